Background: an optimization exercise with open tools, aiming at small area, a short achievable clock period and few clock cycles. Do not read the settings as production practice. At most, simulation tests tie the RTL to the original design; equivalence was not proved. Order is by start time. A run may have started before the one above it ended, and the first run may already hold edits. The series may have gaps, and a smaller design here may also do less where the tests do not look. No functional check of the RTL was part of runs 5 to 11, 15 to 18, 20, 21, 23, 25, 26 and 28.

**design/flow/run.sh**
```bash
#!/bin/bash
# synth_recipe.tcl (not shown) runs the flow's synth.tcl, then flattens the netlist and writes it again
# the make line also repeats each setting of config.mk as NAME=value (left out here)
make -C /OpenROAD-flow-scripts/flow DESIGN_CONFIG=/design/flow/config.mk WORK_HOME=/design/flow/orfs CLKGATE_MAP_FILE= SYNTH_SCRIPT=/design/flow/synth_recipe.tcl finish
```
**design/flow/config.mk**
```make
export PLATFORM = sky130hd
export DESIGN_NAME = bk_unpack
export DESIGN_NICKNAME = bk_unpack
export VERILOG_FILES = /design/flow/design.v
export SDC_FILE = /design/flow/constraint.sdc
export NUM_CORES = 4
export LEC_CHECK = 0
export CAP_MARGIN = 20
export CORE_MARGIN = 2
export CORE_UTILIZATION = 40
export SLEW_MARGIN = 20
```
**design/flow/constraint.sdc**
```tcl
create_clock -name core_clock -period 6.0 [get_ports {clk}]
set_input_delay 1.2000 -clock core_clock [delete_from_list [all_inputs] [get_ports {clk}]]
set_output_delay 1.2000 -clock core_clock [all_outputs]
set_load 0.01 [all_outputs]
```
**design/flow/design.v**
```verilog
module bk_unpack (
    input  wire        clk,
    input  wire        rst,             
    input  wire        start,           
    input  wire [15:0] packed_size,
    input  wire [15:0] unpacked_size,
    input  wire [15:0] buf_len,
    output wire        idle,
    output reg         done,            
    output reg  [3:0]  status,
    output reg         mem_req,
    output reg         mem_we,
    output reg  [15:0] mem_addr,
    output reg  [7:0]  mem_wdata,
    input  wire        mem_gnt,
    input  wire [7:0]  mem_rdata
);
    localparam [3:0] ST_OK        = 4'd0,
                     ST_CHECKSUM  = 4'd1,
                     ST_TRAILER   = 4'd3,
                     ST_BUFSMALL  = 4'd4,
                     ST_SIZE      = 4'd5,
                     ST_READBND   = 4'd6,
                     ST_WRITEBND  = 4'd7,
                     ST_REFBND    = 4'd8;
    localparam [4:0] S_IDLE     = 5'd0,
                     S_WREQ     = 5'd1,    
                     S_WDATA    = 5'd2,    
                     S_LEN      = 5'd3,    
                     S_CRC      = 5'd4,    
                     S_CHUNK    = 5'd5,    
                     S_TOP      = 5'd6,    
                     S_GETBITS  = 5'd7,    
                     S_REFILL   = 5'd8,    
                     S_B1       = 5'd9,
                     S_B2       = 5'd10,
                     S_C        = 5'd11,
                     S_CNT110   = 5'd12,
                     S_LITCNT   = 5'd13,
                     S_OFF      = 5'd14,
                     S_LIT      = 5'd15,
                     S_LITWR    = 5'd16,
                     S_REF      = 5'd17,
                     S_REFRD    = 5'd18,
                     S_REFDATA  = 5'd19,
                     S_REFWR    = 5'd20,
                     S_FINISH   = 5'd21;
    reg  [4:0]  state;
    reg  [4:0]  wret;         
    reg  [4:0]  gret;         
    reg  [15:0] r_unpacked;
    reg  signed [17:0] src;   
    reg  signed [17:0] dst;   
    reg  signed [17:0] rem;   
    reg  [31:0] chunk;
    reg  [31:0] crc;
    reg  [31:0] word;
    reg  [1:0]  bidx;         
    reg  [3:0]  nbits;        
    reg  [11:0] acc;          
    reg  [8:0]  count;
    reg  [11:0] offset;
    reg  [7:0]  rbyte;
    reg         lit_mode;     
    assign idle = (state == S_IDLE);
    wire [31:0] word_next = {word[23:0], mem_rdata};
    wire signed [17:0] ref_addr = dst + $signed({6'd0, offset});
    always @(posedge clk) begin
        if (rst) begin
            state    <= S_IDLE;
            done     <= 1'b0;
            status   <= ST_OK;
            mem_req  <= 1'b0;
            mem_we   <= 1'b0;
        end else begin
            done <= 1'b0;
            case (state)
            S_IDLE: begin
                mem_req <= 1'b0;
                if (start) begin
                    r_unpacked <= unpacked_size;
                    if (packed_size < 16'd12) begin
                        status <= ST_TRAILER;
                        done   <= 1'b1;
                    end else if (packed_size > buf_len || unpacked_size > buf_len) begin
                        status <= ST_BUFSMALL;
                        done   <= 1'b1;
                    end else begin
                        src   <= $signed({2'b00, packed_size}) - 18'sd4;
                        bidx  <= 2'd0;
                        wret  <= S_LEN;
                        state <= S_WREQ;
                    end
                end
            end
            S_WREQ: begin
                mem_req  <= 1'b1;
                mem_we   <= 1'b0;
                mem_addr <= src[15:0] + {14'd0, bidx};
                if (mem_req && mem_gnt) begin
                    mem_req <= 1'b0;
                    state   <= S_WDATA;
                end
            end
            S_WDATA: begin
                word <= word_next;
                bidx <= bidx + 2'd1;
                if (bidx == 2'd3) begin
                    src   <= src - 18'sd4;
                    state <= wret;
                end else begin
                    state <= S_WREQ;
                end
            end
            S_LEN: begin
                if (word != {16'd0, r_unpacked}) begin
                    status <= ST_SIZE;
                    done   <= 1'b1;
                    state  <= S_IDLE;
                end else begin
                    rem   <= $signed({2'b00, r_unpacked});
                    dst   <= $signed({2'b00, r_unpacked}) - 18'sd1;
                    wret  <= S_CRC;
                    state <= S_WREQ;
                end
            end
            S_CRC: begin
                crc   <= word;
                wret  <= S_CHUNK;
                state <= S_WREQ;
            end
            S_CHUNK: begin
                chunk <= word;
                crc   <= crc ^ word;
                state <= S_TOP;
            end
            S_GETBITS: begin
                if (nbits == 4'd0) begin
                    state <= gret;
                end else if (chunk[31:1] != 31'd0) begin
                    acc   <= {acc[10:0], chunk[0]};
                    chunk <= chunk >> 1;
                    nbits <= nbits - 4'd1;
                end else if (src < 0) begin
                    status <= ST_READBND;
                    done   <= 1'b1;
                    state  <= S_IDLE;
                end else begin
                    bidx  <= 2'd0;
                    wret  <= S_REFILL;
                    state <= S_WREQ;
                end
            end
            S_REFILL: begin
                crc   <= crc ^ word;
                acc   <= {acc[10:0], word[0]};
                chunk <= {1'b1, word[31:1]};
                nbits <= nbits - 4'd1;
                state <= S_GETBITS;
            end
            S_TOP: begin
                if (rem <= 0) begin
                    state <= S_FINISH;
                end else begin
                    nbits <= 4'd1;
                    gret  <= S_B1;
                    acc   <= 12'd0;
                    state <= S_GETBITS;
                end
            end
            S_B1: begin
                if (acc[0] == 1'b0) begin
                    nbits <= 4'd1;
                    gret  <= S_B2;
                    acc   <= 12'd0;
                end else begin
                    nbits <= 4'd2;
                    gret  <= S_C;
                    acc   <= 12'd0;
                end
                state <= S_GETBITS;
            end
            S_B2: begin
                if (acc[0] == 1'b0) begin           
                    nbits    <= 4'd3;
                    lit_mode <= 1'b0;
                    gret     <= S_LITCNT;
                    acc      <= 12'd0;
                end else begin                      
                    count <= 9'd2;
                    nbits <= 4'd8;
                    gret  <= S_OFF;
                    acc   <= 12'd0;
                end
                state <= S_GETBITS;
            end
            S_C: begin
                case (acc[1:0])
                2'd0: begin count <= 9'd3; nbits <= 4'd9;  gret <= S_OFF;    acc <= 12'd0; end
                2'd1: begin count <= 9'd4; nbits <= 4'd10; gret <= S_OFF;    acc <= 12'd0; end
                2'd2: begin                nbits <= 4'd8;  gret <= S_CNT110; acc <= 12'd0; end
                default: begin lit_mode <= 1'b1; nbits <= 4'd8; gret <= S_LITCNT; acc <= 12'd0; end
                endcase
                state <= S_GETBITS;
            end
            S_CNT110: begin
                count <= {1'b0, acc[7:0]} + 9'd1;
                nbits <= 4'd12;
                gret  <= S_OFF;
                acc   <= 12'd0;
                state <= S_GETBITS;
            end
            S_LITCNT: begin
                if (lit_mode) begin
                    count <= {1'b0, acc[7:0]} + 9'd9;
                    rem   <= rem - $signed({9'd0, acc[7:0]}) - 18'sd9;
                end else begin
                    count <= {6'd0, acc[2:0]} + 9'd1;
                    rem   <= rem - $signed({15'd0, acc[2:0]}) - 18'sd1;
                end
                state <= S_LIT;
            end
            S_OFF: begin
                offset <= acc;
                rem    <= rem - $signed({9'd0, count});
                state  <= S_REF;
            end
            S_LIT: begin
                if (count == 9'd0) begin
                    state <= S_TOP;
                end else begin
                    nbits <= 4'd8;
                    gret  <= S_LITWR;
                    acc   <= 12'd0;
                    state <= S_GETBITS;
                end
            end
            S_LITWR: begin
                if (dst < 0) begin
                    status <= ST_WRITEBND;
                    done   <= 1'b1;
                    state  <= S_IDLE;
                end else begin
                    mem_req   <= 1'b1;
                    mem_we    <= 1'b1;
                    mem_addr  <= dst[15:0];
                    mem_wdata <= acc[7:0];
                    if (mem_req && mem_gnt) begin
                        mem_req <= 1'b0;
                        mem_we  <= 1'b0;
                        dst     <= dst - 18'sd1;
                        count   <= count - 9'd1;
                        state   <= S_LIT;
                    end
                end
            end
            S_REF: begin
                if (count == 9'd0) begin
                    state <= S_TOP;
                end else if (dst < 0) begin
                    status <= ST_WRITEBND;
                    done   <= 1'b1;
                    state  <= S_IDLE;
                end else if (ref_addr >= $signed({2'b00, r_unpacked})) begin
                    status <= ST_REFBND;
                    done   <= 1'b1;
                    state  <= S_IDLE;
                end else begin
                    state <= S_REFRD;
                end
            end
            S_REFRD: begin
                mem_req  <= 1'b1;
                mem_we   <= 1'b0;
                mem_addr <= ref_addr[15:0];
                if (mem_req && mem_gnt) begin
                    mem_req <= 1'b0;
                    state   <= S_REFDATA;
                end
            end
            S_REFDATA: begin
                rbyte <= mem_rdata;
                state <= S_REFWR;
            end
            S_REFWR: begin
                mem_req   <= 1'b1;
                mem_we    <= 1'b1;
                mem_addr  <= dst[15:0];
                mem_wdata <= rbyte;
                if (mem_req && mem_gnt) begin
                    mem_req <= 1'b0;
                    mem_we  <= 1'b0;
                    dst     <= dst - 18'sd1;
                    count   <= count - 9'd1;
                    state   <= S_REF;
                end
            end
            S_FINISH: begin
                status <= (crc != 32'd0) ? ST_CHECKSUM : ST_OK;
                done   <= 1'b1;
                state  <= S_IDLE;
            end
            default: state <= S_IDLE;
            endcase
        end
    end
endmodule
```
==> flow_metrics.tcl, run 1 <==
set metrics [dict create \
    status "finished clean" \
    fin_crit_ns 4.502 \
    crit_path_end_kind "flip-flop" \
    reg2regPathDepth 15 \
    fmax_mhz 222.1 \
    first_iter_violations 1237 \
    whs_endpoint "offset[11]" \
    finalCritPeriodShare_pct 75.04 \
    synth_top_cell_area_share_pct 45.35 \
    netlist_area_mm2 0.01636 \
    fin_cells 2286 \
    pre_cts_ws_ns 1.576 \
    fin_tns_setup_ns 0 \
    cts_hold_buf 0 \
    vias 13080 \
    grt-ovfl-total 0 \
    wl_per_cell_um 21.16 \
    clkTransAtPathRegs_ns 0.07 \
    cp_data_arrival_time_ns 4.98 \
    cts_resized 0 \
    clockRootBuffer "clkbuf_16" \
    synthXorXnorAreaFrac_pct 8.300 \
    synth_area_leader_cell "edfxtp_1" \
    drt_first_pass_iters 5 \
    syn_to_final_growth_pct 15.15 \
    io_pins 92 \
    clk_latency_ns 0.58 \
    grt_max_degree 38 \
    cts_buffer_depth 3 \
    worst_ep_required_time_ns 6.48 \
    cap_violations 0 \
    finalHoldViolations 0 \
    hold_path.class "reg2reg" \
    synthSimpleGateAreaFrac_pct 17.49 \
    path_class "reg2reg" \
    grtUsageTotal_pct 22.60 \
    die_h_um 206.2 \
    htree_levels 1 \
    coreArea_mm2 0.04055 \
    synth_nets 1818 \
    rr_startpoint "dst[2]" \
    timing.final.max_slew_violations 0 \
    postCtsSetupBuffers 0 \
    crit_fanout 6 \
    worst_slew_pin_slew_ns 1.086 \
    synth_warnings 1 \
    yosys-top-cells-area "edfxtp_1, ha_1, xnor2_1, nand2_1, nor2_1" \
    hold_ws_ns 0.4208 \
    antenna_found_initial 0 \
    synth_cells 1651 \
    cts_num_sinks 259 \
    placed_cells 2231 \
    synth_comb_area_leader "simple AND/OR/NAND/NOR gates" \
    setup_viol 0 \
    drc 0 \
    routabilityCongestion 0.9553 \
    critPathLaunchType "flip-flop" \
    grt_pass1_wl_mm 73.29 \
    yosysSeqAreaShare_pct 46.81 \
    hold_path_depth 0 \
    via_per_inst 5.722 \
    drive_above_1_share_pct 6.157 \
    synth_fa_ha_area_share_pct 8.460 \
    slew_headroom_pct 27.35 \
    portBuffers 91 \
    ff2ff_setup_slack_ns 1.50 \
    post-dp-hpwl_mm 36.10 \
    numCtsBuffers 30 \
    die-width_um 206.2 \
    cts_tree "done" \
    ys_async_sr_fraction_pct 0 \
    synth_edf_count 247 \
    antenna_left 0 \
    dieArea_mm2 0.04253 \
    layout_setup_ws_ns 1.498 \
    rsz0062_at_grt "false" \
    final_nets 1898 \
    avgSynthCellArea_um2 9.907 \
    diodes 0 \
    worstHoldStart "acc[11]" \
    rows 74 \
    synth.distinct_cells 73 \
    initial_core_util_pct 40.33 \
    synthMuxAreaShare_pct 0.8567 \
    fin_skew_ns 0.01982 \
    yosys_register_bits 259 \
    synth_compound_area_share_pct 14.01 \
    drt_wl_total_mm 48.38 \
    first_global_vias 12450 \
    worstReg2RegEnd "status[1]" \
    synth_flop_cell "edfxtp_1" \
]
## state kept, by name (all words and copies together), names as in the netlist, 2 cells and up
| register | count |
|---|---|
| chunk | 32 |
| status | 4 |
| state | 5 |
| rem | 18 |
| acc | 12 |
| wret | 4 |
| rbyte | 8 |
| r_unpacked | 16 |
| nbits | 4 |
| gret | 5 |
| bidx | 2 |
| src | 18 |
| crc | 32 |
| mem_wdata | 8 |
| word | 32 |
| mem_addr | 16 |
| offset | 12 |
| dst | 18 |
| count | 9 |
## area by class of cell
cell class	instances	area [um^2]
inverter	102	382.9
clock buffer	32	758.2
sequential	259	7657
timing repair buffer	113	1076
multi-input combinational	1225	8084
clock inverter	23	211.5
fill	3860	21720
tap	532	665.6
## synthesized netlist by cell type, types with 4 or more instances
cell      number
dfxtp_1       12
or2_2          8
o211ai_1       9
inv_1        101
a22oi_1       40
nand3_1       34
or4_1         10
nor3_1        51
xnor2_1      110
edfxtp_1     247
o22ai_1       11
o31ai_1        5
buf_1          4
mux2_2         8
nor4_1        40
a221o_1       23
nand3b_1       7
a21oi_1       89
o221ai_1       5
ha_1         101
or3_1         12
xor2_1        45
nand2_1      206
a21o_1        12
a211oi_1      17
nor2_1       143
nand4_1       20
o21ai_0       69
mux2i_1        5
clkbuf_1      57
fa_1           6
a221oi_1       6
nand2b_1      19
and2_1        15
a31oi_1       12
o21a_1         7
and3_1        10
nor2b_1       21
## cells by family after synthesis
| group | count (synthesis) |
|---|---|
| and+or+nand+nor | 606 |
| AOI/OAI and AO/OA | 344 |
| DFF | 259 |
| buffers and inverters | 167 |
| xor gates and xnor gates | 155 |
| adders and majority gates | 107 |
| muxes | 13 |
## critical path: stages, from the launching register on
cell      delay [ns]
edfxtp_1        0.48
ha_1            0.37
nor2b_1         0.16
o31a_2          0.32
o211ai_1        0.36
nand2_1         0.21
and3_1          0.25
xor2_1          0.16
ha_1            0.32
nand2_1         0.07
nor3_1          0.19
o41ai_1         0.09
and3_2          0.21
a22o_1          0.32
or4_4           0.60
a221oi_1        0.32
## cell usage in the layout (no fill, tap or decap), drive strengths merged, types with 14 or more instances in the layout
cell / synthesis / final
edfxtp: 247 / 247
nand2: 206 / 206
nor2: 143 / 143
xnor2: 110 / 110
inv: 102 / 103
ha: 101 / 101
clkdlybuf4s50: 0 / 91
a21oi: 89 / 89
o21ai: 70 / 70
nor3: 51 / 51
xor2: 45 / 45
nor4: 41 / 41
a22oi: 40 / 40
nand3: 34 / 34
clkbuf: 57 / 32
a221o: 23 / 23
buf: 7 / 22
nor2b: 21 / 21
nand4: 20 / 20
nand2b: 19 / 19
a211oi: 17 / 17
and2: 16 / 16
a21o: 14 / 14
clkinv: 0 / 14
## how the worst max path moves through the flow
stage / startpoint / end / slack, ns / depth (start not counted)
CTS: dst[2] / status[1] / 1.58 / 15
floorplan: rst / chunk[0] / 0.33 / 3
detailed placement: packed_size[12] / wret[3] / 1.58 / 10
global placement: dst[2] / status[0] / 1.68 / 15
finish: dst[2] / status[1] / 1.50 / 15
global route: dst[2] / status[0] / 1.30 / 15
## per-stage QoR
step           util (%)  area (um^2)
3_5_place_dp      44.05        17870
2_1_floorplan         -        16360
6_report          46.45        18840
3_3_place_gp      44.04        17860
5_1_grt           46.45        18840
4_1_cts           46.45        18840
## layer usage
layer	GRT usage [%]	part of all wire (%)
met1	32.20	45
met2	35.34	45
met3	3.721	7.9
met4	6.607	2.6
met5	0	0
Testbench counts, summed over its fixed seeds: cycles 678,570.
Power of run 1 is not shown: the default activity estimate is doubtful for this run.
==> inputs of run 2 (changes only) <==
==> design/flow/design.v (replaced) <==
module bk_unpack (
    input  wire        clk,
    input  wire        rst,             
    input  wire        start,           
    input  wire [15:0] packed_size,
    input  wire [15:0] unpacked_size,
    input  wire [15:0] buf_len,
    output wire        idle,
    output reg         done,            
    output reg  [3:0]  status,
    output reg         mem_req,
    output reg         mem_we,
    output reg  [15:0] mem_addr,
    output reg  [7:0]  mem_wdata,
    input  wire        mem_gnt,
    input  wire [7:0]  mem_rdata
);
    localparam [3:0] ST_OK        = 4'd0,
                     ST_CHECKSUM  = 4'd1,
                     ST_TRAILER   = 4'd3,
                     ST_BUFSMALL  = 4'd4,
                     ST_SIZE      = 4'd5,
                     ST_READBND   = 4'd6,
                     ST_WRITEBND  = 4'd7,
                     ST_REFBND    = 4'd8;
    localparam [2:0] S_IDLE = 3'd0,
                     S_TRL  = 3'd1,    
                     S_NORM = 3'd2,    
                     S_HDR  = 3'd3,    
                     S_H2   = 3'd4,    
                     S_LIT  = 3'd5,    
                     S_REF  = 3'd6,    
                     S_FIN  = 3'd7;    
    reg  [2:0]  st;
    reg  [15:0] rptr;      
    reg  [2:0]  pf_iss;    
    reg  [2:0]  nx_cnt;    
    reg  [31:0] nxt;
    reg  [31:0] chunk;
    reg  [31:0] crc;
    reg  [5:0]  pos;       
    reg         fresh;     
    reg         hz_pre;    
    reg  [16:0] dst;       
    reg  [12:0] nmd;       
    reg  [1:0]  tw;        
    reg  [8:0]  cnt;       
    reg  [11:0] off;
    reg  [1:0]  q;         
    reg         hv;
    reg  [7:0]  hold;
    reg         rfirst;
    reg         w1;        
    reg         rdv;       
    reg         rdk;       
    reg         op_pf;     
    assign idle = (st == S_IDLE);
    wire sfree    = ~mem_req | mem_gnt;
    wire acc      = mem_req & mem_gnt;
    wire pf_arr   = rdv & rdk;
    wire rf_arr   = rdv & ~rdk;
    wire nx_valid = nx_cnt[2];
    wire rptr_ok  = |rptr[15:2];    
    wire [15:0] rptr_m1 = rptr - 16'd1;
    wire active   = (st != S_IDLE) && (st != S_FIN);
    wire pf_want  = active && !pf_iss[2] && ((pf_iss != 3'd0) || rptr_ok);
    wire exhausted = (pf_iss == 3'd0) && !rptr_ok;
    wire [43:0] w0  = {nxt[11:0], chunk};
    wire [27:0] w1s = pos[4] ? w0[43:16] : w0[27:0];
    wire [19:0] w2s = pos[3] ? w1s[27:8] : w1s[19:0];
    wire [15:0] w3s = pos[2] ? w2s[19:4] : w2s[15:0];
    wire [13:0] w4s = pos[1] ? w3s[15:2] : w3s[13:0];
    wire [12:0] w5s = pos[0] ? w4s[13:1] : w4s[12:0];
    wire [12:0] f   = pos[5] ? nxt[12:0] : w5s;
    wire [5:0] p1  = pos + 6'd1;
    wire [5:0] p5  = pos + 6'd5;
    wire [5:0] p8  = pos + 6'd8;
    wire [5:0] p10 = pos + 6'd10;
    wire [5:0] p11 = pos + 6'd11;
    wire [5:0] p12 = pos + 6'd12;
    wire [5:0] p13 = pos + 6'd13;
    wire x5  = pos > 6'd27;
    wire x8  = pos > 6'd24;
    wire x10 = pos > 6'd22;
    wire x11 = pos > 6'd21;
    wire x12 = pos > 6'd20;
    wire x13 = pos > 6'd19;
    reg  [5:0]  hp;        
    reg         hx;        
    reg  [1:0]  hkind;     
    reg  [8:0]  hcnt;
    reg  [11:0] hoff;
    always @* begin
        hoff = 12'd0;
        if (!f[0]) begin
            if (!f[1]) begin
                hp = p5;  hx = x5;  hkind = 2'd0; hcnt = {6'd0, f[2], f[3], f[4]};
            end else begin
                hp = p10; hx = x10; hkind = 2'd1; hcnt = 9'd1;
                hoff = {4'd0, f[2], f[3], f[4], f[5], f[6], f[7], f[8], f[9]};
            end
        end else begin
            case ({f[1], f[2]})
            2'b00: begin
                hp = p12; hx = x12; hkind = 2'd1; hcnt = 9'd2;
                hoff = {3'd0, f[3], f[4], f[5], f[6], f[7], f[8], f[9], f[10], f[11]};
            end
            2'b01: begin
                hp = p13; hx = x13; hkind = 2'd1; hcnt = 9'd3;
                hoff = {2'd0, f[3], f[4], f[5], f[6], f[7], f[8], f[9], f[10], f[11], f[12]};
            end
            2'b10: begin
                hp = p11; hx = x11; hkind = 2'd2;
                hcnt = {1'b0, f[3], f[4], f[5], f[6], f[7], f[8], f[9], f[10]};
            end
            default: begin
                hp = p11; hx = x11; hkind = 2'd0;
                hcnt = {1'b0, f[3], f[4], f[5], f[6], f[7], f[8], f[9], f[10]} + 9'd8;
            end
            endcase
        end
    end
    wire [5:0]  npos = (st == S_HDR) ? hp : (st == S_H2) ? p12 : p8;
    wire        xing = (st == S_HDR) ? hx : (st == S_H2) ? x12 : x8;
    wire [5:0]  pos_n = {npos[5] & ~xing, npos[4:0]};
    wire [16:0] dmr    = dst - {1'b0, rptr};
    wire        hz_now = dmr[16] | (dmr[15:2] == 14'd0);
    wire        hazard = xing && nx_valid && !fresh && hz_pre;
    wire        bits_ok = (!xing || nx_valid) && !hazard;
    wire        nobits  = xing && !nx_valid && exhausted;
    wire [7:0]  lbyte = {f[0], f[1], f[2], f[3], f[4], f[5], f[6], f[7]};
    wire [16:0] ra      = dst + ({5'd0, off} - {15'd0, q});
    wire        bnd_bad = ~nmd[12] & (off >= nmd[11:0]);
    wire        off1    = (off == 12'd1);
    wire        dst_ge_q = ~dst[16] & ((q == 2'd0) | ((q == 2'd1) & (|dst[15:0])) | (|dst[15:1]));
    wire        r_ok    = off1 ? (!w1 && q == 2'd0)
                               : (cnt >= {7'd0, q}) && dst_ge_q;
    wire        must_w  = hv | (rf_arr & (q == 2'd2));
    wire        w_ok    = (off1 && w1) || hv || rf_arr;
    wire        lit_go  = (st == S_LIT) && bits_ok && !dst[16] && sfree && !pf_want;
    wire        ref_w   = (st == S_REF) && !(rfirst && bnd_bad) && !dst[16] && sfree &&
                          (must_w || (!pf_want && !r_ok && w_ok));
    wire        wr_go   = lit_go | ref_w;
    always @(posedge clk) begin
        if (rst) begin
            st      <= S_IDLE;
            done    <= 1'b0;
            status  <= ST_OK;
            mem_req <= 1'b0;
            mem_we  <= 1'b0;
            rdv     <= 1'b0;
        end else begin
            done   <= 1'b0;
            rdv    <= acc & ~mem_we;
            rdk    <= op_pf;
            hz_pre <= hz_now;
            if (acc) mem_req <= 1'b0;
            if (pf_arr) begin
                nxt    <= {mem_rdata, nxt[31:8]};
                nx_cnt <= nx_cnt + 3'd1;
            end
            if (sfree && pf_want && !(st == S_REF && must_w)) begin
                mem_req  <= 1'b1;
                mem_we   <= 1'b0;
                mem_addr <= rptr_m1;
                op_pf    <= 1'b1;
                rptr     <= rptr_m1;
                pf_iss   <= pf_iss + 3'd1;
            end
            if (wr_go) begin
                mem_req  <= 1'b1;
                mem_we   <= 1'b1;
                mem_addr <= dst[15:0];
                op_pf    <= 1'b0;
                dst      <= dst - 17'd1;
                cnt      <= cnt - 9'd1;
                if (!nmd[12]) nmd <= nmd + 13'd1;
                if (cnt == 9'd0) st <= S_HDR;
            end
            case (st)
            S_IDLE: begin
                mem_req <= 1'b0;
                if (start) begin
                    if (packed_size < 16'd12) begin
                        status <= ST_TRAILER;
                        done   <= 1'b1;
                    end else if (packed_size > buf_len || unpacked_size > buf_len) begin
                        status <= ST_BUFSMALL;
                        done   <= 1'b1;
                    end else begin
                        rptr   <= packed_size;
                        pf_iss <= 3'd0;
                        nx_cnt <= 3'd0;
                        dst    <= {1'b0, unpacked_size};
                        crc    <= 32'd0;
                        tw     <= 2'd0;
                        fresh  <= 1'b0;
                        st     <= S_TRL;
                    end
                end
            end
            S_TRL: begin
                if (nx_valid) begin
                    nx_cnt <= 3'd0;
                    pf_iss <= 3'd0;
                    tw     <= tw + 2'd1;
                    if (tw == 2'd0) begin
                        if (nxt != {15'd0, dst}) begin
                            status  <= ST_SIZE;
                            done    <= 1'b1;
                            mem_req <= 1'b0;
                            st      <= S_IDLE;
                        end
                    end else begin
                        crc <= crc ^ nxt;
                        if (tw == 2'd2) begin
                            chunk <= nxt;
                            pos   <= 6'd0;
                            dst   <= dst - 17'd1;
                            nmd   <= 13'd1;
                            st    <= S_NORM;
                        end
                    end
                end
            end
            S_NORM: begin
                if (pos[5]) begin
                    st <= S_HDR;
                end else begin
                    chunk <= {chunk[30:0], 1'b0};
                    pos   <= p1;
                    if (chunk[31]) st <= S_HDR;
                end
            end
            S_HDR, S_H2, S_LIT: begin
                if (st == S_HDR && dst[16]) begin
                    st <= S_FIN;
                end else if (hazard) begin
                    rptr   <= rptr + 16'd4;
                    pf_iss <= 3'd0;
                    nx_cnt <= 3'd0;
                    fresh  <= 1'b1;
                end else if (nobits) begin
                    status  <= ST_READBND;
                    done    <= 1'b1;
                    mem_req <= 1'b0;
                    st      <= S_IDLE;
                end else if (bits_ok && st == S_LIT && dst[16]) begin
                    status  <= ST_WRITEBND;
                    done    <= 1'b1;
                    mem_req <= 1'b0;
                    st      <= S_IDLE;
                end else if (bits_ok && (st != S_LIT || lit_go)) begin
                    pos <= pos_n;
                    if (xing) begin
                        chunk  <= nxt;
                        crc    <= crc ^ nxt;
                        nx_cnt <= 3'd0;
                        pf_iss <= 3'd0;
                        fresh  <= 1'b0;
                    end
                    if (st == S_HDR) begin
                        cnt    <= hcnt;
                        off    <= hoff;
                        q      <= 2'd0;
                        hv     <= 1'b0;
                        w1     <= 1'b0;
                        rfirst <= 1'b1;
                        st     <= (hkind == 2'd0) ? S_LIT : (hkind == 2'd1) ? S_REF : S_H2;
                    end else if (st == S_H2) begin
                        off <= {f[0], f[1], f[2], f[3], f[4], f[5], f[6], f[7], f[8], f[9], f[10], f[11]};
                        st  <= S_REF;
                    end else begin
                        mem_wdata <= lbyte;
                    end
                end
            end
            S_REF: begin
                if (rf_arr) begin
                    hold <= mem_rdata;
                    hv   <= 1'b1;
                end
                if (rfirst && bnd_bad) begin
                    status  <= ST_REFBND;
                    done    <= 1'b1;
                    mem_req <= 1'b0;
                    st      <= S_IDLE;
                end else if (dst[16] && q == 2'd0) begin
                    status  <= ST_WRITEBND;
                    done    <= 1'b1;
                    mem_req <= 1'b0;
                    st      <= S_IDLE;
                end else begin
                    rfirst <= 1'b0;
                    if (ref_w) begin
                        if (!(off1 && w1)) begin
                            mem_wdata <= hv ? hold : mem_rdata;
                            q  <= q - 2'd1;
                            hv <= hv & rf_arr;
                        end
                        w1 <= 1'b1;
                    end else if (sfree && !pf_want && r_ok) begin
                        mem_req  <= 1'b1;
                        mem_we   <= 1'b0;
                        mem_addr <= ra[15:0];
                        op_pf    <= 1'b0;
                        q        <= q + 2'd1;
                    end
                end
            end
            S_FIN: begin
                if (!(mem_req && mem_we && !mem_gnt)) begin
                    status  <= (crc != 32'd0) ? ST_CHECKSUM : ST_OK;
                    done    <= 1'b1;
                    mem_req <= 1'b0;
                    st      <= S_IDLE;
                end
            end
            default: st <= S_IDLE;
            endcase
        end
    end
endmodule
==> flow_metrics.tcl, run 2 <==
set metrics [dict create \
    antenna_found_initial 0 \
    grt_util_met2_pct 39.54 \
    drt_wl_total_mm 55.53 \
    crit_slowest_cell "edfxtp_1" \
    yosysSeqAreaShare_pct 38.90 \
    cap_violations 0 \
    synth_fa_ha_area_share_pct 8.242 \
    critPathLaunchType "flip-flop" \
    initial_core_util_pct 40.48 \
    io_pins 92 \
    drc 0 \
    portBuffers 91 \
    status "finished clean" \
    synth_cells 1822 \
    synth_nets 1994 \
    fin_skew_ns 0.01774 \
    synth.most_common_cell "edfxtp_1" \
    postCtsSetupBuffers 0 \
    cts_resized 0 \
    synthMuxAreaShare_pct 8.508 \
    diodes 0 \
    fmax_mhz 188.1 \
    die-width_um 212.5 \
    rsz0062_at_grt "false" \
    ys_async_sr_fraction_pct 0 \
    cts_tree "done" \
    n_fill_cell 4191 \
    cp_data_arrival_time_ns 5.51 \
    rows 76 \
    first_global_vias 14240 \
    synth_commonest_cells "edfxtp_1, nand2_1, nor2_1" \
    grtUsageMet1_pct 34.21 \
    synthSimpleGateAreaFrac_pct 16.58 \
    timing.final.max_slew_violations 0 \
    synth_area_leader_cell "edfxtp_1" \
    synthXorXnorAreaFrac_pct 7.804 \
    critPathMostFrequentCell "o21ai_2" \
    syn_to_final_growth_pct 13.68 \
    multi_input_area_mm2 0.009958 \
    grtUsageTotal_pct 24.46 \
    crit_fanout 32 \
    yosys_register_bits 229 \
    wl_per_cell_um 22.38 \
    netlist_area_mm2 0.01740 \
    numCtsBuffers 26 \
    reg.largest.list "chunk x32, crc x32, nxt x32" \
    synth_comb_area_leader "simple AND/OR/NAND/NOR gates" \
    via_per_inst 5.989 \
    grt_busiest_layer "met2" \
    final_common_cell "edfxtp_1" \
    fin_crit_ns 5.315 \
    antenna_left 0 \
    cts_num_sinks 229 \
    drt_first_pass_iters 5 \
    cts_buffer_depth 3 \
    cp_slowest_stage_delay_ns 1.02 \
    post-dp-hpwl_mm 40.72 \
    crit_path_end_kind "flip-flop" \
    grt_util_met3_pct 3.220 \
    routabilityCongestion 0.9266 \
    register_area_mm2 0.006766 \
    avgSynthCellArea_um2 9.548 \
    clkTransAtPathRegs_ns 0.06 \
    clockRootBuffer "clkbuf_16" \
    dieArea_mm2 0.04518 \
    path_class "reg2reg" \
    drive_above_1_share_pct 9.019 \
    hold_path.class "reg2reg" \
    worst_slew_pin_slew_ns 1.052 \
    grt_pass1_wl_mm 85.17 \
    coreArea_mm2 0.04298 \
    synth_top_cell_area_share_pct 37.63 \
    htree_levels 1 \
    finalCritPeriodShare_pct 88.58 \
    synth.distinct_cells 84 \
    slew_headroom_pct 29.70 \
    vias 14860 \
    worst_ep_required_time_ns 6.20 \
    grt-ovfl-total 0 \
    finalHoldViolations 0 \
    synth_edf_count 218 \
    cts_hold_buf 0 \
    die_h_um 212.5 \
    setup_viol 0 \
    synth_warnings 1 \
    clk_latency_ns 0.56 \
    synth_flop_cell "edfxtp_1" \
    first_iter_violations 1603 \
    synth_compound_area_share_pct 15.75 \
    final_cell_mix "edfxtp_1, nand2_1, nor2_1" \
    grt_max_degree 61 \
    fin_tns_setup_ns 0 \
    yosys-top-cells-area "edfxtp_1, ha_1, xnor2_1, nand2_1, nor2_1" \
    final_nets 2048 \
    path_cells "mux4_1 -> mux2_2 -> mux4_2 -> and4_4 -> a211o_1 -> o21ai_2 -> o21ai_2 -> a21o_1 -> or3_4 -> nor2_2 -> buf_4" \
]
-- run 2: cell count changes after synthesis, moves of 18 or more --
cell / before / now
clkbuf_1: 57 / 80
mux4_2: 0 / 27
xnor2_1: 110 / 128
xor2_1: 45 / 27
a221o_1: 23 / 0
o211ai_1: 9 / 28
edfxtp_1: 247 / 218
nor3_1: 51 / 69
a31oi_1: 12 / 33
mux2i_1: 5 / 29
nor2_1: 143 / 163
mux2_2: 8 / 48
nand2_1: 206 / 171
a21oi_1: 89 / 113
-- run 2: metrics by stage --
| step | utilization (%) | setup slack (ns) | hold slack (ns) | cells | cell area [um^2] |
|---|---|---|---|---|---|
| floorplan | - | 0.2167 | 0.4272 | 1822 | 17420 |
| global placement | 44.12 | 0.7794 | 0.4555 | 2433 | 18960 |
| detailed placement | 44.12 | 0.7338 | 0.4573 | 2433 | 18960 |
| CTS | 46.00 | 0.6973 | 0.4713 | 2481 | 19770 |
| global route | 46.01 | 0.4233 | 0.4840 | 2481 | 19780 |
| finish | 46.01 | 0.6850 | 0.4695 | 2481 | 19780 |
-- run 2: layout make-up --
class / instances / share of cell area, %
sequential: 229 / 34.21
multi-input combinational: 1406 / 50.35
clock buffer: 38 / 3.726
tap: 585 / 3.701
clock inverter: 10 / 0.3669
inverter: 88 / 1.677
timing repair buffer: 125 / 5.960
-- run 2: layer usage --
| metal | vias up | share of wire [%] | wire, um |
|---|---|---|---|
| met2 | 642 | 46 | 25760 |
| met4 | 0 | 3.1 | 1698 |
| li1 | 6898 | - | - |
| met1 | 7197 | 44 | 24200 |
| met5 | - | 0 | 0 |
| met3 | 122 | 7.0 | 3875 |
-- run 2: cell families (layout without fill, tap and decap cells) --
group                      Yosys count  after routing
xor gates and xnor gates           155            155
muxes                              106            106
adders and majority gates          113            113
and+or+nand+nor                    605            605
buffers and inverters              187            261
DFF                                229            229
AOI/OAI and AO/OA                  427            427
-- run 2: worst paths after layout --
path,start,endpoint,slack [ns],cells after the start
worst min-delay path,op_pf,rdk,0.47,0
worst min register to register,op_pf,rdk,0.47,0
worst max register to register,pos[3],chunk[22],0.68,11
worst max-delay path,pos[3],chunk[22],0.68,11
-- run 2: critical path, delay by kind of cell (launching register included) --
kind / cells / cell delay, ns
muxes: 3 / 1.50
and+or+nand+nor: 3 / 0.73
DFF: 1 / 1.02
AOI/OAI and AO/OA: 4 / 1.31
buffers and inverters: 1 / 0.37
Testbench counts for the RTL of run 2, summed over its fixed seeds: cycles 117,608.
Power of run 2 is not shown: the default activity estimate is doubtful for this run.
==> inputs of run 3 (changes only) <==
--- a/design/flow/design.v
+++ b/design/flow/design.v
@@ -11,7 +11,7 @@
     output reg         mem_req,
     output reg         mem_we,
     output reg  [15:0] mem_addr,
-    output reg  [7:0]  mem_wdata,
+    output wire [7:0]  mem_wdata,
     input  wire        mem_gnt,
     input  wire [7:0]  mem_rdata
 );
@@ -46,19 +46,19 @@
     reg  [1:0]  tw;        
     reg  [8:0]  cnt;       
     reg  [11:0] off;
-    reg  [1:0]  q;         
-    reg         hv;
-    reg  [7:0]  hold;
     reg         rfirst;
-    reg         w1;        
+    reg  [7:0]  wd_q;      
+    reg         wd_rd;     
     reg         rdv;       
     reg         rdk;       
     reg         op_pf;     
     assign idle = (st == S_IDLE);
+    assign mem_wdata = wd_rd ? mem_rdata : wd_q;
     wire sfree    = ~mem_req | mem_gnt;
     wire acc      = mem_req & mem_gnt;
     wire pf_arr   = rdv & rdk;
-    wire rf_arr   = rdv & ~rdk;
+    wire ref_rd   = mem_req & ~mem_we & ~op_pf;    
+    wire ref_racc = ref_rd & mem_gnt;
     wire nx_valid = nx_cnt[2];
     wire rptr_ok  = |rptr[15:2];    
     wire [15:0] rptr_m1 = rptr - 16'd1;
@@ -129,17 +129,10 @@
     wire        bits_ok = (!xing || nx_valid) && !hazard;
     wire        nobits  = xing && !nx_valid && exhausted;
     wire [7:0]  lbyte = {f[0], f[1], f[2], f[3], f[4], f[5], f[6], f[7]};
-    wire [16:0] ra      = dst + ({5'd0, off} - {15'd0, q});
+    wire [16:0] ra      = dst + {5'd0, off};
     wire        bnd_bad = ~nmd[12] & (off >= nmd[11:0]);
-    wire        off1    = (off == 12'd1);
-    wire        dst_ge_q = ~dst[16] & ((q == 2'd0) | ((q == 2'd1) & (|dst[15:0])) | (|dst[15:1]));
-    wire        r_ok    = off1 ? (!w1 && q == 2'd0)
-                               : (cnt >= {7'd0, q}) && dst_ge_q;
-    wire        must_w  = hv | (rf_arr & (q == 2'd2));
-    wire        w_ok    = (off1 && w1) || hv || rf_arr;
     wire        lit_go  = (st == S_LIT) && bits_ok && !dst[16] && sfree && !pf_want;
-    wire        ref_w   = (st == S_REF) && !(rfirst && bnd_bad) && !dst[16] && sfree &&
-                          (must_w || (!pf_want && !r_ok && w_ok));
+    wire        ref_w   = (st == S_REF) && ref_racc;
     wire        wr_go   = lit_go | ref_w;
     always @(posedge clk) begin
         if (rst) begin
@@ -159,7 +152,11 @@
                 nxt    <= {mem_rdata, nxt[31:8]};
                 nx_cnt <= nx_cnt + 3'd1;
             end
-            if (sfree && pf_want && !(st == S_REF && must_w)) begin
+            if (mem_req && mem_we && wd_rd) begin
+                wd_q  <= mem_rdata;
+                wd_rd <= 1'b0;
+            end
+            if (sfree && pf_want && !ref_w) begin
                 mem_req  <= 1'b1;
                 mem_we   <= 1'b0;
                 mem_addr <= rptr_m1;
@@ -172,6 +169,7 @@
                 mem_we   <= 1'b1;
                 mem_addr <= dst[15:0];
                 op_pf    <= 1'b0;
+                wd_rd    <= ref_w;
                 dst      <= dst - 17'd1;
                 cnt      <= cnt - 9'd1;
                 if (!nmd[12]) nmd <= nmd + 13'd1;
@@ -262,49 +260,34 @@
                     if (st == S_HDR) begin
                         cnt    <= hcnt;
                         off    <= hoff;
-                        q      <= 2'd0;
-                        hv     <= 1'b0;
-                        w1     <= 1'b0;
                         rfirst <= 1'b1;
                         st     <= (hkind == 2'd0) ? S_LIT : (hkind == 2'd1) ? S_REF : S_H2;
                     end else if (st == S_H2) begin
                         off <= {f[0], f[1], f[2], f[3], f[4], f[5], f[6], f[7], f[8], f[9], f[10], f[11]};
                         st  <= S_REF;
                     end else begin
-                        mem_wdata <= lbyte;
+                        wd_q <= lbyte;
                     end
                 end
             end
             S_REF: begin
-                if (rf_arr) begin
-                    hold <= mem_rdata;
-                    hv   <= 1'b1;
-                end
                 if (rfirst && bnd_bad) begin
                     status  <= ST_REFBND;
                     done    <= 1'b1;
                     mem_req <= 1'b0;
                     st      <= S_IDLE;
-                end else if (dst[16] && q == 2'd0) begin
+                end else if (dst[16] && !ref_rd) begin
                     status  <= ST_WRITEBND;
                     done    <= 1'b1;
                     mem_req <= 1'b0;
                     st      <= S_IDLE;
                 end else begin
                     rfirst <= 1'b0;
-                    if (ref_w) begin
-                        if (!(off1 && w1)) begin
-                            mem_wdata <= hv ? hold : mem_rdata;
-                            q  <= q - 2'd1;
-                            hv <= hv & rf_arr;
-                        end
-                        w1 <= 1'b1;
-                    end else if (sfree && !pf_want && r_ok) begin
+                    if (sfree && !pf_want && !ref_rd) begin
                         mem_req  <= 1'b1;
                         mem_we   <= 1'b0;
                         mem_addr <= ra[15:0];
                         op_pf    <= 1'b0;
-                        q        <= q + 2'd1;
                     end
                 end
             end
==> flow_metrics.tcl, run 3 <==
set metrics [dict create \
    status "finished clean" \
    yosys_register_bits 218 \
    die-width_um 208.4 \
    drt_wl_total_mm 54.17 \
    cts_resized 0 \
    antenna_found_initial 0 \
    via_per_inst 5.948 \
    slew_headroom_pct 24.79 \
    critPathBufInv 1 \
    clockRootBuffer "clkbuf_16" \
    portBuffers 91 \
    worst_ep_required_time_ns 6.22 \
    worstReg2RegEnd "chunk[27]" \
    synth_area_leader_cell "edfxtp_1" \
    final_common_cell "nand2_1" \
    synth_nets 1976 \
    syn_to_final_growth_pct 14.70 \
    first_global_vias 14030 \
    antenna_left 0 \
    drive_above_1_share_pct 9.120 \
    initial_core_util_pct 40.73 \
    crit_slowest_cell "edfxtp_1" \
    rows 74 \
    crit_fanout 32 \
    hold_path.class "reg2reg" \
    netlist_area_mm2 0.01671 \
    ys_async_sr_fraction_pct 0 \
    synth_edf_count 207 \
    crit_end "chunk[27]" \
    grt_max_degree 37 \
    cts_hold_buf 0 \
    postCtsSetupBuffers 0 \
    dieArea_mm2 0.04342 \
    worst_slew_pin_slew_ns 1.120 \
    clk_latency_ns 0.57 \
    clkTransAtPathRegs_ns 0.06 \
    setup_viol 0 \
    grtUsageTotal_pct 24.60 \
    post-dp-hpwl_mm 40.62 \
    fin_skew_ns 0.03087 \
    path_cells "mux2_2 -> mux4_2 -> a221oi_4 -> nand3_1 -> a2111oi_1 -> nand2b_1 -> o41ai_1 -> a211o_1 -> or2_2 -> a211oi_4 -> buf_4" \
    ff2ff_setup_slack_ns 0.94 \
    cap_violations 0 \
    timing.final.max_slew_violations 0 \
    coreArea_mm2 0.04102 \
    avgSynthCellArea_um2 9.199 \
    synth_warnings 1 \
    synth_commonest_cells "nand2_1, edfxtp_1, nor2_1" \
    final_cell_mix "nand2_1, edfxtp_1, nor2_1" \
    vias 14450 \
    critPathTopFamily "compound AO/OA/AOI/OAI gates" \
    synth_cells 1816 \
    critPathLaunchType "flip-flop" \
    rr_startpoint "pos[3]" \
    crit_start "pos[3]" \
    cp_slowest_stage_delay_ns 0.96 \
    synth.distinct_cells 90 \
    synth.most_common_cell "nand2_1" \
    finalHoldViolations 0 \
    yosys-top-cells-area "edfxtp_1, ha_1, nand2_1, xnor2_1, nor2_1" \
    path_class "reg2reg" \
    cts_tree "done" \
    crit_path_end_kind "flip-flop" \
    yosysSeqAreaShare_pct 38.53 \
    numCtsBuffers 26 \
    synth_top_cell_area_share_pct 37.21 \
    cts_num_sinks 218 \
    rsz0062_at_grt "false" \
    fmax_mhz 197.5 \
    finalCritPeriodShare_pct 84.38 \
    routabilityCongestion 0.9656 \
    diodes 0 \
    path_depth 11 \
    fin_crit_ns 5.063 \
    reg2regPathDepth 11 \
    reg.largest.list "chunk x32, crc x32, nxt x32" \
    n_fill_cell 3930 \
    die_h_um 208.4 \
    drt_first_pass_iters 8 \
    final_nets 2037 \
    io_pins 92 \
    wl_per_cell_um 22.30 \
    cp_data_arrival_time_ns 5.28 \
    cts_buffer_depth 3 \
    grt_pass1_wl_mm 83.88 \
    htree_levels 1 \
    drc 0 \
    first_iter_violations 1217 \
    grt-ovfl-total 0 \
    synth_flop_cell "edfxtp_1" \
    fin_tns_setup_ns 0 \
]
## run 3: area by class of cell
class / instances / area, um^2 / area share (%)
clock buffers: 32 / 758.2 / 3.957
clock inverters: 16 / 157.7 / 0.8227
flip-flops and latches: 218 / 6436 / 33.59
multi-input cells: 1412 / 9563 / 49.91
inverters: 83 / 312.8 / 1.632
repair buffers: 136 / 1269 / 6.621
well taps: 532 / 665.6 / 3.474
## run 3: layer usage
metal	vias to the layer above	track usage [%]	wire, um
met4	0	8.534	2040
met2	530	42.36	25980
li1	6809	-	-
met5	-	0	0
met3	103	2.536	2871
met1	7006	32.18	23270
## run 3: how the worst min path moves through the flow
stage                     end  slack [ns]       from  cells after the start
floorplan                 rdk        0.48      op_pf                      0
global placement    status[2]        0.51  status[2]                      2
detailed placement        rdk        0.53      op_pf                      0
CTS                 status[2]        0.54  status[2]                      2
global route        status[2]        0.56  status[2]                      2
finish              status[2]        0.53  status[2]                      2
## run 3: metrics by stage
stage,utilization [%],hold slack (ns),setup WS (ns),cells,cell area [um^2]
after floorplan,-,0.4769,0.06910,1816,16710
after global placement,44.42,0.5141,0.9710,2380,18220
after detailed placement,44.42,0.5253,0.8979,2380,18220
after CTS,46.65,0.5418,0.8676,2428,19130
after global routing,46.72,0.5592,0.5567,2429,19160
final,46.72,0.5286,0.9371,2429,19160
## run 3: cells by family after synthesis
kind of cell | after synthesis | synth area share, %
AO/OA/AOI/OAI | 436 | 17.47
XOR/XNOR | 125 | 6.553
adder cells (fa/ha/maj) | 100 | 7.579
buffers and inverters | 186 | 4.501
flip-flops | 218 | 38.53
multiplexers | 87 | 6.808
AND/OR/NAND/NOR | 664 | 18.56
## run 3: worst register-to-register path, delay by kind of cell, from the launching register on
kind                   cells  cell delay (ns)
buffers and inverters      1             0.41
and+or+nand+nor            3             0.77
muxes                      2             0.93
DFF                        1             0.96
AOI/OAI and AO/OA          5             1.62
Testbench counts for the RTL of run 3, summed over its fixed seeds: cycles 117,871.
Power of run 3 is not shown: the default activity estimate is doubtful for this run.
==> inputs of run 4 (changes only) <==
--- a/design/flow/config.mk
+++ b/design/flow/config.mk
@@ -8,4 +8,5 @@
 export CAP_MARGIN = 20
 export CORE_MARGIN = 2
 export CORE_UTILIZATION = 40
+export SETUP_SLACK_MARGIN = 2.0
 export SLEW_MARGIN = 20
==> flow_metrics.tcl, run 4 <==
set metrics [dict create \
    status "finished clean" \
    numCtsBuffers 27 \
    grt_max_degree 75 \
    synth_edf_count 207 \
    yosys_register_bits 218 \
    path_class "reg2reg" \
    hold_path.class "reg2reg" \
    drive_above_1_share_pct 13.07 \
    antenna_found_initial 0 \
    n_fill_cell 3806 \
    first_global_vias 14320 \
    cp_data_arrival_time_ns 4.54 \
    post-dp-hpwl_mm 39.95 \
    fin_crit_ns 4.242 \
    critPathBufInv 1 \
    netlist_area_mm2 0.01671 \
    worstHoldStart "status[2]" \
    crit_path_end_kind "flip-flop" \
    synth_commonest_cells "nand2_1, edfxtp_1, nor2_1" \
    reg.largest.list "chunk x32, crc x32, nxt x32" \
    fin_skew_ns 0.03051 \
    cp_slowest_stage_delay_ns 0.55 \
    rr_startpoint "pos[3]" \
    htree_levels 1 \
    slew_headroom_pct 39.40 \
    final_common_cell "nand2_1" \
    die-width_um 208.4 \
    synth_nets 1976 \
    cts_num_sinks 218 \
    routabilityCongestion 0.9351 \
    portBuffers 91 \
    setup_viol 0 \
    synth_area_leader_cell "edfxtp_1" \
    clk_latency_ns 0.57 \
    avgSynthCellArea_um2 9.199 \
    synth_top_cell_area_share_pct 37.21 \
    clockRootBuffer "clkbuf_16" \
    critPathLaunchType "flip-flop" \
    timing.final.max_slew_violations 0 \
    crit_fanout 6 \
    synth_cells 1816 \
    wl_per_cell_um 22.62 \
    drc 0 \
    cts_tree "done" \
    cap_violations 0 \
    crit_start "pos[3]" \
    drt_wl_total_mm 55.99 \
    coreArea_mm2 0.04102 \
    cts_buffer_depth 3 \
    antenna_left 0 \
    worst_ep_required_time_ns 6.30 \
    final_cell_mix "nand2_1, edfxtp_1, nor2_1" \
    yosysSeqAreaShare_pct 38.53 \
    clkTransAtPathRegs_ns 0.07 \
    first_iter_violations 1496 \
    drt_first_pass_iters 6 \
    crit_slowest_cell "or4b_4" \
    worst_slew_pin_slew_ns 0.9007 \
    vias 14830 \
    via_per_inst 5.990 \
    grtUsageTotal_pct 25.18 \
    grt_pass1_wl_mm 85.44 \
    fmax_mhz 235.8 \
    yosys-top-cells-area "edfxtp_1, ha_1, nand2_1, xnor2_1, nor2_1" \
    fin_area_mm2 0.01999 \
    synth.most_common_cell "nand2_1" \
    grt-ovfl-total 0 \
    finalCritPeriodShare_pct 70.70 \
    io_pins 92 \
    final_nets 2086 \
    synth_warnings 1 \
    synth_flop_cell "edfxtp_1" \
    rsz0062_at_grt "true" \
    die_h_um 208.4 \
    ys_async_sr_fraction_pct 0 \
    finalHoldViolations 0 \
    dieArea_mm2 0.04342 \
    initial_core_util_pct 40.73 \
    path_cells "buf_6 -> mux2_4 -> mux4_2 -> a221oi_4 -> a21oi_1 -> o211a_1 -> or4b_4 -> a21oi_4 -> mux2_2 -> a221o_1 -> a22o_1" \
    synth.distinct_cells 90 \
    fin_tns_setup_ns 0 \
    diodes 0 \
    critPathTopFamily "compound AO/OA/AOI/OAI gates" \
    placed_area_mm2 0.01834 \
    syn_to_final_growth_pct 19.63 \
    rows 74 \
]
==> run 4: stage by stage <==
step,instances,setup WS (ns),hold WS (ns),utilization (%)
6_report,2475,1.758,0.5128,48.72
5_1_grt,2475,1.664,0.5270,48.72
4_1_cts,2463,1.782,0.5137,48.20
3_5_place_dp,2379,0.9567,0.5042,44.71
3_3_place_gp,2379,1.040,0.4933,44.71
2_1_floorplan,1816,1.638,0.4769,-
==> run 4: kinds of logic after synthesis <==
logic type	count (synthesis)	synth area share, %
and+or+nand+nor	664	18.56
xor gates and xnor gates	125	6.553
adders and majority gates	100	7.579
DFF	218	38.53
buffers and inverters	186	4.501
muxes	87	6.808
AOI/OAI and AO/OA	436	17.47
==> run 4: worst register-to-register path, cell delays in order (launching register included) <==
cell and delay, ns:
edfxtp_1 0.49, buf_6 0.19, mux2_4 0.31, mux4_2 0.52, a221oi_4 0.36, a21oi_1 0.11
o211a_1 0.27, or4b_4 0.55, a21oi_4 0.28, mux2_2 0.39, a221o_1 0.30, a22o_1 0.20
==> run 4: final timing paths <==
kind | end | slack (ns) | cells after the start
setup / recovery | rptr[5] | 1.76 | 11
hold / removal | status[2] | 0.51 | 2
setup reg to reg | rptr[5] | 1.76 | 11
hold reg to reg | status[2] | 0.51 | 2
==> run 4: area by class of cell <==
| type | instances | area (um^2) | area share [%] |
|---|---|---|---|
| inverters | 83 | 331.6 | 1.659 |
| well taps | 532 | 665.6 | 3.331 |
| multi-input cells | 1412 | 9852 | 49.30 |
| repair buffers | 184 | 1857 | 9.291 |
| flip-flops and latches | 218 | 6437 | 32.21 |
| clock buffers | 39 | 760.7 | 3.806 |
| clock inverters | 7 | 81.33 | 0.4069 |
==> run 4: repair_timing <==
action                     4_1_cts  5_1_grt
setup endpoints to repair      168      125
hold buffers                     0        0
setup buffers                   34       10
resized for setup               40       24
cloned                           4        2
pin swaps                       16        9
==> run 4: layer usage <==
| metal | global-route usage, % | routed length [um] | share of wire (%) |
|---|---|---|---|
| met1 | 34.08 | 24390 | 44 |
| met2 | 40.93 | 25850 | 46 |
| met3 | 2.868 | 3307 | 5.9 |
| met4 | 10.57 | 2443 | 4.4 |
| met5 | 0 | 0 | 0 |
Power of run 4 is not shown: the default activity estimate is doubtful for this run.
==> inputs of run 5 (changes only) <==
--- a/design/flow/design.v
+++ b/design/flow/design.v
@@ -40,6 +40,8 @@
     reg  [31:0] crc;
     reg  [5:0]  pos;       
     reg         fresh;     
+    reg         rrq;       
+    reg         commit_d;  
     reg         hz_pre;    
     reg  [16:0] dst;       
     reg  [12:0] nmd;       
@@ -125,13 +127,22 @@
     wire [5:0]  pos_n = {npos[5] & ~xing, npos[4:0]};
     wire [16:0] dmr    = dst - {1'b0, rptr};
     wire        hz_now = dmr[16] | (dmr[15:2] == 14'd0);
-    wire        hazard = xing && nx_valid && !fresh && hz_pre;
-    wire        bits_ok = (!xing || nx_valid) && !hazard;
-    wire        nobits  = xing && !nx_valid && exhausted;
+    wire        cok     = nx_valid & (fresh | ~hz_pre);    
+    wire        hz_stall = nx_valid & ~fresh & hz_pre;
+    wire        dec_st  = (st == S_HDR) | (st == S_H2) | (st == S_LIT);
+    wire        hdr_end = (st == S_HDR) & dst[16];         
+    wire        lit_slot = sfree & ~pf_want;
+    wire        dec_en  = ((st == S_HDR) & ~dst[16]) | (st == S_H2) |
+                          ((st == S_LIT) & ~dst[16] & lit_slot);
+    wire        go      = dec_en & (~xing | cok);           
+    wire        commit  = dec_en & xing & cok;
+    wire        need_rr = dec_st & ~hdr_end & xing & hz_stall & ~rrq;
+    wire        nobits  = dec_st & ~hdr_end & xing & ~nx_valid & exhausted;
+    wire        lit_f7  = (st == S_LIT) & dst[16] & (~xing | nx_valid);
     wire [7:0]  lbyte = {f[0], f[1], f[2], f[3], f[4], f[5], f[6], f[7]};
     wire [16:0] ra      = dst + {5'd0, off};
     wire        bnd_bad = ~nmd[12] & (off >= nmd[11:0]);
-    wire        lit_go  = (st == S_LIT) && bits_ok && !dst[16] && sfree && !pf_want;
+    wire        lit_go  = go & (st == S_LIT);
     wire        ref_w   = (st == S_REF) && ref_racc;
     wire        wr_go   = lit_go | ref_w;
     always @(posedge clk) begin
@@ -142,11 +153,28 @@
             mem_req <= 1'b0;
             mem_we  <= 1'b0;
             rdv     <= 1'b0;
+            rrq     <= 1'b0;
+            commit_d <= 1'b0;
         end else begin
             done   <= 1'b0;
             rdv    <= acc & ~mem_we;
             rdk    <= op_pf;
             hz_pre <= hz_now;
+            rrq    <= need_rr;
+            commit_d <= commit;
+            if (commit) chunk <= nxt;
+            if (commit_d) begin
+                crc    <= crc ^ chunk;
+                nx_cnt <= 3'd0;
+                pf_iss <= 3'd0;
+                fresh  <= 1'b0;
+            end
+            if (rrq) begin
+                rptr   <= rptr + 16'd4;
+                pf_iss <= 3'd0;
+                nx_cnt <= 3'd0;
+                fresh  <= 1'b1;
+            end
             if (acc) mem_req <= 1'b0;
             if (pf_arr) begin
                 nxt    <= {mem_rdata, nxt[31:8]};
@@ -231,32 +259,21 @@
                 end
             end
             S_HDR, S_H2, S_LIT: begin
-                if (st == S_HDR && dst[16]) begin
+                if (hdr_end) begin
                     st <= S_FIN;
-                end else if (hazard) begin
-                    rptr   <= rptr + 16'd4;
-                    pf_iss <= 3'd0;
-                    nx_cnt <= 3'd0;
-                    fresh  <= 1'b1;
                 end else if (nobits) begin
                     status  <= ST_READBND;
                     done    <= 1'b1;
                     mem_req <= 1'b0;
                     st      <= S_IDLE;
-                end else if (bits_ok && st == S_LIT && dst[16]) begin
+                end else if (lit_f7) begin
                     status  <= ST_WRITEBND;
                     done    <= 1'b1;
                     mem_req <= 1'b0;
                     st      <= S_IDLE;
-                end else if (bits_ok && (st != S_LIT || lit_go)) begin
+                end
+                if (go) begin
                     pos <= pos_n;
-                    if (xing) begin
-                        chunk  <= nxt;
-                        crc    <= crc ^ nxt;
-                        nx_cnt <= 3'd0;
-                        pf_iss <= 3'd0;
-                        fresh  <= 1'b0;
-                    end
                     if (st == S_HDR) begin
                         cnt    <= hcnt;
                         off    <= hoff;
--- a/design/flow/config.mk
+++ b/design/flow/config.mk
@@ -8,5 +8,5 @@
 export CAP_MARGIN = 20
 export CORE_MARGIN = 2
 export CORE_UTILIZATION = 40
-export SETUP_SLACK_MARGIN = 2.0
+export SETUP_SLACK_MARGIN = 2.5
 export SLEW_MARGIN = 20
==> flow_metrics.tcl, run 5 <==
set metrics [dict create \
    crit_fanout 4 \
    htree_levels 1 \
    drt_wl_total_mm 57.91 \
    antenna_found_initial 1 \
    synth_top_cell_area_share_pct 36.76 \
    cts_buffer_depth 3 \
    path_class "reg2reg" \
    post-dp-hpwl_mm 39.06 \
    fin_tns_setup_ns 0 \
    worst_slew_pin_slew_ns 1.031 \
    cp_data_arrival_time_ns 4.07 \
    fin_cells 2495 \
    synth.distinct_cells 87 \
    drc 0 \
    synth_commonest_cells "edfxtp_1, nand2_1, o21ai_0" \
    synth_area_leader_cell "edfxtp_1" \
    timing.final.max_slew_violations 0 \
    cts_num_sinks 220 \
    setup_viol 0 \
    grt_max_degree 92 \
    routabilityCongestion 0.9910 \
    rsz0062_at_grt "true" \
    path_depth 14 \
    rows 75 \
    critPathBufInv 2 \
    syn_to_final_growth_pct 25.19 \
    portBuffers 91 \
    yosys_register_bits 220 \
    netlist_area_mm2 0.01691 \
    slew_headroom_pct 31.10 \
    placed_cells 2350 \
    initial_core_util_pct 40.40 \
    coreArea_mm2 0.04185 \
    worst_ep_required_time_ns 6.43 \
    final_cell_mix "edfxtp_1, nand2_1, o21ai_0" \
    first_iter_violations 1472 \
    clk_latency_ns 0.56 \
    crit_path_end_kind "flip-flop" \
    ff2ff_setup_slack_ns 2.36 \
    fin_crit_ns 3.638 \
    clkTransAtPathRegs_ns 0.07 \
    reg2regPathDepth 14 \
    crit_start "pos[3]" \
    yosys-top-cells-area "edfxtp_1, ha_1, xnor2_1, o21ai_0, nand2_1" \
    grtUsageTotal_pct 25.01 \
    pre_cts_ws_ns 1.634 \
    crit_end "pos[4]" \
    via_per_inst 6.142 \
    grt_pass1_wl_mm 85.65 \
    finalCritPeriodShare_pct 60.63 \
    rr_startpoint "pos[3]" \
    critPathLaunchType "flip-flop" \
    wl_per_cell_um 23.21 \
    status "finished clean" \
    hold_ws_ns 0.5282 \
    synth_edf_count 207 \
    path_cells "buf_6 -> mux4_2 -> mux4_2 -> nor2_4 -> a211oi_4 -> mux2i_4 -> nor2_4 -> buf_6 -> ha_4 -> a211oi_4 -> mux2i_1 -> mux2i_1 -> mux2_4 -> nand3_2" \
    synth_warnings 1 \
    cap_violations 0 \
    drive_above_1_share_pct 19.28 \
    fin_skew_ns 0.01220 \
    yosysSeqAreaShare_pct 38.30 \
    n_fill_cell 3749 \
    final_nets 2100 \
    numCtsBuffers 27 \
    dieArea_mm2 0.04394 \
    drt_first_pass_iters 5 \
    antenna_left 0 \
    io_pins 92 \
    fmax_mhz 274.9 \
    die-width_um 209.6 \
    finalHoldViolations 0 \
    synth_cells 1796 \
    synth.most_common_cell "edfxtp_1" \
    synth_nets 1957 \
    grt-ovfl-total 0 \
    critPathTopFamily "multiplexers" \
    layout_setup_ws_ns 2.362 \
    vias 15330 \
    clockRootBuffer "clkbuf_16" \
    synth_flop_cell "edfxtp_1" \
    worstReg2RegEnd "pos[4]" \
    crit_slowest_cell "mux4_2" \
    first_global_vias 14350 \
    hold_path.class "reg2reg" \
    reg.largest.list "chunk x32, crc x32, nxt x32" \
    avgSynthCellArea_um2 9.415 \
    cp_slowest_stage_delay_ns 0.56 \
    cts_tree "done" \
    ys_async_sr_fraction_pct 0 \
    final_common_cell "edfxtp_1" \
    die_h_um 209.6 \
]
[run 5: through the flow]
step | instance area [um^2] | utilization (%)
2_1_floorplan | 17170 | -
3_3_place_gp | 18560 | 44.35
3_5_place_dp | 18560 | 44.35
4_1_cts | 20120 | 48.08
5_1_grt | 21170 | 50.58
6_report | 21170 | 50.58
[run 5: logic make-up (layout without fill, tap and decap cells)]
family	after synthesis	after routing	share of synthesized area, %
other cells	0	1	0
compound gates	471	471	18.42
xor+xnor	155	155	8.028
buf+inv	195	352	4.528
mux	88	88	6.926
fa+ha+maj	101	101	7.562
simple gates	566	568	16.24
flops	220	220	38.30
[run 5: routing by layer]
layer	GRT usage, %	share of wire, %	up-vias
li1	-	-	6983
met1	33.74	42	7395
met2	40.26	46	758
met3	4.040	7.7	187
met4	9.954	4.6	2
met5	0	0.014	-
[run 5: worst reg2reg max path, cell delays in order (launching register included)]
cell and delay, ns:
edfxtp_1 0.45, buf_6 0.14, mux4_2 0.50, mux4_2 0.56, nor2_4 0.19, a211oi_4 0.07, mux2i_4 0.21, nor2_4 0.08
buf_6 0.12, ha_4 0.24, a211oi_4 0.23, mux2i_1 0.15, mux2i_1 0.19, mux2_4 0.32, nand3_2 0.06
[run 5: timing repair]
item                       4_1_cts  5_1_grt
resized for setup              123      113
setup buffers                   38       44
gates cloned                     6       11
hold buffers                     0        0
setup endpoints to repair      184      149
pin swaps                       33       68
[run 5: cell type report]
| class | instances | area (um^2) | share of cell area [%] |
|---|---|---|---|
| Tap cell | 539 | 674.4 | 3.186 |
| Timing Repair Buffer | 217 | 2261 | 10.68 |
| Clock buffer | 33 | 698.2 | 3.298 |
| Clock inverter | 12 | 110.1 | 0.5201 |
| Antenna cell | 1 | 2.502 | 0.01182 |
| Inverter | 90 | 365.4 | 1.726 |
| Sequential cell | 220 | 6479 | 30.60 |
| Multi-Input combinational cell | 1383 | 10580 | 49.98 |
[run 5: worst min path at each step]
stage | from | endpoint | cells after the start
after floorplan | op_pf | rdk | 0
after global placement | status[1] | status[1] | 2
after detailed placement | status[1] | status[1] | 2
after CTS | status[1] | status[1] | 2
after global routing | status[1] | status[1] | 2
final | status[1] | status[1] | 2
Power of run 5 is not shown: the default activity estimate is doubtful for this run.
==> inputs of run 6 (changes only) <==
--- a/design/flow/config.mk
+++ b/design/flow/config.mk
@@ -8,5 +8,5 @@
 export CAP_MARGIN = 20
 export CORE_MARGIN = 2
 export CORE_UTILIZATION = 40
-export SETUP_SLACK_MARGIN = 2.5
+export SETUP_SLACK_MARGIN = 2.0
 export SLEW_MARGIN = 20
==> flow_metrics.tcl, run 6 <==
set metrics [dict create \
    final_common_cell "edfxtp_1" \
    rr_startpoint "pos[3]" \
    fin_skew_ns 0.02261 \
    hold_path_depth 0 \
    synth_top_cell_area_share_pct 36.76 \
    synth_edf_count 207 \
    yosys_register_bits 220 \
    finalHoldViolations 0 \
    antenna_found_initial 2 \
    reg.largest.list "chunk x32, crc x32, nxt x32" \
    synth_cells 1796 \
    reg2regPathDepth 11 \
    worstReg2RegEnd "off[10]" \
    io_pins 92 \
    yosys-top-cells-area "edfxtp_1, ha_1, xnor2_1, o21ai_0, nand2_1" \
    worst_ep_required_time_ns 6.20 \
    cts_hold_buf 0 \
    coreArea_mm2 0.04185 \
    cp_data_arrival_time_ns 4.09 \
    htree_levels 1 \
    final_cell_mix "edfxtp_1, nand2_1, o21ai_0" \
    via_per_inst 6.019 \
    drc 0 \
    hold_path.class "reg2reg" \
    initial_core_util_pct 40.40 \
    synth_area_leader_cell "edfxtp_1" \
    first_iter_violations 1290 \
    cts_tree "done" \
    synth.most_common_cell "edfxtp_1" \
    wl_per_cell_um 22.58 \
    clockRootBuffer "clkbuf_16" \
    synth_flop_cell "edfxtp_1" \
    crit_slowest_cell "and3_1" \
    ys_async_sr_fraction_pct 0 \
    clkTransAtPathRegs_ns 0.06 \
    status "finished clean" \
    vias 14650 \
    critPathLaunchType "flip-flop" \
    die_h_um 209.6 \
    synth_warnings 1 \
    worstHoldStart "op_pf" \
    die-width_um 209.6 \
    timing.final.max_slew_violations 0 \
    synth.distinct_cells 87 \
    cts_num_sinks 220 \
    setup_viol 0 \
    diodes 0 \
    drt_first_pass_iters 6 \
    routabilityCongestion 0.9183 \
    clk_latency_ns 0.57 \
    crit_path_end_kind "flip-flop" \
    post-dp-hpwl_mm 39.81 \
    drt_wl_total_mm 54.93 \
    whs_endpoint "rdk" \
    grtUsageTotal_pct 24.62 \
    grt_pass1_wl_mm 84.40 \
    slew_headroom_pct 29.80 \
    portBuffers 91 \
    cts_buffer_depth 3 \
    rows 75 \
    fin_crit_ns 3.892 \
    fin_tns_setup_ns 0 \
    first_global_vias 14080 \
    drive_above_1_share_pct 10.67 \
    yosysSeqAreaShare_pct 38.30 \
    grt-ovfl-total 0 \
    netlist_area_mm2 0.01691 \
    antenna_left 0 \
    cp_slowest_stage_delay_ns 0.52 \
    synth_nets 1957 \
    synth_commonest_cells "edfxtp_1, nand2_1, o21ai_0" \
    numCtsBuffers 28 \
    crit_start "pos[3]" \
    path_class "reg2reg" \
    ff2ff_setup_slack_ns 2.11 \
    n_fill_cell 3941 \
    hold_ws_ns 0.4899 \
    crit_fanout 12 \
    final_nets 2035 \
    syn_to_final_growth_pct 15.58 \
    fmax_mhz 257.0 \
    rsz0062_at_grt "true" \
    dieArea_mm2 0.04394 \
    cap_violations 0 \
    path_cells "buf_12 -> buf_4 -> mux2i_1 -> mux4_2 -> o2bb2ai_1 -> nor3_2 -> o211a_1 -> nand2_1 -> a21oi_1 -> o31a_1 -> and3_1" \
    finalCritPeriodShare_pct 64.86 \
    avgSynthCellArea_um2 9.415 \
    worst_slew_pin_slew_ns 1.053 \
    grt_max_degree 85 \
]
## run 6: cell counts after synthesis
No cell type changed its count.
## run 6: repair_timing
action                                  4_1_cts  5_1_grt
setup buffers                                 7       23
endpoints found under the setup margin       97       93
pin swaps                                     0        2
gates resized for setup                       1       13
## run 6: kinds of logic after synthesis
family | after synthesis | synth area share [%]
fa+ha+maj | 101 | 7.562
buf+inv | 195 | 4.528
xor+xnor | 155 | 8.028
simple gates | 566 | 16.24
compound gates | 471 | 18.42
flops | 220 | 38.30
mux | 88 | 6.926
## run 6: how the worst max path moves through the flow
stage / slack, ns / end / cells after the start
5_1_grt: 1.97 / status[0] / 12
6_report: 2.11 / off[10] / 11
4_1_cts: 2.01 / pos[5] / 15
3_5_place_dp: 1.49 / pos[5] / 16
3_3_place_gp: 1.59 / nx_cnt[0] / 12
2_1_floorplan: 1.87 / off[0] / 2
## run 6: final cells by class
type | count | area (um^2) | area share, %
clock buffers | 38 | 789.5 | 4.040
clock inverters | 12 | 68.82 | 0.3521
repair buffers | 153 | 1425 | 7.292
flip-flops and latches | 220 | 6479 | 33.15
multi-input cells | 1381 | 9766 | 49.97
well taps | 539 | 674.4 | 3.451
inverters | 90 | 341.6 | 1.748
## run 6: per-layer routing
metal  up-vias  routed length [um]  track usage [%]
li1       6841                   -                -
met1      7103               24080            33.94
met2       591               25250            39.63
met3       108                3782            3.771
met4         2                1805            8.315
met5         -                  13                0
## run 6: per-stage QoR
stage          worst slack [ns]  area, um^2  std cells  utilization (%)
2_1_floorplan             1.872       16910       1796                -
3_3_place_gp              1.593       18360       2351            43.87
3_5_place_dp              1.495       18380       2352            43.92
4_1_cts                   2.011       19310       2409            46.14
5_1_grt                   1.968       19540       2433            46.70
6_report                  2.108       19540       2433            46.70
## run 6: critical path, delay by kind of cell (launching register included)
kind | cells | cell delay, ns
compound gates | 4 | 1.10
simple gates | 3 | 0.99
mux | 2 | 0.68
flops | 1 | 0.41
buf+inv | 2 | 0.35
Power of run 6 is not shown: the default activity estimate is doubtful for this run.
==> inputs of run 7 (changes only) <==
--- a/design/flow/design.v
+++ b/design/flow/design.v
@@ -42,11 +42,14 @@
     reg         fresh;     
     reg         rrq;       
     reg         commit_d;  
+    reg         f6_r;      
+    reg         f7_r;      
     reg         hz_pre;    
     reg  [16:0] dst;       
     reg  [12:0] nmd;       
     reg  [1:0]  tw;        
     reg  [8:0]  cnt;       
+    reg         x9;        
     reg  [11:0] off;
     reg         rfirst;
     reg  [7:0]  wd_q;      
@@ -117,7 +120,7 @@
             end
             default: begin
                 hp = p11; hx = x11; hkind = 2'd0;
-                hcnt = {1'b0, f[3], f[4], f[5], f[6], f[7], f[8], f[9], f[10]} + 9'd8;
+                hcnt = {1'b0, f[3], f[4], f[5], f[6], f[7], f[8], f[9], f[10]};
             end
             endcase
         end
@@ -125,24 +128,29 @@
     wire [5:0]  npos = (st == S_HDR) ? hp : (st == S_H2) ? p12 : p8;
     wire        xing = (st == S_HDR) ? hx : (st == S_H2) ? x12 : x8;
     wire [5:0]  pos_n = {npos[5] & ~xing, npos[4:0]};
-    wire [16:0] dmr    = dst - {1'b0, rptr};
-    wire        hz_now = dmr[16] | (dmr[15:2] == 14'd0);
+    wire        sel_ra = (st == S_REF) & ~ref_rd;
+    wire [17:0] sum_x  = {dst, 1'b1} + (sel_ra ? {5'd0, off, 1'b0} : {1'b1, ~rptr, 1'b1});
+    wire [16:0] sum    = sum_x[17:1];
+    wire        hz_now = sum[16] | (sum[15:2] == 14'd0);
     wire        cok     = nx_valid & (fresh | ~hz_pre);    
     wire        hz_stall = nx_valid & ~fresh & hz_pre;
     wire        dec_st  = (st == S_HDR) | (st == S_H2) | (st == S_LIT);
     wire        hdr_end = (st == S_HDR) & dst[16];         
     wire        lit_slot = sfree & ~pf_want;
-    wire        dec_en  = ((st == S_HDR) & ~dst[16]) | (st == S_H2) |
-                          ((st == S_LIT) & ~dst[16] & lit_slot);
-    wire        go      = dec_en & (~xing | cok);           
-    wire        commit  = dec_en & xing & cok;
+    wire        en_hdr  = (st == S_HDR) & ~dst[16];
+    wire        en_h2   = (st == S_H2);
+    wire        en_lit  = (st == S_LIT) & ~dst[16] & lit_slot;
+    wire        go_hdr  = en_hdr & (~hx | cok);
+    wire        go_h2   = en_h2 & (~x12 | cok);
+    wire        go_lit  = en_lit & (~x8 | cok);
+    wire        go      = go_hdr | go_h2 | go_lit;          
+    wire        commit  = (en_hdr & hx & cok) | (en_h2 & x12 & cok) | (en_lit & x8 & cok);
     wire        need_rr = dec_st & ~hdr_end & xing & hz_stall & ~rrq;
     wire        nobits  = dec_st & ~hdr_end & xing & ~nx_valid & exhausted;
-    wire        lit_f7  = (st == S_LIT) & dst[16] & (~xing | nx_valid);
+    wire        lit_f7  = (st == S_LIT) & dst[16] & (~x8 | nx_valid);
     wire [7:0]  lbyte = {f[0], f[1], f[2], f[3], f[4], f[5], f[6], f[7]};
-    wire [16:0] ra      = dst + {5'd0, off};
     wire        bnd_bad = ~nmd[12] & (off >= nmd[11:0]);
-    wire        lit_go  = go & (st == S_LIT);
+    wire        lit_go  = go_lit;
     wire        ref_w   = (st == S_REF) && ref_racc;
     wire        wr_go   = lit_go | ref_w;
     always @(posedge clk) begin
@@ -155,12 +163,16 @@
             rdv     <= 1'b0;
             rrq     <= 1'b0;
             commit_d <= 1'b0;
+            f6_r    <= 1'b0;
+            f7_r    <= 1'b0;
         end else begin
             done   <= 1'b0;
             rdv    <= acc & ~mem_we;
             rdk    <= op_pf;
-            hz_pre <= hz_now;
+            if (!sel_ra) hz_pre <= hz_now;
             rrq    <= need_rr;
+            f6_r   <= nobits & ~f6_r & ~f7_r;
+            f7_r   <= lit_f7 & ~f6_r & ~f7_r;
             commit_d <= commit;
             if (commit) chunk <= nxt;
             if (commit_d) begin
@@ -201,7 +213,14 @@
                 dst      <= dst - 17'd1;
                 cnt      <= cnt - 9'd1;
                 if (!nmd[12]) nmd <= nmd + 13'd1;
-                if (cnt == 9'd0) st <= S_HDR;
+                if (cnt == 9'd0) begin
+                    if (x9) begin
+                        cnt <= 9'd7;
+                        x9  <= 1'b0;
+                    end else begin
+                        st  <= S_HDR;
+                    end
+                end
             end
             case (st)
             S_IDLE: begin
@@ -261,13 +280,8 @@
             S_HDR, S_H2, S_LIT: begin
                 if (hdr_end) begin
                     st <= S_FIN;
-                end else if (nobits) begin
-                    status  <= ST_READBND;
-                    done    <= 1'b1;
-                    mem_req <= 1'b0;
-                    st      <= S_IDLE;
-                end else if (lit_f7) begin
-                    status  <= ST_WRITEBND;
+                end else if (f6_r | f7_r) begin
+                    status  <= f6_r ? ST_READBND : ST_WRITEBND;
                     done    <= 1'b1;
                     mem_req <= 1'b0;
                     st      <= S_IDLE;
@@ -276,6 +290,7 @@
                     pos <= pos_n;
                     if (st == S_HDR) begin
                         cnt    <= hcnt;
+                        x9     <= f[0] & f[1] & f[2];
                         off    <= hoff;
                         rfirst <= 1'b1;
                         st     <= (hkind == 2'd0) ? S_LIT : (hkind == 2'd1) ? S_REF : S_H2;
@@ -303,7 +318,7 @@
                     if (sfree && !pf_want && !ref_rd) begin
                         mem_req  <= 1'b1;
                         mem_we   <= 1'b0;
-                        mem_addr <= ra[15:0];
+                        mem_addr <= sum[15:0];
                         op_pf    <= 1'b0;
                     end
                 end
--- a/design/flow/config.mk
+++ b/design/flow/config.mk
@@ -8,5 +8,5 @@
 export CAP_MARGIN = 20
 export CORE_MARGIN = 2
 export CORE_UTILIZATION = 40
-export SETUP_SLACK_MARGIN = 2.0
+export SETUP_SLACK_MARGIN = 2.5
 export SLEW_MARGIN = 20
==> flow_metrics.tcl, run 7 <==
set metrics [dict create \
    synth_comb_area_leader "compound AO/OA/AOI/OAI gates" \
    antenna_left 0 \
    grt_pass1_wl_mm 87.26 \
    final_common_cell "edfxtp_1" \
    multi_input_area_mm2 0.01051 \
    slew_headroom_pct 30.44 \
    synth_fa_ha_area_share_pct 6.786 \
    grt_max_degree 106 \
    n_fill_cell 3725 \
    fin_crit_ns 3.665 \
    crit_fanout 7 \
    path_class "reg2reg" \
    diodes 0 \
    synthXorXnorAreaFrac_pct 4.792 \
    cts_num_sinks 223 \
    avgSynthCellArea_um2 9.479 \
    ys_async_sr_fraction_pct 0 \
    critPathBufInv 3 \
    first_global_vias 14380 \
    vias 15310 \
    worst_slew_pin_slew_ns 1.043 \
    netlist_area_mm2 0.01682 \
    cts_buffer_depth 3 \
    die-width_um 209.0 \
    drc 0 \
    crit_slowest_cell "or3b_4" \
    cts_tree "done" \
    crit_path_end_kind "flip-flop" \
    grt-ovfl-total 0 \
    status "finished clean" \
    coreArea_mm2 0.04176 \
    antenna_found_initial 3 \
    synth_nets 1924 \
    first_iter_violations 1586 \
    numCtsBuffers 28 \
    clk_latency_ns 0.59 \
    grtUsageTotal_pct 25.58 \
    io_pins 92 \
    synthSimpleGateAreaFrac_pct 15.77 \
    initial_core_util_pct 40.27 \
    finalHoldViolations 0 \
    yosys_register_bits 223 \
    syn_to_final_growth_pct 25.03 \
    post-dp-hpwl_mm 39.32 \
    rows 75 \
    rsz0062_at_grt "true" \
    yosysSeqAreaShare_pct 38.93 \
    synth_edf_count 208 \
    htree_levels 1 \
    synth_commonest_cells "nor2_1, edfxtp_1, nand2_1" \
    cp_data_arrival_time_ns 3.97 \
    drt_wl_total_mm 58.06 \
    die_h_um 209.0 \
    cts_hold_buf 0 \
    fin_tns_setup_ns 0 \
    fmax_mhz 272.9 \
    synth.distinct_cells 88 \
    critPathTopFamily "compound AO/OA/AOI/OAI gates" \
    drt_first_pass_iters 6 \
    portBuffers 91 \
    synth_cells 1774 \
    setup_viol 0 \
    final_cell_mix "edfxtp_1, nor2_1, nand2_1" \
    fin_skew_ns 0.03806 \
    synth_warnings 1 \
    finalCritPeriodShare_pct 61.08 \
    routabilityCongestion 0.9160 \
    synth_top_cell_area_share_pct 37.14 \
    wl_per_cell_um 23.57 \
    via_per_inst 6.217 \
    synthMuxAreaShare_pct 8.720 \
    hold_path.class "reg2reg" \
    drive_above_1_share_pct 21.26 \
    register_area_mm2 0.006551 \
    cp_slowest_stage_delay_ns 0.45 \
    timing.final.max_slew_violations 0 \
    clockRootBuffer "clkbuf_16" \
    synth_area_leader_cell "edfxtp_1" \
    dieArea_mm2 0.04370 \
    critPathLaunchType "flip-flop" \
    worst_ep_required_time_ns 6.30 \
    cap_violations 0 \
    clkTransAtPathRegs_ns 0.06 \
    synth_compound_area_share_pct 20.42 \
    final_nets 2053 \
    reg.largest.list "chunk x32, crc x32, nxt x32" \
    synth_flop_cell "edfxtp_1" \
    yosys-top-cells-area "edfxtp_1, ha_1, nor2_1, nand2_1, mux4_2" \
    path_cells "or3b_4 -> nand2_8 -> inv_12 -> buf_12 -> nand2_4 -> o21ai_4 -> ha_4 -> a21o_1 -> a21o_1 -> a221o_1 -> a222oi_1 -> buf_4 -> a21oi_2 -> a211o_1 -> a21oi_2 -> xnor2_1 -> o31ai_2" \
    synth.most_common_cell "nor2_1" \
]
## run 7: changes by cell type in the layout (fill, tap and decap cells not counted), moves of 26 or more
cell,before,now
xnor2_1,120,56
a31oi_1,13,43
buf_4,55,84
nor2_1,129,199
o21ai_0,141,96
ha_1,99,63
inv_1,87,51
dlygate4sd2_1,0,26
clkdlybuf4s50_1,91,49
## run 7: worst reg2reg max path, stage by stage, from the launching register on
cell and delay [ns]:
edfxtp_1 0.40, or3b_4 0.45, nand2_8 0.10, inv_12 0.05
buf_12 0.13, nand2_4 0.07, o21ai_4 0.06, ha_4 0.24
a21o_1 0.16, a21o_1 0.17, a221o_1 0.31, a222oi_1 0.33
buf_4 0.20, a21oi_2 0.09, a211o_1 0.29, a21oi_2 0.13
xnor2_1 0.14, o31ai_2 0.09
## run 7: what timing repair did
action	in CTS	in global routing
gates resized for setup	175	93
setup buffers	42	40
cloned	7	1
endpoints found under the setup margin	208	153
pin swaps	43	46
## run 7: per-stage QoR
step           setup WS, ns  util, %  instance area (um^2)  instances  hold slack (ns)
5_1_grt               2.193    50.35                 21030       2463           0.5258
3_5_place_dp          1.344    43.77                 18280       2322           0.4882
2_1_floorplan         2.394        -                 16960       1774           0.4770
3_3_place_gp          1.440    43.77                 18280       2322           0.4902
6_report              2.335    50.35                 21030       2463           0.5044
4_1_cts               2.395    48.64                 20310       2422           0.4993
## run 7: cell type report
class                           instances  share of cell area (%)
Clock buffer                           31                   3.487
Sequential cell                       223                   31.16
Multi-Input combinational cell       1371                   49.98
Tap cell                              539                   3.208
Inverter                               72                   1.428
Timing Repair Buffer                  206                   9.736
Timing Repair inverter                  1                 0.04166
Clock inverter                         20                  0.9581
## run 7: logic make-up after synthesis
kind of cell / after synthesis
AOI/OAI and AO/OA: 512
xor gates and xnor gates: 92
adders and majority gates: 90
buffers and inverters: 181
DFF: 223
muxes: 101
and+or+nand+nor: 575
## run 7: metal layers
metal / up-vias / track usage (%) / share of wire [%]
li1: 6974 / - / -
met1: 7542 / 36.87 / 43
met2: 705 / 40.37 / 46
met3: 92 / 3.652 / 8.5
met4: 0 / 6.675 / 2.4
met5: - / 0 / 0
## run 7: worst paths after layout
path / startpoint / to / slack (ns) / depth (start not counted)
hold reg to reg: status[0] / status[0] / 0.50 / 2
setup / recovery: op_pf / hz_pre / 2.34 / 17
hold / removal: status[0] / status[0] / 0.50 / 2
setup reg to reg: op_pf / hz_pre / 2.34 / 17
Power of run 7 is not shown: the default activity estimate is doubtful for this run.
==> inputs of run 8 (changes only) <==
--- a/design/flow/config.mk
+++ b/design/flow/config.mk
@@ -8,5 +8,5 @@
 export CAP_MARGIN = 20
 export CORE_MARGIN = 2
 export CORE_UTILIZATION = 40
-export SETUP_SLACK_MARGIN = 2.5
+export SETUP_SLACK_MARGIN = 2.0
 export SLEW_MARGIN = 20
==> flow_metrics.tcl, run 8 <==
set metrics [dict create \
    finalHoldViolations 0 \
    synth_cells 1774 \
    fin_crit_ns 3.903 \
    via_per_inst 6.211 \
    critPathBufInv 2 \
    yosysSeqAreaShare_pct 38.93 \
    rows 75 \
    clkTransAtPathRegs_ns 0.06 \
    clk_latency_ns 0.57 \
    antenna_found_initial 0 \
    drc 0 \
    synth_compound_area_share_pct 20.42 \
    path_cells "clkdlybuf4s50_1 -> mux2_2 -> clkdlybuf4s50_1" \
    hold_path.class "reg2reg" \
    first_global_vias 13950 \
    netlist_area_mm2 0.01682 \
    yosys-top-cells-area "edfxtp_1, ha_1, nor2_1, nand2_1, mux4_2" \
    coreArea_mm2 0.04176 \
    yosys_register_bits 223 \
    synth_fa_ha_area_share_pct 6.786 \
    reg.largest.list "chunk x32, crc x32, nxt x32" \
    grt_busiest_layer "met2" \
    crit_path_end_kind "output pin" \
    antenna_left 0 \
    synth_area_leader_cell "edfxtp_1" \
    cts_hold_buf 0 \
    fin_tns_setup_ns 0 \
    final_cell_mix "edfxtp_1, nor2_1, nand2_1" \
    synth.distinct_cells 88 \
    synth_comb_area_leader "compound AO/OA/AOI/OAI gates" \
    grt_max_degree 103 \
    path_class "in2out" \
    vias 14930 \
    grt_pass1_wl_mm 85.76 \
    cp_data_arrival_time_ns 2.70 \
    diodes 0 \
    first_iter_violations 1620 \
    wl_per_cell_um 23.68 \
    drt_wl_total_mm 56.91 \
    synthXorXnorAreaFrac_pct 4.792 \
    numCtsBuffers 27 \
    clockRootBuffer "clkbuf_16" \
    cts_tree "done" \
    post-dp-hpwl_mm 40.15 \
    crit_end "mem_wdata[0]" \
    worst_ep_required_time_ns 4.80 \
    crit_fanout 3 \
    synth_flop_cell "edfxtp_1" \
    grtUsageMet1_pct 37.29 \
    final_nets 1993 \
    cts_num_sinks 223 \
    rsz0062_at_grt "false" \
    htree_levels 1 \
    routabilityCongestion 0.9772 \
    slew_headroom_pct 29.25 \
    synth_edf_count 208 \
    worst_slew_pin_slew_ns 1.061 \
    critPathTopFamily "buffers and inverters" \
    grt_util_met3_pct 3.592 \
    grt_util_met2_pct 38.53 \
    rr_startpoint "pos[1]" \
    syn_to_final_growth_pct 16.91 \
    cp_slowest_stage_delay_ns 0.64 \
    setup_viol 0 \
    io_pins 92 \
    avgSynthCellArea_um2 9.479 \
    synth.most_common_cell "nor2_1" \
    die-width_um 209.0 \
    worstReg2RegEnd "pos[5]" \
    portBuffers 91 \
    fmax_mhz 256.2 \
    critPathMostFrequentCell "clkdlybuf4s50_1" \
    ys_async_sr_fraction_pct 0 \
    synth_commonest_cells "nor2_1, edfxtp_1, nand2_1" \
    finalCritPeriodShare_pct 65.04 \
    crit_start "mem_rdata[0]" \
    initial_core_util_pct 40.27 \
    fin_skew_ns 0.01787 \
    reg2regPathDepth 10 \
    grtUsageTotal_pct 25.28 \
    synthMuxAreaShare_pct 8.720 \
    drt_first_pass_iters 6 \
    final_common_cell "edfxtp_1" \
    synth_warnings 1 \
    drive_above_1_share_pct 13.63 \
    ff2ff_setup_slack_ns 2.10 \
    cap_violations 0 \
    path_depth 3 \
    synth_nets 1924 \
    grt-ovfl-total 0 \
    crit_slowest_cell "clkdlybuf4s50_1" \
    synthSimpleGateAreaFrac_pct 15.77 \
    die_h_um 209.0 \
    cts_buffer_depth 3 \
    critPathLaunchType "primary input" \
    hold_path_depth 2 \
    hold_ws_ns 0.5179 \
    dieArea_mm2 0.04370 \
    timing.final.max_slew_violations 0 \
    synth_top_cell_area_share_pct 37.14 \
    status "finished clean" \
]
run 8: cell counts after synthesis:
Identical to the previous run, type by type.
run 8: worst min-delay path by stage:
stage	slack, ns	end	start
floorplan	0.47	rdk	op_pf
global placement	0.50	rdk	op_pf
detailed placement	0.51	rdk	op_pf
CTS	0.52	rdk	op_pf
global route	0.54	rdk	op_pf
finish	0.52	status[0]	status[0]
run 8: worst register-to-register path, delay by kind of cell, from the launching register on:
kind,cells,cell delay (ns)
flops,1,0.54
simple gates,3,0.85
compound gates,2,0.58
mux,4,1.29
buf+inv,1,0.29
run 8: what timing repair did:
action	in CTS	in global routing
setup buffers	12	13
gates cloned	1	2
pin swaps	4	14
endpoints found under the setup margin	122	100
gates resized for setup	16	69
run 8: cell families (layout without fill, tap and decap cells):
logic type	Yosys count	in the layout
mux	101	101
compound gates	512	512
fa+ha+maj	90	90
flops	223	223
xor+xnor	92	92
buf+inv	181	271
simple gates	575	575
run 8: per-stage QoR:
step | area, um^2 | instances | setup WS [ns] | utilization, %
2_1_floorplan | 16820 | 1774 | 2.099 | -
3_3_place_gp | 18170 | 2325 | 1.187 | 43.51
3_5_place_dp | 18170 | 2325 | 1.032 | 43.51
4_1_cts | 19200 | 2388 | 1.919 | 45.98
5_1_grt | 19660 | 2403 | 1.965 | 47.08
6_report | 19660 | 2403 | 2.097 | 47.08
run 8: layout make-up:
class / count / area [um^2]
Clock buffer: 33 / 698.2
Clock inverter: 17 / 137.6
Fill cell: 3943 / 22100
Inverter: 72 / 281.5
Multi-Input combinational cell: 1370 / 9846
Sequential cell: 223 / 6559
Tap cell: 539 / 674.4
Timing Repair Buffer: 149 / 1463
run 8: per-layer routing:
layer | vias up | share of wire (%)
met1 | 7308 | 44
met5 | - | 0
met4 | 0 | 2.7
met3 | 100 | 8.2
li1 | 6849 | -
met2 | 668 | 45
Power of run 8 is not shown: the default activity estimate is doubtful for this run.
==> inputs of run 9 (changes only) <==
--- a/design/flow/design.v
+++ b/design/flow/design.v
@@ -145,6 +145,7 @@
     wire        go_lit  = en_lit & (~x8 | cok);
     wire        go      = go_hdr | go_h2 | go_lit;          
     wire        commit  = (en_hdr & hx & cok) | (en_h2 & x12 & cok) | (en_lit & x8 & cok);
+    wire        trl_take = (st == S_TRL) & nx_valid & ~commit_d & (tw[1] ^ tw[0]);
     wire        need_rr = dec_st & ~hdr_end & xing & hz_stall & ~rrq;
     wire        nobits  = dec_st & ~hdr_end & xing & ~nx_valid & exhausted;
     wire        lit_f7  = (st == S_LIT) & dst[16] & (~x8 | nx_valid);
@@ -173,8 +174,8 @@
             rrq    <= need_rr;
             f6_r   <= nobits & ~f6_r & ~f7_r;
             f7_r   <= lit_f7 & ~f6_r & ~f7_r;
-            commit_d <= commit;
-            if (commit) chunk <= nxt;
+            commit_d <= commit | trl_take;
+            if (commit | trl_take) chunk <= nxt;
             if (commit_d) begin
                 crc    <= crc ^ chunk;
                 nx_cnt <= 3'd0;
@@ -245,26 +246,22 @@
                 end
             end
             S_TRL: begin
-                if (nx_valid) begin
-                    nx_cnt <= 3'd0;
-                    pf_iss <= 3'd0;
-                    tw     <= tw + 2'd1;
+                if (nx_valid && !commit_d) begin
+                    tw <= tw + 2'd1;
                     if (tw == 2'd0) begin
+                        nx_cnt <= 3'd0;
+                        pf_iss <= 3'd0;
                         if (nxt != {15'd0, dst}) begin
                             status  <= ST_SIZE;
                             done    <= 1'b1;
                             mem_req <= 1'b0;
                             st      <= S_IDLE;
                         end
-                    end else begin
-                        crc <= crc ^ nxt;
-                        if (tw == 2'd2) begin
-                            chunk <= nxt;
-                            pos   <= 6'd0;
-                            dst   <= dst - 17'd1;
-                            nmd   <= 13'd1;
-                            st    <= S_NORM;
-                        end
+                    end else if (tw == 2'd2) begin
+                        pos   <= 6'd0;
+                        dst   <= dst - 17'd1;
+                        nmd   <= 13'd1;
+                        st    <= S_NORM;
                     end
                 end
             end
--- a/design/flow/config.mk
+++ b/design/flow/config.mk
@@ -7,6 +7,6 @@
 export LEC_CHECK = 0
 export CAP_MARGIN = 20
 export CORE_MARGIN = 2
-export CORE_UTILIZATION = 40
-export SETUP_SLACK_MARGIN = 2.0
+export CORE_UTILIZATION = 65
+export SETUP_SLACK_MARGIN = 2.5
 export SLEW_MARGIN = 20
==> flow_metrics.tcl, run 9 <==
set metrics [dict create \
    crit_slowest_cell "o41ai_4" \
    die_h_um 163.6 \
    grt_max_degree 156 \
    synth_area_leader_cell "edfxtp_1" \
    vias 16770 \
    dieArea_mm2 0.02676 \
    synth_warnings 1 \
    critPathLaunchType "flip-flop" \
    cp_slowest_stage_delay_ns 0.68 \
    n_fill_cell 1389 \
    cts_hold_buf 0 \
    first_iter_violations 3040 \
    synth_fa_ha_area_share_pct 6.894 \
    synthSimpleGateAreaFrac_pct 18.94 \
    grt_pass1_wl_mm 86.93 \
    hold_path.class "reg2reg" \
    final_nets 2090 \
    antenna_left 0 \
    drc 0 \
    synth_top_cell_area_share_pct 37.74 \
    synthXorXnorAreaFrac_pct 5.874 \
    synth_flop_cell "edfxtp_1" \
    grt-ovfl-total 0 \
    cts_buffer_depth 3 \
    synth_nets 1923 \
    clockRootBuffer "clkbuf_16" \
    synth_cells 1773 \
    first_global_vias 14990 \
    routabilityCongestion 0.9901 \
    cts_num_sinks 223 \
    synth_comb_area_leader "simple AND/OR/NAND/NOR gates" \
    critPathMostFrequentCell "buf_4" \
    rr_startpoint "pos[4]" \
    clk_latency_ns 0.56 \
    synth.distinct_cells 80 \
    via_per_inst 7.322 \
    fin_tns_setup_ns 0 \
    wl_per_cell_um 27.23 \
    yosys_register_bits 223 \
    htree_levels 1 \
    yosysSeqAreaShare_pct 39.55 \
    crit_start "pos[4]" \
    setup_viol 0 \
    ys_async_sr_fraction_pct 0 \
    status "finished clean" \
    reg2regPathDepth 13 \
    drt_wl_total_mm 62.39 \
    drive_above_1_share_pct 22.09 \
    path_cells "buf_12 -> buf_4 -> mux2i_1 -> a222oi_1 -> and4_1 -> a2111oi_4 -> mux2i_2 -> o41ai_4 -> buf_4 -> o21ai_4 -> buf_6 -> nor2_4 -> o32ai_2" \
    path_class "reg2reg" \
    die-width_um 163.6 \
    worstReg2RegEnd "cnt[7]" \
    initial_core_util_pct 65.92 \
    drt_first_pass_iters 11 \
    numCtsBuffers 27 \
    rsz0062_at_grt "true" \
    slew_headroom_pct 22.37 \
    rows 58 \
    coreArea_mm2 0.02511 \
    timing.final.max_slew_violations 0 \
    worst_slew_pin_slew_ns 1.132 \
    cp_data_arrival_time_ns 4.16 \
    critPathTopFamily "compound AO/OA/AOI/OAI gates" \
    synthMuxAreaShare_pct 5.934 \
    antenna_found_initial 2 \
    synth.most_common_cell "edfxtp_1" \
    finalHoldViolations 0 \
    netlist_area_mm2 0.01655 \
    cap_violations 0 \
    synth_edf_count 208 \
    syn_to_final_growth_pct 27.49 \
    post-dp-hpwl_mm 37.07 \
    crit_end "cnt[7]" \
    worst_ep_required_time_ns 6.25 \
    avgSynthCellArea_um2 9.335 \
    final_common_cell "edfxtp_1" \
    crit_path_end_kind "flip-flop" \
    synth_commonest_cells "edfxtp_1, nor2_1, nand2_1" \
    fmax_mhz 255.8 \
    path_depth 13 \
    finalCritPeriodShare_pct 65.15 \
    clkTransAtPathRegs_ns 0.07 \
    fin_crit_ns 3.909 \
    critPathBufInv 4 \
    cts_tree "done" \
    synth_compound_area_share_pct 18.32 \
    ff2ff_setup_slack_ns 2.09 \
    io_pins 92 \
    grtUsageTotal_pct 42.45 \
    fin_skew_ns 0.01461 \
    reg.largest.list "chunk x32, crc x32, nxt x32" \
    portBuffers 91 \
    yosys-top-cells-area "edfxtp_1, ha_1, nor2_1, nand2_1, a21oi_1" \
    crit_fanout 8 \
    final_cell_mix "edfxtp_1, nor2_1, nand2_1" \
]
[run 9: cell count changes after synthesis, moves of 16 or more]
cell,delta
nor3b_1,+34
a22o_1,-30
nor2_1,-35
a21oi_1,+27
a21o_1,-37
xor2_1,+21
a221oi_1,-30
a31oi_1,-27
o21ai_0,-16
o31a_1,+31
o21a_1,+29
or3_1,+22
[run 9: how the worst min path moves through the flow]
| stage | startpoint | end | slack [ns] | cells after the start |
|---|---|---|---|---|
| 2_1_floorplan | nxt[20] | nxt[12] | 0.45 | 0 |
| 3_3_place_gp | nxt[17] | nxt[9] | 0.47 | 0 |
| 3_5_place_dp | status[3] | status[3] | 0.48 | 2 |
| 4_1_cts | nxt[17] | nxt[9] | 0.48 | 0 |
| 5_1_grt | nxt[17] | nxt[9] | 0.51 | 0 |
| 6_report | nxt[17] | nxt[9] | 0.49 | 0 |
[run 9: final cells by class]
cell class / instances / area, um^2 / share of cell area (%)
antenna: 1 / 2.502 / 0.01186
clock buffer: 28 / 679.4 / 3.220
clock inverter: 21 / 290.3 / 1.376
inverter: 67 / 285.3 / 1.352
multi-input combinational: 1384 / 10560 / 50.06
sequential: 223 / 6558 / 31.08
tap: 330 / 412.9 / 1.957
timing repair buffer: 234 / 2287 / 10.84
timing repair inverter: 3 / 22.52 / 0.1067
[run 9: what timing repair did]
action / in CTS / in global routing
setup buffers: 66 / 43
endpoints found under the hold margin: 0 / 0
pin swaps: 74 / 90
cloned: 13 / 8
endpoints found under the setup margin: 203 / 178
gates resized for setup: 132 / 171
[run 9: stage by stage]
stage | utilization, % | cells | setup WS, ns | cell area (um^2) | hold WS (ns)
floorplan | - | 1773 | 1.741 | 16660 | 0.4509
global placement | 70.55 | 2111 | 1.370 | 17710 | 0.4712
detailed placement | 70.55 | 2111 | 1.197 | 17710 | 0.4755
CTS | 79.35 | 2239 | 2.429 | 19920 | 0.4821
global route | 84.03 | 2290 | 2.102 | 21100 | 0.5107
finish | 84.04 | 2291 | 2.091 | 21100 | 0.4876
[run 9: logic make-up (layout without fill, tap and decap cells)]
family,count (synthesis),in the layout
simple gates,636,641
compound gates,457,465
flops,223,223
buf+inv,179,353
xor+xnor,111,111
fa+ha+maj,90,90
mux,77,77
other cells,0,1
[run 9: per-layer routing]
layer | up-vias | wire length (um) | global-route usage, %
li1 | 7008 | - | -
met1 | 7828 | 22380 | 59.52
met4 | 0 | 3897 | 18.34
met3 | 396 | 9480 | 10.39
met2 | 1542 | 26630 | 62.79
met5 | - | 0 | 0
[run 9: worst reg2reg max path: stages, from the launching register on]
cell	delay [ns]
edfxtp_1	0.42
buf_12	0.17
buf_4	0.14
mux2i_1	0.15
a222oi_1	0.55
and4_1	0.32
a2111oi_4	0.08
mux2i_2	0.20
o41ai_4	0.68
buf_4	0.26
o21ai_4	0.10
buf_6	0.16
nor2_4	0.21
o32ai_2	0.15
Power of run 9 is not shown: the default activity estimate is doubtful for this run.
==> inputs of run 10 (changes only) <==
--- a/design/flow/config.mk
+++ b/design/flow/config.mk
@@ -8,5 +8,5 @@
 export CAP_MARGIN = 20
 export CORE_MARGIN = 2
 export CORE_UTILIZATION = 65
-export SETUP_SLACK_MARGIN = 2.5
+export SETUP_SLACK_MARGIN = 2.0
 export SLEW_MARGIN = 20
==> flow_metrics.tcl, run 10 <==
set metrics [dict create \
    status "finished clean" \
    htree_levels 1 \
    syn_to_final_growth_pct 13.47 \
    clk_latency_ns 0.56 \
    grt_max_degree 156 \
    rows 58 \
    vias 15080 \
    synth_area_leader_cell "edfxtp_1" \
    hold_path_depth 0 \
    drt_first_pass_iters 8 \
    yosys_register_bits 223 \
    portBuffers 91 \
    setup_viol 0 \
    clockRootBuffer "clkbuf_16" \
    cap_violations 0 \
    fin_tns_setup_ns 0 \
    grt_pass1_wl_mm 80.28 \
    path_class "reg2reg" \
    rsz0062_at_grt "true" \
    cts_buffer_depth 3 \
    crit_path_end_kind "flip-flop" \
    critPathLaunchType "flip-flop" \
    cp_slowest_stage_delay_ns 0.56 \
    antenna_left 0 \
    slew_headroom_pct 25.20 \
    rr_startpoint "pos[3]" \
    crit_slowest_cell "o41a_4" \
    wl_met3_mm 6.813 \
    io_pins 92 \
    final_nets 1982 \
    synth_warnings 1 \
    reg2regPathDepth 11 \
    yosys-top-cells-area "edfxtp_1, ha_1, nor2_1, nand2_1, a21oi_1" \
    dr.max_layer_used "met5" \
    path_cells "buf_4 -> or2_2 -> o22ai_2 -> nor2_1 -> a2111oi_4 -> mux2i_2 -> o41ai_4 -> buf_4 -> o41a_4 -> o21a_1 -> o31a_1" \
    cp_data_arrival_time_ns 4.17 \
    finalCritPeriodShare_pct 64.80 \
    cts_hold_buf 0 \
    reg.largest.list "chunk x32, crc x32, nxt x32" \
    synth_top_cell_area_share_pct 37.74 \
    clkTransAtPathRegs_ns 0.07 \
    synth_cells 1773 \
    final_cell_mix "edfxtp_1, nor2_1, nand2_1" \
    initial_core_util_pct 65.92 \
    n_fill_cell 1784 \
    synth_edf_count 208 \
    wl_met1_mm 21.18 \
    avgSynthCellArea_um2 9.335 \
    finalHoldViolations 0 \
    die_h_um 163.6 \
    antenna_found_initial 1 \
    whs_endpoint "nxt[11]" \
    wl_met2_mm 22.96 \
    worstHoldStart "nxt[19]" \
    synth_commonest_cells "edfxtp_1, nor2_1, nand2_1" \
    diodes 0 \
    synth.most_common_cell "edfxtp_1" \
    timing.final.max_slew_violations 0 \
    cts_num_sinks 223 \
    wl_per_cell_um 24.30 \
    worst_slew_pin_slew_ns 1.112 \
    netlist_area_mm2 0.01655 \
    routabilityCongestion 0.9923 \
    die-width_um 163.6 \
    first_iter_violations 2274 \
    post-dp-hpwl_mm 37.03 \
    drive_above_1_share_pct 8.860 \
    ff2ff_setup_slack_ns 2.11 \
    numCtsBuffers 25 \
    grt-ovfl-total 0 \
    synth_flop_cell "edfxtp_1" \
    crit_fanout 32 \
    yosysSeqAreaShare_pct 39.55 \
    first_global_vias 13990 \
    worst_ep_required_time_ns 6.28 \
    critPathMostFrequentCell "buf_4" \
    grtUsageTotal_pct 38.99 \
    ys_async_sr_fraction_pct 0 \
    fin_crit_ns 3.888 \
    dieArea_mm2 0.02676 \
    synth_nets 1923 \
    synth.distinct_cells 80 \
    drt_wl_total_mm 53.01 \
    final_common_cell "edfxtp_1" \
    hold_path.class "reg2reg" \
    via_per_inst 6.915 \
    fmax_mhz 257.2 \
    cts_tree "done" \
    drc 0 \
    coreArea_mm2 0.02511 \
    worstReg2RegEnd "chunk[26]" \
    fin_skew_ns 0.02979 \
]
-- run 10: kinds of logic after synthesis --
family	Yosys count	share of synthesized area [%]
adders and majority gates	90	6.895
and+or+nand+nor	636	18.94
buffers and inverters	179	4.483
xor gates and xnor gates	111	5.874
AOI/OAI and AO/OA	457	18.33
muxes	77	5.934
DFF	223	39.55
-- run 10: worst max path at each step --
stage / cells after the start / end / from / slack (ns)
floorplan: 5 / pos[0] / rst / 1.74
global placement: 11 / crc[18] / packed_size[13] / 1.36
detailed placement: 10 / chunk[15] / pos[4] / 1.21
CTS: 11 / chunk[19] / rptr[2] / 2.02
global route: 16 / hz_pre / op_pf / 1.98
finish: 11 / chunk[26] / pos[3] / 2.11
-- run 10: worst max-delay path, delay by kind of cell (launching register included) --
family	cells	cell delay, ns
and+or+nand+nor	2	0.48
DFF	1	0.49
AOI/OAI and AO/OA	6	1.89
muxes	1	0.31
buffers and inverters	2	0.45
-- run 10: what timing repair did --
item | CTS | global route
setup buffers | 7 | 15
gates resized for setup | 18 | 22
pin swaps | 1 | 3
cloned | 1 | 1
endpoints found under the setup margin | 119 | 98
-- run 10: layout make-up --
class | count | area, um^2 | area share, %
multi-input combinational | 1373 | 9440 | 50.27
sequential | 223 | 6555 | 34.90
timing repair buffer | 142 | 1351 | 7.195
clock buffer | 35 | 663.1 | 3.531
tap | 330 | 412.9 | 2.199
inverter | 67 | 265.3 | 1.412
clock inverter | 11 | 92.59 | 0.4930
-- run 10: layer usage --
layer | up-vias | GRT usage [%]
li1 | 6758 | -
met1 | 7175 | 57.62
met2 | 981 | 57.38
met3 | 165 | 7.517
met4 | 2 | 13.48
met5 | - | 0
-- run 10: per-stage QoR --
stage / hold slack (ns) / std cells / utilization, % / instance area (um^2) / worst slack, ns
after global routing: 0.5068 / 2181 / 74.80 / 18780 / 1.983
after floorplan: 0.4509 / 1773 / - / 16560 / 1.740
after detailed placement: 0.4677 / 2111 / 70.24 / 17640 / 1.205
after CTS: 0.4851 / 2165 / 73.85 / 18540 / 2.024
final: 0.4832 / 2181 / 74.80 / 18780 / 2.112
after global placement: 0.4693 / 2111 / 70.24 / 17640 / 1.365
Power of run 10 is not shown: the default activity estimate is doubtful for this run.
==> inputs of run 11 (changes only) <==
--- a/design/flow/design.v
+++ b/design/flow/design.v
@@ -23,6 +23,7 @@
                      ST_READBND   = 4'd6,
                      ST_WRITEBND  = 4'd7,
                      ST_REFBND    = 4'd8;
+    localparam [5:0] PF_AT = 6'd8;
     localparam [2:0] S_IDLE = 3'd0,
                      S_TRL  = 3'd1,    
                      S_NORM = 3'd2,    
@@ -136,7 +137,9 @@
     wire        hz_stall = nx_valid & ~fresh & hz_pre;
     wire        dec_st  = (st == S_HDR) | (st == S_H2) | (st == S_LIT);
     wire        hdr_end = (st == S_HDR) & dst[16];         
-    wire        lit_slot = sfree & ~pf_want;
+    wire        pf_urgent = ~((st == S_HDR) | (st == S_H2) | (st == S_LIT) | (st == S_REF)) | (pos >= PF_AT);
+    wire        pf_first  = pf_want & pf_urgent;
+    wire        lit_slot = sfree & ~pf_first;
     wire        en_hdr  = (st == S_HDR) & ~dst[16];
     wire        en_h2   = (st == S_H2);
     wire        en_lit  = (st == S_LIT) & ~dst[16] & lit_slot;
@@ -154,6 +157,7 @@
     wire        lit_go  = go_lit;
     wire        ref_w   = (st == S_REF) && ref_racc;
     wire        wr_go   = lit_go | ref_w;
+    wire        ref_r   = (st == S_REF) & sfree & ~pf_first & ~ref_rd & ~(rfirst & bnd_bad) & ~dst[16];
     always @(posedge clk) begin
         if (rst) begin
             st      <= S_IDLE;
@@ -197,7 +201,7 @@
                 wd_q  <= mem_rdata;
                 wd_rd <= 1'b0;
             end
-            if (sfree && pf_want && !ref_w) begin
+            if (sfree && pf_want && !ref_w && (pf_urgent || !(lit_go || ref_r))) begin
                 mem_req  <= 1'b1;
                 mem_we   <= 1'b0;
                 mem_addr <= rptr_m1;
@@ -312,7 +316,7 @@
                     st      <= S_IDLE;
                 end else begin
                     rfirst <= 1'b0;
-                    if (sfree && !pf_want && !ref_rd) begin
+                    if (ref_r) begin
                         mem_req  <= 1'b1;
                         mem_we   <= 1'b0;
                         mem_addr <= sum[15:0];
--- a/design/flow/config.mk
+++ b/design/flow/config.mk
@@ -7,6 +7,6 @@
 export LEC_CHECK = 0
 export CAP_MARGIN = 20
 export CORE_MARGIN = 2
-export CORE_UTILIZATION = 65
-export SETUP_SLACK_MARGIN = 2.0
+export CORE_UTILIZATION = 75
+export SETUP_SLACK_MARGIN = 2.2
 export SLEW_MARGIN = 20
==> flow_metrics.tcl, run 11 <==
set metrics [dict create \
    ys_async_sr_fraction_pct 0 \
    clockRootBuffer "clkbuf_16" \
    cts_num_sinks 223 \
    routabilityCongestion 1.014 \
    yosys_register_bits 223 \
    synth_nets 2027 \
    numCtsBuffers 26 \
    synth_top_cell_area_share_pct 36.50 \
    synth_commonest_cells "nor2_1, edfxtp_1, nand2_1" \
    drt_wl_total_mm 62.73 \
    crit_path_end_kind "flip-flop" \
    yosysSeqAreaShare_pct 38.26 \
    rows 55 \
    htree_levels 1 \
    coreArea_mm2 0.02250 \
    drc 0 \
    synth_edf_count 208 \
    fin_tns_setup_ns 0 \
    io_pins 92 \
    synth.distinct_cells 89 \
    fin_skew_ns 0.02353 \
    wl_per_cell_um 27.34 \
    dieArea_mm2 0.02404 \
    worst_ep_required_time_ns 6.38 \
    clkTransAtPathRegs_ns 0.06 \
    synth.most_common_cell "nor2_1" \
    critPathLaunchType "flip-flop" \
    die-width_um 155.0 \
    path_class "reg2reg" \
    placed_area_mm2 0.01821 \
    antenna_found_initial 6 \
    first_global_vias 15970 \
    avgSynthCellArea_um2 9.125 \
    grtUsageTotal_pct 46.52 \
    initial_core_util_pct 76.04 \
    utilization_pct 90.06 \
    fmax_mhz 246.7 \
    via_per_inst 7.741 \
    synth_cells 1875 \
    cp_data_arrival_time_ns 4.43 \
    netlist_area_mm2 0.01711 \
    post-dp-hpwl_mm 38.00 \
    clk_latency_ns 0.57 \
    timing.final.max_slew_violations 0 \
    cap_violations 0 \
    worst_slew_pin_slew_ns 1.093 \
    pre_cts_ws_ns 0.9814 \
    grt_pass1_wl_mm 87.52 \
    synth_warnings 1 \
    yosys-top-cells-area "edfxtp_1, ha_1, nor2_1, nand2_1, xor2_1" \
    finalCritPeriodShare_pct 67.55 \
    fin_crit_ns 4.053 \
    vias 17760 \
    status "finished clean" \
    final_common_cell "nor2_1" \
    drive_above_1_share_pct 15.45 \
    hold_path.class "reg2reg" \
    die_h_um 155.0 \
    synth_area_leader_cell "edfxtp_1" \
    portBuffers 91 \
    finalHoldViolations 0 \
    slew_headroom_pct 26.55 \
    layout_setup_ws_ns 1.947 \
    drt_first_pass_iters 13 \
    final_nets 2139 \
    setup_viol 0 \
    fin_area_mm2 0.02027 \
    grt_max_degree 155 \
    first_iter_violations 3603 \
    rsz0062_at_grt "true" \
    grt-ovfl-total 0 \
    synth_flop_cell "edfxtp_1" \
    crit_fanout 8 \
    reg.largest.list "chunk x32, crc x32, nxt x32" \
    antenna_left 0 \
    cts_tree "done" \
    cts_buffer_depth 3 \
    syn_to_final_growth_pct 18.45 \
    final_cell_mix "nor2_1, edfxtp_1, nand2_1" \
]
-- run 11: cell type report --
type                       instances  area (um^2)
clock buffer                      29        661.9
fill                             973         2236
sequential                       223         6551
antenna                            2        5.005
multi-input combinational       1475        10330
clock inverter                    19        211.5
tap                              285        356.6
timing repair inverter             1        6.256
timing repair buffer             189         1856
inverter                          71        291.5
-- run 11: timing repair --
item,4_1_cts,5_1_grt
pin swaps,13,36
cloned,3,8
setup endpoints to repair,150,163
gates resized for setup,42,84
setup buffers,21,42
hold buffers,0,0
-- run 11: final timing paths --
| kind | to | cells past startpoint | slack, ns | from |
|---|---|---|---|---|
| worst max-delay path | hz_pre | 16 | 1.95 | op_pf |
| worst min-delay path | status[3] | 1 | 0.51 | status[3] |
| worst max register to register | hz_pre | 16 | 1.95 | op_pf |
| worst min register to register | status[3] | 1 | 0.51 | status[3] |
-- run 11: worst max-delay path, cell delays in order, from the launching register on --
cell and delay, ns:
edfxtp_1 0.42, or3b_4 0.44, and2_4 0.24, buf_4 0.15
nor2_1 0.09, a21o_1 0.13, inv_1 0.07, fa_2 0.36
nor2b_1 0.17, o21a_1 0.23, a21o_1 0.20, nand2_2 0.10
xnor2_2 0.17, nor4b_2 0.38, nand4_1 0.14, and4b_1 0.31
a41o_1 0.28
-- run 11: per-stage QoR --
step,std cells,hold slack [ns]
2_1_floorplan,1875,0.4682
6_report,2294,0.5073
4_1_cts,2242,0.5006
3_3_place_gp,2170,0.4831
5_1_grt,2292,0.5175
3_5_place_dp,2170,0.4830
-- run 11: cells by family after synthesis --
logic type | Yosys count | synth area share (%)
fa+ha+maj | 92 | 6.815
compound gates | 407 | 15.88
flops | 223 | 38.26
mux | 99 | 7.422
simple gates | 753 | 21.20
buf+inv | 181 | 4.285
xor+xnor | 120 | 6.143
-- run 11: metal layers --
| metal | part of all wire (%) | track usage (%) |
|---|---|---|
| met5 | 0.021 | 0 |
| met4 | 7.4 | 20.06 |
| met3 | 18 | 14.23 |
| met2 | 42 | 71.05 |
| met1 | 32 | 61.88 |
Power of run 11 is not shown: the default activity estimate is doubtful for this run.
==> inputs of run 12 (changes only) <==
--- a/design/flow/design.v
+++ b/design/flow/design.v
@@ -67,7 +67,7 @@
     wire ref_racc = ref_rd & mem_gnt;
     wire nx_valid = nx_cnt[2];
     wire rptr_ok  = |rptr[15:2];    
-    wire [15:0] rptr_m1 = rptr - 16'd1;
+    wire [15:0] pf_addr = rptr + {14'h3fff, ~pf_iss[1:0]};    
     wire active   = (st != S_IDLE) && (st != S_FIN);
     wire pf_want  = active && !pf_iss[2] && ((pf_iss != 3'd0) || rptr_ok);
     wire exhausted = (pf_iss == 3'd0) && !rptr_ok;
@@ -132,7 +132,7 @@
     wire        sel_ra = (st == S_REF) & ~ref_rd;
     wire [17:0] sum_x  = {dst, 1'b1} + (sel_ra ? {5'd0, off, 1'b0} : {1'b1, ~rptr, 1'b1});
     wire [16:0] sum    = sum_x[17:1];
-    wire        hz_now = sum[16] | (sum[15:2] == 14'd0);
+    wire        hz_now = sum[16];
     wire        cok     = nx_valid & (fresh | ~hz_pre);    
     wire        hz_stall = nx_valid & ~fresh & hz_pre;
     wire        dec_st  = (st == S_HDR) | (st == S_H2) | (st == S_LIT);
@@ -182,12 +182,12 @@
             if (commit | trl_take) chunk <= nxt;
             if (commit_d) begin
                 crc    <= crc ^ chunk;
+                rptr   <= {rptr[15:2] - 14'd1, rptr[1:0]};
                 nx_cnt <= 3'd0;
                 pf_iss <= 3'd0;
                 fresh  <= 1'b0;
             end
             if (rrq) begin
-                rptr   <= rptr + 16'd4;
                 pf_iss <= 3'd0;
                 nx_cnt <= 3'd0;
                 fresh  <= 1'b1;
@@ -204,9 +204,8 @@
             if (sfree && pf_want && !ref_w && (pf_urgent || !(lit_go || ref_r))) begin
                 mem_req  <= 1'b1;
                 mem_we   <= 1'b0;
-                mem_addr <= rptr_m1;
+                mem_addr <= pf_addr;
                 op_pf    <= 1'b1;
-                rptr     <= rptr_m1;
                 pf_iss   <= pf_iss + 3'd1;
             end
             if (wr_go) begin
@@ -255,6 +254,7 @@
                     if (tw == 2'd0) begin
                         nx_cnt <= 3'd0;
                         pf_iss <= 3'd0;
+                        rptr   <= {rptr[15:2] - 14'd1, rptr[1:0]};
                         if (nxt != {15'd0, dst}) begin
                             status  <= ST_SIZE;
                             done    <= 1'b1;
--- a/design/flow/config.mk
+++ b/design/flow/config.mk
@@ -7,6 +7,6 @@
 export LEC_CHECK = 0
 export CAP_MARGIN = 20
 export CORE_MARGIN = 2
-export CORE_UTILIZATION = 75
-export SETUP_SLACK_MARGIN = 2.2
+export CORE_UTILIZATION = 65
+export SETUP_SLACK_MARGIN = 2.0
 export SLEW_MARGIN = 20
==> flow_metrics.tcl, run 12 <==
set metrics [dict create \
    cts_num_sinks 223 \
    grtUsageTotal_pct 37.23 \
    grt_pass1_wl_mm 76.36 \
    die_h_um 161.8 \
    crit_fanout 7 \
    finalCritPeriodShare_pct 65.58 \
    fin_cells 2164 \
    critPathLaunchType "primary input" \
    n_fill_cell 1663 \
    wl_met3_mm 6.238 \
    first_iter_violations 2108 \
    finalHoldViolations 0 \
    clk_latency_ns 0.54 \
    worst_ep_required_time_ns 6.28 \
    portBuffers 91 \
    cp_data_arrival_time_ns 4.21 \
    yosysSeqAreaShare_pct 40.45 \
    reg.largest.list "chunk x32, crc x32, nxt x32" \
    antenna_left 0 \
    vias 14670 \
    synth_cells 1738 \
    cts_buffer_depth 3 \
    fin_skew_ns 0.02460 \
    status "finished clean" \
    cts_hold_buf 0 \
    drc 0 \
    initial_core_util_pct 66.36 \
    multi_input_area_mm2 0.009194 \
    fmax_mhz 254.1 \
    wl_per_cell_um 23.42 \
    rows 57 \
    synth_edf_count 208 \
    syn_to_final_growth_pct 16.17 \
    crit_path_end_kind "flip-flop" \
    post-dp-hpwl_mm 35.44 \
    via_per_inst 6.778 \
    synth.most_common_cell "nand2_1" \
    grt_max_degree 157 \
    dieArea_mm2 0.02618 \
    final_cell_mix "nand2_1, edfxtp_1, nor2_1" \
    avgSynthCellArea_um2 9.313 \
    path_class "in2reg" \
    routabilityCongestion 0.9761 \
    synth_top_cell_area_share_pct 38.59 \
    synth_warnings 1 \
    drive_above_1_share_pct 10.11 \
    final_common_cell "nand2_1" \
    coreArea_mm2 0.02439 \
    synth_nets 1891 \
    first_global_vias 13640 \
    dr.max_layer_used "met4" \
    worst_slew_pin_slew_ns 1.059 \
    hold_path.class "reg2reg" \
    synth_area_leader_cell "edfxtp_1" \
    numCtsBuffers 26 \
    placed_cells 2088 \
    crit_slowest_cell "clkdlybuf4s50_1" \
    cap_violations 0 \
    drt_wl_total_mm 50.69 \
    htree_levels 1 \
    setup_viol 0 \
    wl_met2_mm 22.13 \
    synth_commonest_cells "nand2_1, edfxtp_1, nor2_1" \
    cts_tree "done" \
    critPathTopFamily "compound AO/OA/AOI/OAI gates" \
    antenna_found_initial 0 \
    synth_flop_cell "edfxtp_1" \
    utilization_pct 77.09 \
    slew_headroom_pct 29.43 \
    ys_async_sr_fraction_pct 0 \
    critPathBufInv 2 \
    timing.final.max_slew_violations 0 \
    grt-ovfl-total 0 \
    drt_first_pass_iters 6 \
    io_pins 92 \
    synth.distinct_cells 76 \
    netlist_area_mm2 0.01619 \
    yosys-top-cells-area "edfxtp_1, ha_1, nand2_1, nor2_1, mux2i_1" \
    cp_slowest_stage_delay_ns 0.45 \
    die-width_um 161.8 \
    yosys_register_bits 223 \
    register_area_mm2 0.006554 \
    clkTransAtPathRegs_ns 0.06 \
    path_cells "clkdlybuf4s50_1 -> inv_1 -> ha_1 -> a211oi_1 -> o221ai_1 -> nand4_1 -> a311oi_2 -> nor3_1 -> o221a_2 -> and3_4 -> nand2b_2 -> nor2_1 -> a221o_1" \
    rsz0062_at_grt "true" \
    final_nets 1972 \
    clockRootBuffer "clkbuf_16" \
    fin_tns_setup_ns 0 \
    wl_met1_mm 20.49 \
    fin_crit_ns 3.935 \
]
## run 12: cell types whose count changed in the layout (fill, tap and decap cells not counted), moves of 18 or more
cell,previous run,this run
nand2_1,188,214
mux2_2,41,22
a21o_1,26,8
o21ai_0,96,78
nor2_1,233,186
o31ai_1,35,8
xnor2_1,49,68
xor2_1,70,52
nor4_1,86,27
mux2i_1,36,65
a211oi_1,10,34
or3_1,44,18
buf_4,75,40
o21ai_1,8,53
## run 12: area by class of cell
class                      instances  area share, %
antenna                            1        0.01331
clock buffer                      32          3.966
clock inverter                    16          1.091
inverter                          63          1.324
multi-input combinational       1361          48.90
sequential                       223          34.86
tap                              324          2.156
timing repair buffer             144          7.699
## run 12: path summary, 6_finish.rpt
check | startpoint | endpoint | slack, ns | cells past startpoint
worst max-delay path | buf_len[2] | rptr[2] | 2.07 | 13
worst min-delay path | nxt[31] | nxt[23] | 0.49 | 0
worst max register to register | pos[3] | chunk[2] | 2.12 | 13
worst min register to register | nxt[31] | nxt[23] | 0.49 | 0
## run 12: routing by layer
metal | GRT usage [%] | vias up
met5 | 0 | -
met1 | 54.26 | 6950
met3 | 6.665 | 130
met4 | 13.64 | 0
met2 | 56.00 | 1021
li1 | - | 6567
## run 12: repair_timing
action / 4_1_cts / 5_1_grt
gates cloned: 1 / 3
setup buffers: 8 / 15
pin swaps: 1 / 7
endpoints found under the hold margin: 0 / 0
setup endpoints to repair: 87 / 92
gates resized for setup: 23 / 27
## run 12: through the flow
stage / hold WS, ns / cell area (um^2) / setup WS (ns)
global placement: 0.4647 / 17380 / 1.326
global route: 0.4942 / 18800 / 1.937
floorplan: 0.4496 / 16210 / 1.795
finish: 0.4880 / 18800 / 2.065
CTS: 0.4866 / 18510 / 1.959
detailed placement: 0.4722 / 17380 / 1.142
## run 12: kinds of logic after synthesis
| kind of cell | after synthesis | share of synthesized area (%) |
|---|---|---|
| buffers and inverters | 155 | 3.950 |
| muxes | 113 | 8.473 |
| and+or+nand+nor | 634 | 18.02 |
| xor gates and xnor gates | 120 | 6.494 |
| AOI/OAI and AO/OA | 400 | 15.29 |
| adders and majority gates | 93 | 7.328 |
| DFF | 223 | 40.45 |
Testbench counts for the RTL of run 12, summed over its fixed seeds: cycles 117,870.
Power of run 12 is not shown: the default activity estimate is doubtful for this run.
==> inputs of run 13 (changes only) <==
==> design/flow/flow/run.sh (new file) <==
#!/bin/bash
# Layout: the standard ORFS flow (standard.sh, unchanged synthesis and
# steps), with the port buffers that global placement inserts made
# sky130_fd_sc_hd__buf_1 cells instead of the default pick. Every input and
# output port still gets its own buffer. make's output goes to
# standard_flow.log; each ORFS step keeps its own log under orfs/logs/.
set -euo pipefail
export BUFFER_PORTS_ARGS="-buffer_cell sky130_fd_sc_hd__buf_1"
bash ./standard.sh > standard_flow.log 2>&1
==> design/flow/standard.sh (new file) <==
#!/bin/bash
# synth_recipe.tcl (not shown) runs the flow's synth.tcl, then flattens the netlist and writes it again
# the make line also repeats each setting of config.mk as NAME=value (left out here)
make -C /OpenROAD-flow-scripts/flow DESIGN_CONFIG=/design/flow/config.mk WORK_HOME=/design/flow/orfs CLKGATE_MAP_FILE= SYNTH_SCRIPT=/design/flow/synth_recipe.tcl "${@:-finish}"
removed: design/flow/run.sh
==> flow_metrics.tcl, run 13 <==
set metrics [dict create \
    crit_fanout 13 \
    n_fill_cell 1857 \
    grtUsageTotal_pct 36.35 \
    initial_core_util_pct 66.36 \
    fmax_mhz 257.5 \
    rsz0062_at_grt "true" \
    timing.final.max_slew_violations 0 \
    synth_comb_area_leader "simple AND/OR/NAND/NOR gates" \
    final_nets 1958 \
    synth.most_common_cell "nand2_1" \
    layout_setup_ws_ns 2.117 \
    critPathLaunchType "flip-flop" \
    diodes 0 \
    drc 0 \
    fin_tns_setup_ns 0 \
    grt_pass1_wl_mm 74.47 \
    synthXorXnorAreaFrac_pct 6.494 \
    synth_area_leader_cell "edfxtp_1" \
    avgSynthCellArea_um2 9.313 \
    antenna_found_initial 1 \
    multi_input_area_mm2 0.009128 \
    coreArea_mm2 0.02439 \
    via_per_inst 6.679 \
    fin_crit_ns 3.883 \
    synth_nets 1891 \
    vias 14340 \
    drive_above_1_share_pct 8.228 \
    wl_per_cell_um 22.72 \
    netlist_area_mm2 0.01619 \
    die_h_um 161.8 \
    finalHoldViolations 0 \
    status "finished clean" \
    clkTransAtPathRegs_ns 0.07 \
    syn_to_final_growth_pct 9.841 \
    drt_wl_total_mm 48.77 \
    synth_warnings 1 \
    register_area_mm2 0.006554 \
    path_class "reg2reg" \
    synth_fa_ha_area_share_pct 7.328 \
    cts_tree "done" \
    routabilityCongestion 0.9793 \
    setup_viol 0 \
    grt-ovfl-total 0 \
    first_iter_violations 2005 \
    slew_headroom_pct 31.07 \
    synth_cells 1738 \
    clockRootBuffer "clkbuf_16" \
    synth_compound_area_share_pct 15.29 \
    io_pins 92 \
    rows 57 \
    hold_path.class "reg2reg" \
    fin_skew_ns 0.01773 \
    htree_levels 1 \
    placed_area_mm2 0.01675 \
    cap_violations 0 \
    path_cells "nor3b_2 -> or2_4 -> inv_2 -> a21boi_1 -> inv_1 -> fa_1 -> nor2b_1 -> o21a_1 -> o21ai_0 -> a211oi_2 -> nor2_1 -> a211oi_2 -> a41oi_1 -> a21oi_1 -> xnor2_1 -> a21oi_1" \
    synth_flop_cell "edfxtp_1" \
    numCtsBuffers 26 \
    pre_cts_ws_ns 1.218 \
    reg.largest.list "chunk x32, crc x32, nxt x32" \
    synth_commonest_cells "nand2_1, edfxtp_1, nor2_1" \
    crit_path_end_kind "flip-flop" \
    cts_buffer_depth 3 \
    grt_max_degree 70 \
    post-dp-hpwl_mm 34.79 \
    cts_num_sinks 223 \
    worst_slew_pin_slew_ns 1.032 \
    yosys-top-cells-area "edfxtp_1, ha_1, nand2_1, nor2_1, mux2i_1" \
    drt_first_pass_iters 7 \
    placed_cells 2085 \
    yosys_register_bits 223 \
    dieArea_mm2 0.02618 \
    die-width_um 161.8 \
    final_common_cell "nand2_1" \
    first_global_vias 13200 \
    ys_async_sr_fraction_pct 0 \
    crit_slowest_cell "edfxtp_1" \
    cp_slowest_stage_delay_ns 0.45 \
    fin_cells 2147 \
    synth.distinct_cells 76 \
    yosysSeqAreaShare_pct 40.45 \
    synth_top_cell_area_share_pct 38.59 \
    worst_ep_required_time_ns 6.26 \
    clk_latency_ns 0.55 \
    fin_area_mm2 0.01778 \
    portBuffers 91 \
    final_cell_mix "nand2_1, edfxtp_1, nor2_1" \
    finalCritPeriodShare_pct 64.72 \
    synthMuxAreaShare_pct 8.472 \
    antenna_left 0 \
    synthSimpleGateAreaFrac_pct 18.02 \
    synth_edf_count 208 \
    cp_data_arrival_time_ns 4.14 \
]
==> run 13: cell counts after synthesis <==
No cell type changed its count.
==> run 13: routing by layer <==
layer	share of wire [%]	global-route usage (%)
met3	11	5.644
met2	43	54.20
met1	42	53.72
met5	0	0
met4	3.9	14.00
==> run 13: what timing repair did <==
action | 4_1_cts | 5_1_grt
setup buffers | 6 | 8
endpoints found under the setup margin | 76 | 121
hold buffers | 0 | 0
gates resized for setup | 16 | 23
gates cloned | 0 | 2
pin swaps | 2 | 1
==> run 13: layout make-up <==
cell class                      count  share of cell area, %
Multi-Input combinational cell   1361                  51.34
Clock buffer                       34                  3.948
Inverter                           63                  1.372
Timing Repair Buffer              130                  3.864
Clock inverter                     12                 0.3308
Sequential cell                   223                  36.86
Tap cell                          324                  2.280
==> run 13: worst max-delay path, delay by kind of cell (launching register included) <==
kind	cells	cell delay [ns]
compound gates	8	1.45
xor+xnor	1	0.15
fa+ha+maj	1	0.41
buf+inv	2	0.22
flops	1	0.45
simple gates	4	0.92
==> run 13: final timing paths <==
check | cells past startpoint | slack [ns] | end | startpoint
setup / recovery | 16 | 2.12 | mem_addr[15] | op_pf
hold reg to reg | 0 | 0.50 | nxt[15] | nxt[23]
setup reg to reg | 16 | 2.12 | mem_addr[15] | op_pf
hold / removal | 0 | 0.50 | nxt[15] | nxt[23]
==> run 13: cell families after synthesis <==
| family | Yosys count |
|---|---|
| flip-flops | 223 |
| XOR/XNOR | 120 |
| AND/OR/NAND/NOR | 634 |
| multiplexers | 113 |
| adder cells (fa/ha/maj) | 93 |
| AO/OA/AOI/OAI | 400 |
| buffers and inverters | 155 |
==> run 13: through the flow <==
stage	util, %	hold slack (ns)
after floorplan	-	0.4496
after global placement	68.68	0.4659
after detailed placement	68.68	0.4686
after CTS	72.19	0.4834
after global routing	72.89	0.5050
final	72.89	0.4965
Power of run 13 is not shown: the default activity estimate is doubtful for this run.
==> inputs of run 14 (changes only) <==
--- a/design/flow/config.mk
+++ b/design/flow/config.mk
@@ -8,5 +8,5 @@
 export CAP_MARGIN = 20
 export CORE_MARGIN = 2
 export CORE_UTILIZATION = 65
-export SETUP_SLACK_MARGIN = 2.0
+export SETUP_SLACK_MARGIN = 2.4
 export SLEW_MARGIN = 20
==> flow_metrics.tcl, run 14 <==
set metrics [dict create \
    path_cells "buf_4 -> clkbuf_16 -> mux4_2 -> a22oi_2 -> o311ai_2 -> buf_4 -> nor3_2 -> buf_4 -> o21ai_1 -> a31oi_4 -> o21ai_4 -> a311oi_4 -> buf_6 -> buf_12 -> mux2i_2 -> o21ai_1" \
    grt_util_met3_pct 8.350 \
    synth_fa_ha_area_share_pct 7.328 \
    dieArea_mm2 0.02618 \
    yosys_register_bits 223 \
    fin_tns_setup_ns 0 \
    initial_core_util_pct 66.36 \
    vias 14980 \
    clkTransAtPathRegs_ns 0.06 \
    netlist_area_mm2 0.01619 \
    synth_nets 1891 \
    critPathMostFrequentCell "buf_4" \
    final_common_cell "nand2_1" \
    drt_wl_total_mm 52.25 \
    fin_area_mm2 0.01874 \
    synth_edf_count 208 \
    synthMuxAreaShare_pct 8.472 \
    reg.largest.list "chunk x32, crc x32, nxt x32" \
    status "finished clean" \
    final_nets 2012 \
    cts_buffer_depth 3 \
    worst_ep_required_time_ns 6.25 \
    clockRootBuffer "clkbuf_16" \
    grt_util_met2_pct 57.35 \
    via_per_inst 6.802 \
    grt_max_degree 70 \
    drive_above_1_share_pct 13.75 \
    avgSynthCellArea_um2 9.313 \
    post-dp-hpwl_mm 35.51 \
    critPathTopFamily "compound AO/OA/AOI/OAI gates" \
    synth_flop_cell "edfxtp_1" \
    synth_comb_area_leader "simple AND/OR/NAND/NOR gates" \
    drc 0 \
    synthXorXnorAreaFrac_pct 6.494 \
    slew_headroom_pct 18.15 \
    crit_path_end_kind "flip-flop" \
    rsz0062_at_grt "true" \
    critPathLaunchType "flip-flop" \
    crit_fanout 11 \
    path_class "reg2reg" \
    numCtsBuffers 25 \
    cts_tree "done" \
    htree_levels 1 \
    rows 57 \
    synthSimpleGateAreaFrac_pct 18.02 \
    syn_to_final_growth_pct 15.77 \
    fin_crit_ns 3.704 \
    synth_warnings 1 \
    fmax_mhz 270.0 \
    synth.distinct_cells 76 \
    grt-ovfl-total 0 \
    finalCritPeriodShare_pct 61.73 \
    cp_data_arrival_time_ns 3.96 \
    setup_viol 0 \
    antenna_left 0 \
    clk_latency_ns 0.54 \
    multi_input_area_mm2 0.009483 \
    hold_path.class "reg2reg" \
    grt_busiest_layer "met2" \
    first_global_vias 13470 \
    synth_area_leader_cell "edfxtp_1" \
    die-width_um 161.8 \
    cap_violations 0 \
    grt_pass1_wl_mm 77.48 \
    synth.most_common_cell "nand2_1" \
    yosysSeqAreaShare_pct 40.45 \
    finalHoldViolations 0 \
    fin_skew_ns 0.01353 \
    cp_slowest_stage_delay_ns 0.40 \
    antenna_found_initial 0 \
    register_area_mm2 0.006554 \
    wl_per_cell_um 23.73 \
    first_iter_violations 2212 \
    synth_cells 1738 \
    crit_slowest_cell "edfxtp_1" \
    synth_compound_area_share_pct 15.29 \
    worst_slew_pin_slew_ns 1.215 \
    n_fill_cell 1681 \
    coreArea_mm2 0.02439 \
    final_cell_mix "nand2_1, edfxtp_1, nor2_1" \
    cts_num_sinks 223 \
    die_h_um 161.8 \
    drt_first_pass_iters 8 \
    synth_commonest_cells "nand2_1, edfxtp_1, nor2_1" \
    timing.final.max_slew_violations 0 \
    portBuffers 91 \
    placed_area_mm2 0.01679 \
    grtUsageTotal_pct 38.01 \
    io_pins 92 \
    routabilityCongestion 0.9818 \
    ys_async_sr_fraction_pct 0 \
    critPathBufInv 6 \
    yosys-top-cells-area "edfxtp_1, ha_1, nand2_1, nor2_1, mux2i_1" \
    grtUsageMet1_pct 54.83 \
    synth_top_cell_area_share_pct 38.59 \
]
==> run 14: cell count changes in the layout (fill, tap and decap cells not counted), sizes merged <==
cell	change
bufbuf	+2
a21o	+1
clkinv	-5
bufinv	+1
diode	+1
inv	+1
clkinvlp	+1
and3	+2
clkbuf	+5
buf	+46
==> run 14: worst register-to-register path: cells and delay by family, from the launching register on <==
kind            cells  cell delay (ns)
flops               1             0.40
compound gates      7             1.23
simple gates        1             0.15
mux                 2             0.61
buf+inv             6             1.04
==> run 14: cell families after synthesis <==
family	count (synthesis)
simple gates	634
compound gates	400
flops	223
buf+inv	155
xor+xnor	120
mux	113
fa+ha+maj	93
==> run 14: layout make-up <==
cell class	count	area share (%)
antenna	1	0.01335
clock buffer	35	3.592
clock inverter	10	0.4340
inverter	63	1.335
multi-input combinational	1364	50.61
sequential	223	34.98
tap	324	2.163
timing repair buffer	182	6.878
==> run 14: metrics by stage <==
| step | setup WS (ns) | util (%) | std cells | hold slack (ns) |
|---|---|---|---|---|
| after floorplan | 1.795 | - | 1738 | 0.4496 |
| after CTS | 2.310 | 73.72 | 2157 | 0.4784 |
| after global routing | 2.235 | 76.81 | 2201 | 0.5023 |
| after global placement | 1.544 | 68.85 | 2088 | 0.4642 |
| final | 2.296 | 76.82 | 2202 | 0.4914 |
| after detailed placement | 1.354 | 68.85 | 2088 | 0.4667 |
==> run 14: worst paths after layout <==
path | slack, ns | end | startpoint | cells past startpoint
max | 2.30 | chunk[16] | pos[3] | 16
min | 0.49 | nxt[15] | nxt[23] | 0
max reg2reg | 2.30 | chunk[16] | pos[3] | 16
min reg2reg | 0.49 | nxt[15] | nxt[23] | 0
==> run 14: what timing repair did <==
item	4_1_cts	5_1_grt
hold buffers	0	0
hold endpoints to repair	0	0
pin swaps	17	31
gates cloned	5	8
resized for setup	55	67
setup buffers	19	36
endpoints found under the setup margin	159	99
==> run 14: per-layer routing <==
layer / share of wire, % / up-vias
li1: - / 6651
met3: 13 / 172
met5: 0 / -
met4: 3.7 / 0
met1: 39 / 7095
met2: 44 / 1060
Power of run 14 is not shown: the default activity estimate is doubtful for this run.
==> inputs of run 15 (changes only) <==
--- a/design/flow/design.v
+++ b/design/flow/design.v
@@ -230,6 +230,13 @@
             S_IDLE: begin
                 mem_req <= 1'b0;
                 if (start) begin
+                    rptr   <= packed_size;
+                    pf_iss <= 3'd0;
+                    nx_cnt <= 3'd0;
+                    dst    <= {1'b0, unpacked_size};
+                    crc    <= 32'd0;
+                    tw     <= 2'd0;
+                    fresh  <= 1'b0;
                     if (packed_size < 16'd12) begin
                         status <= ST_TRAILER;
                         done   <= 1'b1;
@@ -237,13 +244,6 @@
                         status <= ST_BUFSMALL;
                         done   <= 1'b1;
                     end else begin
-                        rptr   <= packed_size;
-                        pf_iss <= 3'd0;
-                        nx_cnt <= 3'd0;
-                        dst    <= {1'b0, unpacked_size};
-                        crc    <= 32'd0;
-                        tw     <= 2'd0;
-                        fresh  <= 1'b0;
                         st     <= S_TRL;
                     end
                 end
--- a/design/flow/config.mk
+++ b/design/flow/config.mk
@@ -8,5 +8,5 @@
 export CAP_MARGIN = 20
 export CORE_MARGIN = 2
 export CORE_UTILIZATION = 65
-export SETUP_SLACK_MARGIN = 2.4
+export SETUP_SLACK_MARGIN = 2.2
 export SLEW_MARGIN = 20
==> flow_metrics.tcl, run 15 <==
set metrics [dict create \
    status "finished clean" \
    cp_data_arrival_time_ns 4.22 \
    synth_comb_area_leader "simple AND/OR/NAND/NOR gates" \
    yosysSeqAreaShare_pct 39.76 \
    clk_latency_ns 0.56 \
    rows 58 \
    crit_slowest_cell "a2111o_2" \
    grt_util_met2_pct 58.00 \
    grt_pass1_wl_mm 81.05 \
    yosys_register_bits 223 \
    slew_headroom_pct 36.46 \
    synth_warnings 1 \
    initial_core_util_pct 65.76 \
    critPathBufInv 2 \
    drt_first_pass_iters 6 \
    synth_compound_area_share_pct 15.59 \
    rsz0062_at_grt "true" \
    critPathTopFamily "compound AO/OA/AOI/OAI gates" \
    reg.largest.list "chunk x32, crc x32, nxt x32" \
    synth_flop_cell "edfxtp_1" \
    ff2ff_setup_slack_ns 2.25 \
    synthSimpleGateAreaFrac_pct 19.55 \
    rr_startpoint "pf_iss[1]" \
    final_cell_mix "nand2_1, edfxtp_1, nor2_1" \
    portBuffers 91 \
    setup_viol 0 \
    worstHoldStart "status[1]" \
    path_depth 12 \
    htree_levels 1 \
    reg2regPathDepth 12 \
    antenna_found_initial 1 \
    synthXorXnorAreaFrac_pct 6.703 \
    synth_cells 1782 \
    dieArea_mm2 0.02662 \
    fin_area_mm2 0.01866 \
    synth_edf_count 208 \
    first_iter_violations 2822 \
    grt_util_met3_pct 8.989 \
    netlist_area_mm2 0.01646 \
    first_global_vias 14170 \
    final_common_cell "nand2_1" \
    placed_area_mm2 0.01704 \
    post-dp-hpwl_mm 36.92 \
    fmax_mhz 266.3 \
    cts_buffer_depth 3 \
    yosys-top-cells-area "edfxtp_1, ha_1, nand2_1, o21ai_0, nor2_1" \
    critPathLaunchType "flip-flop" \
    syn_to_final_growth_pct 13.34 \
    grtUsageTotal_pct 39.35 \
    cts_num_sinks 223 \
    timing.final.max_slew_violations 0 \
    crit_fanout 6 \
    grtUsageMet1_pct 57.22 \
    synth.most_common_cell "nand2_1" \
    io_pins 92 \
    cts_hold_buf 0 \
    synth.distinct_cells 88 \
    grt-ovfl-total 0 \
    diodes 0 \
    synth_fa_ha_area_share_pct 7.205 \
    fin_crit_ns 3.754 \
    via_per_inst 6.798 \
    grt_max_degree 111 \
    die_h_um 163.2 \
    die-width_um 163.2 \
    fin_tns_setup_ns 0 \
    finalHoldViolations 0 \
    cts_tree "done" \
    avgSynthCellArea_um2 9.239 \
    synthMuxAreaShare_pct 7.326 \
    worst_ep_required_time_ns 6.47 \
    vias 15110 \
    routabilityCongestion 1.015 \
    ys_async_sr_fraction_pct 0 \
    fin_skew_ns 0.01319 \
    drt_wl_total_mm 53.29 \
    synth_commonest_cells "nand2_1, edfxtp_1, nor2_1" \
    drive_above_1_share_pct 12.63 \
    final_nets 2027 \
    numCtsBuffers 25 \
    synth_nets 1935 \
    hold_path_depth 2 \
    drc 0 \
    coreArea_mm2 0.02504 \
    finalCritPeriodShare_pct 62.57 \
    synth_top_cell_area_share_pct 37.94 \
    worst_slew_pin_slew_ns 0.9531 \
    hold_path.class "reg2reg" \
    crit_path_end_kind "flip-flop" \
    clockRootBuffer "clkbuf_16" \
    clkTransAtPathRegs_ns 0.07 \
    antenna_left 0 \
    cap_violations 0 \
    grt_busiest_layer "met2" \
    path_cells "inv_2 -> ha_1 -> or4bb_4 -> nor2_4 -> a31oi_4 -> a2111o_2 -> buf_4 -> a21bo_2 -> nor3_4 -> o21ai_0 -> a311o_1 -> o22ai_1" \
    crit_start "pf_iss[1]" \
    path_class "reg2reg" \
    cp_slowest_stage_delay_ns 0.61 \
    synth_area_leader_cell "edfxtp_1" \
    wl_per_cell_um 23.97 \
]
[run 15: cell types whose count changed after synthesis, sizes merged, moves of 8 or more]
cell and delta:
mux2i -21, a211oi -25, a21oi -11, a31oi +13, nand3 +35, nand4b +29, a22oi +10, nand2b -9
nand4 -10, o21a +14, nand2 +26, nor3 -12, nor2 -12, or3 -8
[run 15: area by class of cell]
class                           count  area, um^2
Clock buffer                       29       640.6
Clock inverter                     17       266.5
Fill cell                        1854        6377
Inverter                           64       261.5
Multi-Input combinational cell   1402        9593
Sequential cell                   223        6553
Tap cell                          330       412.9
Timing Repair Buffer              158       932.1
[run 15: worst paths after layout]
check / endpoint
setup / recovery: st[0]
hold / removal: status[1]
hold reg to reg: status[1]
setup reg to reg: st[0]
[run 15: through the flow]
stage,utilization (%),hold slack (ns),setup WS [ns],cells
floorplan,-,0.4435,1.908,1782
global placement,68.05,0.4649,1.238,2130
detailed placement,68.05,0.4890,1.097,2130
CTS,72.96,0.4976,2.205,2201
global route,74.53,0.5091,2.045,2223
finish,74.53,0.4963,2.246,2223
[run 15: kinds of logic after synthesis]
kind of cell | after synthesis
AO/OA/AOI/OAI | 407
AND/OR/NAND/NOR | 678
XOR/XNOR | 126
multiplexers | 96
adder cells (fa/ha/maj) | 93
buffers and inverters | 159
flip-flops | 223
[run 15: per-layer routing]
| metal | vias up | part of all wire, % |
|---|---|---|
| met3 | 175 | 13 |
| met1 | 7124 | 40 |
| met4 | 2 | 4.2 |
| met2 | 1086 | 42 |
| met5 | - | 0.026 |
| li1 | 6724 | - |
[run 15: worst register-to-register path, stage by stage (launching register included)]
cell and delay [ns]:
edfxtp_1 0.41, inv_2 0.12, ha_1 0.20, or4bb_4 0.58
nor2_4 0.13, a31oi_4 0.17, a2111o_2 0.61, buf_4 0.18
a21bo_2 0.28, nor3_4 0.29, o21ai_0 0.20, a311o_1 0.37
o22ai_1 0.13
[run 15: timing repair]
item,4_1_cts,5_1_grt
setup buffers,23,20
setup endpoints to repair,132,89
gates resized for setup,31,54
cloned,2,0
endpoints found under the hold margin,0,0
pin swaps,9,14
Power of run 15 is not shown: the default activity estimate is doubtful for this run.
==> inputs of run 16 (changes only) <==
--- a/design/flow/config.mk
+++ b/design/flow/config.mk
@@ -7,6 +7,6 @@
 export LEC_CHECK = 0
 export CAP_MARGIN = 20
 export CORE_MARGIN = 2
-export CORE_UTILIZATION = 65
+export CORE_UTILIZATION = 55
 export SETUP_SLACK_MARGIN = 2.2
 export SLEW_MARGIN = 20
==> flow_metrics.tcl, run 16 <==
set metrics [dict create \
    clkTransAtPathRegs_ns 0.07 \
    n_fill_cell 2514 \
    netlist_area_mm2 0.01646 \
    grt_max_degree 77 \
    fmax_mhz 267.8 \
    yosys-top-cells-area "edfxtp_1, ha_1, nand2_1, o21ai_0, nor2_1" \
    initial_core_util_pct 55.70 \
    clockRootBuffer "clkbuf_16" \
    syn_to_final_growth_pct 14.75 \
    crit_fanout 6 \
    final_cell_mix "nand2_1, edfxtp_1, nor2_1" \
    fin_tns_setup_ns 0 \
    antenna_found_initial 2 \
    drc 0 \
    synth_comb_area_leader "simple AND/OR/NAND/NOR gates" \
    portBuffers 91 \
    synth_area_leader_cell "edfxtp_1" \
    cts_tree "done" \
    yosys_register_bits 223 \
    avgSynthCellArea_um2 9.239 \
    final_nets 2044 \
    synthMuxAreaShare_pct 7.326 \
    wl_met3_mm 5.649 \
    setup_viol 0 \
    worstHoldStart "nxt[20]" \
    cts_num_sinks 223 \
    synth_compound_area_share_pct 15.59 \
    cts_hold_buf 0 \
    finalHoldViolations 0 \
    htree_levels 1 \
    drive_above_1_share_pct 13.40 \
    ff2ff_setup_slack_ns 2.27 \
    cap_violations 0 \
    crit_path_end_kind "flip-flop" \
    die-width_um 177.0 \
    status "finished clean" \
    die_h_um 177.0 \
    drt_first_pass_iters 7 \
    synth.distinct_cells 88 \
    grt-ovfl-total 0 \
    reg.largest.list "chunk x32, crc x32, nxt x32" \
    synthSimpleGateAreaFrac_pct 19.55 \
    ys_async_sr_fraction_pct 0 \
    diodes 0 \
    fin_skew_ns 0.01274 \
    synth_cells 1782 \
    numCtsBuffers 26 \
    clk_latency_ns 0.55 \
    synth_commonest_cells "nand2_1, edfxtp_1, nor2_1" \
    via_per_inst 6.403 \
    synth_warnings 1 \
    hold_ws_ns 0.4785 \
    first_global_vias 13800 \
    hold_path.class "reg2reg" \
    layout_setup_ws_ns 2.266 \
    synth_fa_ha_area_share_pct 7.205 \
    dr.max_layer_used "met5" \
    wl_met2_mm 22.90 \
    synth_nets 1935 \
    critPathLaunchType "flip-flop" \
    crit_start "pos[4]" \
    timing.final.max_slew_violations 0 \
    synth_flop_cell "edfxtp_1" \
    routabilityCongestion 0.9712 \
    synth_top_cell_area_share_pct 37.94 \
    grt_pass1_wl_mm 82.04 \
    register_area_mm2 0.006550 \
    path_class "reg2reg" \
    synth.most_common_cell "nand2_1" \
    pre_cts_ws_ns 0.9219 \
    cp_data_arrival_time_ns 4.02 \
    grtUsageTotal_pct 34.21 \
    cts_buffer_depth 3 \
    multi_input_area_mm2 0.009590 \
    final_common_cell "nand2_1" \
    coreArea_mm2 0.02956 \
    worst_ep_required_time_ns 6.29 \
    antenna_left 0 \
    first_iter_violations 1903 \
    rows 63 \
    finalCritPeriodShare_pct 62.24 \
    yosysSeqAreaShare_pct 39.76 \
    slew_headroom_pct 23.34 \
    wl_met1_mm 23.56 \
    drt_wl_total_mm 54.08 \
    fin_crit_ns 3.734 \
    synthXorXnorAreaFrac_pct 6.703 \
    rr_startpoint "pos[4]" \
    post-dp-hpwl_mm 38.52 \
    dieArea_mm2 0.03133 \
    synth_edf_count 208 \
    worst_slew_pin_slew_ns 1.146 \
    vias 14730 \
    rsz0062_at_grt "true" \
    utilization_pct 63.91 \
    io_pins 92 \
    wl_per_cell_um 23.50 \
]
run 16: area by class of cell:
type                    count  share of cell area, %
flip-flops and latches    223                  34.67
well taps                 390                  2.583
inverters                  64                  1.470
clock buffers              41                  4.398
clock inverters             7                 0.4967
multi-input cells        1401                  50.76
repair buffers            175                  5.616
run 16: path summary, 6_finish.rpt:
check / to / cells after the start
max: pos[5] / 17
min: nxt[12] / 0
max reg2reg: pos[5] / 17
min reg2reg: nxt[12] / 0
run 16: layer usage:
layer | track usage (%) | vias up
met2 | 49.25 | 794
met3 | 8.097 | 115
met4 | 11.33 | 4
met5 | 1.442 | -
met1 | 50.29 | 7056
li1 | - | 6764
run 16: timing repair:
item / CTS / global route
resized for setup: 25 / 58
hold endpoints to repair: 0 / 0
setup buffers: 26 / 33
gates cloned: 1 / 1
setup endpoints to repair: 136 / 95
pin swaps: 11 / 25
run 16: cells by family (layout without fill, tap and decap cells):
family                     Yosys count  count (layout)
and+or+nand+nor                    678             679
buffers and inverters              159             287
DFF                                223             223
muxes                               96              96
adders and majority gates           93              93
AOI/OAI and AO/OA                  407             407
xor gates and xnor gates           126             126
run 16: critical path, cell delays in order (launching register included):
cell,delay (ns)
edfxtp_1,0.44
buf_12,0.16
mux4_2,0.55
mux2_2,0.31
nand3_2,0.10
o21ai_4,0.09
o31a_2,0.39
nand2_4,0.11
ha_4,0.19
a21o_1,0.18
a21oi_2,0.20
o21ai_1,0.09
o311ai_1,0.10
o21ai_1,0.10
a31oi_1,0.14
a21oi_1,0.08
o21ai_1,0.12
o21ai_1,0.09
run 16: metrics by stage:
step | std cells | area, um^2
2_1_floorplan | 1782 | 16500
3_3_place_gp | 2192 | 17120
3_5_place_dp | 2192 | 17120
4_1_cts | 2267 | 18370
5_1_grt | 2301 | 18890
6_report | 2301 | 18890
Power of run 16 is not shown: the default activity estimate is doubtful for this run.
==> inputs of run 17 (changes only) <==
==> design/flow/config.mk (replaced) <==
export PLATFORM = sky130hd
export DESIGN_NAME = bk_unpack
export DESIGN_NICKNAME = bk_unpack
export VERILOG_FILES = /design/flow/design.v
export SDC_FILE = /design/flow/constraint.sdc
export NUM_CORES = 4
export LEC_CHECK = 0
export CAP_MARGIN = 0
export CORE_MARGIN = 2
export CORE_UTILIZATION = 65
export GPL_ROUTABILITY_DRIVEN = 0
export SETUP_SLACK_MARGIN = 2.2
export SLEW_MARGIN = 0
==> flow_metrics.tcl, run 17 <==
set metrics [dict create \
    path_class "reg2reg" \
    wl_per_cell_um 23.47 \
    clockRootBuffer "clkbuf_16" \
    critPathBufInv 2 \
    synth_edf_count 208 \
    drt_wl_total_mm 52.65 \
    cts_tree "done" \
    die-width_um 163.2 \
    utilization_pct 74.23 \
    finalCritPeriodShare_pct 64.05 \
    vias 15200 \
    dieArea_mm2 0.02662 \
    ff2ff_setup_slack_ns 2.16 \
    crit_fanout 7 \
    first_global_vias 14030 \
    post-dp-hpwl_mm 36.70 \
    first_iter_violations 2260 \
    via_per_inst 6.776 \
    drive_above_1_share_pct 13.07 \
    synth.most_common_cell "nand2_1" \
    crit_path_end_kind "flip-flop" \
    drt_first_pass_iters 9 \
    cts_hold_buf 0 \
    cp_slowest_stage_delay_ns 0.53 \
    path_depth 18 \
    cts_num_sinks 223 \
    yosys_register_bits 223 \
    crit_slowest_cell "mux4_2" \
    synth.distinct_cells 88 \
    fin_crit_ns 3.843 \
    clkTransAtPathRegs_ns 0.07 \
    initial_core_util_pct 65.76 \
    grt_max_degree 132 \
    worst_slew_pin_slew_ns 1.252 \
    cap_violations 0 \
    antenna_left 0 \
    final_cell_mix "nand2_1, edfxtp_1, nor2_1" \
    rsz0062_at_grt "true" \
    slew_headroom_pct 16.36 \
    yosys-top-cells-area "edfxtp_1, ha_1, nand2_1, o21ai_0, nor2_1" \
    avgSynthCellArea_um2 9.239 \
    grt_pass1_wl_mm 79.78 \
    ys_async_sr_fraction_pct 0 \
    netlist_area_mm2 0.01646 \
    antenna_found_initial 2 \
    portBuffers 91 \
    yosysSeqAreaShare_pct 39.76 \
    synth_top_cell_area_share_pct 37.94 \
    rr_startpoint "pos[4]" \
    fin_skew_ns 0.01569 \
    finalHoldViolations 0 \
    numCtsBuffers 25 \
    n_fill_cell 1834 \
    synth_commonest_cells "nand2_1, edfxtp_1, nor2_1" \
    status "finished clean" \
    critPathMostFrequentCell "o21ai_1" \
    crit_start "pos[4]" \
    path_cells "buf_6 -> buf_8 -> mux4_2 -> a22oi_2 -> o41a_1 -> o221ai_4 -> o21ai_4 -> nand2_2 -> ha_1 -> a21o_1 -> a21oi_2 -> o21ai_1 -> o311ai_1 -> o21ai_1 -> a31oi_1 -> a21oi_1 -> o21ai_1 -> o21ai_1" \
    critPathLaunchType "flip-flop" \
    die_h_um 163.2 \
    clk_latency_ns 0.54 \
    reg2regPathDepth 18 \
    diodes 0 \
    worst_ep_required_time_ns 6.27 \
    syn_to_final_growth_pct 12.89 \
    setup_viol 0 \
    synth_warnings 1 \
    grtUsageTotal_pct 38.94 \
    hold_path_depth 2 \
    io_pins 92 \
    multi_input_area_mm2 0.009553 \
    synth_flop_cell "edfxtp_1" \
    grt-ovfl-total 0 \
    drc 0 \
    synth_nets 1935 \
    register_area_mm2 0.006546 \
    fin_tns_setup_ns 0 \
    crit_end "pos[5]" \
    critPathTopFamily "compound AO/OA/AOI/OAI gates" \
    final_nets 2047 \
    worstReg2RegEnd "pos[5]" \
    htree_levels 1 \
    cp_data_arrival_time_ns 4.12 \
    coreArea_mm2 0.02504 \
    reg.largest.list "chunk x32, crc x32, nxt x32" \
    worstHoldStart "status[2]" \
    timing.final.max_slew_violations 0 \
    hold_path.class "reg2reg" \
    rows 58 \
    fmax_mhz 260.2 \
    cts_buffer_depth 3 \
    synth_cells 1782 \
    final_common_cell "nand2_1" \
    synth_area_leader_cell "edfxtp_1" \
]
## run 17: cell counts after synthesis
No cell type changed its count.
## run 17: logic make-up after synthesis
group / Yosys count / share of synthesized area [%]
compound gates: 407 / 15.59
xor+xnor: 126 / 6.703
fa+ha+maj: 93 / 7.205
buf+inv: 159 / 3.861
flops: 223 / 39.76
mux: 96 / 7.326
simple gates: 678 / 19.55
## run 17: per-stage QoR
stage / std cells / worst slack [ns] / hold slack [ns] / area [um^2]
finish: 2243 / 2.157 / 0.4901 / 18590
CTS: 2213 / 2.202 / 0.4972 / 18200
global placement: 2132 / 1.266 / 0.4771 / 17050
floorplan: 1782 / 1.908 / 0.4435 / 16500
global route: 2243 / 2.023 / 0.5221 / 18590
detailed placement: 2132 / 1.106 / 0.4832 / 17050
## run 17: worst reg2reg max path, delay by kind of cell (launching register included)
family                   cells  cell delay, ns
AO/OA/AOI/OAI               13            1.98
adder cells (fa/ha/maj)      1            0.28
multiplexers                 1            0.53
buffers and inverters        2            0.26
AND/OR/NAND/NOR              1            0.10
flip-flops                   1            0.41
## run 17: per-layer routing
layer  GRT usage (%)  share of wire [%]  routed length (um)  vias up
met1           55.99                 41               21330     7169
met2           57.21                 42               22060     1093
met5               0              0.030                  16        -
li1                -                  -                   -     6775
met4           17.06                5.0                2633        2
met3           7.745                 13                6604      160
## run 17: cell type report
type | instances | share of cell area [%]
clock inverter | 13 | 0.4915
sequential | 223 | 35.22
inverter | 64 | 1.394
tap | 330 | 2.222
multi-input combinational | 1402 | 51.40
timing repair buffer | 178 | 5.635
clock buffer | 33 | 3.635
## run 17: what timing repair did
action,in CTS,in global routing
setup endpoints to repair,135,85
resized for setup,29,54
pin swaps,12,18
cloned,2,0
setup buffers,33,30
## run 17: how the worst min path moves through the flow
stage                endpoint  slack (ns)
CTS                 status[2]        0.50
detailed placement  status[2]        0.48
finish              status[2]        0.49
floorplan             nxt[12]        0.44
global route          nxt[15]        0.52
global placement    status[2]        0.48
Power of run 17 is not shown: the default activity estimate is doubtful for this run.
==> inputs of run 18 (changes only) <==
--- a/design/flow/config.mk
+++ b/design/flow/config.mk
@@ -8,6 +8,5 @@
 export CAP_MARGIN = 0
 export CORE_MARGIN = 2
 export CORE_UTILIZATION = 65
-export GPL_ROUTABILITY_DRIVEN = 0
 export SETUP_SLACK_MARGIN = 2.2
 export SLEW_MARGIN = 0
==> flow_metrics.tcl, run 18 <==
set metrics [dict create \
    synth_cells 1782 \
    final_nets 2030 \
    coreArea_mm2 0.02504 \
    n_fill_cell 1861 \
    final_common_cell "nand2_1" \
    setup_viol 0 \
    antenna_found_initial 1 \
    fin_tns_setup_ns 0 \
    synth_area_leader_cell "edfxtp_1" \
    dieArea_mm2 0.02662 \
    finalCritPeriodShare_pct 62.71 \
    clkTransAtPathRegs_ns 0.07 \
    drt_wl_total_mm 53.69 \
    grt-ovfl-total 0 \
    netlist_area_mm2 0.01646 \
    hold_path.class "reg2reg" \
    htree_levels 1 \
    wl_met1_mm 21.25 \
    crit_path_end_kind "flip-flop" \
    cp_data_arrival_time_ns 4.23 \
    final_cell_mix "nand2_1, edfxtp_1, nor2_1" \
    path_class "reg2reg" \
    grtUsageTotal_pct 39.35 \
    antenna_left 0 \
    portBuffers 91 \
    drive_above_1_share_pct 12.61 \
    yosysSeqAreaShare_pct 39.76 \
    vias 15280 \
    ys_async_sr_fraction_pct 0 \
    synth_flop_cell "edfxtp_1" \
    wl_met2_mm 22.77 \
    post-dp-hpwl_mm 36.92 \
    path_cells "inv_2 -> ha_1 -> or4bb_4 -> nor2_4 -> a31oi_4 -> a2111o_2 -> buf_4 -> a21bo_2 -> nor3_4 -> o21ai_0 -> a311o_1 -> o22ai_1" \
    critPathTopFamily "compound AO/OA/AOI/OAI gates" \
    critPathLaunchType "flip-flop" \
    fin_crit_ns 3.763 \
    cts_hold_buf 0 \
    synth.distinct_cells 88 \
    drc 0 \
    synth_nets 1935 \
    critPathBufInv 2 \
    worst_ep_required_time_ns 6.47 \
    cts_num_sinks 223 \
    timing.final.max_slew_violations 0 \
    wl_per_cell_um 24.12 \
    synth_edf_count 208 \
    ff2ff_setup_slack_ns 2.24 \
    wl_met3_mm 7.380 \
    slew_headroom_pct 13.03 \
    clk_latency_ns 0.55 \
    yosys_register_bits 223 \
    die_h_um 163.2 \
    cts_buffer_depth 3 \
    finalHoldViolations 0 \
    die-width_um 163.2 \
    routabilityCongestion 1.015 \
    fmax_mhz 265.8 \
    grt_max_degree 111 \
    reg.largest.list "chunk x32, crc x32, nxt x32" \
    grt_pass1_wl_mm 81.05 \
    fin_skew_ns 0.01191 \
    syn_to_final_growth_pct 13.28 \
    synth_commonest_cells "nand2_1, edfxtp_1, nor2_1" \
    numCtsBuffers 25 \
    crit_fanout 6 \
    status "finished clean" \
    first_iter_violations 2638 \
    yosys-top-cells-area "edfxtp_1, ha_1, nand2_1, o21ai_0, nor2_1" \
    drt_first_pass_iters 6 \
    clockRootBuffer "clkbuf_16" \
    io_pins 92 \
    hold_ws_ns 0.4955 \
    initial_core_util_pct 65.76 \
    rows 58 \
    cp_slowest_stage_delay_ns 0.61 \
    first_global_vias 14170 \
    synth.most_common_cell "nand2_1" \
    avgSynthCellArea_um2 9.239 \
    cap_violations 0 \
    rsz0062_at_grt "true" \
    diodes 0 \
    synth_warnings 1 \
    dr.max_layer_used "met5" \
    synth_top_cell_area_share_pct 37.94 \
    cts_tree "done" \
    worst_slew_pin_slew_ns 1.301 \
    crit_slowest_cell "a2111o_2" \
    via_per_inst 6.866 \
]
[run 18: cell counts after synthesis]
No cell type changed its count.
[run 18: repair_timing]
| item | 4_1_cts | 5_1_grt |
|---|---|---|
| pin swaps | 9 | 21 |
| gates resized for setup | 31 | 58 |
| setup buffers | 23 | 23 |
| setup endpoints to repair | 132 | 89 |
| gates cloned | 2 | 2 |
[run 18: routing by layer]
| layer | vias to the layer above | global-route usage (%) |
|---|---|---|
| met4 | 2 | 13.56 |
| met1 | 7208 | 57.22 |
| met5 | - | 0 |
| met3 | 186 | 8.989 |
| met2 | 1146 | 58.00 |
| li1 | 6741 | - |
[run 18: area by class of cell]
type | instances | area, um^2 | area share (%)
inverter | 64 | 266.5 | 1.429
timing repair buffer | 161 | 932.1 | 4.998
clock buffer | 29 | 640.6 | 3.435
multi-input combinational | 1402 | 9579 | 51.36
clock inverter | 17 | 266.5 | 1.429
tap | 330 | 412.9 | 2.214
sequential | 223 | 6553 | 35.13
[run 18: kinds of logic after synthesis]
family	after synthesis	share of synthesized area, %
adders and majority gates	93	7.205
xor gates and xnor gates	126	6.703
AOI/OAI and AO/OA	407	15.59
DFF	223	39.76
and+or+nand+nor	678	19.55
buffers and inverters	159	3.861
muxes	96	7.326
[run 18: final timing paths]
| kind | startpoint | endpoint | cells after the start |
|---|---|---|---|
| min reg2reg | status[1] | status[1] | 2 |
| min | status[1] | status[1] | 2 |
| max | pf_iss[1] | st[0] | 12 |
| max reg2reg | pf_iss[1] | st[0] | 12 |
[run 18: worst register-to-register path, stage by stage, from the launching register on]
cell      delay, ns
edfxtp_1       0.41
inv_2          0.12
ha_1           0.20
or4bb_4        0.58
nor2_4         0.13
a31oi_4        0.18
a2111o_2       0.61
buf_4          0.18
a21bo_2        0.29
nor3_4         0.29
o21ai_0        0.19
a311o_1        0.36
o22ai_1        0.13
[run 18: per-stage QoR]
stage	area (um^2)	cells	worst slack (ns)	utilization, %
floorplan	16500	1782	1.908	-
global placement	17040	2130	1.238	68.05
detailed placement	17040	2130	1.097	68.05
CTS	18270	2201	2.205	72.96
global route	18650	2226	2.043	74.49
finish	18650	2226	2.237	74.49
Power of run 18 is not shown: the default activity estimate is doubtful for this run.
==> inputs of run 19 (changes only) <==
--- a/design/flow/design.v
+++ b/design/flow/design.v
@@ -53,6 +53,8 @@
     reg         x9;        
     reg  [11:0] off;
     reg         rfirst;
+    reg  [2:0]  c3;        
+    reg         c3v;
     reg  [7:0]  wd_q;      
     reg         wd_rd;     
     reg         rdv;       
@@ -71,13 +73,13 @@
     wire active   = (st != S_IDLE) && (st != S_FIN);
     wire pf_want  = active && !pf_iss[2] && ((pf_iss != 3'd0) || rptr_ok);
     wire exhausted = (pf_iss == 3'd0) && !rptr_ok;
-    wire [43:0] w0  = {nxt[11:0], chunk};
-    wire [27:0] w1s = pos[4] ? w0[43:16] : w0[27:0];
-    wire [19:0] w2s = pos[3] ? w1s[27:8] : w1s[19:0];
-    wire [15:0] w3s = pos[2] ? w2s[19:4] : w2s[15:0];
-    wire [13:0] w4s = pos[1] ? w3s[15:2] : w3s[13:0];
-    wire [12:0] w5s = pos[0] ? w4s[13:1] : w4s[12:0];
-    wire [12:0] f   = pos[5] ? nxt[12:0] : w5s;
+    wire [46:0] w0  = {nxt[14:0], chunk};
+    wire [30:0] w1s = pos[4] ? w0[46:16] : w0[30:0];
+    wire [22:0] w2s = pos[3] ? w1s[30:8] : w1s[22:0];
+    wire [18:0] w3s = pos[2] ? w2s[22:4] : w2s[18:0];
+    wire [16:0] w4s = pos[1] ? w3s[18:2] : w3s[16:0];
+    wire [15:0] w5s = pos[0] ? w4s[16:1] : w4s[15:0];
+    wire [15:0] f   = pos[5] ? nxt[15:0] : w5s;
     wire [5:0] p1  = pos + 6'd1;
     wire [5:0] p5  = pos + 6'd5;
     wire [5:0] p8  = pos + 6'd8;
@@ -96,32 +98,39 @@
     reg  [1:0]  hkind;     
     reg  [8:0]  hcnt;
     reg  [11:0] hoff;
+    reg  [2:0]  hc3;       
     always @* begin
         hoff = 12'd0;
-        if (!f[0]) begin
-            if (!f[1]) begin
+        if (!c3[0]) begin
+            if (!c3[1]) begin
                 hp = p5;  hx = x5;  hkind = 2'd0; hcnt = {6'd0, f[2], f[3], f[4]};
+                hc3 = f[7:5];
             end else begin
                 hp = p10; hx = x10; hkind = 2'd1; hcnt = 9'd1;
                 hoff = {4'd0, f[2], f[3], f[4], f[5], f[6], f[7], f[8], f[9]};
+                hc3 = f[12:10];
             end
         end else begin
-            case ({f[1], f[2]})
+            case (c3[2:1])
             2'b00: begin
                 hp = p12; hx = x12; hkind = 2'd1; hcnt = 9'd2;
                 hoff = {3'd0, f[3], f[4], f[5], f[6], f[7], f[8], f[9], f[10], f[11]};
+                hc3 = f[14:12];
             end
-            2'b01: begin
+            2'b10: begin
                 hp = p13; hx = x13; hkind = 2'd1; hcnt = 9'd3;
                 hoff = {2'd0, f[3], f[4], f[5], f[6], f[7], f[8], f[9], f[10], f[11], f[12]};
+                hc3 = f[15:13];
             end
-            2'b10: begin
+            2'b01: begin
                 hp = p11; hx = x11; hkind = 2'd2;
                 hcnt = {1'b0, f[3], f[4], f[5], f[6], f[7], f[8], f[9], f[10]};
+                hc3 = f[13:11];
             end
             default: begin
                 hp = p11; hx = x11; hkind = 2'd0;
                 hcnt = {1'b0, f[3], f[4], f[5], f[6], f[7], f[8], f[9], f[10]};
+                hc3 = f[13:11];
             end
             endcase
         end
@@ -129,6 +138,10 @@
     wire [5:0]  npos = (st == S_HDR) ? hp : (st == S_H2) ? p12 : p8;
     wire        xing = (st == S_HDR) ? hx : (st == S_H2) ? x12 : x8;
     wire [5:0]  pos_n = {npos[5] & ~xing, npos[4:0]};
+    wire [2:0]  c3_n  = (st == S_HDR) ? hc3 : (st == S_H2) ? f[14:12] : f[10:8];
+    wire        c3v_n = xing | nx_valid | ~(npos[5] | (npos[4:1] == 4'b1111));
+    wire        pos30 = pos[5] | (pos[4:1] == 4'b1111);
+    wire        c3_fill = (st == S_HDR) & ~dst[16] & ~c3v & (~pos30 | nx_valid);
     wire        sel_ra = (st == S_REF) & ~ref_rd;
     wire [17:0] sum_x  = {dst, 1'b1} + (sel_ra ? {5'd0, off, 1'b0} : {1'b1, ~rptr, 1'b1});
     wire [16:0] sum    = sum_x[17:1];
@@ -140,7 +153,7 @@
     wire        pf_urgent = ~((st == S_HDR) | (st == S_H2) | (st == S_LIT) | (st == S_REF)) | (pos >= PF_AT);
     wire        pf_first  = pf_want & pf_urgent;
     wire        lit_slot = sfree & ~pf_first;
-    wire        en_hdr  = (st == S_HDR) & ~dst[16];
+    wire        en_hdr  = (st == S_HDR) & ~dst[16] & c3v;
     wire        en_h2   = (st == S_H2);
     wire        en_lit  = (st == S_LIT) & ~dst[16] & lit_slot;
     wire        go_hdr  = en_hdr & (~hx | cok);
@@ -150,7 +163,8 @@
     wire        commit  = (en_hdr & hx & cok) | (en_h2 & x12 & cok) | (en_lit & x8 & cok);
     wire        trl_take = (st == S_TRL) & nx_valid & ~commit_d & (tw[1] ^ tw[0]);
     wire        need_rr = dec_st & ~hdr_end & xing & hz_stall & ~rrq;
-    wire        nobits  = dec_st & ~hdr_end & xing & ~nx_valid & exhausted;
+    wire        nobits  = (dec_st & ~hdr_end & xing & ~nx_valid & exhausted) |
+                          ((st == S_HDR) & ~dst[16] & ~c3v & pos30 & ~nx_valid & exhausted);
     wire        lit_f7  = (st == S_LIT) & dst[16] & (~x8 | nx_valid);
     wire [7:0]  lbyte = {f[0], f[1], f[2], f[3], f[4], f[5], f[6], f[7]};
     wire        bnd_bad = ~nmd[12] & (off >= nmd[11:0]);
@@ -188,6 +202,7 @@
                 fresh  <= 1'b0;
             end
             if (rrq) begin
+                c3v    <= 1'b0;
                 pf_iss <= 3'd0;
                 nx_cnt <= 3'd0;
                 fresh  <= 1'b1;
@@ -230,13 +245,6 @@
             S_IDLE: begin
                 mem_req <= 1'b0;
                 if (start) begin
-                    rptr   <= packed_size;
-                    pf_iss <= 3'd0;
-                    nx_cnt <= 3'd0;
-                    dst    <= {1'b0, unpacked_size};
-                    crc    <= 32'd0;
-                    tw     <= 2'd0;
-                    fresh  <= 1'b0;
                     if (packed_size < 16'd12) begin
                         status <= ST_TRAILER;
                         done   <= 1'b1;
@@ -244,6 +252,13 @@
                         status <= ST_BUFSMALL;
                         done   <= 1'b1;
                     end else begin
+                        rptr   <= packed_size;
+                        pf_iss <= 3'd0;
+                        nx_cnt <= 3'd0;
+                        dst    <= {1'b0, unpacked_size};
+                        crc    <= 32'd0;
+                        tw     <= 2'd0;
+                        fresh  <= 1'b0;
                         st     <= S_TRL;
                     end
                 end
@@ -265,6 +280,7 @@
                         pos   <= 6'd0;
                         dst   <= dst - 17'd1;
                         nmd   <= 13'd1;
+                        c3v   <= 1'b0;
                         st    <= S_NORM;
                     end
                 end
@@ -287,11 +303,17 @@
                     mem_req <= 1'b0;
                     st      <= S_IDLE;
                 end
+                if (c3_fill) begin
+                    c3  <= f[2:0];
+                    c3v <= 1'b1;
+                end
                 if (go) begin
                     pos <= pos_n;
+                    c3  <= c3_n;
+                    c3v <= c3v_n;
                     if (st == S_HDR) begin
                         cnt    <= hcnt;
-                        x9     <= f[0] & f[1] & f[2];
+                        x9     <= &c3;
                         off    <= hoff;
                         rfirst <= 1'b1;
                         st     <= (hkind == 2'd0) ? S_LIT : (hkind == 2'd1) ? S_REF : S_H2;
==> design/flow/config.mk (replaced) <==
export PLATFORM = sky130hd
export DESIGN_NAME = bk_unpack
export DESIGN_NICKNAME = bk_unpack
export VERILOG_FILES = /design/flow/design.v
export SDC_FILE = /design/flow/constraint.sdc
export NUM_CORES = 4
export LEC_CHECK = 0
export CAP_MARGIN = 20
export CORE_MARGIN = 2
export CORE_UTILIZATION = 65
export SETUP_SLACK_MARGIN = 2.7
export SLEW_MARGIN = 20
==> flow_metrics.tcl, run 19 <==
set metrics [dict create \
    status "finished clean" \
    antenna_found_initial 0 \
    avgSynthCellArea_um2 9.514 \
    final_nets 2044 \
    fin_cells 2241 \
    crit_slowest_cell "or4b_4" \
    grt-ovfl-total 0 \
    synth_edf_count 212 \
    crit_fanout 2 \
    io_pins 92 \
    synth_nets 1909 \
    yosys-top-cells-area "edfxtp_1, ha_1, nand2_1, nor2_1, mux4_2" \
    synth_flop_cell "edfxtp_1" \
    drt_wl_total_mm 56.16 \
    reg2regPathDepth 10 \
    yosys_register_bits 227 \
    final_cell_mix "edfxtp_1, nand2_1, nor2_1" \
    synth_warnings 1 \
    synth_area_leader_cell "edfxtp_1" \
    finalCritPeriodShare_pct 58.63 \
    critPathTopFamily "simple AND/OR/NAND/NOR gates" \
    path_class "reg2reg" \
    pre_cts_ws_ns 1.508 \
    wl_per_cell_um 25.06 \
    synth_top_cell_area_share_pct 38.10 \
    portBuffers 91 \
    cts_buffer_depth 3 \
    numCtsBuffers 27 \
    netlist_area_mm2 0.01671 \
    rsz0062_at_grt "true" \
    clockRootBuffer "clkbuf_16" \
    dieArea_mm2 0.02700 \
    critPathLaunchType "flip-flop" \
    cts_num_sinks 227 \
    clkTransAtPathRegs_ns 0.06 \
    synth.most_common_cell "edfxtp_1" \
    ys_async_sr_fraction_pct 0 \
    final_common_cell "edfxtp_1" \
    critPathBufInv 1 \
    critPathMostFrequentCell "or3_4" \
    via_per_inst 7.007 \
    reg.largest.list "chunk x32, crc x32, nxt x32" \
    vias 15700 \
    crit_end "dst[16]" \
    cp_data_arrival_time_ns 3.90 \
    post-dp-hpwl_mm 37.08 \
    grt_pass1_wl_mm 82.30 \
    die-width_um 164.3 \
    fin_skew_ns 0.02185 \
    path_depth 10 \
    cts_tree "done" \
    die_h_um 164.3 \
    clk_latency_ns 0.56 \
    worst_ep_required_time_ns 6.38 \
    crit_path_end_kind "flip-flop" \
    synth_commonest_cells "edfxtp_1, nand2_1, nor2_1" \
    worstReg2RegEnd "dst[16]" \
    hold_path.class "reg2reg" \
    drc 0 \
    coreArea_mm2 0.02518 \
    n_fill_cell 1617 \
    drt_first_pass_iters 9 \
    placed_cells 2106 \
    timing.final.max_slew_violations 0 \
    syn_to_final_growth_pct 20.12 \
    synth.distinct_cells 77 \
    first_global_vias 14530 \
    rows 58 \
    setup_viol 0 \
    slew_headroom_pct 21.70 \
    fin_tns_setup_ns 0 \
    diodes 0 \
    yosysSeqAreaShare_pct 39.90 \
    antenna_left 0 \
    routabilityCongestion 1.031 \
    first_iter_violations 2605 \
    synth_cells 1756 \
    cap_violations 0 \
    fmax_mhz 284.3 \
    cp_slowest_stage_delay_ns 0.49 \
    rr_startpoint "dst[0]" \
    htree_levels 1 \
    fin_crit_ns 3.518 \
    grt_max_degree 155 \
    layout_setup_ws_ns 2.482 \
    initial_core_util_pct 66.35 \
    crit_start "dst[0]" \
    path_cells "inv_2 -> ha_4 -> or3b_4 -> or3_4 -> or4b_4 -> or3_4 -> or3_4 -> or3_4 -> or3_4 -> o311ai_2" \
    worst_slew_pin_slew_ns 1.174 \
    finalHoldViolations 0 \
    drive_above_1_share_pct 20.30 \
    ff2ff_setup_slack_ns 2.48 \
    grtUsageTotal_pct 39.67 \
]
## run 19: per-layer routing
layer	track usage (%)	up-vias	routed length, um
met4	15.43	0	2700
met5	0	-	0
met1	56.15	7435	21560
met3	8.131	237	7349
li1	-	6820	-
met2	60.00	1211	24550
## run 19: worst min-delay path by stage
stage            start      end  slack (ns)  depth (start not counted)
5_1_grt        nxt[30]  nxt[22]        0.51                          0
6_report       nxt[30]  nxt[22]        0.49                          0
3_3_place_gp   nxt[31]  nxt[23]        0.47                          0
3_5_place_dp   nxt[30]  nxt[22]        0.47                          0
2_1_floorplan  nxt[20]  nxt[12]        0.45                          0
4_1_cts        nxt[30]  nxt[22]        0.49                          0
## run 19: worst reg2reg max path, cell delays in order, from the launching register on
cell and delay, ns:
edfxtp_1 0.44, inv_2 0.14, ha_4 0.15, or3b_4 0.38, or3_4 0.34, or4b_4 0.49, or3_4 0.34, or3_4 0.34
or3_4 0.33, or3_4 0.33, o311ai_2 0.07
## run 19: metrics by stage
stage | util [%] | instance area (um^2) | hold WS, ns
global route | 79.69 | 20070 | 0.5105
floorplan | - | 17030 | 0.4496
global placement | 69.53 | 17510 | 0.4717
finish | 79.69 | 20070 | 0.4901
detailed placement | 69.53 | 17510 | 0.4710
CTS | 75.60 | 19040 | 0.4904
## run 19: timing repair
action / in CTS / in global routing
cloned: 5 / 7
hold endpoints to repair: 0 / 0
setup endpoints to repair: 184 / 158
pin swaps: 22 / 40
hold buffers: 0 / 0
resized for setup: 79 / 136
setup buffers: 32 / 42
## run 19: area by class of cell
cell class | count | area (um^2) | area share, %
Clock buffer | 31 | 690.7 | 3.442
Multi-Input combinational cell | 1363 | 10330 | 51.48
Timing Repair Buffer | 194 | 1428 | 7.114
Sequential cell | 227 | 6676 | 33.27
Inverter | 78 | 332.8 | 1.658
Tap cell | 330 | 412.9 | 2.057
Clock inverter | 18 | 196.4 | 0.9789
## run 19: cells by family after synthesis
kind of cell	count (synthesis)	share of synthesized area, %
adders and majority gates	93	7.100
and+or+nand+nor	631	17.68
xor gates and xnor gates	111	5.819
buffers and inverters	170	3.924
AOI/OAI and AO/OA	401	15.64
DFF	227	39.90
muxes	123	9.930
Testbench counts for the RTL of run 19, summed over its fixed seeds: cycles 118,040.
Power of run 19 is not shown: the default activity estimate is doubtful for this run.
==> inputs of run 20 (changes only) <==
--- a/design/flow/design.v
+++ b/design/flow/design.v
@@ -103,8 +103,10 @@
         hoff = 12'd0;
         if (!c3[0]) begin
             if (!c3[1]) begin
-                hp = p5;  hx = x5;  hkind = 2'd0; hcnt = {6'd0, f[2], f[3], f[4]};
-                hc3 = f[7:5];
+                hp = p13; hx = x13;
+                hkind = ({f[2], f[3], f[4]} == 3'd0) ? 2'd3 : 2'd0;
+                hcnt = {6'd0, f[2], f[3], f[4]} - 9'd1;
+                hc3 = f[15:13];
             end else begin
                 hp = p10; hx = x10; hkind = 2'd1; hcnt = 9'd1;
                 hoff = {4'd0, f[2], f[3], f[4], f[5], f[6], f[7], f[8], f[9]};
@@ -153,7 +155,8 @@
     wire        pf_urgent = ~((st == S_HDR) | (st == S_H2) | (st == S_LIT) | (st == S_REF)) | (pos >= PF_AT);
     wire        pf_first  = pf_want & pf_urgent;
     wire        lit_slot = sfree & ~pf_first;
-    wire        en_hdr  = (st == S_HDR) & ~dst[16] & c3v;
+    wire        hdr_lit = ~c3[0] & ~c3[1];                 
+    wire        en_hdr  = (st == S_HDR) & ~dst[16] & c3v & (~hdr_lit | lit_slot);
     wire        en_h2   = (st == S_H2);
     wire        en_lit  = (st == S_LIT) & ~dst[16] & lit_slot;
     wire        go_hdr  = en_hdr & (~hx | cok);
@@ -168,7 +171,7 @@
     wire        lit_f7  = (st == S_LIT) & dst[16] & (~x8 | nx_valid);
     wire [7:0]  lbyte = {f[0], f[1], f[2], f[3], f[4], f[5], f[6], f[7]};
     wire        bnd_bad = ~nmd[12] & (off >= nmd[11:0]);
-    wire        lit_go  = go_lit;
+    wire        lit_go  = go_lit | (go_hdr & hdr_lit);
     wire        ref_w   = (st == S_REF) && ref_racc;
     wire        wr_go   = lit_go | ref_w;
     wire        ref_r   = (st == S_REF) & sfree & ~pf_first & ~ref_rd & ~(rfirst & bnd_bad) & ~dst[16];
@@ -316,7 +319,9 @@
                         x9     <= &c3;
                         off    <= hoff;
                         rfirst <= 1'b1;
-                        st     <= (hkind == 2'd0) ? S_LIT : (hkind == 2'd1) ? S_REF : S_H2;
+                        st     <= (hkind == 2'd0) ? S_LIT : (hkind == 2'd1) ? S_REF :
+                                  (hkind == 2'd2) ? S_H2 : S_HDR;
+                        if (hdr_lit) wd_q <= {f[5], f[6], f[7], f[8], f[9], f[10], f[11], f[12]};
                     end else if (st == S_H2) begin
                         off <= {f[0], f[1], f[2], f[3], f[4], f[5], f[6], f[7], f[8], f[9], f[10], f[11]};
                         st  <= S_REF;
--- a/design/flow/config.mk
+++ b/design/flow/config.mk
@@ -8,5 +8,5 @@
 export CAP_MARGIN = 20
 export CORE_MARGIN = 2
 export CORE_UTILIZATION = 65
-export SETUP_SLACK_MARGIN = 2.7
+export SETUP_SLACK_MARGIN = 2.0
 export SLEW_MARGIN = 20
==> flow_metrics.tcl, run 20 <==
set metrics [dict create \
    status "finished clean" \
    fmax_mhz 252.5 \
    yosys_register_bits 227 \
    first_iter_violations 2607 \
    io_pins 92 \
    pre_cts_ws_ns 1.314 \
    timing.final.max_slew_violations 0 \
    critPathLaunchType "flip-flop" \
    grt_max_degree 90 \
    htree_levels 1 \
    finalHoldViolations 0 \
    final_nets 2025 \
    cts_num_sinks 227 \
    final_cell_mix "nand2_1, edfxtp_1, nor2_1" \
    cts_hold_buf 0 \
    crit_slowest_cell "or4_4" \
    synth.distinct_cells 90 \
    worst_slew_pin_slew_ns 1.092 \
    fin_crit_ns 3.960 \
    fin_cells 2228 \
    avgSynthCellArea_um2 9.571 \
    grt-ovfl-total 0 \
    clk_latency_ns 0.55 \
    rsz0062_at_grt "true" \
    synth_edf_count 212 \
    antenna_left 0 \
    fin_tns_setup_ns 0 \
    rr_startpoint "rptr[3]" \
    synth_top_cell_area_share_pct 36.87 \
    critPathBufInv 3 \
    path_cells "inv_1 -> ha_1 -> nor4bb_2 -> nand4_1 -> buf_4 -> a311oi_4 -> nand4_2 -> o21a_4 -> buf_4 -> or4_4 -> or3_1 -> a21oi_1" \
    dieArea_mm2 0.02788 \
    worst_ep_required_time_ns 6.39 \
    wl_per_cell_um 24.62 \
    setup_viol 0 \
    synth_area_leader_cell "edfxtp_1" \
    vias 15750 \
    critPathTopFamily "simple AND/OR/NAND/NOR gates" \
    final_common_cell "nand2_1" \
    portBuffers 91 \
    coreArea_mm2 0.02606 \
    initial_core_util_pct 66.26 \
    cap_violations 0 \
    synth_commonest_cells "nand2_1, edfxtp_1, nor2_1" \
    ys_async_sr_fraction_pct 0 \
    antenna_found_initial 0 \
    numCtsBuffers 26 \
    fin_area_mm2 0.01901 \
    cp_slowest_stage_delay_ns 0.56 \
    fin_skew_ns 0.01579 \
    register_area_mm2 0.006668 \
    critPathMostFrequentCell "buf_4" \
    diodes 0 \
    cp_data_arrival_time_ns 4.35 \
    synth_warnings 1 \
    first_global_vias 14530 \
    reg.largest.list "chunk x32, crc x32, nxt x32" \
    drive_above_1_share_pct 11.04 \
    placed_cells 2154 \
    multi_input_area_mm2 0.009996 \
    crit_path_end_kind "flip-flop" \
    drt_first_pass_iters 6 \
    netlist_area_mm2 0.01727 \
    layout_setup_ws_ns 2.040 \
    yosysSeqAreaShare_pct 38.61 \
    drt_wl_total_mm 54.86 \
    n_fill_cell 1945 \
    grt_pass1_wl_mm 83.11 \
    crit_fanout 23 \
    synth.most_common_cell "nand2_1" \
    hold_path.class "reg2reg" \
    die-width_um 167.0 \
    placed_area_mm2 0.01779 \
    synth_flop_cell "edfxtp_1" \
    synth_nets 1956 \
    finalCritPeriodShare_pct 66.00 \
    cts_tree "done" \
    rows 59 \
    post-dp-hpwl_mm 39.40 \
    synth_cells 1804 \
    clockRootBuffer "clkbuf_16" \
    slew_headroom_pct 26.45 \
    routabilityCongestion 1.014 \
    via_per_inst 7.070 \
    crit_start "rptr[3]" \
    die_h_um 167.0 \
    yosys-top-cells-area "edfxtp_1, ha_1, mux4_2, nand2_1, mux2i_1" \
    clkTransAtPathRegs_ns 0.07 \
    ff2ff_setup_slack_ns 2.04 \
    cts_buffer_depth 3 \
    syn_to_final_growth_pct 10.12 \
    grtUsageTotal_pct 37.88 \
    drc 0 \
    worstHoldStart "nxt[30]" \
    path_class "reg2reg" \
]
run 20: changes by cell type after synthesis, sizes merged, moves of 11 or more:
cell    delta
buf       +24
clkbuf    -16
inv       -11
mux2i     +13
nand2     +14
nor3      -12
o21ai     +30
run 20: final timing paths:
| kind | to | cells past startpoint |
|---|---|---|
| max reg2reg | nmd[9] | 12 |
| max | nmd[9] | 12 |
| min | nxt[22] | 0 |
| min reg2reg | nxt[22] | 0 |
run 20: per-stage QoR:
stage	util, %	hold WS, ns
2_1_floorplan	-	0.4501
3_3_place_gp	68.28	0.4659
3_5_place_dp	68.28	0.4742
4_1_cts	72.07	0.4859
5_1_grt	72.96	0.5041
6_report	72.96	0.4831
run 20: worst reg2reg max path, cell delays in order (launching register included):
cell,delay [ns]
edfxtp_1,0.51
inv_1,0.16
ha_1,0.24
nor4bb_2,0.30
nand4_1,0.13
buf_4,0.21
a311oi_4,0.40
nand4_2,0.20
o21a_4,0.34
buf_4,0.27
or4_4,0.57
or3_1,0.32
a21oi_1,0.15
run 20: cell families after synthesis:
family          count (synthesis)  share of synthesized area (%)
flops                         227                          38.61
fa+ha+maj                      92                          6.754
simple gates                  625                          17.04
buf+inv                       168                          4.174
xor+xnor                      108                          5.479
mux                           136                          10.75
compound gates                448                          17.19
run 20: cell type report:
class,instances,share of cell area [%]
clock buffer,29,3.593
clock inverter,19,0.9477
inverter,68,1.428
multi-input combinational,1410,52.58
sequential,227,35.07
tap,335,2.205
timing repair buffer,139,4.153
timing repair inverter,1,0.02632
run 20: layer usage:
metal	GRT usage [%]	share of wire [%]
met1	55.47	40
met2	57.36	44
met3	7.248	12
met4	11.58	3.6
met5	0	0
run 20: repair_timing:
item                       in CTS  in global routing
setup endpoints to repair     120                 78
cloned                          1                  3
gates resized for setup        14                 20
pin swaps                       2                  4
setup buffers                  10                 12
Power of run 20 is not shown: the default activity estimate is doubtful for this run.
==> inputs of run 21 (changes only) <==
--- a/design/flow/config.mk
+++ b/design/flow/config.mk
@@ -8,5 +8,5 @@
 export CAP_MARGIN = 20
 export CORE_MARGIN = 2
 export CORE_UTILIZATION = 65
-export SETUP_SLACK_MARGIN = 2.0
+export SETUP_SLACK_MARGIN = 2.2
 export SLEW_MARGIN = 20
==> flow_metrics.tcl, run 21 <==
set metrics [dict create \
    htree_levels 1 \
    hold_ws_ns 0.4838 \
    drt_first_pass_iters 6 \
    cts_buffer_depth 3 \
    routabilityCongestion 1.006 \
    first_iter_violations 2287 \
    post-dp-hpwl_mm 39.93 \
    first_global_vias 14750 \
    antenna_left 0 \
    fin_crit_ns 3.793 \
    fin_skew_ns 0.01586 \
    reg.largest.list "chunk x32, crc x32, nxt x32" \
    clockRootBuffer "clkbuf_16" \
    finalHoldViolations 0 \
    layout_setup_ws_ns 2.207 \
    crit_slowest_cell "or4_1" \
    cts_num_sinks 227 \
    critPathBufInv 2 \
    final_cell_mix "nand2_1, edfxtp_1, nor2_1" \
    rr_startpoint "op_pf" \
    pre_cts_ws_ns 1.037 \
    coreArea_mm2 0.02606 \
    synth_nets 1956 \
    drive_above_1_share_pct 13.40 \
    slew_headroom_pct 32.09 \
    yosysSeqAreaShare_pct 38.61 \
    cp_data_arrival_time_ns 4.07 \
    initial_core_util_pct 66.26 \
    synth_area_leader_cell "edfxtp_1" \
    grtUsageTotal_pct 39.08 \
    drt_wl_total_mm 56.35 \
    crit_fanout 5 \
    synth_flop_cell "edfxtp_1" \
    yosys_register_bits 227 \
    cap_violations 0 \
    syn_to_final_growth_pct 12.28 \
    clk_latency_ns 0.56 \
    fmax_mhz 263.7 \
    numCtsBuffers 27 \
    fin_tns_setup_ns 0 \
    placed_cells 2156 \
    synth.distinct_cells 90 \
    dieArea_mm2 0.02788 \
    path_cells "or3b_4 -> nand2_4 -> clkinvlp_4 -> a21boi_1 -> inv_1 -> fa_1 -> nor2b_4 -> o31a_1 -> o2111ai_2 -> a21oi_2 -> nor3_1 -> or4_1 -> a31oi_2 -> a211oi_1" \
    worst_ep_required_time_ns 6.28 \
    synth_warnings 1 \
    drc 0 \
    ys_async_sr_fraction_pct 0 \
    worstHoldStart "status[2]" \
    grt_max_degree 100 \
    rsz0062_at_grt "true" \
    die_h_um 167.0 \
    rows 59 \
    diodes 0 \
    grt_pass1_wl_mm 85.00 \
    finalCritPeriodShare_pct 63.21 \
    crit_start "op_pf" \
    avgSynthCellArea_um2 9.571 \
    via_per_inst 7.019 \
    grt-ovfl-total 0 \
    wl_per_cell_um 25.01 \
    crit_path_end_kind "flip-flop" \
    final_common_cell "nand2_1" \
    worst_slew_pin_slew_ns 1.008 \
    timing.final.max_slew_violations 0 \
    path_class "reg2reg" \
    final_nets 2049 \
    die-width_um 167.0 \
    synth_edf_count 212 \
    yosys-top-cells-area "edfxtp_1, ha_1, mux4_2, nand2_1, mux2i_1" \
    synth.most_common_cell "nand2_1" \
    hold_path.class "reg2reg" \
    fin_cells 2253 \
    clkTransAtPathRegs_ns 0.06 \
    netlist_area_mm2 0.01727 \
    critPathTopFamily "simple AND/OR/NAND/NOR gates" \
    setup_viol 0 \
    cts_tree "done" \
    vias 15810 \
    cp_slowest_stage_delay_ns 0.52 \
    io_pins 92 \
    n_fill_cell 1902 \
    status "finished clean" \
    synth_top_cell_area_share_pct 36.87 \
    antenna_found_initial 3 \
    critPathLaunchType "flip-flop" \
    synth_cells 1804 \
    synth_commonest_cells "nand2_1, edfxtp_1, nor2_1" \
    portBuffers 91 \
]
run 21: cell counts after synthesis:
Identical to the previous run, type by type.
run 21: cell type report:
cell class	instances	area [um^2]	area share [%]
clock buffers	35	715.7	3.692
clock inverters	15	195.2	1.007
inverters	68	279.0	1.439
multi-input cells	1410	10110	52.14
flip-flops and latches	227	6680	34.46
well taps	335	419.2	2.162
repair buffers	163	988.4	5.099
run 21: cell families after synthesis:
kind of cell | synth area share (%)
AO/OA/AOI/OAI | 17.19
XOR/XNOR | 5.479
adder cells (fa/ha/maj) | 6.754
buffers and inverters | 4.174
flip-flops | 38.61
multiplexers | 10.75
AND/OR/NAND/NOR | 17.04
run 21: final timing paths:
kind	endpoint	slack (ns)	cells past startpoint
max	mem_addr[13]	2.21	14
min	status[2]	0.48	2
max reg2reg	mem_addr[13]	2.21	14
min reg2reg	status[2]	0.48	2
run 21: layer usage:
| layer | global-route usage (%) | up-vias | routed length (um) |
|---|---|---|---|
| met3 | 10.03 | 199 | 7605 |
| met1 | 54.43 | 7468 | 21630 |
| met4 | 14.77 | 2 | 2352 |
| li1 | - | 6988 | - |
| met5 | 0 | - | 13 |
| met2 | 59.13 | 1156 | 24740 |
run 21: through the flow:
stage	cell area [um^2]	util, %
finish	19380	74.39
CTS	18960	72.75
floorplan	17290	-
global placement	17790	68.26
detailed placement	17810	68.34
global route	19380	74.39
run 21: what timing repair did:
action                     in CTS  in global routing
hold buffers                    0                  0
setup endpoints to repair     171                133
gates cloned                    1                  2
resized for setup              36                 44
pin swaps                       5                 17
setup buffers                  16                 28
run 21: worst min-delay path: cells and delay by family, from the launching register on:
kind / cells / cell delay, ns
flops: 1 / 0.31
simple gates: 1 / 0.06
mux: 1 / 0.06
Power of run 21 is not shown: the default activity estimate is doubtful for this run.
==> inputs of run 22 (changes only) <==
--- a/design/flow/design.v
+++ b/design/flow/design.v
@@ -103,10 +103,8 @@
         hoff = 12'd0;
         if (!c3[0]) begin
             if (!c3[1]) begin
-                hp = p13; hx = x13;
-                hkind = ({f[2], f[3], f[4]} == 3'd0) ? 2'd3 : 2'd0;
-                hcnt = {6'd0, f[2], f[3], f[4]} - 9'd1;
-                hc3 = f[15:13];
+                hp = p5;  hx = x5;  hkind = 2'd0; hcnt = {6'd0, f[2], f[3], f[4]};
+                hc3 = f[7:5];
             end else begin
                 hp = p10; hx = x10; hkind = 2'd1; hcnt = 9'd1;
                 hoff = {4'd0, f[2], f[3], f[4], f[5], f[6], f[7], f[8], f[9]};
@@ -155,8 +153,7 @@
     wire        pf_urgent = ~((st == S_HDR) | (st == S_H2) | (st == S_LIT) | (st == S_REF)) | (pos >= PF_AT);
     wire        pf_first  = pf_want & pf_urgent;
     wire        lit_slot = sfree & ~pf_first;
-    wire        hdr_lit = ~c3[0] & ~c3[1];                 
-    wire        en_hdr  = (st == S_HDR) & ~dst[16] & c3v & (~hdr_lit | lit_slot);
+    wire        en_hdr  = (st == S_HDR) & ~dst[16] & c3v;
     wire        en_h2   = (st == S_H2);
     wire        en_lit  = (st == S_LIT) & ~dst[16] & lit_slot;
     wire        go_hdr  = en_hdr & (~hx | cok);
@@ -171,7 +168,7 @@
     wire        lit_f7  = (st == S_LIT) & dst[16] & (~x8 | nx_valid);
     wire [7:0]  lbyte = {f[0], f[1], f[2], f[3], f[4], f[5], f[6], f[7]};
     wire        bnd_bad = ~nmd[12] & (off >= nmd[11:0]);
-    wire        lit_go  = go_lit | (go_hdr & hdr_lit);
+    wire        lit_go  = go_lit;
     wire        ref_w   = (st == S_REF) && ref_racc;
     wire        wr_go   = lit_go | ref_w;
     wire        ref_r   = (st == S_REF) & sfree & ~pf_first & ~ref_rd & ~(rfirst & bnd_bad) & ~dst[16];
@@ -319,9 +316,7 @@
                         x9     <= &c3;
                         off    <= hoff;
                         rfirst <= 1'b1;
-                        st     <= (hkind == 2'd0) ? S_LIT : (hkind == 2'd1) ? S_REF :
-                                  (hkind == 2'd2) ? S_H2 : S_HDR;
-                        if (hdr_lit) wd_q <= {f[5], f[6], f[7], f[8], f[9], f[10], f[11], f[12]};
+                        st     <= (hkind == 2'd0) ? S_LIT : (hkind == 2'd1) ? S_REF : S_H2;
                     end else if (st == S_H2) begin
                         off <= {f[0], f[1], f[2], f[3], f[4], f[5], f[6], f[7], f[8], f[9], f[10], f[11]};
                         st  <= S_REF;
==> flow_metrics.tcl, run 22 <==
set metrics [dict create \
    synth_edf_count 212 \
    utilization_pct 72.88 \
    synth.distinct_cells 77 \
    yosys_register_bits 227 \
    fin_skew_ns 0.02420 \
    clk_latency_ns 0.56 \
    grtUsageTotal_pct 37.66 \
    synth.most_common_cell "edfxtp_1" \
    critPathMostFrequentCell "a21boi_1" \
    crit_fanout 12 \
    crit_slowest_cell "or3b_4" \
    setup_viol 0 \
    hold_path.class "reg2reg" \
    final_common_cell "edfxtp_1" \
    fin_cells 2168 \
    htree_levels 1 \
    path_class "reg2reg" \
    rsz0062_at_grt "true" \
    rows 58 \
    fin_tns_setup_ns 0 \
    final_cell_mix "edfxtp_1, nand2_1, nor2_1" \
    finalHoldViolations 0 \
    clkTransAtPathRegs_ns 0.06 \
    drc 0 \
    placed_area_mm2 0.01730 \
    synth_commonest_cells "edfxtp_1, nand2_1, nor2_1" \
    grt_max_degree 72 \
    crit_path_end_kind "flip-flop" \
    initial_core_util_pct 66.35 \
    first_iter_violations 2104 \
    cts_num_sinks 227 \
    ys_async_sr_fraction_pct 0 \
    n_fill_cell 1832 \
    grt_pass1_wl_mm 77.79 \
    synth_area_leader_cell "edfxtp_1" \
    avgSynthCellArea_um2 9.514 \
    cts_buffer_depth 3 \
    synth_compound_area_share_pct 15.64 \
    critPathLaunchType "flip-flop" \
    grt-ovfl-total 0 \
    synth_top_cell_area_share_pct 38.10 \
    synth_cells 1756 \
    status "finished clean" \
    cap_violations 0 \
    diodes 0 \
    synth_nets 1909 \
    die-width_um 164.3 \
    cts_tree "done" \
    io_pins 92 \
    drt_first_pass_iters 6 \
    synth_fa_ha_area_share_pct 7.100 \
    worst_ep_required_time_ns 6.28 \
    finalCritPeriodShare_pct 61.92 \
    synthSimpleGateAreaFrac_pct 17.68 \
    antenna_left 0 \
    fin_crit_ns 3.715 \
    yosys-top-cells-area "edfxtp_1, ha_1, nand2_1, nor2_1, mux4_2" \
    synthXorXnorAreaFrac_pct 5.819 \
    netlist_area_mm2 0.01671 \
    cts_hold_buf 0 \
    synth_comb_area_leader "simple AND/OR/NAND/NOR gates" \
    via_per_inst 6.774 \
    cp_data_arrival_time_ns 3.99 \
    path_cells "or3b_4 -> nand2_4 -> inv_2 -> a21boi_1 -> inv_1 -> fa_1 -> nor2b_1 -> o2111ai_1 -> a31oi_2 -> a31oi_1 -> a211o_1 -> o21ai_0 -> xnor2_1 -> a21boi_1" \
    placed_cells 2109 \
    cp_slowest_stage_delay_ns 0.48 \
    syn_to_final_growth_pct 9.848 \
    synthMuxAreaShare_pct 9.930 \
    final_nets 1972 \
    wl_per_cell_um 23.53 \
    synth_warnings 1 \
    die_h_um 164.3 \
    yosysSeqAreaShare_pct 39.90 \
    clockRootBuffer "clkbuf_16" \
    coreArea_mm2 0.02518 \
    dieArea_mm2 0.02700 \
    timing.final.max_slew_violations 0 \
    fmax_mhz 269.2 \
    reg.largest.list "chunk x32, crc x32, nxt x32" \
    antenna_found_initial 0 \
    drive_above_1_share_pct 9.684 \
    first_global_vias 13860 \
    routabilityCongestion 1.014 \
    fin_area_mm2 0.01835 \
    post-dp-hpwl_mm 37.45 \
    slew_headroom_pct 26.14 \
    worst_slew_pin_slew_ns 1.108 \
    portBuffers 91 \
    vias 14690 \
    numCtsBuffers 26 \
    drt_wl_total_mm 51.02 \
    synth_flop_cell "edfxtp_1" \
]
-- run 22: cells by family after synthesis --
kind of cell	after synthesis
xor+xnor	111
compound gates	401
flops	227
buf+inv	170
mux	123
fa+ha+maj	93
simple gates	631
-- run 22: repair_timing --
item,in CTS,in global routing
cloned,0,1
resized for setup,13,16
pin swaps,0,3
endpoints found under the hold margin,0,0
setup endpoints to repair,43,88
setup buffers,0,10
-- run 22: worst paths after layout --
path | startpoint | end | slack, ns | cells past startpoint
setup reg to reg | mem_req | mem_addr[15] | 2.28 | 14
hold / removal | nxt[29] | nxt[21] | 0.49 | 0
setup / recovery | mem_req | mem_addr[15] | 2.28 | 14
hold reg to reg | nxt[29] | nxt[21] | 0.49 | 0
-- run 22: layout make-up --
type / count / area [um^2] / area share [%]
Clock inverter: 16 / 173.9 / 0.9476
Tap cell: 330 / 412.9 / 2.250
Sequential cell: 227 / 6673 / 36.36
Inverter: 78 / 300.3 / 1.636
Clock buffer: 31 / 669.4 / 3.647
Timing Repair Buffer: 126 / 625.6 / 3.409
Multi-Input combinational cell: 1360 / 9498 / 51.75
-- run 22: metrics by stage --
step / setup WS [ns] / hold WS (ns)
floorplan: 2.023 / 0.4496
detailed placement: 1.507 / 0.4661
CTS: 2.087 / 0.4825
global placement: 1.607 / 0.4654
global route: 2.111 / 0.5108
finish: 2.285 / 0.4861
-- run 22: routing by layer --
| metal | vias up | wire length, um | global-route usage, % |
|---|---|---|---|
| li1 | 6674 | - | - |
| met1 | 6912 | 20250 | 52.74 |
| met2 | 972 | 21970 | 55.74 |
| met3 | 129 | 6855 | 10.35 |
| met4 | 0 | 1946 | 14.55 |
| met5 | - | 0 | 0 |
-- run 22: worst max-delay path, delay by kind of cell, from the launching register on --
kind / cells / cell delay [ns]
xor+xnor: 1 / 0.15
buf+inv: 2 / 0.22
compound gates: 7 / 1.42
fa+ha+maj: 1 / 0.40
simple gates: 3 / 0.83
flops: 1 / 0.45
Testbench counts for the RTL of run 22, summed over its fixed seeds: cycles 118,040.
Power of run 22 is not shown: the default activity estimate is doubtful for this run.
==> inputs of run 23 (changes only) <==
--- a/design/flow/design.v
+++ b/design/flow/design.v
@@ -142,10 +142,8 @@
     wire        c3v_n = xing | nx_valid | ~(npos[5] | (npos[4:1] == 4'b1111));
     wire        pos30 = pos[5] | (pos[4:1] == 4'b1111);
     wire        c3_fill = (st == S_HDR) & ~dst[16] & ~c3v & (~pos30 | nx_valid);
-    wire        sel_ra = (st == S_REF) & ~ref_rd;
-    wire [17:0] sum_x  = {dst, 1'b1} + (sel_ra ? {5'd0, off, 1'b0} : {1'b1, ~rptr, 1'b1});
-    wire [16:0] sum    = sum_x[17:1];
-    wire        hz_now = sum[16];
+    wire [16:0] sum    = dst + {5'd0, off};                
+    wire        hz_now = $signed(dst) < $signed({1'b0, rptr});
     wire        cok     = nx_valid & (fresh | ~hz_pre);    
     wire        hz_stall = nx_valid & ~fresh & hz_pre;
     wire        dec_st  = (st == S_HDR) | (st == S_H2) | (st == S_LIT);
@@ -188,7 +186,7 @@
             done   <= 1'b0;
             rdv    <= acc & ~mem_we;
             rdk    <= op_pf;
-            if (!sel_ra) hz_pre <= hz_now;
+            hz_pre <= hz_now;
             rrq    <= need_rr;
             f6_r   <= nobits & ~f6_r & ~f7_r;
             f7_r   <= lit_f7 & ~f6_r & ~f7_r;
==> flow_metrics.tcl, run 23 <==
set metrics [dict create \
    status "finished clean" \
    portBuffers 91 \
    cts_num_sinks 227 \
    synth.most_common_cell "edfxtp_1" \
    routabilityCongestion 0.9867 \
    yosys-top-cells-area "edfxtp_1, ha_1, mux4_2, nand2_1, mux2i_1" \
    critPathBufInv 1 \
    synth_cells 1731 \
    vias 15020 \
    crit_fanout 15 \
    drt_wl_total_mm 52.26 \
    diodes 0 \
    placed_area_mm2 0.01749 \
    grtUsageMet1_pct 49.44 \
    grt_busiest_layer "met2" \
    clkTransAtPathRegs_ns 0.06 \
    fin_tns_setup_ns 0 \
    grt_util_met2_pct 61.95 \
    critPathLaunchType "flip-flop" \
    clk_latency_ns 0.54 \
    first_iter_violations 2204 \
    worst_ep_required_time_ns 6.27 \
    n_fill_cell 1891 \
    cp_slowest_stage_delay_ns 0.66 \
    grt_max_degree 111 \
    synth_area_leader_cell "edfxtp_1" \
    avgSynthCellArea_um2 9.755 \
    reg.largest.list "chunk x32, crc x32, nxt x32" \
    cts_tree "done" \
    yosysSeqAreaShare_pct 39.48 \
    whs_endpoint "status[2]" \
    timing.final.max_slew_violations 0 \
    antenna_left 0 \
    worstHoldStart "status[2]" \
    netlist_area_mm2 0.01689 \
    coreArea_mm2 0.02533 \
    first_global_vias 14130 \
    slew_headroom_pct 31.14 \
    grt_pass1_wl_mm 79.56 \
    cts_hold_buf 0 \
    grt-ovfl-total 0 \
    drive_above_1_share_pct 10.00 \
    fin_area_mm2 0.01850 \
    initial_core_util_pct 66.67 \
    yosys_register_bits 227 \
    final_common_cell "edfxtp_1" \
    critPathMostFrequentCell "nand2b_1" \
    reg2regPathDepth 11 \
    cap_violations 0 \
    critPathTopFamily "compound AO/OA/AOI/OAI gates" \
    path_cells "nand2b_1 -> inv_1 -> fa_1 -> nand2b_1 -> a311oi_1 -> o21ai_0 -> o21a_1 -> o221ai_1 -> a41oi_1 -> nor4b_1 -> o22ai_1" \
    drc 0 \
    fin_skew_ns 0.01447 \
    fmax_mhz 272.1 \
    fin_crit_ns 3.675 \
    rr_startpoint "c3[1]" \
    path_class "reg2reg" \
    synth_edf_count 212 \
    worstReg2RegEnd "c3v" \
    hold_path.class "reg2reg" \
    hold_ws_ns 0.4998 \
    die-width_um 165.2 \
    ff2ff_setup_slack_ns 2.33 \
    synth_nets 1895 \
    final_cell_mix "edfxtp_1, nand2_1, nor2_1" \
    final_nets 1964 \
    ys_async_sr_fraction_pct 0 \
    synth.distinct_cells 83 \
    worst_slew_pin_slew_ns 1.029 \
    io_pins 92 \
    via_per_inst 6.985 \
    antenna_found_initial 0 \
    rows 58 \
    htree_levels 1 \
    synth_flop_cell "edfxtp_1" \
    drt_first_pass_iters 7 \
    rsz0062_at_grt "false" \
    hold_path_depth 2 \
    post-dp-hpwl_mm 37.33 \
    grt_util_met3_pct 6.244 \
    syn_to_final_growth_pct 9.566 \
    path_depth 11 \
    crit_path_end_kind "flip-flop" \
    finalCritPeriodShare_pct 61.25 \
    dieArea_mm2 0.02728 \
    synth_warnings 1 \
    wl_per_cell_um 24.31 \
    crit_start "c3[1]" \
    setup_viol 0 \
    cts_buffer_depth 3 \
    synth_commonest_cells "edfxtp_1, nand2_1, nor2_1" \
    numCtsBuffers 26 \
    grtUsageTotal_pct 38.21 \
    finalHoldViolations 0 \
    cp_data_arrival_time_ns 3.94 \
    die_h_um 165.2 \
    synth_top_cell_area_share_pct 37.70 \
    clockRootBuffer "clkbuf_16" \
    crit_slowest_cell "edfxtp_1" \
]
run 23: final cells by class:
class / instances / area [um^2] / area share (%)
multi-input cells: 1336 / 9617 / 51.98
flip-flops and latches: 227 / 6670 / 36.05
clock buffers: 34 / 701.9 / 3.794
repair buffers: 128 / 646.9 / 3.496
well taps: 330 / 412.9 / 2.232
inverters: 81 / 311.5 / 1.684
clock inverters: 14 / 141.4 / 0.7642
run 23: kinds of logic after synthesis:
kind of cell,after synthesis,share of synthesized area (%)
compound gates,419,16.04
xor+xnor,96,4.979
fa+ha+maj,104,7.839
flops,227,39.48
mux,136,11.51
buf+inv,169,4.001
simple gates,580,16.15
run 23: worst max-delay path by stage:
stage | endpoint
finish | c3v
detailed placement | dst[10]
floorplan | pos[1]
global placement | dst[12]
CTS | mem_addr[4]
global route | rptr[3]
run 23: repair_timing:
item	CTS	global route
gates resized for setup	5	11
cloned	1	0
setup buffers	5	8
endpoints found under the setup margin	87	93
pin swaps	1	0
run 23: per-layer routing:
layer,wire [um],vias up
met5,0,-
met3,5247,212
li1,-,6680
met1,19650,7115
met2,24330,1011
met4,3029,0
run 23: through the flow:
stage,setup WS (ns),std cells,util (%)
3_5_place_dp,1.562,2088,69.06
5_1_grt,2.220,2150,73.05
4_1_cts,2.217,2142,72.66
3_3_place_gp,1.629,2088,69.06
6_report,2.325,2150,73.05
2_1_floorplan,1.757,1731,-
run 23: worst min-delay path: stages, from the launching register on:
cell and delay [ns]:
dfxtp_1 0.32, o21ai_0 0.07, a21oi_1 0.06
Power of run 23 is not shown: the default activity estimate is doubtful for this run.
==> inputs of run 24 (changes only) <==
--- a/design/flow/design.v
+++ b/design/flow/design.v
@@ -142,8 +142,10 @@
     wire        c3v_n = xing | nx_valid | ~(npos[5] | (npos[4:1] == 4'b1111));
     wire        pos30 = pos[5] | (pos[4:1] == 4'b1111);
     wire        c3_fill = (st == S_HDR) & ~dst[16] & ~c3v & (~pos30 | nx_valid);
-    wire [16:0] sum    = dst + {5'd0, off};                
-    wire        hz_now = $signed(dst) < $signed({1'b0, rptr});
+    wire        sel_ra = (st == S_REF) & ~ref_rd;
+    wire [17:0] sum_x  = {dst, 1'b1} + (sel_ra ? {5'd0, off, 1'b0} : {1'b1, ~rptr, 1'b1});
+    wire [16:0] sum    = sum_x[17:1];
+    wire        hz_now = sum[16];
     wire        cok     = nx_valid & (fresh | ~hz_pre);    
     wire        hz_stall = nx_valid & ~fresh & hz_pre;
     wire        dec_st  = (st == S_HDR) | (st == S_H2) | (st == S_LIT);
@@ -186,7 +188,7 @@
             done   <= 1'b0;
             rdv    <= acc & ~mem_we;
             rdk    <= op_pf;
-            hz_pre <= hz_now;
+            if (!sel_ra) hz_pre <= hz_now;
             rrq    <= need_rr;
             f6_r   <= nobits & ~f6_r & ~f7_r;
             f7_r   <= lit_f7 & ~f6_r & ~f7_r;
--- a/design/flow/config.mk
+++ b/design/flow/config.mk
@@ -8,5 +8,6 @@
 export CAP_MARGIN = 20
 export CORE_MARGIN = 2
 export CORE_UTILIZATION = 65
+export CTS_BUF_LIST = sky130_fd_sc_hd__clkbuf_4 sky130_fd_sc_hd__clkbuf_8
 export SETUP_SLACK_MARGIN = 2.2
 export SLEW_MARGIN = 20
==> flow_metrics.tcl, run 24 <==
set metrics [dict create \
    placed_area_mm2 0.01730 \
    status "finished clean" \
    antenna_left 0 \
    fin_skew_ns 0.02997 \
    synth_nets 1909 \
    htree_levels 2 \
    timing.final.max_slew_violations 0 \
    drc 0 \
    slew_headroom_pct 26.51 \
    final_nets 1986 \
    worst_ep_required_time_ns 6.29 \
    numCtsBuffers 41 \
    grt_max_degree 72 \
    synth_compound_area_share_pct 15.64 \
    via_per_inst 6.710 \
    synth_cells 1756 \
    synth_flop_cell "edfxtp_1" \
    clk_latency_ns 0.57 \
    syn_to_final_growth_pct 9.564 \
    antenna_found_initial 0 \
    finalHoldViolations 0 \
    grt_pass1_wl_mm 77.39 \
    crit_fanout 12 \
    synth_area_leader_cell "edfxtp_1" \
    grt-ovfl-total 0 \
    die-width_um 164.3 \
    coreArea_mm2 0.02518 \
    rows 58 \
    drive_above_1_share_pct 10.95 \
    worst_slew_pin_slew_ns 1.102 \
    cts_hold_buf 0 \
    layout_setup_ws_ns 2.298 \
    grtUsageTotal_pct 37.57 \
    diodes 0 \
    clockRootBuffer "clkbuf_8" \
    fin_crit_ns 3.702 \
    critPathLaunchType "flip-flop" \
    netlist_area_mm2 0.01671 \
    synth_commonest_cells "edfxtp_1, nand2_1, nor2_1" \
    cts_tree "done" \
    yosysSeqAreaShare_pct 39.90 \
    yosys_register_bits 227 \
    cp_data_arrival_time_ns 4.00 \
    io_pins 92 \
    wl_per_cell_um 23.10 \
    setup_viol 0 \
    first_global_vias 13900 \
    synth.distinct_cells 77 \
    portBuffers 91 \
    post-dp-hpwl_mm 37.45 \
    first_iter_violations 2311 \
    fmax_mhz 270.1 \
    finalCritPeriodShare_pct 61.70 \
    synth_fa_ha_area_share_pct 7.100 \
    die_h_um 164.3 \
    cap_violations 0 \
    synth_edf_count 212 \
    synth_comb_area_leader "simple AND/OR/NAND/NOR gates" \
    cts_num_sinks 227 \
    pre_cts_ws_ns 1.507 \
    ys_async_sr_fraction_pct 0 \
    crit_path_end_kind "flip-flop" \
    hold_path.class "reg2reg" \
    fin_tns_setup_ns 0 \
    fin_area_mm2 0.01831 \
    dieArea_mm2 0.02700 \
    drt_first_pass_iters 6 \
    rsz0062_at_grt "true" \
    synthXorXnorAreaFrac_pct 5.819 \
    reg.largest.list "chunk x32, crc x32, nxt x32" \
    synthMuxAreaShare_pct 9.930 \
    initial_core_util_pct 66.35 \
    vias 14720 \
    cts_buffer_depth 3 \
    synth.most_common_cell "edfxtp_1" \
    synthSimpleGateAreaFrac_pct 17.68 \
    synth_warnings 1 \
    path_class "reg2reg" \
    drt_wl_total_mm 50.67 \
    final_cell_mix "edfxtp_1, nand2_1, nor2_1" \
    routabilityCongestion 1.014 \
    yosys-top-cells-area "edfxtp_1, ha_1, nand2_1, nor2_1, mux4_2" \
    synth_top_cell_area_share_pct 38.10 \
    final_common_cell "edfxtp_1" \
    clkTransAtPathRegs_ns 0.07 \
    avgSynthCellArea_um2 9.514 \
]
run 24: cell types whose count changed after synthesis, sizes merged, moves of 11 or more:
cell,previous run,this run
buf,29,17
xnor2,58,47
xor2,38,64
ha,101,90
clkbuf,59,75
mux4,44,31
nor2,173,186
o211ai,9,23
o21ai,123,97
nand2,191,206
run 24: timing repair:
action                     4_1_cts  5_1_grt
setup endpoints to repair       29       90
pin swaps                        0        3
setup buffers                    0       10
cloned                           0        1
resized for setup               11       18
run 24: metal layers:
metal | global-route usage [%] | up-vias | routed length, um
met1 | 52.33 | 6918 | 20340
li1 | - | 6696 | -
met2 | 55.52 | 946 | 21840
met5 | 0 | - | 0
met3 | 10.53 | 155 | 6514
met4 | 15.07 | 0 | 1977
run 24: path summary, 6_finish.rpt:
path                              start      endpoint  slack [ns]  cells past startpoint
worst min-delay path            nxt[23]       nxt[15]        0.48                      0
worst max-delay path            mem_req  mem_addr[15]        2.30                     14
worst max register to register  mem_req  mem_addr[15]        2.30                     14
worst min register to register  nxt[23]       nxt[15]        0.48                      0
run 24: cell type report:
class / instances / area [um^2]
multi-input combinational: 1360 / 9503
fill: 1824 / 6877
sequential: 227 / 6673
clock buffer: 53 / 679.4
timing repair buffer: 125 / 598.1
tap: 330 / 412.9
inverter: 78 / 300.3
clock inverter: 20 / 138.9
run 24: worst max-delay path, cell delays in order, from the launching register on:
cell	delay, ns
dfxtp_1	0.43
or3b_4	0.47
nand2_4	0.16
inv_2	0.14
a21boi_1	0.22
inv_1	0.08
fa_1	0.40
nor2b_1	0.19
o2111ai_1	0.18
a31oi_2	0.27
a31oi_1	0.15
a211o_1	0.29
o21ai_0	0.21
xnor2_1	0.15
a21boi_1	0.08
run 24: stage by stage:
| stage | hold WS (ns) | util, % | std cells |
|---|---|---|---|
| after floorplan | 0.4496 | - | 1756 |
| after CTS | 0.4759 | 72.09 | 2182 |
| after global routing | 0.5098 | 72.69 | 2193 |
| final | 0.4811 | 72.69 | 2193 |
| after detailed placement | 0.4661 | 68.72 | 2109 |
| after global placement | 0.4654 | 68.70 | 2108 |
run 24: kinds of logic after synthesis:
logic type | Yosys count
compound gates | 401
xor+xnor | 111
fa+ha+maj | 93
buf+inv | 170
flops | 227
mux | 123
simple gates | 631
Testbench counts for the RTL of run 24, summed over its fixed seeds: cycles 118,040.
Power of run 24 is not shown: the default activity estimate is doubtful for this run.
==> inputs of run 25 (changes only) <==
--- a/design/flow/design.v
+++ b/design/flow/design.v
@@ -80,21 +80,10 @@
     wire [16:0] w4s = pos[1] ? w3s[18:2] : w3s[16:0];
     wire [15:0] w5s = pos[0] ? w4s[16:1] : w4s[15:0];
     wire [15:0] f   = pos[5] ? nxt[15:0] : w5s;
-    wire [5:0] p1  = pos + 6'd1;
-    wire [5:0] p5  = pos + 6'd5;
-    wire [5:0] p8  = pos + 6'd8;
-    wire [5:0] p10 = pos + 6'd10;
-    wire [5:0] p11 = pos + 6'd11;
-    wire [5:0] p12 = pos + 6'd12;
-    wire [5:0] p13 = pos + 6'd13;
-    wire x5  = pos > 6'd27;
-    wire x8  = pos > 6'd24;
-    wire x10 = pos > 6'd22;
-    wire x11 = pos > 6'd21;
-    wire x12 = pos > 6'd20;
-    wire x13 = pos > 6'd19;
-    reg  [5:0]  hp;        
-    reg         hx;        
+    wire [3:0] hn = ~c3[0] ? (c3[1] ? 4'd10 : 4'd5) : (c3[1] ? 4'd11 : (c3[2] ? 4'd13 : 4'd12));
+    wire [3:0] nbits = (st == S_HDR) ? hn : (st == S_H2) ? 4'd12 : (st == S_LIT) ? 4'd8 : 4'd1;
+    wire [5:0] npos  = pos + {2'd0, nbits};
+    wire       xing  = npos[5] & (|npos[4:0]);
     reg  [1:0]  hkind;     
     reg  [8:0]  hcnt;
     reg  [11:0] hoff;
@@ -103,49 +92,45 @@
         hoff = 12'd0;
         if (!c3[0]) begin
             if (!c3[1]) begin
-                hp = p5;  hx = x5;  hkind = 2'd0; hcnt = {6'd0, f[2], f[3], f[4]};
+                hkind = 2'd0; hcnt = {6'd0, f[2], f[3], f[4]};
                 hc3 = f[7:5];
             end else begin
-                hp = p10; hx = x10; hkind = 2'd1; hcnt = 9'd1;
+                hkind = 2'd1; hcnt = 9'd1;
                 hoff = {4'd0, f[2], f[3], f[4], f[5], f[6], f[7], f[8], f[9]};
                 hc3 = f[12:10];
             end
         end else begin
             case (c3[2:1])
             2'b00: begin
-                hp = p12; hx = x12; hkind = 2'd1; hcnt = 9'd2;
+                hkind = 2'd1; hcnt = 9'd2;
                 hoff = {3'd0, f[3], f[4], f[5], f[6], f[7], f[8], f[9], f[10], f[11]};
                 hc3 = f[14:12];
             end
             2'b10: begin
-                hp = p13; hx = x13; hkind = 2'd1; hcnt = 9'd3;
+                hkind = 2'd1; hcnt = 9'd3;
                 hoff = {2'd0, f[3], f[4], f[5], f[6], f[7], f[8], f[9], f[10], f[11], f[12]};
                 hc3 = f[15:13];
             end
             2'b01: begin
-                hp = p11; hx = x11; hkind = 2'd2;
+                hkind = 2'd2;
                 hcnt = {1'b0, f[3], f[4], f[5], f[6], f[7], f[8], f[9], f[10]};
                 hc3 = f[13:11];
             end
             default: begin
-                hp = p11; hx = x11; hkind = 2'd0;
+                hkind = 2'd0;
                 hcnt = {1'b0, f[3], f[4], f[5], f[6], f[7], f[8], f[9], f[10]};
                 hc3 = f[13:11];
             end
             endcase
         end
     end
-    wire [5:0]  npos = (st == S_HDR) ? hp : (st == S_H2) ? p12 : p8;
-    wire        xing = (st == S_HDR) ? hx : (st == S_H2) ? x12 : x8;
     wire [5:0]  pos_n = {npos[5] & ~xing, npos[4:0]};
     wire [2:0]  c3_n  = (st == S_HDR) ? hc3 : (st == S_H2) ? f[14:12] : f[10:8];
     wire        c3v_n = xing | nx_valid | ~(npos[5] | (npos[4:1] == 4'b1111));
     wire        pos30 = pos[5] | (pos[4:1] == 4'b1111);
     wire        c3_fill = (st == S_HDR) & ~dst[16] & ~c3v & (~pos30 | nx_valid);
-    wire        sel_ra = (st == S_REF) & ~ref_rd;
-    wire [17:0] sum_x  = {dst, 1'b1} + (sel_ra ? {5'd0, off, 1'b0} : {1'b1, ~rptr, 1'b1});
-    wire [16:0] sum    = sum_x[17:1];
-    wire        hz_now = sum[16];
+    wire [16:0] sum    = dst + {5'd0, off};                
+    wire        hz_now = $signed(dst) < $signed({1'b0, rptr});
     wire        cok     = nx_valid & (fresh | ~hz_pre);    
     wire        hz_stall = nx_valid & ~fresh & hz_pre;
     wire        dec_st  = (st == S_HDR) | (st == S_H2) | (st == S_LIT);
@@ -156,16 +141,16 @@
     wire        en_hdr  = (st == S_HDR) & ~dst[16] & c3v;
     wire        en_h2   = (st == S_H2);
     wire        en_lit  = (st == S_LIT) & ~dst[16] & lit_slot;
-    wire        go_hdr  = en_hdr & (~hx | cok);
-    wire        go_h2   = en_h2 & (~x12 | cok);
-    wire        go_lit  = en_lit & (~x8 | cok);
+    wire        go_hdr  = en_hdr & (~xing | cok);
+    wire        go_h2   = en_h2 & (~xing | cok);
+    wire        go_lit  = en_lit & (~xing | cok);
     wire        go      = go_hdr | go_h2 | go_lit;          
-    wire        commit  = (en_hdr & hx & cok) | (en_h2 & x12 & cok) | (en_lit & x8 & cok);
+    wire        commit  = (en_hdr | en_h2 | en_lit) & xing & cok;
     wire        trl_take = (st == S_TRL) & nx_valid & ~commit_d & (tw[1] ^ tw[0]);
     wire        need_rr = dec_st & ~hdr_end & xing & hz_stall & ~rrq;
     wire        nobits  = (dec_st & ~hdr_end & xing & ~nx_valid & exhausted) |
                           ((st == S_HDR) & ~dst[16] & ~c3v & pos30 & ~nx_valid & exhausted);
-    wire        lit_f7  = (st == S_LIT) & dst[16] & (~x8 | nx_valid);
+    wire        lit_f7  = (st == S_LIT) & dst[16] & (~xing | nx_valid);
     wire [7:0]  lbyte = {f[0], f[1], f[2], f[3], f[4], f[5], f[6], f[7]};
     wire        bnd_bad = ~nmd[12] & (off >= nmd[11:0]);
     wire        lit_go  = go_lit;
@@ -188,7 +173,7 @@
             done   <= 1'b0;
             rdv    <= acc & ~mem_we;
             rdk    <= op_pf;
-            if (!sel_ra) hz_pre <= hz_now;
+            hz_pre <= hz_now;
             rrq    <= need_rr;
             f6_r   <= nobits & ~f6_r & ~f7_r;
             f7_r   <= lit_f7 & ~f6_r & ~f7_r;
@@ -290,7 +275,7 @@
                     st <= S_HDR;
                 end else begin
                     chunk <= {chunk[30:0], 1'b0};
-                    pos   <= p1;
+                    pos   <= npos;
                     if (chunk[31]) st <= S_HDR;
                 end
             end
--- a/design/flow/config.mk
+++ b/design/flow/config.mk
@@ -8,6 +8,7 @@
 export CAP_MARGIN = 20
 export CORE_MARGIN = 2
 export CORE_UTILIZATION = 65
-export CTS_BUF_LIST = sky130_fd_sc_hd__clkbuf_4 sky130_fd_sc_hd__clkbuf_8
-export SETUP_SLACK_MARGIN = 2.2
+export CTS_BUF_LIST = sky130_fd_sc_hd__clkbuf_8
+export CTS_CLUSTER_SIZE = 40
+export SETUP_SLACK_MARGIN = 2.4
 export SLEW_MARGIN = 20
==> flow_metrics.tcl, run 25 <==
set metrics [dict create \
    routabilityCongestion 1.006 \
    grtUsageTotal_pct 37.60 \
    coreArea_mm2 0.02511 \
    layout_setup_ws_ns 2.165 \
    initial_core_util_pct 66.09 \
    portBuffers 91 \
    fin_tns_setup_ns 0 \
    synth.distinct_cells 87 \
    synthXorXnorAreaFrac_pct 5.384 \
    drt_wl_total_mm 51.92 \
    drt_first_pass_iters 7 \
    fin_crit_ns 3.835 \
    yosysSeqAreaShare_pct 40.17 \
    synth_nets 1842 \
    numCtsBuffers 41 \
    status "finished clean" \
    yosys_register_bits 227 \
    ys_async_sr_fraction_pct 0 \
    hold_path.class "reg2reg" \
    synth_cells 1686 \
    cp_data_arrival_time_ns 4.09 \
    dieArea_mm2 0.02682 \
    via_per_inst 6.747 \
    reg.largest.list "chunk x32, crc x32, nxt x32" \
    synth_commonest_cells "edfxtp_1, nor2_1, nand2_1" \
    reg2regPathDepth 19 \
    finalHoldViolations 0 \
    clk_latency_ns 0.57 \
    hold_path_depth 2 \
    synth_fa_ha_area_share_pct 7.374 \
    slew_headroom_pct 28.85 \
    synthSimpleGateAreaFrac_pct 15.99 \
    first_iter_violations 1975 \
    finalCritPeriodShare_pct 63.91 \
    antenna_left 0 \
    cts_buffer_depth 3 \
    fmax_mhz 260.8 \
    io_pins 92 \
    diodes 0 \
    worst_ep_required_time_ns 6.26 \
    critPathLaunchType "flip-flop" \
    yosys-top-cells-area "edfxtp_1, ha_1, mux4_2, mux2i_1, nor2_1" \
    post-dp-hpwl_mm 35.86 \
    synth_edf_count 212 \
    synth.most_common_cell "edfxtp_1" \
    cap_violations 0 \
    crit_path_end_kind "flip-flop" \
    antenna_found_initial 0 \
    fin_skew_ns 0.05257 \
    syn_to_final_growth_pct 16.29 \
    grt_pass1_wl_mm 77.25 \
    die-width_um 163.8 \
    first_global_vias 13800 \
    synth_compound_area_share_pct 15.30 \
    crit_fanout 8 \
    setup_viol 0 \
    final_cell_mix "edfxtp_1, nand2_1, nor2_1" \
    synth_flop_cell "edfxtp_1" \
    clkTransAtPathRegs_ns 0.07 \
    rsz0062_at_grt "true" \
    cts_num_sinks 227 \
    final_common_cell "edfxtp_1" \
    synth_warnings 1 \
    synth_comb_area_leader "simple AND/OR/NAND/NOR gates" \
    drc 0 \
    cts_tree "done" \
    die_h_um 163.8 \
    worst_slew_pin_slew_ns 1.038 \
    avgSynthCellArea_um2 9.842 \
    synthMuxAreaShare_pct 11.52 \
    timing.final.max_slew_violations 0 \
    pre_cts_ws_ns 1.220 \
    htree_levels 2 \
    netlist_area_mm2 0.01659 \
    synth_top_cell_area_share_pct 38.37 \
    grt_max_degree 89 \
    final_nets 2004 \
    clockRootBuffer "clkbuf_8" \
    vias 14890 \
    wl_per_cell_um 23.52 \
    grt-ovfl-total 0 \
    synth_area_leader_cell "edfxtp_1" \
    rows 58 \
    path_class "reg2reg" \
    drive_above_1_share_pct 18.38 \
]
## run 25: changes by cell type after synthesis, sizes merged, moves of 15 or more
cell and delta:
a21oi -17, buf +16, clkbuf -28, inv +15
mux2 +15, nand2 -38, nor2 -16
## run 25: path summary, 6_finish.rpt
path | start | endpoint | slack [ns]
setup / recovery | c3[1] | dst[13] | 2.17
hold / removal | status[1] | status[1] | 0.48
setup reg to reg | c3[1] | dst[13] | 2.17
hold reg to reg | status[1] | status[1] | 0.48
## run 25: cell type report
type,instances,area (um^2)
Multi-Input combinational cell,1288,9772
Sequential cell,227,6678
Fill cell,1754,5812
Timing Repair Buffer,197,1297
Clock buffer,44,605.6
Tap cell,330,412.9
Inverter,93,356.6
Clock inverter,28,175.2
## run 25: critical path: stages (launching register included)
cell and delay, ns:
edfxtp_1 0.42, buf_6 0.13, nor2_4 0.03, nand2_2 0.12
nand2_4 0.08, o21ai_2 0.15, ha_2 0.21, inv_2 0.05
fa_2 0.54, o211a_1 0.14, o2111a_2 0.28, buf_4 0.13
o211a_4 0.21, buf_6 0.12, o31ai_4 0.05, buf_6 0.17
buf_12 0.13, nor4_1 0.31, xnor2_1 0.15, o21ai_0 0.10
## run 25: repair_timing
action	in CTS	in global routing
gates resized for setup	45	92
pin swaps	20	50
setup buffers	46	38
hold buffers	0	0
setup endpoints to repair	139	129
cloned	2	3
## run 25: kinds of logic (layout without fill, tap and decap cells)
| family | after synthesis | count (layout) |
|---|---|---|
| adders and majority gates | 96 | 96 |
| and+or+nand+nor | 565 | 565 |
| xor gates and xnor gates | 102 | 102 |
| muxes | 146 | 146 |
| buffers and inverters | 173 | 362 |
| AOI/OAI and AO/OA | 377 | 379 |
| DFF | 227 | 227 |
## run 25: stage by stage
step	instance area, um^2	utilization [%]	std cells	hold slack [ns]
after global routing	19300	76.85	2207	0.4930
final	19300	76.85	2207	0.4754
after global placement	17200	68.50	2046	0.4582
after CTS	18560	73.92	2166	0.4812
after detailed placement	17200	68.50	2046	0.4702
after floorplan	16680	-	1686	0.4501
## run 25: layer usage
layer / routed length (um) / up-vias / track usage [%]
met5: 0 / - / 0
met4: 2685 / 0 / 16.83
met2: 23970 / 958 / 61.73
li1: - / 6657 / -
met1: 20000 / 7064 / 49.14
met3: 5262 / 211 / 6.389
Power of run 25 is not shown: the default activity estimate is doubtful for this run.
==> inputs of run 26 (changes only) <==
--- a/design/flow/config.mk
+++ b/design/flow/config.mk
@@ -10,5 +10,5 @@
 export CORE_UTILIZATION = 65
 export CTS_BUF_LIST = sky130_fd_sc_hd__clkbuf_8
 export CTS_CLUSTER_SIZE = 40
-export SETUP_SLACK_MARGIN = 2.4
+export SETUP_SLACK_MARGIN = 2.2
 export SLEW_MARGIN = 20
==> flow_metrics.tcl, run 26 <==
set metrics [dict create \
    fin_crit_ns 3.710 \
    hold_ws_ns 0.4778 \
    synth_fa_ha_area_share_pct 7.374 \
    post-dp-hpwl_mm 35.43 \
    path_class "reg2reg" \
    drt_wl_total_mm 48.98 \
    n_fill_cell 1928 \
    rsz0062_at_grt "false" \
    antenna_found_initial 0 \
    synth_comb_area_leader "simple AND/OR/NAND/NOR gates" \
    diodes 0 \
    synth_warnings 1 \
    clk_latency_ns 0.58 \
    synth.distinct_cells 87 \
    final_cell_mix "edfxtp_1, nor2_1, nand2_1" \
    final_nets 1945 \
    io_pins 92 \
    synth_edf_count 212 \
    coreArea_mm2 0.02511 \
    finalHoldViolations 0 \
    ys_async_sr_fraction_pct 0 \
    synth_area_leader_cell "edfxtp_1" \
    grt_max_degree 79 \
    register_area_mm2 0.006674 \
    antenna_left 0 \
    drc 0 \
    grt_util_met2_pct 58.90 \
    worst_slew_pin_slew_ns 1.029 \
    first_global_vias 13560 \
    cp_data_arrival_time_ns 4.04 \
    vias 14260 \
    grt_pass1_wl_mm 75.44 \
    synth_cells 1686 \
    reg.largest.list "chunk x32, crc x32, nxt x32" \
    worst_ep_required_time_ns 6.33 \
    multi_input_area_mm2 0.009425 \
    synth_top_cell_area_share_pct 38.37 \
    grt_busiest_layer "met2" \
    yosys_register_bits 227 \
    htree_levels 2 \
    dieArea_mm2 0.02682 \
    die-width_um 163.8 \
    rows 58 \
    fin_skew_ns 0.04527 \
    fin_cells 2149 \
    slew_headroom_pct 31.14 \
    synth_compound_area_share_pct 15.30 \
    synth_commonest_cells "edfxtp_1, nor2_1, nand2_1" \
    syn_to_final_growth_pct 11.11 \
    numCtsBuffers 40 \
    finalCritPeriodShare_pct 61.83 \
    yosys-top-cells-area "edfxtp_1, ha_1, mux4_2, mux2i_1, nor2_1" \
    first_iter_violations 1873 \
    critPathLaunchType "flip-flop" \
    timing.final.max_slew_violations 0 \
    grtUsageTotal_pct 36.47 \
    placed_cells 2048 \
    fmax_mhz 269.5 \
    cts_tree "done" \
    cts_buffer_depth 3 \
    grt_util_met3_pct 6.136 \
    synthSimpleGateAreaFrac_pct 15.99 \
    crit_path_end_kind "flip-flop" \
    synth_nets 1842 \
    drive_above_1_share_pct 13.08 \
    grt-ovfl-total 0 \
    hold_path.class "reg2reg" \
    initial_core_util_pct 66.09 \
    cap_violations 0 \
    final_common_cell "edfxtp_1" \
    netlist_area_mm2 0.01659 \
    via_per_inst 6.635 \
    cts_num_sinks 227 \
    crit_fanout 14 \
    clockRootBuffer "clkbuf_8" \
    synth_flop_cell "edfxtp_1" \
    portBuffers 91 \
    yosysSeqAreaShare_pct 40.17 \
    synthXorXnorAreaFrac_pct 5.384 \
    die_h_um 163.8 \
    drt_first_pass_iters 6 \
    clkTransAtPathRegs_ns 0.07 \
    setup_viol 0 \
    cts_hold_buf 0 \
    avgSynthCellArea_um2 9.842 \
    grtUsageMet1_pct 47.91 \
    synthMuxAreaShare_pct 11.52 \
    fin_tns_setup_ns 0 \
    status "finished clean" \
    synth.most_common_cell "edfxtp_1" \
    wl_per_cell_um 22.79 \
    routabilityCongestion 1.009 \
]
[run 26: cell types whose count changed in the layout (fill, tap and decap cells not counted), moves of 5 or more]
cell | before | now
o21ai_0 | 92 | 98
nor2_2 | 7 | 1
nor3_1 | 34 | 43
nor2_1 | 156 | 167
nor3_2 | 11 | 2
nor2_4 | 7 | 2
buf_4 | 80 | 38
buf_6 | 16 | 8
[run 26: timing repair]
action	CTS	global route
gates cloned	0	0
endpoints found under the setup margin	132	95
setup buffers	14	15
gates resized for setup	30	22
pin swaps	4	9
[run 26: cell type report]
| cell class | instances | area share, % |
|---|---|---|
| clock buffers | 45 | 3.359 |
| clock inverters | 27 | 0.9026 |
| inverters | 93 | 1.920 |
| multi-input cells | 1286 | 51.12 |
| flip-flops and latches | 227 | 36.20 |
| well taps | 330 | 2.239 |
| repair buffers | 141 | 4.262 |
[run 26: worst paths after layout]
kind                            slack, ns      start   endpoint  cells past startpoint
worst min register to register       0.48  status[1]  status[1]                      2
worst max-delay path                 2.29      st[2]    dst[14]                     15
worst max register to register       2.29      st[2]    dst[14]                     15
worst min-delay path                 0.48  status[1]  status[1]                      2
[run 26: kinds of logic after synthesis]
group | count (synthesis)
multiplexers | 146
XOR/XNOR | 102
buffers and inverters | 173
AND/OR/NAND/NOR | 565
AO/OA/AOI/OAI | 377
adder cells (fa/ha/maj) | 96
flip-flops | 227
[run 26: metrics by stage]
stage	worst slack, ns	utilization, %	cell area (um^2)
after floorplan	2.202	-	16630
after global placement	1.197	68.46	17190
after detailed placement	1.063	68.46	17190
after CTS	2.223	72.59	18230
after global routing	2.158	73.43	18440
final	2.290	73.43	18440
[run 26: per-layer routing]
metal  up-vias  wire [um]  share of wire, %
li1       6517          -                 -
met4         0       2575               5.3
met3       162       4474               9.1
met1      6809      19220                39
met2       770      22700                46
met5         -          0                 0
[run 26: worst max-delay path: stages, from the launching register on]
cell,delay [ns]
dfxtp_4,0.39
nor2b_4,0.18
and2_4,0.18
nand2_2,0.08
o21ai_2,0.14
ha_2,0.19
inv_1,0.05
fa_2,0.55
o211a_1,0.14
o2111a_2,0.25
o211a_4,0.24
nor2_1,0.05
buf_4,0.22
a2111oi_4,0.38
o21ai_1,0.12
a221o_1,0.30
Power of run 26 is not shown: the default activity estimate is doubtful for this run.
==> inputs of run 27 (changes only) <==
==> design/flow/design.v: back to that of run 19 <==
==> flow_metrics.tcl, run 27 <==
set metrics [dict create \
    grtUsageTotal_pct 37.56 \
    synth_commonest_cells "edfxtp_1, nand2_1, nor2_1" \
    hold_path.class "reg2reg" \
    initial_core_util_pct 66.35 \
    final_nets 1986 \
    antenna_found_initial 0 \
    drt_first_pass_iters 6 \
    critPathBufInv 2 \
    final_common_cell "edfxtp_1" \
    die-width_um 164.3 \
    first_iter_violations 2466 \
    worst_slew_pin_slew_ns 1.104 \
    vias 14690 \
    path_class "reg2reg" \
    slew_headroom_pct 26.42 \
    synth_nets 1909 \
    rows 58 \
    final_cell_mix "edfxtp_1, nand2_1, nor2_1" \
    drive_above_1_share_pct 10.52 \
    critPathTopFamily "compound AO/OA/AOI/OAI gates" \
    synth_flop_cell "edfxtp_1" \
    crit_path_end_kind "flip-flop" \
    grt-ovfl-total 0 \
    setup_viol 0 \
    cts_num_sinks 227 \
    crit_slowest_cell "or3b_4" \
    numCtsBuffers 41 \
    critPathLaunchType "flip-flop" \
    coreArea_mm2 0.02518 \
    yosysSeqAreaShare_pct 39.90 \
    finalCritPeriodShare_pct 61.85 \
    antenna_left 0 \
    multi_input_area_mm2 0.009503 \
    cp_data_arrival_time_ns 4.00 \
    routabilityCongestion 1.014 \
    ys_async_sr_fraction_pct 0 \
    fin_cells 2193 \
    clk_latency_ns 0.58 \
    fin_skew_ns 0.03015 \
    dieArea_mm2 0.02700 \
    cap_violations 0 \
    synth.most_common_cell "edfxtp_1" \
    io_pins 92 \
    synth_top_cell_area_share_pct 38.10 \
    yosys_register_bits 227 \
    portBuffers 91 \
    diodes 0 \
    register_area_mm2 0.006673 \
    netlist_area_mm2 0.01671 \
    yosys-top-cells-area "edfxtp_1, ha_1, nand2_1, nor2_1, mux4_2" \
    grt_max_degree 72 \
    avgSynthCellArea_um2 9.514 \
    status "finished clean" \
    clockRootBuffer "clkbuf_8" \
    cts_tree "done" \
    finalHoldViolations 0 \
    pre_cts_ws_ns 1.507 \
    drt_wl_total_mm 50.82 \
    synth_area_leader_cell "edfxtp_1" \
    reg.largest.list "chunk x32, crc x32, nxt x32" \
    synth_warnings 1 \
    drc 0 \
    fin_tns_setup_ns 0 \
    placed_cells 2109 \
    fmax_mhz 269.5 \
    timing.final.max_slew_violations 0 \
    critPathMostFrequentCell "a21boi_1" \
    layout_setup_ws_ns 2.289 \
    crit_fanout 12 \
    synth_cells 1756 \
    post-dp-hpwl_mm 37.45 \
    die_h_um 164.3 \
    path_cells "or3b_4 -> nand2_4 -> inv_2 -> a21boi_1 -> inv_1 -> fa_1 -> nor2b_1 -> o2111ai_1 -> a31oi_2 -> a31oi_1 -> a211o_1 -> o21ai_0 -> xnor2_1 -> a21boi_1" \
    worst_ep_required_time_ns 6.29 \
    first_global_vias 13900 \
    via_per_inst 6.700 \
    syn_to_final_growth_pct 9.383 \
    n_fill_cell 1830 \
    grt_pass1_wl_mm 77.34 \
    wl_per_cell_um 23.17 \
    htree_levels 2 \
    fin_crit_ns 3.711 \
    rsz0062_at_grt "true" \
    synth_edf_count 212 \
    cts_buffer_depth 3 \
    cp_slowest_stage_delay_ns 0.46 \
    synth.distinct_cells 77 \
    clkTransAtPathRegs_ns 0.06 \
]
run 27: cell types whose count changed after synthesis, moves of 11 or more:
| cell | before | now |
|---|---|---|
| o21ai_0 | 102 | 48 |
| o21ai_1 | 7 | 49 |
| nand2_1 | 168 | 206 |
| clkbuf_1 | 45 | 75 |
| a21oi_1 | 78 | 97 |
| inv_1 | 89 | 70 |
| mux2_2 | 47 | 31 |
| nor2_1 | 170 | 186 |
| nor3b_1 | 3 | 16 |
| and3_1 | 6 | 17 |
run 27: worst paths after layout:
check	startpoint	slack, ns	end	depth (start not counted)
hold reg to reg	nxt[23]	0.48	nxt[15]	0
hold / removal	nxt[23]	0.48	nxt[15]	0
setup / recovery	op_pf	2.29	mem_addr[15]	14
setup reg to reg	op_pf	2.29	mem_addr[15]	14
run 27: final cells by class:
class                           instances  area share, %
Multi-Input combinational cell       1360          52.00
Inverter                               78          1.643
Timing Repair Buffer                  125          3.273
Clock inverter                         28         0.9243
Clock buffer                           45          3.389
Sequential cell                       227          36.51
Tap cell                              330          2.259
run 27: routing by layer:
layer / GRT usage (%) / share of wire [%]
met3: 10.43 / 13
met2: 55.63 / 43
met1: 52.26 / 40
met4: 15.07 / 4.0
met5: 0 / 0
run 27: logic make-up (layout without fill, tap and decap cells):
logic type	after synthesis	in the layout	share of synthesized area, %
muxes	123	123	9.930
buffers and inverters	170	276	3.924
xor gates and xnor gates	111	111	5.819
adders and majority gates	93	93	7.100
DFF	227	227	39.90
and+or+nand+nor	631	632	17.68
AOI/OAI and AO/OA	401	401	15.64
run 27: what timing repair did:
item                                    in CTS  in global routing
endpoints found under the setup margin      29                 90
hold buffers                                 0                  0
setup buffers                                0                 10
pin swaps                                    0                  3
endpoints found under the hold margin        0                  0
gates cloned                                 0                  1
gates resized for setup                     11                 18
run 27: stage by stage:
| step | instance area (um^2) | util, % | hold WS (ns) |
|---|---|---|---|
| 2_1_floorplan | 16730 | - | 0.4496 |
| 3_3_place_gp | 17300 | 68.70 | 0.4654 |
| 3_5_place_dp | 17300 | 68.72 | 0.4661 |
| 4_1_cts | 18120 | 71.97 | 0.4759 |
| 5_1_grt | 18280 | 72.57 | 0.5098 |
| 6_report | 18280 | 72.57 | 0.4839 |
Testbench counts for the RTL of run 27, summed over its fixed seeds: cycles 118,040.
Power of run 27 is not shown: the default activity estimate is doubtful for this run.
==> inputs of run 28 (changes only) <==
--- a/design/flow/design.v
+++ b/design/flow/design.v
@@ -69,7 +69,9 @@
     wire ref_racc = ref_rd & mem_gnt;
     wire nx_valid = nx_cnt[2];
     wire rptr_ok  = |rptr[15:2];    
-    wire [15:0] pf_addr = rptr + {14'h3fff, ~pf_iss[1:0]};    
+    wire [13:0] rw_m1   = rptr[15:2] - 14'd1;
+    wire [2:0]  pf_lo   = {1'b0, rptr[1:0]} + {1'b0, ~pf_iss[1:0]};
+    wire [15:0] pf_addr = {pf_lo[2] ? rptr[15:2] : rw_m1, pf_lo[1:0]};
     wire active   = (st != S_IDLE) && (st != S_FIN);
     wire pf_want  = active && !pf_iss[2] && ((pf_iss != 3'd0) || rptr_ok);
     wire exhausted = (pf_iss == 3'd0) && !rptr_ok;
@@ -80,21 +82,10 @@
     wire [16:0] w4s = pos[1] ? w3s[18:2] : w3s[16:0];
     wire [15:0] w5s = pos[0] ? w4s[16:1] : w4s[15:0];
     wire [15:0] f   = pos[5] ? nxt[15:0] : w5s;
-    wire [5:0] p1  = pos + 6'd1;
-    wire [5:0] p5  = pos + 6'd5;
-    wire [5:0] p8  = pos + 6'd8;
-    wire [5:0] p10 = pos + 6'd10;
-    wire [5:0] p11 = pos + 6'd11;
-    wire [5:0] p12 = pos + 6'd12;
-    wire [5:0] p13 = pos + 6'd13;
-    wire x5  = pos > 6'd27;
-    wire x8  = pos > 6'd24;
-    wire x10 = pos > 6'd22;
-    wire x11 = pos > 6'd21;
-    wire x12 = pos > 6'd20;
-    wire x13 = pos > 6'd19;
-    reg  [5:0]  hp;        
-    reg         hx;        
+    wire [3:0] hn = ~c3[0] ? (c3[1] ? 4'd10 : 4'd5) : (c3[1] ? 4'd11 : (c3[2] ? 4'd13 : 4'd12));
+    wire [3:0] nbits = (st == S_HDR) ? hn : (st == S_H2) ? 4'd12 : (st == S_LIT) ? 4'd8 : 4'd1;
+    wire [5:0] npos  = pos + {2'd0, nbits};
+    wire       xing  = npos[5] & (|npos[4:0]);
     reg  [1:0]  hkind;     
     reg  [8:0]  hcnt;
     reg  [11:0] hoff;
@@ -103,49 +94,45 @@
         hoff = 12'd0;
         if (!c3[0]) begin
             if (!c3[1]) begin
-                hp = p5;  hx = x5;  hkind = 2'd0; hcnt = {6'd0, f[2], f[3], f[4]};
+                hkind = 2'd0; hcnt = {6'd0, f[2], f[3], f[4]};
                 hc3 = f[7:5];
             end else begin
-                hp = p10; hx = x10; hkind = 2'd1; hcnt = 9'd1;
+                hkind = 2'd1; hcnt = 9'd1;
                 hoff = {4'd0, f[2], f[3], f[4], f[5], f[6], f[7], f[8], f[9]};
                 hc3 = f[12:10];
             end
         end else begin
             case (c3[2:1])
             2'b00: begin
-                hp = p12; hx = x12; hkind = 2'd1; hcnt = 9'd2;
+                hkind = 2'd1; hcnt = 9'd2;
                 hoff = {3'd0, f[3], f[4], f[5], f[6], f[7], f[8], f[9], f[10], f[11]};
                 hc3 = f[14:12];
             end
             2'b10: begin
-                hp = p13; hx = x13; hkind = 2'd1; hcnt = 9'd3;
+                hkind = 2'd1; hcnt = 9'd3;
                 hoff = {2'd0, f[3], f[4], f[5], f[6], f[7], f[8], f[9], f[10], f[11], f[12]};
                 hc3 = f[15:13];
             end
             2'b01: begin
-                hp = p11; hx = x11; hkind = 2'd2;
+                hkind = 2'd2;
                 hcnt = {1'b0, f[3], f[4], f[5], f[6], f[7], f[8], f[9], f[10]};
                 hc3 = f[13:11];
             end
             default: begin
-                hp = p11; hx = x11; hkind = 2'd0;
+                hkind = 2'd0;
                 hcnt = {1'b0, f[3], f[4], f[5], f[6], f[7], f[8], f[9], f[10]};
                 hc3 = f[13:11];
             end
             endcase
         end
     end
-    wire [5:0]  npos = (st == S_HDR) ? hp : (st == S_H2) ? p12 : p8;
-    wire        xing = (st == S_HDR) ? hx : (st == S_H2) ? x12 : x8;
     wire [5:0]  pos_n = {npos[5] & ~xing, npos[4:0]};
     wire [2:0]  c3_n  = (st == S_HDR) ? hc3 : (st == S_H2) ? f[14:12] : f[10:8];
     wire        c3v_n = xing | nx_valid | ~(npos[5] | (npos[4:1] == 4'b1111));
     wire        pos30 = pos[5] | (pos[4:1] == 4'b1111);
     wire        c3_fill = (st == S_HDR) & ~dst[16] & ~c3v & (~pos30 | nx_valid);
-    wire        sel_ra = (st == S_REF) & ~ref_rd;
-    wire [17:0] sum_x  = {dst, 1'b1} + (sel_ra ? {5'd0, off, 1'b0} : {1'b1, ~rptr, 1'b1});
-    wire [16:0] sum    = sum_x[17:1];
-    wire        hz_now = sum[16];
+    wire [16:0] sum    = dst + {5'd0, off};                
+    wire        hz_now = $signed(dst) < $signed({1'b0, rptr});
     wire        cok     = nx_valid & (fresh | ~hz_pre);    
     wire        hz_stall = nx_valid & ~fresh & hz_pre;
     wire        dec_st  = (st == S_HDR) | (st == S_H2) | (st == S_LIT);
@@ -156,16 +143,16 @@
     wire        en_hdr  = (st == S_HDR) & ~dst[16] & c3v;
     wire        en_h2   = (st == S_H2);
     wire        en_lit  = (st == S_LIT) & ~dst[16] & lit_slot;
-    wire        go_hdr  = en_hdr & (~hx | cok);
-    wire        go_h2   = en_h2 & (~x12 | cok);
-    wire        go_lit  = en_lit & (~x8 | cok);
+    wire        go_hdr  = en_hdr & (~xing | cok);
+    wire        go_h2   = en_h2 & (~xing | cok);
+    wire        go_lit  = en_lit & (~xing | cok);
     wire        go      = go_hdr | go_h2 | go_lit;          
-    wire        commit  = (en_hdr & hx & cok) | (en_h2 & x12 & cok) | (en_lit & x8 & cok);
+    wire        commit  = (en_hdr | en_h2 | en_lit) & xing & cok;
     wire        trl_take = (st == S_TRL) & nx_valid & ~commit_d & (tw[1] ^ tw[0]);
     wire        need_rr = dec_st & ~hdr_end & xing & hz_stall & ~rrq;
     wire        nobits  = (dec_st & ~hdr_end & xing & ~nx_valid & exhausted) |
                           ((st == S_HDR) & ~dst[16] & ~c3v & pos30 & ~nx_valid & exhausted);
-    wire        lit_f7  = (st == S_LIT) & dst[16] & (~x8 | nx_valid);
+    wire        lit_f7  = (st == S_LIT) & dst[16] & (~xing | nx_valid);
     wire [7:0]  lbyte = {f[0], f[1], f[2], f[3], f[4], f[5], f[6], f[7]};
     wire        bnd_bad = ~nmd[12] & (off >= nmd[11:0]);
     wire        lit_go  = go_lit;
@@ -188,7 +175,7 @@
             done   <= 1'b0;
             rdv    <= acc & ~mem_we;
             rdk    <= op_pf;
-            if (!sel_ra) hz_pre <= hz_now;
+            hz_pre <= hz_now;
             rrq    <= need_rr;
             f6_r   <= nobits & ~f6_r & ~f7_r;
             f7_r   <= lit_f7 & ~f6_r & ~f7_r;
@@ -196,7 +183,7 @@
             if (commit | trl_take) chunk <= nxt;
             if (commit_d) begin
                 crc    <= crc ^ chunk;
-                rptr   <= {rptr[15:2] - 14'd1, rptr[1:0]};
+                rptr   <= {rw_m1, rptr[1:0]};
                 nx_cnt <= 3'd0;
                 pf_iss <= 3'd0;
                 fresh  <= 1'b0;
@@ -269,7 +256,7 @@
                     if (tw == 2'd0) begin
                         nx_cnt <= 3'd0;
                         pf_iss <= 3'd0;
-                        rptr   <= {rptr[15:2] - 14'd1, rptr[1:0]};
+                        rptr   <= {rw_m1, rptr[1:0]};
                         if (nxt != {15'd0, dst}) begin
                             status  <= ST_SIZE;
                             done    <= 1'b1;
@@ -290,7 +277,7 @@
                     st <= S_HDR;
                 end else begin
                     chunk <= {chunk[30:0], 1'b0};
-                    pos   <= p1;
+                    pos   <= npos;
                     if (chunk[31]) st <= S_HDR;
                 end
             end
==> flow_metrics.tcl, run 28 <==
set metrics [dict create \
    final_common_cell "edfxtp_1" \
    n_fill_cell 1880 \
    drive_above_1_share_pct 14.20 \
    synth_commonest_cells "edfxtp_1, nor2_1, nand2_1" \
    fin_skew_ns 0.02749 \
    fin_crit_ns 3.748 \
    drt_wl_total_mm 49.85 \
    pre_cts_ws_ns 1.384 \
    coreArea_mm2 0.02511 \
    synth_area_leader_cell "edfxtp_1" \
    yosysSeqAreaShare_pct 40.26 \
    die_h_um 163.6 \
    ys_async_sr_fraction_pct 0 \
    grtUsageTotal_pct 36.94 \
    yosys_register_bits 227 \
    initial_core_util_pct 65.95 \
    synth_top_cell_area_share_pct 38.45 \
    drc 0 \
    post-dp-hpwl_mm 35.27 \
    layout_setup_ws_ns 2.252 \
    cts_num_sinks 227 \
    reg.largest.list "chunk x32, crc x32, nxt x32" \
    setup_viol 0 \
    finalCritPeriodShare_pct 62.47 \
    wl_per_cell_um 23.37 \
    antenna_left 0 \
    final_cell_mix "edfxtp_1, nor2_1, nand2_1" \
    synth.most_common_cell "edfxtp_1" \
    synth_cells 1681 \
    worstReg2RegEnd "st[0]" \
    crit_path_end_kind "flip-flop" \
    portBuffers 91 \
    synth_flop_cell "edfxtp_1" \
    htree_levels 2 \
    yosys-top-cells-area "edfxtp_1, ha_1, mux2i_1, nor2_1, mux4_2" \
    avgSynthCellArea_um2 9.850 \
    diodes 0 \
    finalHoldViolations 0 \
    hold_ws_ns 0.4765 \
    fin_tns_setup_ns 0 \
    first_global_vias 13470 \
    rsz0062_at_grt "true" \
    slew_headroom_pct 19.21 \
    fmax_mhz 266.8 \
    clk_latency_ns 0.58 \
    antenna_found_initial 0 \
    critPathLaunchType "flip-flop" \
    ff2ff_setup_slack_ns 2.25 \
    grt_max_degree 111 \
    vias 14190 \
    rows 58 \
    whs_endpoint "nxt[23]" \
    cap_violations 0 \
    synth_edf_count 212 \
    drt_first_pass_iters 17 \
    clkTransAtPathRegs_ns 0.06 \
    first_iter_violations 2166 \
    synth.distinct_cells 85 \
    synth_nets 1835 \
    cts_hold_buf 0 \
    hold_path.class "reg2reg" \
    netlist_area_mm2 0.01656 \
    via_per_inst 6.654 \
    rr_startpoint "c3[0]" \
    crit_fanout 10 \
    final_nets 1924 \
    worstHoldStart "nxt[31]" \
    numCtsBuffers 41 \
    worst_slew_pin_slew_ns 1.209 \
    timing.final.max_slew_violations 0 \
    syn_to_final_growth_pct 11.51 \
    grt-ovfl-total 0 \
    cp_data_arrival_time_ns 4.23 \
    reg2regPathDepth 17 \
    grt_pass1_wl_mm 75.80 \
    synth_warnings 1 \
    cts_buffer_depth 3 \
    cts_tree "done" \
    dieArea_mm2 0.02677 \
    worst_ep_required_time_ns 6.48 \
    routabilityCongestion 0.9840 \
    status "finished clean" \
    die-width_um 163.6 \
    path_class "reg2reg" \
    io_pins 92 \
    clockRootBuffer "clkbuf_8" \
    hold_path_depth 0 \
]
run 28: changes by cell type after synthesis, sizes merged, moves of 13 or more:
cell	delta
mux2i	+13
a21oi	-29
buf	+14
a211oi	+17
nand2	-46
mux2	+18
run 28: final cells by class:
type,instances,area [um^2],area share (%)
multi-input cells,1287,9429,51.07
flip-flops and latches,227,6673,36.14
repair buffers,140,858.3,4.649
clock buffers,45,619.3,3.354
well taps,330,412.9,2.236
inverters,73,277.8,1.504
clock inverters,31,193.9,1.050
run 28: worst max path at each step:
stage	startpoint	end	slack, ns	depth (start not counted)
global placement	st[2]	mem_addr[14]	1.55	13
CTS	c3[0]	mem_addr[15]	2.20	15
global route	c3[0]	mem_addr[15]	2.15	17
floorplan	rst	off[0]	1.87	2
finish	c3[0]	st[0]	2.25	17
detailed placement	st[2]	mem_addr[1]	1.38	14
run 28: routing by layer:
| metal | up-vias | track usage (%) | part of all wire (%) |
|---|---|---|---|
| li1 | 6476 | - | - |
| met1 | 6610 | 49.51 | 40 |
| met2 | 908 | 57.93 | 45 |
| met3 | 200 | 5.917 | 9.6 |
| met4 | 0 | 19.54 | 5.9 |
| met5 | - | 0 | 0 |
run 28: timing repair:
item                       in CTS  in global routing
setup buffers                  11                  9
gates resized for setup        38                 27
cloned                          2                  2
pin swaps                       4                  6
setup endpoints to repair     136                105
run 28: cell families after synthesis:
logic type,synth area share (%)
fa+ha+maj,7.239
simple gates,17.04
flops,40.26
compound gates,14.50
mux,11.49
xor+xnor,5.237
buf+inv,4.239
run 28: critical path, cell delays in order (launching register included):
cell and delay, ns:
edfxtp_1 0.47, buf_4 0.18, ha_1 0.18, o21ai_0 0.21, o21ai_1 0.14, ha_1 0.35
a21oi_2 0.17, nor2b_1 0.06, o21ai_1 0.15, ha_1 0.27, nand2_1 0.08, a31o_4 0.19
o21ai_2 0.11, buf_4 0.17, buf_4 0.17, nor4_1 0.44, nor3_1 0.09, a21oi_1 0.22
run 28: per-stage QoR:
stage                     utilization, %  instance area (um^2)  cells
after global routing               73.54                 18460   2133
after CTS                          72.50                 18200   2122
after floorplan                        -                 16570   1681
after detailed placement           68.25                 17140   2033
after global placement             68.17                 17120   2032
final                              73.54                 18460   2133
Power of run 28 is not shown: the default activity estimate is doubtful for this run.
==> inputs of run 29 (changes only) <==
==> design/flow/design.v: back to that of run 19 <==
--- a/design/flow/config.mk
+++ b/design/flow/config.mk
@@ -10,5 +10,6 @@
 export CORE_UTILIZATION = 65
 export CTS_BUF_LIST = sky130_fd_sc_hd__clkbuf_8
 export CTS_CLUSTER_SIZE = 40
+export PLACE_DENSITY = 0.75
 export SETUP_SLACK_MARGIN = 2.2
 export SLEW_MARGIN = 20
==> flow_metrics.tcl, run 29 <==
set metrics [dict create \
    crit_fanout 22 \
    cp_slowest_stage_delay_ns 0.79 \
    yosys-top-cells-area "edfxtp_1, ha_1, nand2_1, nor2_1, mux4_2" \
    cts_tree "done" \
    htree_levels 2 \
    yosys_register_bits 227 \
    io_pins 92 \
    diodes 0 \
    synth.distinct_cells 77 \
    synth_warnings 1 \
    wl_per_cell_um 23.37 \
    crit_path_end_kind "flip-flop" \
    final_nets 1989 \
    grt-ovfl-total 0 \
    grt_max_degree 114 \
    reg.largest.list "chunk x32, crc x32, nxt x32" \
    drive_above_1_share_pct 10.50 \
    routabilityCongestion 0.9847 \
    synth.most_common_cell "edfxtp_1" \
    finalHoldViolations 0 \
    coreArea_mm2 0.02518 \
    drt_wl_total_mm 51.34 \
    avgSynthCellArea_um2 9.514 \
    ys_async_sr_fraction_pct 0 \
    syn_to_final_growth_pct 9.257 \
    finalCritPeriodShare_pct 62.48 \
    portBuffers 91 \
    grtUsageTotal_pct 38.32 \
    clkTransAtPathRegs_ns 0.07 \
    critPathLaunchType "flip-flop" \
    vias 14720 \
    critPathBufInv 1 \
    cp_data_arrival_time_ns 3.95 \
    path_depth 8 \
    hold_path_depth 0 \
    numCtsBuffers 41 \
    synth_commonest_cells "edfxtp_1, nand2_1, nor2_1" \
    synth_top_cell_area_share_pct 38.10 \
    fin_skew_ns 0.02247 \
    worst_ep_required_time_ns 6.20 \
    rows 58 \
    synth_area_leader_cell "edfxtp_1" \
    synth_cells 1756 \
    cap_violations 0 \
    drt_first_pass_iters 6 \
    fin_tns_setup_ns 0 \
    synth_nets 1909 \
    setup_viol 0 \
    first_global_vias 13960 \
    cts_buffer_depth 3 \
    critPathTopFamily "simple AND/OR/NAND/NOR gates" \
    rsz0062_at_grt "true" \
    drc 0 \
    first_iter_violations 2268 \
    yosysSeqAreaShare_pct 39.90 \
    final_common_cell "edfxtp_1" \
    crit_slowest_cell "and3b_1" \
    slew_headroom_pct 32.82 \
    n_fill_cell 1933 \
    fmax_mhz 266.8 \
    antenna_left 0 \
    clk_latency_ns 0.58 \
    final_cell_mix "edfxtp_1, nand2_1, nor2_1" \
    dieArea_mm2 0.02700 \
    hold_path.class "reg2reg" \
    status "finished clean" \
    antenna_found_initial 0 \
    grt_pass1_wl_mm 79.14 \
    path_class "reg2reg" \
    path_cells "and3b_1 -> o211a_1 -> o31a_1 -> nand2_1 -> buf_4 -> nand3_1 -> nor3_1 -> a211oi_1" \
    post-dp-hpwl_mm 36.97 \
    fin_crit_ns 3.749 \
    worst_slew_pin_slew_ns 1.008 \
    initial_core_util_pct 66.35 \
    cts_num_sinks 227 \
    netlist_area_mm2 0.01671 \
    synth_edf_count 212 \
    synth_flop_cell "edfxtp_1" \
    die-width_um 164.3 \
    reg2regPathDepth 8 \
    via_per_inst 6.701 \
    timing.final.max_slew_violations 0 \
    cts_hold_buf 0 \
    die_h_um 164.3 \
    clockRootBuffer "clkbuf_8" \
]
## run 29: cell types whose count changed after synthesis, sizes merged, moves of 9 or more
| cell | before | now |
|---|---|---|
| nor4 | 37 | 28 |
| a21oi | 68 | 97 |
| and3 | 7 | 17 |
| nand2 | 160 | 206 |
| o211ai | 11 | 23 |
| a211oi | 34 | 17 |
| mux2 | 50 | 32 |
| mux2i | 73 | 60 |
| clkbuf | 64 | 75 |
| a31oi | 6 | 18 |
| nor3 | 37 | 49 |
| buf | 31 | 17 |
## run 29: layer usage
| layer | GRT usage [%] | part of all wire, % | vias up |
|---|---|---|---|
| met3 | 9.167 | 13 | 182 |
| li1 | - | - | 6704 |
| met5 | 0 | 0 | - |
| met2 | 55.59 | 42 | 958 |
| met4 | 15.39 | 4.5 | 0 |
| met1 | 55.29 | 41 | 6878 |
## run 29: final timing paths
check	start	to	slack, ns
min	nxt[31]	nxt[23]	0.48
max	st[0]	pos[4]	2.25
min reg2reg	nxt[31]	nxt[23]	0.48
max reg2reg	st[0]	pos[4]	2.25
## run 29: layout make-up
| cell class | count | area (um^2) | share of cell area, % |
|---|---|---|---|
| clock buffers | 43 | 591.8 | 3.242 |
| inverters | 78 | 304.0 | 1.666 |
| multi-input cells | 1360 | 9482 | 51.94 |
| clock inverters | 31 | 152.6 | 0.8362 |
| well taps | 330 | 412.9 | 2.262 |
| flip-flops and latches | 227 | 6676 | 36.58 |
| repair buffers | 128 | 634.4 | 3.475 |
## run 29: stage by stage
| step | hold slack [ns] | instances | area, um^2 | setup slack (ns) | utilization [%] |
|---|---|---|---|---|---|
| after floorplan | 0.4496 | 1756 | 16730 | 2.023 | - |
| after CTS | 0.4765 | 2186 | 18120 | 2.139 | 71.98 |
| after global routing | 0.4951 | 2197 | 18250 | 2.060 | 72.49 |
| after detailed placement | 0.4682 | 2108 | 17310 | 1.467 | 68.73 |
| after global placement | 0.4668 | 2106 | 17300 | 1.588 | 68.69 |
| final | 0.4805 | 2197 | 18250 | 2.251 | 72.49 |
## run 29: kinds of logic (layout without fill, tap and decap cells)
| group | Yosys count | in the layout | share of synthesized area, % |
|---|---|---|---|
| muxes | 123 | 123 | 9.930 |
| adders and majority gates | 93 | 93 | 7.100 |
| buffers and inverters | 170 | 280 | 3.924 |
| DFF | 227 | 227 | 39.90 |
| AOI/OAI and AO/OA | 401 | 401 | 15.64 |
| xor gates and xnor gates | 111 | 111 | 5.819 |
| and+or+nand+nor | 631 | 632 | 17.68 |
## run 29: timing repair
action                     in CTS  in global routing
resized for setup              13                 14
cloned                          1                  0
pin swaps                       1                  1
setup buffers                   3                 11
setup endpoints to repair     118                 82
Testbench counts for the RTL of run 29, summed over its fixed seeds: cycles 118,040.
Power of run 29 is not shown: the default activity estimate is doubtful for this run.
==> inputs of run 30 (changes only) <==
--- a/design/flow/config.mk
+++ b/design/flow/config.mk
@@ -10,6 +10,6 @@
 export CORE_UTILIZATION = 65
 export CTS_BUF_LIST = sky130_fd_sc_hd__clkbuf_8
 export CTS_CLUSTER_SIZE = 40
-export PLACE_DENSITY = 0.75
+export PLACE_DENSITY = 0.45
 export SETUP_SLACK_MARGIN = 2.2
 export SLEW_MARGIN = 20
==> flow_metrics.tcl, run 30 <==
set metrics [dict create \
    avgSynthCellArea_um2 9.514 \
    via_per_inst 6.700 \
    status "finished clean" \
    htree_levels 2 \
    drt_first_pass_iters 6 \
    wl_per_cell_um 23.17 \
    clockRootBuffer "clkbuf_8" \
    final_nets 1986 \
    fin_crit_ns 3.711 \
    fmax_mhz 269.5 \
    yosys_register_bits 227 \
    fin_tns_setup_ns 0 \
    first_iter_violations 2466 \
    synth_commonest_cells "edfxtp_1, nand2_1, nor2_1" \
    antenna_left 0 \
    yosys-top-cells-area "edfxtp_1, ha_1, nand2_1, nor2_1, mux4_2" \
    setup_viol 0 \
    first_global_vias 13900 \
    synth_cells 1756 \
    worst_ep_required_time_ns 6.29 \
    netlist_area_mm2 0.01671 \
    synth_warnings 1 \
    antenna_found_initial 0 \
    grt-ovfl-total 0 \
    utilization_pct 72.57 \
    routabilityCongestion 1.014 \
    numCtsBuffers 41 \
    finalCritPeriodShare_pct 61.85 \
    path_cells "or3b_4 -> nand2_4 -> inv_2 -> a21boi_1 -> inv_1 -> fa_1 -> nor2b_1 -> o2111ai_1 -> a31oi_2 -> a31oi_1 -> a211o_1 -> o21ai_0 -> xnor2_1 -> a21boi_1" \
    crit_slowest_cell "or3b_4" \
    cts_tree "done" \
    synth_flop_cell "edfxtp_1" \
    portBuffers 91 \
    ys_async_sr_fraction_pct 0 \
    diodes 0 \
    die-width_um 164.3 \
    cp_data_arrival_time_ns 4.00 \
    grtUsageTotal_pct 37.56 \
    dieArea_mm2 0.02700 \
    grt_util_met3_pct 10.43 \
    finalHoldViolations 0 \
    hold_path.class "reg2reg" \
    clk_latency_ns 0.58 \
    grt_busiest_layer "met2" \
    grt_max_degree 72 \
    io_pins 92 \
    synth.distinct_cells 77 \
    coreArea_mm2 0.02518 \
    drc 0 \
    cts_num_sinks 227 \
    worst_slew_pin_slew_ns 1.104 \
    drive_above_1_share_pct 10.52 \
    rows 58 \
    yosysSeqAreaShare_pct 39.90 \
    slew_headroom_pct 26.42 \
    grtUsageMet1_pct 52.26 \
    cp_slowest_stage_delay_ns 0.46 \
    synth_top_cell_area_share_pct 38.10 \
    post-dp-hpwl_mm 37.45 \
    cts_hold_buf 0 \
    synth_nets 1909 \
    die_h_um 164.3 \
    initial_core_util_pct 66.35 \
    clkTransAtPathRegs_ns 0.06 \
    vias 14690 \
    crit_path_end_kind "flip-flop" \
    critPathMostFrequentCell "a21boi_1" \
    final_cell_mix "edfxtp_1, nand2_1, nor2_1" \
    reg.largest.list "chunk x32, crc x32, nxt x32" \
    crit_fanout 12 \
    critPathLaunchType "flip-flop" \
    timing.final.max_slew_violations 0 \
    cap_violations 0 \
    rsz0062_at_grt "true" \
    grt_pass1_wl_mm 77.34 \
    final_common_cell "edfxtp_1" \
    grt_util_met2_pct 55.63 \
    drt_wl_total_mm 50.82 \
    fin_skew_ns 0.03015 \
    synth_area_leader_cell "edfxtp_1" \
    cts_buffer_depth 3 \
    synth_edf_count 212 \
    path_class "reg2reg" \
    syn_to_final_growth_pct 9.383 \
    synth.most_common_cell "edfxtp_1" \
]
run 30: worst paths after layout:
path / startpoint / end / slack, ns / cells after the start
max reg2reg: op_pf / mem_addr[15] / 2.29 / 14
min reg2reg: nxt[23] / nxt[15] / 0.48 / 0
max: op_pf / mem_addr[15] / 2.29 / 14
min: nxt[23] / nxt[15] / 0.48 / 0
run 30: kinds of logic after synthesis:
group	synth area share, %
flops	39.90
fa+ha+maj	7.100
xor+xnor	5.819
mux	9.930
buf+inv	3.924
compound gates	15.64
simple gates	17.68
run 30: critical path, delay by kind of cell, from the launching register on:
kind	cells	cell delay, ns
compound gates	7	1.41
xor+xnor	1	0.15
fa+ha+maj	1	0.40
buf+inv	2	0.22
flops	1	0.44
simple gates	3	0.81
run 30: through the flow:
step,setup slack [ns],cells,hold slack (ns),instance area (um^2)
after floorplan,2.023,1756,0.4496,16730
after global placement,1.607,2108,0.4654,17300
after detailed placement,1.507,2109,0.4661,17300
after CTS,2.064,2182,0.4759,18120
after global routing,2.086,2193,0.5098,18280
final,2.289,2193,0.4839,18280
run 30: area by class of cell:
| cell class | count | area [um^2] |
|---|---|---|
| clock buffers | 45 | 619.3 |
| clock inverters | 28 | 168.9 |
| fillers | 1830 | 6907 |
| inverters | 78 | 300.3 |
| multi-input cells | 1360 | 9503 |
| flip-flops and latches | 227 | 6673 |
| well taps | 330 | 412.9 |
| repair buffers | 125 | 598.1 |
run 30: repair_timing:
item / 4_1_cts / 5_1_grt
hold endpoints to repair: 0 / 0
gates cloned: 0 / 1
resized for setup: 11 / 18
pin swaps: 0 / 3
setup endpoints to repair: 29 / 90
setup buffers: 0 / 10
run 30: routing by layer:
metal | part of all wire (%) | routed length [um] | up-vias
met1 | 40 | 20360 | 6920
met4 | 4.0 | 2049 | 0
met5 | 0 | 0 | -
li1 | - | - | 6689
met3 | 13 | 6519 | 154
met2 | 43 | 21890 | 930
Power of run 30 is not shown: the default activity estimate is doubtful for this run.

-- separate check: timing with driven ports --
The results above use ideal ports. As a check the final layouts listed here were re-extracted and re-timed, cells and wires unchanged. Step 1 sets driving cells, clkbuf_16 on the clock port and buf_2 on the other inputs (assumed; they add their load-dependent delay and slew). Step 2, shift: input delay + t, output delay - t, t = (earliest + latest rising clock arrival at the registers) / 2. This alone moves slack from input paths to output paths. a / b / c = ideal ports / drivers / drivers and shift; a / b = the first two.
| run | t (ns) | setup WS [ns] | latest minus earliest clock arrival (ns) | worst data-port slew with drivers (ns) | pins driven straight from the clock port |
|---|---|---|---|---|---|
| run 1 | 0.622 | 1.498 / 1.498 / 1.498 | 0.021 / 0.020 | 0.05 | 1 |
| run 2 | 0.603 | 0.685 / 0.685 / 0.685 | 0.018 / 0.018 | 0.05 | 1 |
| run 3 | 0.609 | 0.937 / 0.937 / 0.937 | 0.031 / 0.031 | 0.05 | 1 |
| run 4 | 0.605 | 1.758 / 1.758 / 1.388 | 0.030 / 0.031 | 0.04 | 1 |
| run 5 | 0.605 | 2.362 / 2.362 / 1.962 | 0.012 / 0.013 | 0.07 | 1 |
| run 6 | 0.614 | 2.108 / 2.108 / 1.627 | 0.025 / 0.024 | 0.06 | 1 |
| run 7 | 0.621 | 2.335 / 2.335 / 1.959 | 0.038 / 0.039 | 0.06 | 1 |
| run 8 | 0.619 | 2.097 / 2.074 / 1.538 | 0.018 / 0.019 | 0.06 | 1 |
| run 9 | 0.607 | 2.091 / 2.091 / 1.710 | 0.015 / 0.014 | 0.04 | 1 |
| run 10 | 0.598 | 2.112 / 2.112 / 1.621 | 0.030 / 0.030 | 0.05 | 1 |
| run 11 | 0.605 | 1.947 / 1.947 / 1.742 | 0.024 / 0.023 | 0.05 | 1 |
| run 12 | 0.583 | 2.065 / 2.064 / 1.482 | 0.025 / 0.025 | 0.05 | 1 |
| run 13 | 0.589 | 2.117 / 2.117 / 1.649 | 0.018 / 0.018 | 0.04 | 1 |
| run 14 | 0.583 | 2.296 / 2.296 / 1.968 | 0.014 / 0.013 | 0.04 | 1 |
| run 15 | 0.600 | 2.246 / 2.246 / 2.182 | 0.013 / 0.014 | 0.07 | 1 |
| run 16 | 0.595 | 2.266 / 2.266 / 2.202 | 0.013 / 0.013 | 0.09 | 1 |
| run 17 | 0.585 | 2.157 / 2.157 / 2.157 | 0.016 / 0.016 | 0.09 | 1 |
| run 18 | 0.599 | 2.237 / 2.237 / 2.172 | 0.012 / 0.012 | 0.08 | 1 |
| run 19 | 0.599 | 2.482 / 2.482 / 2.025 | 0.023 / 0.023 | 0.06 | 1 |
| run 20 | 0.592 | 2.040 / 2.040 / 1.597 | 0.016 / 0.016 | 0.03 | 1 |
| run 21 | 0.603 | 2.207 / 2.207 / 1.865 | 0.017 / 0.017 | 0.04 | 1 |
| run 22 | 0.601 | 2.285 / 2.285 / 1.865 | 0.024 / 0.024 | 0.06 | 1 |
| run 23 | 0.587 | 2.325 / 2.325 / 1.864 | 0.014 / 0.015 | 0.05 | 1 |
| run 24 | 0.606 | 2.298 / 2.298 / 1.839 | 0.030 / 0.030 | 0.06 | 1 |
| run 25 | 0.593 | 2.165 / 2.165 / 1.978 | 0.052 / 0.053 | 0.04 | 1 |
| run 26 | 0.609 | 2.290 / 2.290 / 1.814 | 0.045 / 0.046 | 0.03 | 1 |
| run 27 | 0.606 | 2.289 / 2.289 / 1.852 | 0.030 / 0.030 | 0.05 | 1 |
| run 28 | 0.613 | 2.252 / 2.252 / 1.772 | 0.028 / 0.027 | 0.04 | 1 |
| run 29 | 0.617 | 2.251 / 2.251 / 1.703 | 0.022 / 0.022 | 0.04 | 1 |
| run 30 | 0.606 | 2.289 / 2.289 / 1.852 | 0.030 / 0.030 | 0.05 | 1 |
After both steps setup and hold are still met in every run listed. The setup slack of run 12, which loses most, moves by -0.001 ns with the drivers and by -0.583 ns with both steps.
